This is an optimization exercise on Yosys and OpenROAD, whose aim is small area, not a production implementation. At most, simulation tests tie the RTL to the original design; equivalence was not proved. Order is by start time. A run may have started before the one above it ended, and the first run may already hold edits. Not every run is shown, and edits may drop behaviour that the tests do not exercise. No functional check of the RTL was part of run 1. No activity file was given, so power comes from the tool's default toggle rates.

===== config.mk =====
export PLATFORM = sky130hd
export DESIGN_NAME = icsp_ctrl
export DESIGN_NICKNAME = icsp_ctrl
export VERILOG_FILES = /design/flow/design.v
export SDC_FILE = /design/flow/constraint.sdc
export NUM_CORES = 4
export LEC_CHECK = 0
export CAP_MARGIN = 20
export CORE_MARGIN = 2
export CORE_UTILIZATION = 40
export SLEW_MARGIN = 20

===== constraint.sdc =====
create_clock -name core_clock -period 10.0 [get_ports {clk}]
set_input_delay 2.0000 -clock core_clock [delete_from_list [all_inputs] [get_ports {clk}]]
set_output_delay 2.0000 -clock core_clock [all_outputs]
set_load 0.01 [all_outputs]

===== design.v =====
module icsp_ctrl #(
    parameter integer T_SETUP    = 2,
    parameter integer T_HOLD     = 2,
    parameter integer T_DV       = 2,
    parameter integer T_RD_LOW   = 1,
    parameter integer T_TURN     = 2,
    parameter integer T_CMD_DATA = 2,
    parameter integer T_DATA_CMD = 3,
    parameter integer T_EN1      = 5,
    parameter integer T_EN2      = 6,
    parameter integer T_EN3      = 4,
    parameter integer T_KEY_END  = 3,
    parameter integer T_EN_DONE  = 5,
    parameter integer T_EX1      = 3,
    parameter integer T_EX2      = 4,
    parameter integer T_ERASE    = 40,
    parameter [31:0]  MAGIC_KEY  = 32'h4D434850
) (
    input  wire        clk,
    input  wire        rst,           
    input  wire        cmd_valid,
    input  wire [7:0]  cmd_op,
    input  wire [23:0] cmd_arg0,
    input  wire [15:0] cmd_arg1,
    output wire        cmd_ready,
    output reg         done,
    output reg  [3:0]  cause,
    output reg  [15:0] result,
    output reg  [1:0]  session,
    output reg  [1:0]  ident,
    output reg  [15:0] devid,
    output reg  [7:0]  cat_index,
    output reg  [23:0] code_size,
    output reg  [3:0]  erase_blocks,
    output reg  [6:0]  wbuf_words,
    output reg         pgc_o,
    output reg         pgc_oe,
    output reg         pgd_o,
    output reg         pgd_oe,
    input  wire        pgd_i,
    output reg         mclr_o,
    output reg         mclr_oe
);
    localparam [7:0] OP_ENTER      = 8'h01,
                     OP_EXIT       = 8'h02,
                     OP_IDENTIFY   = 8'h03,
                     OP_SEND_CMD   = 8'h10,
                     OP_SEND_WORD  = 8'h11,
                     OP_READ_WORD  = 8'h12,
                     OP_SEND_INSN  = 8'h13,
                     OP_GOTO_ADDR  = 8'h14,
                     OP_GOTO_SHORT = 8'h15,
                     OP_ERASE_BLK  = 8'h22,
                     OP_EE_RD_CELL = 8'h44,
                     OP_EE_WR_CELL = 8'h45;
    localparam [3:0] C_NONE = 4'd0, C_BADOP = 4'd1, C_STATE = 4'd2,
                     C_IDENT = 4'd3, C_BADARG = 4'd4, C_EE_TIMEOUT = 4'd7;
    localparam [1:0] S_IDLE = 2'd0, S_ENTERING = 2'd1, S_PROG = 2'd2;
    localparam [1:0] ID_UNRES = 2'd0, ID_RESOLVED = 2'd1, ID_NOT_FOUND = 2'd2;
    localparam [3:0] IC_CORE = 4'h0, IC_SHIFT_TABLAT = 4'h2,
                     IC_TBLRD_POSTINC = 4'h9, IC_TBLWT = 4'hC;
    localparam [15:0] W_NOP        = 16'h0000,
                      W_MOVLW      = 16'h0E00,
                      W_MOVWF_TBLU = 16'h6EF8,
                      W_MOVWF_TBLH = 16'h6EF7,
                      W_MOVWF_TBLL = 16'h6EF6,
                      W_MOVWF_TLAT = 16'h6EF5,
                      W_MOVWF_EEAL = 16'h6E74,
                      W_MOVWF_EEAH = 16'h6E75,
                      W_MOVWF_EED  = 16'h6E73,
                      W_MOVF_EED   = 16'h5073,
                      W_MOVF_EECON = 16'h507F,
                      W_BCF_EEPGD  = 16'h9E7F,
                      W_BCF_CFGS   = 16'h9C7F,
                      W_BSF_WREN   = 16'h847F,
                      W_BCF_WREN   = 16'h947F,
                      W_BSF_RD     = 16'h807F,
                      W_BSF_WR     = 16'h827F;
    localparam [23:0] DEVID_ADDR      = 24'h3FFFFE;
    localparam [23:0] ERASE_CTRL_BASE = 24'h3C0004;
    localparam integer EE_BUSY_BIT    = 1;
    localparam [2:0] K_CMD = 3'd0, K_WORD = 3'd1, K_READ = 3'd2,
                     K_INSN = 3'd3, K_RTXN = 3'd4, K_KEY = 3'd5;
    function automatic [23:0] region_code(input [3:0] r);
        begin
            case (r)
                4'd0:    region_code = 24'h800004;    
                4'd1:    region_code = 24'h800005;    
                4'd2:    region_code = 24'h800002;    
                4'd3:    region_code = 24'h800104;    
                4'd4:    region_code = 24'h800204;
                4'd5:    region_code = 24'h800404;
                4'd6:    region_code = 24'h800804;
                4'd7:    region_code = 24'h801004;
                4'd8:    region_code = 24'h802004;
                4'd9:    region_code = 24'h804004;
                4'd10:   region_code = 24'h808004;    
                default: region_code = 24'h000000;
            endcase
        end
    endfunction
    localparam [3:0] M_IDLE   = 4'd0,
                     M_EN_A   = 4'd1,
                     M_EN_W1  = 4'd2,
                     M_EN_W2  = 4'd3,
                     M_EN_W3  = 4'd4,
                     M_EN_KEY = 4'd5,
                     M_EN_W4  = 4'd6,
                     M_EN_W5  = 4'd7,
                     M_EX_A   = 4'd8,
                     M_EX_W1  = 4'd9,
                     M_EX_W2  = 4'd10,
                     M_ISSUE  = 4'd11,
                     M_WAIT   = 4'd12,
                     M_HOLD   = 4'd13;
    localparam [3:0] T_IDLE = 4'd0,
                     T_OSET = 4'd1,
                     T_OHLD = 4'd2,
                     T_GAP  = 4'd3,
                     T_TRN  = 4'd4,
                     T_IDV  = 4'd5,
                     T_IHLD = 4'd6,
                     T_ILOW = 4'd7,
                     T_RGAP = 4'd8;
    localparam [2:0] P_CMD = 3'd0, P_WORD = 3'd1, P_RPAD = 3'd2, P_KEY = 3'd3;
    reg        busy;
    reg [3:0]  ms;
    reg [7:0]  op;
    reg [23:0] arg0;
    reg [15:0] arg1;
    reg [4:0]  step;
    reg [7:0]  polls;
    reg [7:0]  mdly;
    reg [7:0]  id_lo;
    reg [3:0]  ts;
    reg [2:0]  tkind;
    reg [2:0]  tphase;
    reg [3:0]  tcmd;
    reg [15:0] tword;
    reg [31:0] tsh;
    reg [5:0]  tbits;
    reg [3:0]  tdly;
    reg [7:0]  trd;
    reg        t_done;
    reg        cat_hit;
    reg [7:0]  cat_k;
    reg [23:0] cat_size;
    reg [3:0]  cat_blocks;
    reg [6:0]  cat_wbuf;
    wire [15:0] id_raw = {trd, id_lo};
    always @(*) begin
        cat_hit    = 1'b1;
        cat_k      = 8'hFF;
        cat_size   = 24'd0;
        cat_blocks = 4'd0;
        cat_wbuf   = 7'd0;
        case (id_raw & 16'hFFE0)
            16'h6180: begin cat_k = 8'd0; cat_size = 24'h008000; cat_blocks = 4'd4; cat_wbuf = 7'd64; end
            16'h61C0: begin cat_k = 8'd1; cat_size = 24'h010000; cat_blocks = 4'd4; cat_wbuf = 7'd64; end
            16'h6100: begin cat_k = 8'd2; cat_size = 24'h008000; cat_blocks = 4'd4; cat_wbuf = 7'd64; end
            16'h6120: begin cat_k = 8'd3; cat_size = 24'h010000; cat_blocks = 4'd4; cat_wbuf = 7'd64; end
            16'h0C00: begin cat_k = 8'd4; cat_size = 24'h010000; cat_blocks = 4'd8; cat_wbuf = 7'd32; end
            16'h1240: begin cat_k = 8'd5; cat_size = 24'h004000; cat_blocks = 4'd4; cat_wbuf = 7'd32; end
            default:  cat_hit = 1'b0;
        endcase
    end
    assign cmd_ready = ~busy;
    reg [3:0] issue_cause;
    always @(*) begin
        issue_cause = C_NONE;
        case (cmd_op)
            OP_ENTER:
                if (session != S_IDLE) issue_cause = C_STATE;
            OP_EXIT, OP_SEND_CMD, OP_SEND_WORD, OP_READ_WORD, OP_SEND_INSN,
            OP_GOTO_ADDR, OP_GOTO_SHORT:
                if (session != S_PROG) issue_cause = C_STATE;
            OP_IDENTIFY:
                if (session != S_PROG || ident != ID_UNRES) issue_cause = C_STATE;
            OP_ERASE_BLK, OP_EE_RD_CELL, OP_EE_WR_CELL: begin
                if (session != S_PROG || ident == ID_UNRES)
                    issue_cause = C_STATE;
                else if (ident == ID_NOT_FOUND)
                    issue_cause = C_IDENT;
                else if (cmd_op == OP_ERASE_BLK &&
                         (cmd_arg0[3:0] > 4'd10 ||
                          (cmd_arg0[3:0] >= 4'd3 && cmd_arg0[3:0] - 4'd3 >= erase_blocks)))
                    issue_cause = C_BADARG;
            end
            default:
                issue_cause = C_BADOP;
        endcase
    end
    reg [2:0]  sk;
    reg [3:0]  sc;
    reg [15:0] sw;
    reg        s_last;        
    reg [23:0] rc;
    function automatic [15:0] goto_word(input [2:0] i, input [23:0] a);
        begin
            case (i)
                3'd0:    goto_word = W_MOVLW | {8'h00, a[23:16]};
                3'd1:    goto_word = W_MOVWF_TBLU;
                3'd2:    goto_word = W_MOVLW | {8'h00, a[15:8]};
                3'd3:    goto_word = W_MOVWF_TBLH;
                3'd4:    goto_word = W_MOVLW | {8'h00, a[7:0]};
                default: goto_word = W_MOVWF_TBLL;
            endcase
        end
    endfunction
    always @(*) begin
        sk     = K_INSN;
        sc     = IC_CORE;
        sw     = W_NOP;
        s_last = 1'b0;
        rc     = region_code(arg0[3:0]);
        case (op)
            OP_SEND_CMD: begin
                sk = K_CMD; sc = arg0[3:0]; s_last = 1'b1;
            end
            OP_SEND_WORD: begin
                sk = K_WORD; sw = arg1; s_last = 1'b1;
            end
            OP_READ_WORD: begin
                sk = K_READ; s_last = 1'b1;
            end
            OP_SEND_INSN: begin
                sk = K_INSN; sc = arg0[3:0]; sw = arg1; s_last = 1'b1;
            end
            OP_GOTO_ADDR: begin
                sw = goto_word(step[2:0], arg0);
                s_last = (step == 5'd5);
            end
            OP_GOTO_SHORT: begin
                sw = (step == 5'd0) ? (W_MOVLW | {8'h00, arg0[7:0]}) : W_MOVWF_TBLL;
                s_last = (step == 5'd1);
            end
            OP_IDENTIFY: begin
                if (step < 5'd6) begin
                    sw = goto_word(step[2:0], DEVID_ADDR);
                end else begin
                    sk = K_RTXN; sc = IC_TBLRD_POSTINC;
                    s_last = (step == 5'd7);
                end
            end
            OP_ERASE_BLK: begin
                case (step)
                    5'd0, 5'd1, 5'd2, 5'd3, 5'd4, 5'd5:
                        sw = goto_word(step[2:0], ERASE_CTRL_BASE);
                    5'd6:  begin sc = IC_TBLWT; sw = {rc[7:0], rc[7:0]}; end
                    5'd7:  sw = W_MOVLW | {8'h00, ERASE_CTRL_BASE[7:0] + 8'd1};
                    5'd8:  sw = W_MOVWF_TBLL;
                    5'd9:  begin sc = IC_TBLWT; sw = {rc[15:8], rc[15:8]}; end
                    5'd10: sw = W_MOVLW | {8'h00, ERASE_CTRL_BASE[7:0] + 8'd2};
                    5'd11: sw = W_MOVWF_TBLL;
                    5'd12: begin sc = IC_TBLWT; sw = {rc[23:16], rc[23:16]}; end
                    5'd13: sw = W_NOP;
                    default: begin sw = W_NOP; s_last = 1'b1; end
                endcase
            end
            OP_EE_RD_CELL: begin
                case (step)
                    5'd0:  sw = W_BCF_EEPGD;
                    5'd1:  sw = W_BCF_CFGS;
                    5'd2:  sw = W_MOVLW | {8'h00, arg0[7:0]};
                    5'd3:  sw = W_MOVWF_EEAL;
                    5'd4:  sw = W_MOVLW | {8'h00, arg0[15:8]};
                    5'd5:  sw = W_MOVWF_EEAH;
                    5'd6:  sw = W_BSF_RD;
                    5'd7:  sw = W_MOVF_EED;
                    5'd8:  sw = W_MOVWF_TLAT;
                    5'd9:  sw = W_NOP;
                    default: begin sk = K_RTXN; sc = IC_SHIFT_TABLAT; s_last = 1'b1; end
                endcase
            end
            OP_EE_WR_CELL: begin
                case (step)
                    5'd0:  sw = W_BCF_EEPGD;
                    5'd1:  sw = W_BCF_CFGS;
                    5'd2:  sw = W_MOVLW | {8'h00, arg0[7:0]};
                    5'd3:  sw = W_MOVWF_EEAL;
                    5'd4:  sw = W_MOVLW | {8'h00, arg0[15:8]};
                    5'd5:  sw = W_MOVWF_EEAH;
                    5'd6:  sw = W_MOVLW | {8'h00, arg1[7:0]};
                    5'd7:  sw = W_MOVWF_EED;
                    5'd8:  sw = W_BSF_WREN;
                    5'd9:  sw = W_BSF_WR;
                    5'd10: sw = W_MOVF_EECON;
                    5'd11: sw = W_MOVWF_TLAT;
                    5'd12: sw = W_NOP;
                    5'd13: begin sk = K_RTXN; sc = IC_SHIFT_TABLAT; end
                    default: begin sw = W_BCF_WREN; s_last = 1'b1; end
                endcase
            end
            default: ;
        endcase
    end
    reg [7:0] poll_cap;
    always @(*) poll_cap = (arg1[15:8] == 8'd0) ? 8'd1 : arg1[15:8];
    function automatic [31:0] phase_bits(input [2:0] ph, input [3:0] c, input [15:0] w);
        integer i;
        begin
            case (ph)
                P_CMD:   phase_bits = {28'd0, c};
                P_WORD:  phase_bits = {16'd0, w};
                P_RPAD:  phase_bits = 32'd0;
                default: begin
                    for (i = 0; i < 32; i = i + 1)
                        phase_bits[i] = MAGIC_KEY[31 - i];
                end
            endcase
        end
    endfunction
    function automatic [5:0] phase_len(input [2:0] ph);
        begin
            case (ph)
                P_CMD:   phase_len = 6'd4;
                P_WORD:  phase_len = 6'd16;
                P_RPAD:  phase_len = 6'd8;
                default: phase_len = 6'd32;
            endcase
        end
    endfunction
    function automatic first_bit(input [2:0] ph, input [3:0] c, input [15:0] w);
        begin
            case (ph)
                P_CMD:   first_bit = c[0];
                P_WORD:  first_bit = w[0];
                P_RPAD:  first_bit = 1'b0;
                default: first_bit = MAGIC_KEY[31];
            endcase
        end
    endfunction
    task automatic start_phase(input [2:0] ph, input [3:0] c, input [15:0] w);
        begin
            tphase <= ph;
            tsh    <= phase_bits(ph, c, w);
            tbits  <= phase_len(ph);
            pgd_o  <= first_bit(ph, c, w);
            tdly   <= T_SETUP[3:0] - 4'd1;
            ts     <= T_OSET;
        end
    endtask
    task automatic start_txn(input [2:0] k, input [3:0] c, input [15:0] w);
        begin
            tkind <= k;
            tcmd  <= c;
            tword <= w;
            trd   <= 8'd0;
            case (k)
                K_WORD:  start_phase(P_WORD, c, w);
                K_READ:  start_phase(P_RPAD, c, w);
                K_KEY:   start_phase(P_KEY, c, w);
                default: start_phase(P_CMD, c, w);
            endcase
        end
    endtask
    task automatic finish(input [3:0] c);
        begin
            cause <= c;
            done  <= 1'b1;
            busy  <= 1'b0;
            ms    <= M_IDLE;
        end
    endtask
    always @(posedge clk) begin
        if (rst) begin
            busy         <= 1'b0;
            ms           <= M_IDLE;
            op           <= 8'd0;
            arg0         <= 24'd0;
            arg1         <= 16'd0;
            step         <= 5'd0;
            polls        <= 8'd0;
            mdly         <= 8'd0;
            id_lo        <= 8'd0;
            done         <= 1'b0;
            cause        <= C_NONE;
            result       <= 16'd0;
            session      <= S_IDLE;
            ident        <= ID_UNRES;
            devid        <= 16'd0;
            cat_index    <= 8'hFF;
            code_size    <= 24'd0;
            erase_blocks <= 4'd0;
            wbuf_words   <= 7'd0;
            pgc_o        <= 1'b0;
            pgc_oe       <= 1'b0;
            pgd_o        <= 1'b0;
            pgd_oe       <= 1'b0;
            mclr_o       <= 1'b0;
            mclr_oe      <= 1'b0;
            ts           <= T_IDLE;
            tkind        <= K_CMD;
            tphase       <= P_CMD;
            tcmd         <= 4'd0;
            tword        <= 16'd0;
            tsh          <= 32'd0;
            tbits        <= 6'd0;
            tdly         <= 4'd0;
            trd          <= 8'd0;
            t_done       <= 1'b0;
        end else begin
            done   <= 1'b0;
            t_done <= 1'b0;
            case (ts)
                T_OSET: begin
                    if (tdly != 4'd0) tdly <= tdly - 4'd1;
                    else begin
                        pgc_o <= 1'b1;
                        tdly  <= T_HOLD[3:0] - 4'd1;
                        ts    <= T_OHLD;
                    end
                end
                T_OHLD: begin
                    if (tdly != 4'd0) tdly <= tdly - 4'd1;
                    else begin
                        pgc_o <= 1'b0;
                        if (tbits != 6'd1) begin
                            tbits <= tbits - 6'd1;
                            tsh   <= tsh >> 1;
                            pgd_o <= tsh[1];
                            tdly  <= T_SETUP[3:0] - 4'd1;
                            ts    <= T_OSET;
                        end else begin
                            case (tphase)
                                P_CMD: begin
                                    tdly <= T_CMD_DATA[3:0] - 4'd1;
                                    ts   <= T_GAP;
                                end
                                P_WORD: begin
                                    tdly <= T_DATA_CMD[3:0] - 4'd1;
                                    ts   <= T_GAP;
                                end
                                P_RPAD: begin
                                    pgd_oe <= 1'b0;
                                    tdly   <= T_TURN[3:0] - 4'd1;
                                    tbits  <= 6'd8;
                                    ts     <= T_TRN;
                                end
                                default: begin    
                                    t_done <= 1'b1;
                                    ts     <= T_IDLE;
                                end
                            endcase
                        end
                    end
                end
                T_GAP: begin
                    if (tdly != 4'd0) tdly <= tdly - 4'd1;
                    else if (tphase == P_CMD && tkind == K_INSN)
                        start_phase(P_WORD, tcmd, tword);
                    else if (tphase == P_CMD && tkind == K_RTXN)
                        start_phase(P_RPAD, tcmd, tword);
                    else begin
                        t_done <= 1'b1;
                        ts     <= T_IDLE;
                    end
                end
                T_TRN: begin
                    if (tdly != 4'd0) tdly <= tdly - 4'd1;
                    else begin
                        pgc_o <= 1'b1;
                        tdly  <= T_DV[3:0] - 4'd1;
                        ts    <= T_IDV;
                    end
                end
                T_IDV: begin
                    if (tdly != 4'd0) tdly <= tdly - 4'd1;
                    else begin
                        trd  <= {pgd_i, trd[7:1]};
                        tdly <= T_HOLD[3:0] - 4'd1;
                        ts   <= T_IHLD;
                    end
                end
                T_IHLD: begin
                    if (tdly != 4'd0) tdly <= tdly - 4'd1;
                    else begin
                        pgc_o <= 1'b0;
                        tdly  <= T_RD_LOW[3:0] - 4'd1;
                        ts    <= T_ILOW;
                    end
                end
                T_ILOW: begin
                    if (tdly != 4'd0) tdly <= tdly - 4'd1;
                    else if (tbits != 6'd1) begin
                        tbits <= tbits - 6'd1;
                        pgc_o <= 1'b1;
                        tdly  <= T_DV[3:0] - 4'd1;
                        ts    <= T_IDV;
                    end else begin
                        tdly <= T_DATA_CMD[3:0] - 4'd1;
                        ts   <= T_RGAP;
                    end
                end
                T_RGAP: begin
                    if (tdly != 4'd0) tdly <= tdly - 4'd1;
                    else begin
                        pgd_oe <= 1'b1;
                        t_done <= 1'b1;
                        ts     <= T_IDLE;
                    end
                end
                default: ;
            endcase
            case (ms)
                M_IDLE: begin
                    if (cmd_valid && !busy) begin
                        op     <= cmd_op;
                        arg0   <= cmd_arg0;
                        arg1   <= cmd_arg1;
                        step   <= 5'd0;
                        polls  <= 8'd0;
                        result <= 16'd0;
                        cause  <= C_NONE;
                        if (issue_cause != C_NONE) begin
                            cause <= issue_cause;
                            done  <= 1'b1;
                        end else begin
                            busy <= 1'b1;
                            case (cmd_op)
                                OP_ENTER: begin
                                    session <= S_ENTERING;
                                    ms      <= M_EN_A;
                                end
                                OP_EXIT: ms <= M_EX_A;
                                default: ms <= M_ISSUE;
                            endcase
                        end
                    end
                end
                M_EN_A: begin
                    pgc_o   <= 1'b0;
                    pgc_oe  <= 1'b1;
                    pgd_o   <= 1'b0;
                    pgd_oe  <= 1'b1;
                    mclr_oe <= 1'b0;
                    mdly    <= T_EN1[7:0] - 8'd1;
                    ms      <= M_EN_W1;
                end
                M_EN_W1: begin
                    if (mdly != 8'd0) mdly <= mdly - 8'd1;
                    else begin
                        mclr_o  <= 1'b1;
                        mclr_oe <= 1'b1;
                        mdly    <= T_EN2[7:0] - 8'd1;
                        ms      <= M_EN_W2;
                    end
                end
                M_EN_W2: begin
                    if (mdly != 8'd0) mdly <= mdly - 8'd1;
                    else begin
                        mclr_o <= 1'b0;
                        mdly   <= T_EN3[7:0] - 8'd1;
                        ms     <= M_EN_W3;
                    end
                end
                M_EN_W3: begin
                    if (mdly != 8'd0) mdly <= mdly - 8'd1;
                    else begin
                        start_txn(K_KEY, 4'd0, 16'd0);
                        ms <= M_EN_KEY;
                    end
                end
                M_EN_KEY: begin
                    if (t_done) begin
                        pgd_o <= 1'b0;
                        mdly  <= T_KEY_END[7:0] - 8'd1;
                        ms    <= M_EN_W4;
                    end
                end
                M_EN_W4: begin
                    if (mdly != 8'd0) mdly <= mdly - 8'd1;
                    else begin
                        mclr_o <= 1'b1;
                        mdly   <= T_EN_DONE[7:0] - 8'd1;
                        ms     <= M_EN_W5;
                    end
                end
                M_EN_W5: begin
                    if (mdly != 8'd0) mdly <= mdly - 8'd1;
                    else begin
                        ident        <= ID_UNRES;
                        devid        <= 16'd0;
                        cat_index    <= 8'hFF;
                        code_size    <= 24'd0;
                        erase_blocks <= 4'd0;
                        wbuf_words   <= 7'd0;
                        session      <= S_PROG;
                        finish(C_NONE);
                    end
                end
                M_EX_A: begin
                    pgc_o <= 1'b0;
                    pgd_o <= 1'b0;
                    mdly  <= T_EX1[7:0] - 8'd1;
                    ms    <= M_EX_W1;
                end
                M_EX_W1: begin
                    if (mdly != 8'd0) mdly <= mdly - 8'd1;
                    else begin
                        mclr_o <= 1'b0;
                        mdly   <= T_EX2[7:0] - 8'd1;
                        ms     <= M_EX_W2;
                    end
                end
                M_EX_W2: begin
                    if (mdly != 8'd0) mdly <= mdly - 8'd1;
                    else begin
                        mclr_oe <= 1'b0;
                        session <= S_IDLE;
                        finish(C_NONE);
                    end
                end
                M_ISSUE: begin
                    start_txn(sk, sc, sw);
                    ms <= M_WAIT;
                end
                M_WAIT: begin
                    if (t_done) begin
                        case (op)
                            OP_READ_WORD: begin
                                result <= {8'd0, trd};
                                finish(C_NONE);
                            end
                            OP_EE_RD_CELL: begin
                                if (s_last) begin
                                    result <= {8'd0, trd};
                                    finish(C_NONE);
                                end else begin
                                    step <= step + 5'd1;
                                    ms   <= M_ISSUE;
                                end
                            end
                            OP_IDENTIFY: begin
                                if (step == 5'd6) id_lo <= trd;
                                if (s_last) begin
                                    devid <= {trd, id_lo};
                                    cat_index    <= cat_k;
                                    code_size    <= cat_size;
                                    erase_blocks <= cat_blocks;
                                    wbuf_words   <= cat_wbuf;
                                    if (cat_hit) begin
                                        ident <= ID_RESOLVED;
                                        finish(C_NONE);
                                    end else begin
                                        ident  <= ID_NOT_FOUND;
                                        result <= {trd, id_lo};
                                        finish(C_IDENT);
                                    end
                                end else begin
                                    step <= step + 5'd1;
                                    ms   <= M_ISSUE;
                                end
                            end
                            OP_ERASE_BLK: begin
                                if (s_last) begin
                                    pgd_o <= 1'b0;
                                    mdly  <= T_ERASE[7:0] - 8'd1;
                                    ms    <= M_HOLD;
                                end else begin
                                    step <= step + 5'd1;
                                    ms   <= M_ISSUE;
                                end
                            end
                            OP_EE_WR_CELL: begin
                                if (s_last) begin
                                    finish(C_NONE);
                                end else if (step == 5'd13) begin
                                    polls <= polls + 8'd1;
                                    if (!trd[EE_BUSY_BIT]) begin
                                        step <= 5'd14;
                                        ms   <= M_ISSUE;
                                    end else if (polls + 8'd1 >= poll_cap) begin
                                        result <= {8'd0, trd};
                                        finish(C_EE_TIMEOUT);
                                    end else begin
                                        step <= 5'd10;
                                        ms   <= M_ISSUE;
                                    end
                                end else begin
                                    step <= step + 5'd1;
                                    ms   <= M_ISSUE;
                                end
                            end
                            default: begin
                                if (s_last) finish(C_NONE);
                                else begin
                                    step <= step + 5'd1;
                                    ms   <= M_ISSUE;
                                end
                            end
                        endcase
                    end
                end
                M_HOLD: begin
                    if (mdly != 8'd0) mdly <= mdly - 8'd1;
                    else finish(C_NONE);
                end
                default: ms <= M_IDLE;
            endcase
        end
    end
endmodule

===== run.sh =====
#!/bin/bash
# synth_recipe.tcl (not shown) runs the flow's synth.tcl, then flattens the netlist and writes it again
# the make line also repeats each setting of config.mk as NAME=value (left out here)
make -C /OpenROAD-flow-scripts/flow DESIGN_CONFIG=/design/flow/config.mk WORK_HOME=/design/flow/orfs CLKGATE_MAP_FILE= SYNTH_SCRIPT=/design/flow/synth_recipe.tcl finish

==> run_results.csv, run 1 <==
group,metric,value,unit
clock_tree,clkLatencyLatePin,550,ps
critical_path,critPathCaptureType,"flip-flop",
drt,drtPass1Iterations,6,
logic_synthesis,synthFlopType,"dfxtp_1",
clock_tree,clockBufferDepth,3,
place,hpwl,32500,um
sta,rsz0062_at_grt,"no",
drt,post-route-drc-count,0,
critical_path,cp_slowest_cell,"clkdlybuf4s50_1",
logic_synthesis,ys.warnings.count,1,
drt,wl_per_cell,20.6,um
run_status,status,"finished clean",
job,cap_violations,0,
clock_tree,htree_num_levels,1,
logic_synthesis,seq_area_frac_synth,34.4,%
power_and_ir_drop,power_leakage,0.00543,uW
clock_tree,cts_setup_buffers,0,
power_and_ir_drop,share_comb_of_total_power,30.2,%
min_path,hp-class,"flip-flop to flip-flop",
place,port_buffers,113,
logic_synthesis,synth_area_per_cell,7.71,sq um
logic_synthesis,synthArstFlopShare,0,%
drt,ant_nets,0,
floorplan,dieWidth,186,um
clock_tree,cts_hold_buf,0,
sta,slew_viol_final,0,
logic_synthesis,ys_types,102,
power_and_ir_drop,power_density,190,nW/um^2
drt,drtIter0Drc,1239,
power_and_ir_drop,p_switching,1080,uW
critical_path,max_stage_delay,710,ps
sta,finalHoldViolations,0,
critical_path,critPathMaxFanout,12,
sta,min_period_over_period,42.6,%
sta,fin_tns_setup,0,ps
logic_synthesis,syn_area,13200,sq um
sta,tightest_slew,1000,ps
logic_synthesis,synth_area_leaders,"dfxtp_1, nand2_1, a21oi_1",
global_route,grt_max_degree,81,
power_and_ir_drop,ir_worst_vdd,0.000133,V
floorplan,core_area,32500,sq um
layout,area_growth,15.8,%
logic_synthesis,synth_top_area_cell,"dfxtp_1",
global_route,grt_pass1_wl,71000,um
critical_path,cpMostUsedCell,"a211o_1",
power_and_ir_drop,p_sw_share,37.1,%
floorplan,dieArea,34500,sq um
power_and_ir_drop,p_int,1830,uW
critical_path,setup.worst_path.start_class,"input pin",
clock_tree,cts.sinks,227,
layout,multi_input_area,7910,sq um
sta,min_period,4260,ps
floorplan,io_pins,143,
layout,num-fill-cells,3325,
logic_synthesis,synth_seq_cells,227,
floorplan,die_y,186,um
drt,wirelength,45500,um
drt,vias_per_cell,6.02,
logic_synthesis,synth_edf_count,0,
floorplan,core.rowCount,66,
power_and_ir_drop,pwr-share-clk,32.6,%
power_and_ir_drop,finalPower,2910,uW
place,globalplace.congestion,1.00,
clock_tree,path_clk_slew,60,ps
clock_tree,cts.repair.resized,0,
sta,fmax,0.235,GHz
global_route,grt_overflow_total,0,
power_and_ir_drop,seqPwrFrac,37.2,%
layout,seqCellArea,4540,sq um
critical_path,path_cells,"clkdlybuf4s50_1 > and3b_1 > nand2_1 > or4_1 > a211o_1 > a31o_2 > a211o_1 > o31ai_1",
global_route,antenna_found_initial,3,
sta,skew,14.6,ps
drt,vias,13344,
logic_synthesis,synth_top_area_share,34.4,%
global_route,grt_pass1_vias,12210,
layout,drive_above_1_share,6.78,%
layout,nNetsFinal,1827,
critical_path,path_class,"input pin to flip-flop",
sta,relSlewSlack,32.8,%
global_route,grtUsageTotal,26.0,%
sta,setup_viol,0,
clock_tree,cts_root_buf,"clkbuf_16",
critical_path,cp_data_arrival_time,4720,ps
logic_synthesis,synthCells,1714,
clock_tree,cts_tree,"built",
floorplan,start_util,40.6,%
critical_path,crit_required,10460,ps
clock_tree,cts_buffers,26,
[power by group through the flow]
stage	combinational [uW]	sequential (uW)	clock (uW)
6_report	880	1080	950
5_1_grt	976	1090	1010
4_1_cts	874	1080	970
3_5_place_dp	870	1100	0
3_3_place_gp	859	1100	0
2_1_floorplan	638	1060	0
[worst max-delay path: cells and delay by family]
kind	cells	cell delay, ps
buffers and inverters	1	710
and+or+nand+nor	3	850
AOI/OAI and AO/OA	4	1160
[kinds of logic (layout without fill, tap and decap cells)]
family | Yosys count | in the layout | share of synthesized area [%]
mux | 31 | 31 | 2.36
xor+xnor | 12 | 12 | 0.796
buf+inv | 190 | 219 | 6.72
simple gates | 693 | 693 | 26.0
other cells | 1 | 31 | 0.0284
compound gates | 538 | 538 | 27.6
fa+ha+maj | 22 | 22 | 2.08
flops | 227 | 227 | 34.4
[per-layer routing]
layer / track usage, % / vias to the layer above / part of all wire [%]
met5: 0 / - / 0.055
met4: 9.07 / 2 / 3.5
met3: 5.71 / 96 / 8.7
met2: 39.0 / 551 / 43
met1: 36.6 / 6372 / 45
li1: - / 6323 / -
[stage by stage]
stage	setup slack [ps]	cells	area, sq um	hold WS (ps)	util, %
6_report	5740	2215	15300	457	47.0
5_1_grt	5570	2213	15300	475	47.0
4_1_cts	5840	2213	15300	457	47.0
3_5_place_dp	5290	2167	14400	441	44.4
3_3_place_gp	5300	2167	14400	437	44.3
2_1_floorplan	6280	1742	13300	424	-
[registers in the layout, indices dropped and copies added, names as in the netlist, 5 cells and up]
signal,count
tsh,31
arg0,24
arg1,16
devid,16
result,16
tword,16
rc,12
id_lo,8
mdly,8
op,8
polls,8
trd,8
tbits,6
step,5
[cell type report]
| cell class | count | area share, % |
|---|---|---|
| multi-input combinational | 1325 | 51.7 |
| sequential | 227 | 29.7 |
| timing repair buffer | 135 | 8.45 |
| clock buffer | 34 | 4.84 |
| tap | 442 | 3.61 |
| inverter | 38 | 0.932 |
| clock inverter | 12 | 0.736 |
| antenna | 2 | 0.0327 |
[synth_stat cells (30+ instances only)]
library cell,number
nor2_1,166
clkbuf_1,86
nand3_1,49
nand2_1,237
dfxtp_1,227
nor3_1,48
a22oi_1,51
buf_4,36
inv_1,38
o21ai_0,98
mux2i_1,30
a21oi_1,165
[final timing paths]
kind / start / to / slack (ps) / cells past startpoint
hold / removal: tword[4] / tword[4] / 460 / 2
setup reg to reg: step[1] / cat_index[2] / 5780 / 9
setup / recovery: cmd_op[1] / busy / 5740 / 8
hold reg to reg: tword[4] / tword[4] / 460 / 2
[placed cells by master (no fill, tap or decap), drive strengths merged, types with 8 or more instances in the layout]
master	Yosys	final
nor3b	10	10
nand3b	8	8
buf	65	23
ha	22	22
nor3	52	52
dfxtp	227	227
or2	9	9
nand2b	25	25
nor4	19	19
a221oi	12	12
a32o	11	11
o21ai	106	106
a211oi	16	16
nand2	237	237
and3	16	16
nor2	167	167
nand3	50	50
a22o	12	12
clkdlybuf4s50	0	112
a31oi	16	16
o211ai	14	14
and2	11	11
a222oi	14	14
or3	14	14
clkinv	0	8
nor2b	22	22
o2bb2ai	10	10
clkbuf	87	34
mux2i	30	30
inv	38	39
conb	1	29
nand4	13	13
o31ai	10	10
a22oi	51	51
a21oi	167	167
==> run 2: changes to the inputs <==
==> design.v (replaced) <==
module icsp_ctrl (
    input  wire        clk,
    input  wire        rst,           
    input  wire        cmd_valid,
    input  wire [7:0]  cmd_op,
    input  wire [23:0] cmd_arg0,
    input  wire [15:0] cmd_arg1,
    output wire        cmd_ready,
    output reg         done,
    output wire [3:0]  cause,
    output wire [15:0] result,
    output wire [1:0]  session,
    output wire [1:0]  ident,
    output wire [15:0] devid,
    output wire [7:0]  cat_index,
    output wire [23:0] code_size,
    output wire [3:0]  erase_blocks,
    output wire [6:0]  wbuf_words,
    output wire        pgc_o,
    output wire        pgc_oe,
    output reg         pgd_o,
    output wire        pgd_oe,
    input  wire        pgd_i,
    output wire        mclr_o,
    output wire        mclr_oe
);
    localparam [31:0] MAGIC_KEY = 32'h4D434850;
    localparam [7:0] OP_ENTER      = 8'h01,
                     OP_EXIT       = 8'h02,
                     OP_IDENTIFY   = 8'h03,
                     OP_SEND_CMD   = 8'h10,
                     OP_SEND_WORD  = 8'h11,
                     OP_READ_WORD  = 8'h12,
                     OP_SEND_INSN  = 8'h13,
                     OP_GOTO_ADDR  = 8'h14,
                     OP_GOTO_SHORT = 8'h15,
                     OP_ERASE_BLK  = 8'h22,
                     OP_EE_RD_CELL = 8'h44,
                     OP_EE_WR_CELL = 8'h45;
    localparam [3:0] O_ENTER = 4'd0, O_IDENT = 4'd1, O_CMD = 4'd2, O_WORD = 4'd3,
                     O_READ  = 4'd4, O_INSN  = 4'd5, O_GOTO = 4'd6, O_ERASE = 4'd7,
                     O_EERD  = 4'd8, O_EEWR  = 4'd9;
    localparam [3:0] S_IDLE  = 4'd0,
                     S_EN1   = 4'd1,    
                     S_EN2   = 4'd2,    
                     S_EN3   = 4'd3,    
                     S_EN4   = 4'd4,    
                     S_EN5   = 4'd5,    
                     S_EX1   = 4'd6,
                     S_EX2   = 4'd7,
                     S_HOLD  = 4'd8,
                     S_ISSUE = 4'd9,
                     S_OUT   = 4'd10,
                     S_GAP   = 4'd11,
                     S_TRN   = 4'd12,
                     S_IN    = 4'd13,
                     S_RGAP  = 4'd14,
                     S_END   = 4'd15;
    localparam [2:0] K_CMD = 3'd0, K_WORD = 3'd1, K_READ = 3'd2,
                     K_INSN = 3'd3, K_RTXN = 3'd4, K_KEY = 3'd5;
    localparam [1:0] P_CMD = 2'd0, P_WORD = 2'd1, P_RPAD = 2'd2, P_KEY = 2'd3;
    reg [3:0]  st;
    reg [6:0]  cnt;
    reg        ph2;           
    reg [3:0]  step;
    reg [3:0]  op;
    reg [23:0] a;             
    reg [7:0]  b;             
    reg [15:0] idr;           
    reg        idf;           
    reg        prog;          
    reg        lines_on;      
    reg [2:0]  cz;            
    reg [1:0]  rsel;          
    wire busy = (st != S_IDLE);
    assign cmd_ready = ~busy;
    reg        hit;
    reg [2:0]  k;
    always @(*) begin
        hit = 1'b1;
        k   = 3'd0;
        case (idr[15:5])
            11'h30C: k = 3'd0;    
            11'h30E: k = 3'd1;    
            11'h308: k = 3'd2;    
            11'h309: k = 3'd3;    
            11'h060: k = 3'd4;    
            11'h092: k = 3'd5;    
            default: hit = 1'b0;
        endcase
    end
    wire res = idf & hit;
    assign ident        = {idf & ~hit, res};
    assign devid        = idf ? idr : 16'd0;
    assign cat_index    = res ? {5'd0, k} : 8'hFF;
    assign code_size    = res ? {7'd0, k == 3'd1 || k == 3'd3 || k == 3'd4,
                                 k == 3'd0 || k == 3'd2, k == 3'd5, 14'd0} : 24'd0;
    assign erase_blocks = res ? ((k == 3'd4) ? 4'd8 : 4'd4) : 4'd0;
    assign wbuf_words   = res ? ((k[2]) ? 7'd32 : 7'd64) : 7'd0;
    assign session = {prog, busy && op == O_ENTER};
    assign cause   = {1'b0, cz};
    assign result  = (rsel == 2'd2) ? idr : {8'd0, rsel[0] ? b : 8'd0};
    wire in_read = (st == S_TRN) || (st == S_IN) || (st == S_RGAP);
    assign pgc_o   = ((st == S_OUT) && !cnt[1]) || ((st == S_IN) && cnt[2:0] != 3'd0);
    assign pgc_oe  = lines_on;
    assign pgd_oe  = lines_on & ~in_read;
    assign mclr_o  = (prog && st != S_EX2) || st == S_EN2 || st == S_EN5;
    assign mclr_oe = prog || (session[0] && st != S_EN1);
    wire [3:0] r = cmd_arg0[3:0];
    reg  [2:0] issue_cause;
    always @(*) begin
        issue_cause = 3'd0;
        case (cmd_op)
            OP_ENTER:
                if (session != 2'd0) issue_cause = 3'd2;
            OP_EXIT, OP_SEND_CMD, OP_SEND_WORD, OP_READ_WORD, OP_SEND_INSN,
            OP_GOTO_ADDR, OP_GOTO_SHORT:
                if (!prog) issue_cause = 3'd2;
            OP_IDENTIFY:
                if (!prog || idf) issue_cause = 3'd2;
            OP_ERASE_BLK, OP_EE_RD_CELL, OP_EE_WR_CELL: begin
                if (!prog || !idf)
                    issue_cause = 3'd2;
                else if (!hit)
                    issue_cause = 3'd3;
                else if (cmd_op == OP_ERASE_BLK &&
                         (r > 4'd10 || (r >= 4'd7 && k != 3'd4)))
                    issue_cause = 3'd4;
            end
            default:
                issue_cause = 3'd1;
        endcase
    end
    reg [3:0] new_op;
    always @(*) begin
        case (cmd_op)
            OP_ENTER:      new_op = O_ENTER;
            OP_IDENTIFY:   new_op = O_IDENT;
            OP_SEND_CMD:   new_op = O_CMD;
            OP_SEND_WORD:  new_op = O_WORD;
            OP_READ_WORD:  new_op = O_READ;
            OP_SEND_INSN:  new_op = O_INSN;
            OP_ERASE_BLK:  new_op = O_ERASE;
            OP_EE_RD_CELL: new_op = O_EERD;
            OP_EE_WR_CELL: new_op = O_EEWR;
            default:       new_op = O_GOTO;
        endcase
    end
    reg [2:0]  sk;
    reg [3:0]  sc;
    reg [15:0] sw;
    reg [23:0] rc;
    always @(*) begin
        case (r_a)
            4'd0:    rc = 24'h800004;
            4'd1:    rc = 24'h800005;
            4'd2:    rc = 24'h800002;
            4'd3:    rc = 24'h800104;
            4'd4:    rc = 24'h800204;
            4'd5:    rc = 24'h800404;
            4'd6:    rc = 24'h800804;
            4'd7:    rc = 24'h801004;
            4'd8:    rc = 24'h802004;
            4'd9:    rc = 24'h804004;
            default: rc = 24'h808004;
        endcase
    end
    wire [3:0] r_a = a[3:0];
    function automatic [15:0] goto_word(input [2:0] i, input [23:0] ad);
        begin
            case (i)
                3'd0:    goto_word = {8'h0E, ad[23:16]};
                3'd1:    goto_word = 16'h6EF8;
                3'd2:    goto_word = {8'h0E, ad[15:8]};
                3'd3:    goto_word = 16'h6EF7;
                3'd4:    goto_word = {8'h0E, ad[7:0]};
                default: goto_word = 16'h6EF6;
            endcase
        end
    endfunction
    always @(*) begin
        sk = K_INSN;
        sc = 4'h0;
        sw = 16'h0000;
        case (op)
            O_ENTER: sk = K_KEY;
            O_CMD:   begin sk = K_CMD; sc = a[3:0]; end
            O_WORD:  begin sk = K_WORD; sw = {a[23:16], b}; end
            O_READ:  sk = K_READ;
            O_INSN:  begin sc = a[3:0]; sw = {a[23:16], b}; end
            O_GOTO:  sw = goto_word(step[2:0], a);
            O_IDENT: begin
                if (step[3:1] == 3'd3) begin
                    sk = K_RTXN; sc = 4'h9;
                end else
                    sw = goto_word(step[2:0], 24'h3FFFFE);
            end
            O_ERASE: begin
                case (step)
                    4'd0, 4'd1, 4'd2, 4'd3, 4'd4, 4'd5:
                        sw = goto_word(step[2:0], 24'h3C0004);
                    4'd6:  begin sc = 4'hC; sw = {rc[7:0], rc[7:0]}; end
                    4'd7:  sw = 16'h0E05;
                    4'd8:  sw = 16'h6EF6;
                    4'd9:  begin sc = 4'hC; sw = {rc[15:8], rc[15:8]}; end
                    4'd10: sw = 16'h0E06;
                    4'd11: sw = 16'h6EF6;
                    4'd12: begin sc = 4'hC; sw = {rc[23:16], rc[23:16]}; end
                    default: sw = 16'h0000;
                endcase
            end
            O_EERD: begin
                case (step)
                    4'd0:  sw = 16'h9E7F;
                    4'd1:  sw = 16'h9C7F;
                    4'd2:  sw = {8'h0E, a[7:0]};
                    4'd3:  sw = 16'h6E74;
                    4'd4:  sw = {8'h0E, a[15:8]};
                    4'd5:  sw = 16'h6E75;
                    4'd6:  sw = 16'h807F;
                    4'd7:  sw = 16'h5073;
                    4'd8:  sw = 16'h6EF5;
                    4'd9:  sw = 16'h0000;
                    default: begin sk = K_RTXN; sc = 4'h2; end
                endcase
            end
            default: begin    
                case (step)
                    4'd0:  sw = 16'h9E7F;
                    4'd1:  sw = 16'h9C7F;
                    4'd2:  sw = {8'h0E, a[7:0]};
                    4'd3:  sw = 16'h6E74;
                    4'd4:  sw = {8'h0E, a[15:8]};
                    4'd5:  sw = 16'h6E75;
                    4'd6:  sw = {8'h0E, b};
                    4'd7:  sw = 16'h6E73;
                    4'd8:  sw = 16'h847F;
                    4'd9:  sw = 16'h827F;
                    4'd10: sw = 16'h507F;
                    4'd11: sw = 16'h6EF5;
                    4'd12: sw = 16'h0000;
                    4'd13: begin sk = K_RTXN; sc = 4'h2; end
                    default: sw = 16'h947F;
                endcase
            end
        endcase
    end
    wire [1:0] start_ph = (st == S_GAP) ? ((sk == K_INSN) ? P_WORD : P_RPAD) :
                          (sk == K_WORD) ? P_WORD :
                          (sk == K_READ) ? P_RPAD :
                          (sk == K_KEY)  ? P_KEY  : P_CMD;
    wire [1:0] cur_ph = !ph2 ? ((sk == K_WORD) ? P_WORD :
                                (sk == K_READ) ? P_RPAD :
                                (sk == K_KEY)  ? P_KEY  : P_CMD)
                             : ((sk == K_INSN) ? P_WORD : P_RPAD);
    wire [1:0] bit_ph = (st == S_OUT) ? cur_ph : start_ph;
    reg [6:0] cnt_nx;
    always @(*) begin
        if (st == S_ISSUE || st == S_GAP)
            case (start_ph)
                P_CMD:   cnt_nx = 7'd15;
                P_WORD:  cnt_nx = 7'd63;
                P_RPAD:  cnt_nx = 7'd31;
                default: cnt_nx = 7'd127;
            endcase
        else
            cnt_nx = cnt - 7'd1;
    end
    wire [4:0] bidx = ~cnt_nx[6:2];
    reg nbit;
    always @(*) begin
        case (bit_ph)
            P_CMD:   nbit = sc[bidx[1:0]];
            P_WORD:  nbit = sw[bidx[3:0]];
            P_RPAD:  nbit = 1'b0;
            default: nbit = MAGIC_KEY[cnt_nx[6:2]];
        endcase
    end
    wire cz0 = (cnt == 7'd0);
    always @(posedge clk) begin
        cnt <= cnt - 7'd1;
        if (rst) begin
            st       <= S_IDLE;
            done     <= 1'b0;
            cz       <= 3'd0;
            rsel     <= 2'd0;
            prog     <= 1'b0;
            idf      <= 1'b0;
            lines_on <= 1'b0;
            pgd_o    <= 1'b0;
        end else begin
            done <= 1'b0;
            case (st)
                S_IDLE: begin
                    if (cmd_valid) begin
                        op   <= new_op;
                        step <= (cmd_op[4] & cmd_op[2] & cmd_op[0]) ? 4'd4 : 4'd0;
                        a    <= {(cmd_op[2] & ~cmd_op[0]) ? cmd_arg0[23:16] : cmd_arg1[15:8],
                                 cmd_arg0[15:0]};
                        b    <= cmd_arg1[7:0];
                        rsel <= 2'd0;
                        cz   <= issue_cause;
                        ph2  <= 1'b0;
                        if (issue_cause != 3'd0)
                            done <= 1'b1;
                        else if (cmd_op == OP_ENTER) begin
                            st  <= S_EN1;
                            cnt <= 7'd5;
                        end else if (cmd_op == OP_EXIT) begin
                            st  <= S_EX1;
                            cnt <= 7'd3;
                        end else
                            st <= S_ISSUE;
                    end
                end
                S_EN1: begin
                    lines_on <= 1'b1;
                    if (cz0) begin st <= S_EN2; cnt <= 7'd5; end
                end
                S_EN2: if (cz0) begin st <= S_EN3; cnt <= 7'd2; end
                S_EN3: if (cz0) st <= S_ISSUE;
                S_EN4: if (cz0) begin st <= S_EN5; cnt <= 7'd4; end
                S_EN5: if (cz0) begin
                    idf  <= 1'b0;
                    prog <= 1'b1;
                    done <= 1'b1;
                    st   <= S_IDLE;
                end
                S_EX1: begin
                    pgd_o <= 1'b0;
                    if (cz0) begin st <= S_EX2; cnt <= 7'd3; end
                end
                S_EX2: if (cz0) begin
                    prog <= 1'b0;
                    done <= 1'b1;
                    st   <= S_IDLE;
                end
                S_HOLD: if (cz0) begin
                    done <= 1'b1;
                    st   <= S_IDLE;
                end
                S_ISSUE: begin
                    pgd_o <= nbit;
                    cnt   <= cnt_nx;
                    st    <= S_OUT;
                end
                S_OUT: begin
                    if (cnt[1:0] == 2'd0 && !cz0) pgd_o <= nbit;
                    if (cz0) begin
                        case (cur_ph)
                            P_CMD:   begin st <= S_GAP; cnt <= 7'd1; end
                            P_WORD:  begin st <= S_GAP; cnt <= 7'd2; end
                            P_RPAD:  begin st <= S_TRN; cnt <= 7'd1; end
                            default: st <= S_END;
                        endcase
                    end
                end
                S_GAP: begin
                    if (cz0) begin
                        if (!ph2 && (sk == K_INSN || sk == K_RTXN)) begin
                            ph2   <= 1'b1;
                            pgd_o <= nbit;
                            cnt   <= cnt_nx;
                            st    <= S_OUT;
                        end else
                            st <= S_END;
                    end
                end
                S_TRN: if (cz0) begin st <= S_IN; cnt <= {1'b0, 3'd7, 3'd4}; end
                S_IN: begin
                    if (cnt[2:0] == 3'd3) begin
                        if (op == O_IDENT) idr <= {pgd_i, idr[15:1]};
                        else               b   <= {pgd_i, b[7:1]};
                    end
                    if (cnt[2:0] == 3'd0) cnt[1:0] <= 2'd0;
                    if (cz0) begin st <= S_RGAP; cnt <= 7'd2; end
                end
                S_RGAP: if (cz0) st <= S_END;
                S_END: begin
                    ph2 <= 1'b0;
                    st  <= S_ISSUE;
                    step <= step + 4'd1;
                    case (op)
                        O_ENTER: begin
                            pgd_o <= 1'b0;
                            st    <= S_EN4;
                            cnt   <= 7'd2;
                        end
                        O_IDENT: if (step == 4'd7) begin
                            idf  <= 1'b1;
                            done <= 1'b1;
                            st   <= S_IDLE;
                            if (!hit) begin
                                cz   <= 3'd3;
                                rsel <= 2'd2;
                            end
                        end
                        O_READ: begin
                            rsel <= 2'd1;
                            done <= 1'b1;
                            st   <= S_IDLE;
                        end
                        O_EERD: if (step == 4'd10) begin
                            rsel <= 2'd1;
                            done <= 1'b1;
                            st   <= S_IDLE;
                        end
                        O_EEWR: begin
                            if (step == 4'd14) begin
                                done <= 1'b1;
                                st   <= S_IDLE;
                            end else if (step == 4'd13) begin
                                if (b[1]) begin
                                    if (a[23:17] == 7'd0) begin
                                        cz   <= 3'd7;
                                        rsel <= 2'd1;
                                        done <= 1'b1;
                                        st   <= S_IDLE;
                                    end else begin
                                        a[23:16] <= a[23:16] - 8'd1;
                                        step     <= 4'd10;
                                    end
                                end
                            end
                        end
                        O_ERASE: if (step == 4'd14) begin
                            pgd_o <= 1'b0;
                            cnt   <= 7'd39;
                            st    <= S_HOLD;
                        end
                        O_GOTO: if (step == 4'd5) begin
                            done <= 1'b1;
                            st   <= S_IDLE;
                        end
                        default: begin
                            done <= 1'b1;
                            st   <= S_IDLE;
                        end
                    endcase
                end
                default: ;
            endcase
        end
    end
endmodule
==> run 2 against run 1 <==
Via count decreased by 36%. Combinational power increased by 8.7%. Die area decreased by 38%. Synthesized area decreased by 39%. Core utilization increased by 1.2 points. Sequential share of layout area decreased by 4.8 points. Clock skew decreased by 3.2 ps. Cell area decreased by 38%. Setup slack got worse by 930 ps. Still clean. Power decreased by 36%.
==> run_results.csv, run 2 <==
group,metric,value,unit
clock_tree,cts.repair.resized,0,
critical_path,setup.worst_path.start_class,"flip-flop",
logic_synthesis,synth_edf_count,57,
place,port_buffers,113,
critical_path,critPathCaptureType,"output port",
logic_synthesis,ys.warnings.count,1,
job,cap_violations,0,
logic_synthesis,syn_area,8040,sq um
logic_synthesis,synthArstFlopShare,0,%
clock_tree,clockBufferDepth,2,
floorplan,dieArea,21200,sq um
logic_synthesis,synth_area_leaders,"edfxtp_1, dfxtp_1, a21oi_1",
sta,finalHoldViolations,0,
drt,wl_per_cell,22.0,um
drt,vias_per_cell,6.37,
logic_synthesis,seq_area_frac_synth,29.3,%
layout,drive_above_1_share,7.66,%
place,globalplace.congestion,1.01,
clock_tree,htree_num_levels,3,
power_and_ir_drop,power_leakage,0.00321,uW
sta,relSlewSlack,31.7,%
sta,rsz0062_at_grt,"no",
sta,slew_viol_final,0,
power_and_ir_drop,power_density,197,nW/um^2
drt,drtPass1Iterations,6,
logic_synthesis,synthFlopType,"edfxtp_1",
sta,setup_viol,0,
drt,drtIter0Drc,896,
floorplan,io_pins,143,
global_route,grt_pass1_vias,7751,
min_path,hp-class,"flip-flop to flip-flop",
layout,area_growth,17.5,%
drt,ant_nets,0,
power_and_ir_drop,ir_worst_vdd,0.0000880,V
critical_path,crit_required,8000,ps
clock_tree,cts_tree,"built",
layout,nNetsFinal,1126,
floorplan,start_util,41.0,%
global_route,antenna_found_initial,0,
logic_synthesis,synthCells,1010,
logic_synthesis,ys_top_cells_by_count,"nor2_1, nand2_1, a21oi_1, o21ai_0, edfxtp_1",
drt,post-route-drc-count,0,
sta,fmax,0.193,GHz
layout,layoutNonFillerInstCount,1335,
logic_synthesis,synth_seq_cells,89,
layout,antenna_cells,0,
run_status,status,"finished clean",
clock_tree,cts_hold_buf,0,
place,hpwl,21500,um
sta,skew,11.4,ps
clock_tree,clkLatencyLatePin,360,ps
global_route,grt_pass1_wl,45600,um
logic_synthesis,synth_area_per_cell,7.96,sq um
logic_synthesis,ys_types,106,
logic_synthesis,synth_top_area_cell,"edfxtp_1",
critical_path,path_class,"flip-flop to output port",
layout,largest_register_ffs,24,
layout,layout_common_cells,"clkdlybuf4s50_1, nor2_1, nand2_1",
global_route,grt_overflow_total,0,
sta,min_period,5180,ps
logic_synthesis,yosysMostFrequentCell,"nor2_1",
critical_path,critPathMaxFanout,25,
layout,final_common_cell,"clkdlybuf4s50_1",
sta,fin_tns_setup,0,ps
sta,min_period_over_period,51.8,%
clock_tree,cts_setup_buffers,0,
drt,wirelength,29300,um
layout,top_register,"a",
clock_tree,path_clk_slew,70,ps
floorplan,dieWidth,146,um
drt,vias,8503,
clock_tree,cts_root_buf,"clkbuf_16",
floorplan,core.rowCount,51,
place,dp_cells,1318,
critical_path,cp_data_arrival_time,3180,ps
logic_synthesis,synth_top_area_share,21.3,%
clock_tree,cts.sinks,89,
clock_tree,cts_buffers,9,
global_route,grt_max_degree,55,
global_route,grtUsageTotal,26.8,%
floorplan,die_y,146,um
floorplan,core_area,19600,sq um
sta,tightest_slew,1020,ps
-- run 2: metrics by stage --
stage               util, %  cell area, sq um  setup WS [ps]  power, uW  hold slack [ps]
floorplan                 -              8140           5710       1160              427
global placement       46.5              9110           5390       1460              446
detailed placement     46.5              9110           5300       1450              455
CTS                    48.2              9440           4900       1830              473
global route           48.2              9450           4660       1950              490
finish                 48.2              9450           4820       1860              464
-- run 2: worst paths after layout --
kind	slack (ps)	end	cells after the start	startpoint
setup / recovery	4820	pgc_o	4	st[2]
hold / removal	460	rsel[1]	2	rsel[1]
setup reg to reg	6150	pgd_o	10	step[1]
hold reg to reg	460	rsel[1]	2	rsel[1]
-- run 2: metal layers --
layer / GRT usage [%] / wire (um)
met2: 40.6 / 12900
met4: 9.90 / 940
met3: 5.20 / 2770
met1: 37.8 / 12700
met5: 0 / 0
-- run 2: cell families after synthesis --
family / count (synthesis) / share of synthesized area (%)
AND/OR/NAND/NOR: 377 / 25.1
AO/OA/AOI/OAI: 353 / 30.4
buffers and inverters: 142 / 8.87
flip-flops: 89 / 29.3
multiplexers: 29 / 3.84
XOR/XNOR: 10 / 1.09
adder cells (fa/ha/maj): 9 / 1.40
other: 1 / 0.0466
-- run 2: worst max-delay path: stages, from the launching register on --
cell	delay, ps
dfxtp_1	850
nor2b_1	460
nand3_1	610
o22ai_1	320
clkdlybuf4s50_1	580
-- run 2: final cells by class --
type	count	area [sq um]
fillers	1994	10100
multi-input cells	807	5080
flip-flops and latches	89	2350
repair buffers	127	1230
well taps	265	332
clock buffers	9	225
inverters	31	116
clock inverters	7	101
-- run 2: power breakdown --
| part | internal [uW] | total [uW] | switching (uW) |
|---|---|---|---|
| Clock | 222 | 386 | 164 |
| Sequential | 453 | 521 | 68.0 |
| Combinational | 336 | 957 | 621 |
| Total | 1010 | 1860 | 853 |
==> run 3: changes to the inputs <==
--- a/design.v
+++ b/design.v
@@ -19,5 +19,5 @@
     output wire        pgc_o,
     output wire        pgc_oe,
-    output reg         pgd_o,
+    output reg         pgd_o,      
     output wire        pgd_oe,
     input  wire        pgd_i,
@@ -72,4 +72,5 @@
     reg        lines_on;      
     reg [2:0]  cz;            
+    reg        pgd_q;         
     reg [1:0]  rsel;          
     wire busy = (st != S_IDLE);
@@ -102,5 +103,5 @@
     assign result  = (rsel == 2'd2) ? idr : {8'd0, rsel[0] ? b : 8'd0};
     wire in_read = (st == S_TRN) || (st == S_IN) || (st == S_RGAP);
-    assign pgc_o   = ((st == S_OUT) && !cnt[1]) || ((st == S_IN) && cnt[2:0] != 3'd0);
+    assign pgc_o   = ((st == S_OUT) && cnt[1]) || ((st == S_IN) && cnt[2:0] != 3'd7);
     assign pgc_oe  = lines_on;
     assign pgd_oe  = lines_on & ~in_read;
@@ -147,137 +148,75 @@
         endcase
     end
-    reg [2:0]  sk;
-    reg [3:0]  sc;
-    reg [15:0] sw;
-    reg [23:0] rc;
-    always @(*) begin
-        case (r_a)
-            4'd0:    rc = 24'h800004;
-            4'd1:    rc = 24'h800005;
-            4'd2:    rc = 24'h800002;
-            4'd3:    rc = 24'h800104;
-            4'd4:    rc = 24'h800204;
-            4'd5:    rc = 24'h800404;
-            4'd6:    rc = 24'h800804;
-            4'd7:    rc = 24'h801004;
-            4'd8:    rc = 24'h802004;
-            4'd9:    rc = 24'h804004;
-            default: rc = 24'h808004;
-        endcase
-    end
-    wire [3:0] r_a = a[3:0];
-    function automatic [15:0] goto_word(input [2:0] i, input [23:0] ad);
-        begin
-            case (i)
-                3'd0:    goto_word = {8'h0E, ad[23:16]};
-                3'd1:    goto_word = 16'h6EF8;
-                3'd2:    goto_word = {8'h0E, ad[15:8]};
-                3'd3:    goto_word = 16'h6EF7;
-                3'd4:    goto_word = {8'h0E, ad[7:0]};
-                default: goto_word = 16'h6EF6;
-            endcase
-        end
-    endfunction
-    always @(*) begin
-        sk = K_INSN;
-        sc = 4'h0;
-        sw = 16'h0000;
-        case (op)
-            O_ENTER: sk = K_KEY;
-            O_CMD:   begin sk = K_CMD; sc = a[3:0]; end
-            O_WORD:  begin sk = K_WORD; sw = {a[23:16], b}; end
-            O_READ:  sk = K_READ;
-            O_INSN:  begin sc = a[3:0]; sw = {a[23:16], b}; end
-            O_GOTO:  sw = goto_word(step[2:0], a);
-            O_IDENT: begin
-                if (step[3:1] == 3'd3) begin
-                    sk = K_RTXN; sc = 4'h9;
-                end else
-                    sw = goto_word(step[2:0], 24'h3FFFFE);
-            end
-            O_ERASE: begin
-                case (step)
-                    4'd0, 4'd1, 4'd2, 4'd3, 4'd4, 4'd5:
-                        sw = goto_word(step[2:0], 24'h3C0004);
-                    4'd6:  begin sc = 4'hC; sw = {rc[7:0], rc[7:0]}; end
-                    4'd7:  sw = 16'h0E05;
-                    4'd8:  sw = 16'h6EF6;
-                    4'd9:  begin sc = 4'hC; sw = {rc[15:8], rc[15:8]}; end
-                    4'd10: sw = 16'h0E06;
-                    4'd11: sw = 16'h6EF6;
-                    4'd12: begin sc = 4'hC; sw = {rc[23:16], rc[23:16]}; end
-                    default: sw = 16'h0000;
-                endcase
-            end
-            O_EERD: begin
-                case (step)
-                    4'd0:  sw = 16'h9E7F;
-                    4'd1:  sw = 16'h9C7F;
-                    4'd2:  sw = {8'h0E, a[7:0]};
-                    4'd3:  sw = 16'h6E74;
-                    4'd4:  sw = {8'h0E, a[15:8]};
-                    4'd5:  sw = 16'h6E75;
-                    4'd6:  sw = 16'h807F;
-                    4'd7:  sw = 16'h5073;
-                    4'd8:  sw = 16'h6EF5;
-                    4'd9:  sw = 16'h0000;
-                    default: begin sk = K_RTXN; sc = 4'h2; end
-                endcase
-            end
-            default: begin    
-                case (step)
-                    4'd0:  sw = 16'h9E7F;
-                    4'd1:  sw = 16'h9C7F;
-                    4'd2:  sw = {8'h0E, a[7:0]};
-                    4'd3:  sw = 16'h6E74;
-                    4'd4:  sw = {8'h0E, a[15:8]};
-                    4'd5:  sw = 16'h6E75;
-                    4'd6:  sw = {8'h0E, b};
-                    4'd7:  sw = 16'h6E73;
-                    4'd8:  sw = 16'h847F;
-                    4'd9:  sw = 16'h827F;
-                    4'd10: sw = 16'h507F;
-                    4'd11: sw = 16'h6EF5;
-                    4'd12: sw = 16'h0000;
-                    4'd13: begin sk = K_RTXN; sc = 4'h2; end
-                    default: sw = 16'h947F;
-                endcase
-            end
-        endcase
-    end
-    wire [1:0] start_ph = (st == S_GAP) ? ((sk == K_INSN) ? P_WORD : P_RPAD) :
-                          (sk == K_WORD) ? P_WORD :
-                          (sk == K_READ) ? P_RPAD :
-                          (sk == K_KEY)  ? P_KEY  : P_CMD;
+    localparam [255:0] T_GOTO  = {160'd0, 16'h6EF6, 16'h0E00, 16'h6EF7, 16'h0E00, 16'h6EF8, 16'h0E00};
+    localparam [255:0] T_IDENT = {160'd0, 16'h6EF6, 16'h0EFE, 16'h6EF7, 16'h0EFF, 16'h6EF8, 16'h0E3F};
+    localparam [255:0] T_ERASE = {48'd0, 16'h0000, 16'h0000, 16'h0000, 16'h6EF6, 16'h0E06, 16'h0000,
+                                  16'h6EF6, 16'h0E05, 16'h0000,
+                                  16'h6EF6, 16'h0E04, 16'h6EF7, 16'h0E00, 16'h6EF8, 16'h0E3C};
+    localparam [255:0] T_EERD  = {16'h0000, 16'h0000, 16'h0000, 16'h0000, 16'h0000, 16'h0000,
+                                  16'h0000, 16'h6EF5, 16'h5073, 16'h807F,
+                                  16'h6E75, 16'h0E00, 16'h6E74, 16'h0E00, 16'h9C7F, 16'h9E7F};
+    localparam [255:0] T_EEWR  = {16'h947F, 16'h947F, 16'h0000, 16'h0000, 16'h6EF5, 16'h507F,
+                                  16'h827F, 16'h847F, 16'h6E73, 16'h0E00,
+                                  16'h6E75, 16'h0E00, 16'h6E74, 16'h0E00, 16'h9C7F, 16'h9E7F};
+    wire o_goto = (op == O_GOTO), o_ident = (op == O_IDENT), o_erase = (op == O_ERASE);
+    wire o_eerd = (op == O_EERD), o_eewr = (op == O_EEWR);
+    wire o_ee = o_eerd | o_eewr;
+    wire o_wd = (op == O_WORD) | (op == O_INSN);
+    wire [3:0] wi = cnt[5:2];           
+    wire [2:0] i  = cnt[4:2];           
+    wire [7:0] si = {step, 4'd0};
+    wire cw_bit = o_goto  ? T_GOTO[si + wi]  :
+                  o_ident ? T_IDENT[si + wi] :
+                  o_erase ? T_ERASE[si + wi] :
+                  o_eerd  ? T_EERD[si + wi]  :
+                  o_eewr  ? T_EEWR[si + wi]  : 1'b0;
+    wire [3:0] ra = a[3:0];
+    wire tblwt = o_erase && (step == 4'd6 || step == 4'd9 || step == 4'd12);
+    wire cbit = (step == 4'd6) ? ((i == 3'd2) ? (ra != 4'd2) : (i == 3'd0) ? (ra == 4'd1) : (i == 3'd1) && (ra == 4'd2)) :
+                (step == 4'd9) ? (ra >= 4'd3 && ra - 4'd3 == {1'b0, i}) :
+                                 (i == 3'd7);
+    wire lo_d = (o_goto && step == 4'd0) ? a[16 + i] :
+                ((o_goto && step == 4'd2) || (o_ee && step == 4'd4)) ? a[8 + i] :
+                ((o_goto && step == 4'd4) || (o_ee && step == 4'd2)) ? a[i] :
+                ((o_eewr && step == 4'd6) || o_wd) ? b[i] :
+                tblwt ? cbit : 1'b0;
+    wire hi_d = o_wd ? a[16 + i] : tblwt ? cbit : 1'b0;
+    wire wbit = cw_bit | (cnt[5] ? hi_d : lo_d);
+    wire rtxn = (o_ident && step[3:1] == 3'd3) || (o_eerd && step >= 4'd10) || (o_eewr && step == 4'd13);
+    wire [2:0] sk = (op == O_ENTER) ? K_KEY : (op == O_CMD) ? K_CMD : (op == O_WORD) ? K_WORD :
+                    (op == O_READ) ? K_READ : rtxn ? K_RTXN : K_INSN;
+    wire [3:0] sc = (op == O_CMD || op == O_INSN) ? a[3:0] :
+                    tblwt ? 4'hC : !rtxn ? 4'h0 : o_ident ? 4'h9 : 4'h2;
     wire [1:0] cur_ph = !ph2 ? ((sk == K_WORD) ? P_WORD :
                                 (sk == K_READ) ? P_RPAD :
                                 (sk == K_KEY)  ? P_KEY  : P_CMD)
                              : ((sk == K_INSN) ? P_WORD : P_RPAD);
-    wire [1:0] bit_ph = (st == S_OUT) ? cur_ph : start_ph;
-    reg [6:0] cnt_nx;
+    reg obit;
     always @(*) begin
-        if (st == S_ISSUE || st == S_GAP)
-            case (start_ph)
-                P_CMD:   cnt_nx = 7'd15;
-                P_WORD:  cnt_nx = 7'd63;
-                P_RPAD:  cnt_nx = 7'd31;
-                default: cnt_nx = 7'd127;
-            endcase
-        else
-            cnt_nx = cnt - 7'd1;
+        case (cur_ph)
+            P_CMD:   obit = sc[cnt[3:2]];
+            P_WORD:  obit = wbit;
+            P_RPAD:  obit = 1'b0;
+            default: obit = MAGIC_KEY[~cnt[6:2]];
+        endcase
     end
-    wire [4:0] bidx = ~cnt_nx[6:2];
-    reg nbit;
+    wire in_out = (st == S_OUT);
+    always @(*) pgd_o = in_out ? obit : pgd_q;
+    reg [6:0] msk;
     always @(*) begin
-        case (bit_ph)
-            P_CMD:   nbit = sc[bidx[1:0]];
-            P_WORD:  nbit = sw[bidx[3:0]];
-            P_RPAD:  nbit = 1'b0;
-            default: nbit = MAGIC_KEY[cnt_nx[6:2]];
-        endcase
+        msk = 7'd0;
+        if (in_out)
+            case (cur_ph)
+                P_CMD:   msk = 7'b1110000;
+                P_WORD:  msk = 7'b1000000;
+                P_RPAD:  msk = 7'b1100000;
+                default: msk = 7'b0000000;
+            endcase
+        else if (st == S_IN)
+            msk = 7'b1000000;
     end
-    wire cz0 = (cnt == 7'd0);
+    wire term = &(cnt | msk);
     always @(posedge clk) begin
-        cnt <= cnt - 7'd1;
+        cnt <= cnt + 7'd1;
         if (rst) begin
             st       <= S_IDLE;
@@ -288,7 +227,8 @@
             idf      <= 1'b0;
             lines_on <= 1'b0;
-            pgd_o    <= 1'b0;
+            pgd_q    <= 1'b0;
         end else begin
             done <= 1'b0;
+            if (in_out) pgd_q <= obit;
             case (st)
                 S_IDLE: begin
@@ -306,8 +246,8 @@
                         else if (cmd_op == OP_ENTER) begin
                             st  <= S_EN1;
-                            cnt <= 7'd5;
+                            cnt <= 7'd122;
                         end else if (cmd_op == OP_EXIT) begin
                             st  <= S_EX1;
-                            cnt <= 7'd3;
+                            cnt <= 7'd124;
                         end else
                             st <= S_ISSUE;
@@ -316,10 +256,10 @@
                 S_EN1: begin
                     lines_on <= 1'b1;
-                    if (cz0) begin st <= S_EN2; cnt <= 7'd5; end
+                    if (term) begin st <= S_EN2; cnt <= 7'd122; end
                 end
-                S_EN2: if (cz0) begin st <= S_EN3; cnt <= 7'd2; end
-                S_EN3: if (cz0) st <= S_ISSUE;
-                S_EN4: if (cz0) begin st <= S_EN5; cnt <= 7'd4; end
-                S_EN5: if (cz0) begin
+                S_EN2: if (term) begin st <= S_EN3; cnt <= 7'd125; end
+                S_EN3: if (term) st <= S_ISSUE;
+                S_EN4: if (term) begin st <= S_EN5; cnt <= 7'd123; end
+                S_EN5: if (term) begin
                     idf  <= 1'b0;
                     prog <= 1'b1;
@@ -328,28 +268,26 @@
                 end
                 S_EX1: begin
-                    pgd_o <= 1'b0;
-                    if (cz0) begin st <= S_EX2; cnt <= 7'd3; end
+                    pgd_q <= 1'b0;
+                    if (term) begin st <= S_EX2; cnt <= 7'd124; end
                 end
-                S_EX2: if (cz0) begin
+                S_EX2: if (term) begin
                     prog <= 1'b0;
                     done <= 1'b1;
                     st   <= S_IDLE;
                 end
-                S_HOLD: if (cz0) begin
+                S_HOLD: if (term) begin
                     done <= 1'b1;
                     st   <= S_IDLE;
                 end
                 S_ISSUE: begin
-                    pgd_o <= nbit;
-                    cnt   <= cnt_nx;
-                    st    <= S_OUT;
+                    cnt <= 7'd0;
+                    st  <= S_OUT;
                 end
                 S_OUT: begin
-                    if (cnt[1:0] == 2'd0 && !cz0) pgd_o <= nbit;
-                    if (cz0) begin
+                    if (term) begin
                         case (cur_ph)
-                            P_CMD:   begin st <= S_GAP; cnt <= 7'd1; end
-                            P_WORD:  begin st <= S_GAP; cnt <= 7'd2; end
-                            P_RPAD:  begin st <= S_TRN; cnt <= 7'd1; end
+                            P_CMD:   begin st <= S_GAP; cnt <= 7'd126; end
+                            P_WORD:  begin st <= S_GAP; cnt <= 7'd125; end
+                            P_RPAD:  begin st <= S_TRN; cnt <= 7'd126; end
                             default: st <= S_END;
                         endcase
@@ -357,24 +295,23 @@
                 end
                 S_GAP: begin
-                    if (cz0) begin
+                    if (term) begin
                         if (!ph2 && (sk == K_INSN || sk == K_RTXN)) begin
-                            ph2   <= 1'b1;
-                            pgd_o <= nbit;
-                            cnt   <= cnt_nx;
-                            st    <= S_OUT;
+                            ph2 <= 1'b1;
+                            cnt <= 7'd0;
+                            st  <= S_OUT;
                         end else
                             st <= S_END;
                     end
                 end
-                S_TRN: if (cz0) begin st <= S_IN; cnt <= {1'b0, 3'd7, 3'd4}; end
+                S_TRN: if (term) begin st <= S_IN; cnt <= 7'd3; end
                 S_IN: begin
-                    if (cnt[2:0] == 3'd3) begin
+                    if (cnt[2:0] == 3'd4) begin
                         if (op == O_IDENT) idr <= {pgd_i, idr[15:1]};
                         else               b   <= {pgd_i, b[7:1]};
                     end
-                    if (cnt[2:0] == 3'd0) cnt[1:0] <= 2'd0;
-                    if (cz0) begin st <= S_RGAP; cnt <= 7'd2; end
+                    if (cnt[2:0] == 3'd7) cnt[1:0] <= 2'b11;
+                    if (term) begin st <= S_RGAP; cnt <= 7'd125; end
                 end
-                S_RGAP: if (cz0) st <= S_END;
+                S_RGAP: if (term) st <= S_END;
                 S_END: begin
                     ph2 <= 1'b0;
@@ -383,7 +320,6 @@
                     case (op)
                         O_ENTER: begin
-                            pgd_o <= 1'b0;
                             st    <= S_EN4;
-                            cnt   <= 7'd2;
+                            cnt   <= 7'd125;
                         end
                         O_IDENT: if (step == 4'd7) begin
@@ -425,6 +361,5 @@
                         end
                         O_ERASE: if (step == 4'd14) begin
-                            pgd_o <= 1'b0;
-                            cnt   <= 7'd39;
+                            cnt   <= 7'd88;
                             st    <= S_HOLD;
                         end
==> flow/run.sh (new file) <==
#!/bin/bash
set -euo pipefail
export BUFFER_PORTS_ARGS="-buffer_cell sky130_fd_sc_hd__buf_1"
bash standard.sh > standard_flow.log 2>&1
==> standard.sh (new file) <==
#!/bin/bash
# synth_recipe.tcl (not shown) runs the flow's synth.tcl, then flattens the netlist and writes it again
# the make line also repeats each setting of config.mk as NAME=value (left out here)
make -C /OpenROAD-flow-scripts/flow DESIGN_CONFIG=/design/flow/config.mk WORK_HOME=/design/flow/orfs CLKGATE_MAP_FILE= SYNTH_SCRIPT=/design/flow/synth_recipe.tcl "${@:-finish}"
removed: run.sh
==> run 3 against run 2 <==
Sequential power is 17% lower. Cell count is 12% lower. Maximum frequency is 10% lower.
==> run_results.csv, run 3 <==
group,metric,value,unit
run_status,status,"finished clean",
clock_tree,cts_buffers,9,
critical_path,critPathCaptureType,"output port",
critical_path,cp_data_arrival_time,3770,ps
layout,largest_register_ffs,24,
logic_synthesis,synth_area_leaders,"edfxtp_1, dfxtp_1, nand2_1",
logic_synthesis,synth_seq_cells,78,
critical_path,path_class,"flip-flop to output port",
logic_synthesis,seq_area_frac_synth,29.8,%
power_and_ir_drop,ir_worst_vdd,0.000143,V
clock_tree,path_clk_slew,60,ps
logic_synthesis,ys.warnings.count,1,
layout,layoutNonFillerInstCount,1178,
clock_tree,cts_tree,"built",
sta,finalHoldViolations,0,
floorplan,core_area,17400,sq um
critical_path,cp_slowest_cell,"edfxtp_1",
critical_path,path_buf_inv,2,
clock_tree,cts.repair.resized,0,
layout,area_growth,9.76,%
place,place_ws,4650,ps
sta,skew,8.05,ps
layout,nNetsFinal,1017,
floorplan,dieWidth,138,um
critical_path,setup.worst_path.start_class,"flip-flop",
logic_synthesis,ys_top_cells_by_count,"nand2_1, nor2_1, edfxtp_1, a21oi_1, clkbuf_1",
critical_path,cpMostUsedCell,"o31ai_1",
clock_tree,cts.sinks,78,
floorplan,die_y,138,um
place,port_buffers,113,
drt,drtPass1Iterations,6,
global_route,grt_overflow_total,0,
floorplan,core.rowCount,48,
layout,num-fill-cells,1760,
sta,whs,479,ps
sta,tightest_slew,1200,ps
min_path,hp-class,"flip-flop to flip-flop",
logic_synthesis,ys_types,95,
logic_synthesis,synthArstFlopShare,0,%
power_and_ir_drop,power_density,158,nW/um^2
drt,ant_nets,0,
floorplan,dieArea,18900,sq um
sta,rsz0062_at_grt,"no",
layout,layout_common_cells,"buf_1, nand2_1, nor2_1",
drt,vias,6927,
logic_synthesis,syn_area,7140,sq um
clock_tree,clockBufferDepth,2,
clock_tree,cts_root_buf,"clkbuf_16",
critical_path,path_cells,"inv_1 > ha_1 > nor2b_1 > a22oi_1 > o311ai_1 > o31ai_1 > a211oi_1 > o31ai_1 > a21oi_1 > buf_1",
clock_tree,clkLatencyLatePin,350,ps
clock_tree,htree_num_levels,3,
sta,setup_viol,0,
floorplan,start_util,41.2,%
global_route,grt.met2_usage,34.9,%
critical_path,crit_required,8000,ps
global_route,gr-usage-met1,32.6,%
global_route,grt_max_degree,37,
sta,setup_slack,4230,ps
drt,drtIter0Drc,787,
global_route,antenna_found_initial,0,
drt,wl_per_cell,18.2,um
logic_synthesis,synthFlopType,"edfxtp_1",
power_and_ir_drop,power_leakage,0.00272,uW
sta,min_period_over_period,57.7,%
logic_synthesis,synth_top_area_share,24.0,%
clock_tree,cts_setup_buffers,0,
layout,drive_above_1_share,7.14,%
place,hpwl,15700,um
logic_synthesis,synth_edf_count,57,
floorplan,io_pins,143,
global_route,grtUsageTotal,22.8,%
critical_path,cp_top_family,"compound AO/OA/AOI/OAI gates",
sta,min_period,5770,ps
logic_synthesis,synth_top_area_cell,"edfxtp_1",
clock_tree,cts_hold_buf,0,
critical_path,critPathMaxFanout,26,
global_route,busiest_layer,"met2",
layout,top_register,"a",
critical_path,max_stage_delay,910,ps
layout,antenna_cells,0,
drt,post-route-drc-count,0,
place,globalplace.congestion,0.907,
logic_synthesis,synth_area_per_cell,8.10,sq um
place,dp_cells,1162,
sta,slew_viol_final,0,
logic_synthesis,yosysMostFrequentCell,"nand2_1",
global_route,grt_pass1_wl,33800,um
sta,relSlewSlack,19.2,%
sta,fin_tns_setup,0,ps
drt,vias_per_cell,5.88,
drt,wirelength,21400,um
sta,fmax,0.173,GHz
job,cap_violations,0,
global_route,use_met3,3.94,%
layout,final_common_cell,"buf_1",
global_route,grt_pass1_vias,6268,
logic_synthesis,synthCells,882,
run 3: cell types whose count changed after synthesis, moves of 9 or more:
| cell | change |
|---|---|
| o21ai_0 | -27 |
| a21oi_1 | -23 |
| nand2_1 | +23 |
| buf_2 | -19 |
| nor2_1 | -13 |
| clkbuf_1 | +11 |
| dfxtp_1 | -11 |
| o2bb2ai_1 | -9 |
run 3: final timing paths:
check,cells past startpoint,from,slack [ps],endpoint
worst min-delay path,0,idr[3],480,idr[2]
worst max-delay path,10,step[0],4230,pgd_o
worst max register to register,9,step[0],6190,st[1]
worst min register to register,0,idr[3],480,idr[2]
run 3: worst register-to-register path, delay by kind of cell (launching register included):
family / cells / cell delay (ps)
AO/OA/AOI/OAI: 6 / 1930
buffers and inverters: 1 / 340
flip-flops: 1 / 910
adder cells (fa/ha/maj): 1 / 400
AND/OR/NAND/NOR: 1 / 120
run 3: report_power, final:
group	switching, uW	internal, uW
clock	136	218
sequential	48.0	385
combinational	278	175
total	462	778
run 3: routing by layer:
layer | up-vias | wire [um]
met5 | - | 0
met4 | 0 | 405
met3 | 34 | 1450
met2 | 289 | 9780
met1 | 3260 | 9800
li1 | 3344 | -
run 3: kinds of logic (layout without fill, tap and decap cells):
family | Yosys count | in the layout | share of synthesized area [%]
mux | 27 | 27 | 5.25
simple gates | 362 | 362 | 26.1
flops | 78 | 78 | 29.8
buf+inv | 129 | 172 | 9.02
compound gates | 247 | 247 | 24.2
fa+ha+maj | 18 | 18 | 3.12
xor+xnor | 20 | 20 | 2.45
other cells | 1 | 29 | 0.0525
run 3: final cells by class:
type	instances	area, sq um	share of cell area [%]
Clock buffer	10	229	2.92
Sequential cell	78	2130	27.2
Inverter	31	116	1.48
Clock inverter	6	86.3	1.10
Tap cell	225	282	3.59
Multi-Input combinational cell	703	4480	57.1
Timing Repair Buffer	125	514	6.56
run 3: metrics by stage:
step	instance area (sq um)	power [uW]	utilization (%)
floorplan	7250	770	-
global placement	7520	886	43.4
detailed placement	7520	884	43.4
CTS	7840	1240	45.2
global route	7840	1310	45.2
finish	7840	1240	45.2
==> run 4: changes to the inputs <==
==> run.sh (new file) <==
#!/bin/bash
# synth_recipe.tcl (not shown) runs the flow's synth.tcl, then flattens the netlist and writes it again
# the make line also repeats each setting of config.mk as NAME=value (left out here)
make -C /OpenROAD-flow-scripts/flow DESIGN_CONFIG=/design/flow/config.mk WORK_HOME=/design/flow/orfs CLKGATE_MAP_FILE= SYNTH_SCRIPT=/design/flow/synth_recipe.tcl finish
removed: flow/run.sh
removed: standard.sh
==> run 4 against run 3 <==
Critical endpoint unchanged. Cell count unchanged. Cell area grew 9.3%. Still clean on timing, DRC and antenna. Flip-flop and latch count unchanged.
==> run_results.csv, run 4 <==
group,metric,value,unit
global_route,grt_overflow_total,0,
critical_path,cpMostUsedCell,"nor2_1",
critical_path,crit_required,8000,ps
clock_tree,cts_hold_buf,0,
sta,relSlewSlack,28.2,%
logic_synthesis,synth_area_per_cell,8.10,sq um
clock_tree,cts.repair.resized,0,
sta,fmax,0.166,GHz
critical_path,crit_cells,11,
logic_synthesis,ys.warnings.count,1,
power_and_ir_drop,seqPwrFrac,33.4,%
layout,layout_common_cells,"clkdlybuf4s50_1, nand2_1, nor2_1",
place,dp_cells,1162,
power_and_ir_drop,power_leakage,0.00301,uW
layout,final_common_cell,"clkdlybuf4s50_1",
logic_synthesis,synthCells,882,
logic_synthesis,synth_top_area_cell,"edfxtp_1",
clock_tree,cts_tree,"built",
critical_path,path_buf_inv,2,
floorplan,dieArea,18900,sq um
drt,vias_per_cell,6.00,
floorplan,dieWidth,138,um
sta,fin_tns_setup,0,ps
clock_tree,cts_root_buf,"clkbuf_16",
min_path,holdPathStages,0,
global_route,grt_pass1_vias,6411,
floorplan,core.rowCount,48,
global_route,grtUsageTotal,23.7,%
logic_synthesis,ys_top_cells_by_count,"nand2_1, nor2_1, edfxtp_1, a21oi_1, clkbuf_1",
critical_path,cp_slowest_cell,"edfxtp_1",
clock_tree,cts_setup_buffers,0,
layout,nNetsFinal,1017,
layout,area_growth,19.9,%
logic_synthesis,seq_area_frac_synth,29.8,%
power_and_ir_drop,p_switching,477,uW
logic_synthesis,synth_top_area_share,24.0,%
min_path,hp-class,"flip-flop to flip-flop",
critical_path,max_stage_delay,790,ps
layout,fin_util,49.4,%
power_and_ir_drop,pwr-share-clk,28.6,%
critical_path,cp_data_arrival_time,4030,ps
clock_tree,cts.sinks,78,
power_and_ir_drop,p_int,811,uW
drt,drtIter0Drc,695,
global_route,grt_max_degree,37,
logic_synthesis,synthFlopType,"edfxtp_1",
power_and_ir_drop,share_comb_of_total_power,38.0,%
clock_tree,cts_buffers,9,
critical_path,path_class,"flip-flop to output port",
place,hpwl,16200,um
floorplan,start_util,41.2,%
floorplan,die_y,138,um
clock_tree,clkLatencyLatePin,350,ps
critical_path,setup.worst_path.start_class,"flip-flop",
logic_synthesis,yosysMostFrequentCell,"nand2_1",
critical_path,critPathMaxFanout,19,
global_route,grt_pass1_wl,34900,um
layout,drive_above_1_share,7.35,%
power_and_ir_drop,power_density,150,nW/um^2
sta,min_period,6030,ps
critical_path,r2r_cells,9,
logic_synthesis,synth_seq_cells,78,
floorplan,io_pins,143,
layout,top_register,"a",
logic_synthesis,syn_area,7140,sq um
logic_synthesis,synth_area_leaders,"edfxtp_1, dfxtp_1, nand2_1",
run_status,status,"finished clean",
clock_tree,htree_num_levels,3,
drt,vias,7066,
sta,finalHoldViolations,0,
logic_synthesis,synthArstFlopShare,0,%
place,globalplace.congestion,0.923,
logic_synthesis,ys_types,95,
layout,fin_area,8570,sq um
drt,wirelength,22400,um
critical_path,cp_top_family,"compound AO/OA/AOI/OAI gates",
place,dpl_cell_area,8230,sq um
drt,wl_per_cell,19.0,um
layout,antenna_cells,0,
job,cap_violations,0,
critical_path,critPathCaptureType,"output port",
floorplan,core_area,17400,sq um
logic_synthesis,synth_edf_count,57,
sta,min_period_over_period,60.3,%
drt,drtPass1Iterations,6,
sta,skew,8.85,ps
sta,rsz0062_at_grt,"no",
layout,largest_register_ffs,24,
sta,tightest_slew,1080,ps
global_route,antenna_found_initial,0,
drt,ant_nets,0,
clock_tree,clockBufferDepth,2,
sta,setup_viol,0,
layout,layoutNonFillerInstCount,1178,
power_and_ir_drop,p_sw_share,37.0,%
sta,slew_viol_final,0,
power_and_ir_drop,finalPower,1290,uW
clock_tree,path_clk_slew,70,ps
drt,post-route-drc-count,0,
critical_path,path_cells,"clkinv_1 > ha_1 > and2_1 > a22oi_1 > nor2_1 > a31oi_1 > nor2_1 > a211oi_1 > o31ai_1 > a21oi_1 > clkdlybuf4s50_1",
power_and_ir_drop,ir_worst_vdd,0.000103,V
place,port_buffers,113,
## run 4: kinds of logic (layout without fill, tap and decap cells)
family,Yosys count,after routing,share of synthesized area (%)
adders and majority gates,18,18,3.12
muxes,27,27,5.25
AOI/OAI and AO/OA,247,247,24.2
and+or+nand+nor,362,362,26.1
xor gates and xnor gates,20,20,2.45
buffers and inverters,129,172,9.02
other,1,29,0.0525
DFF,78,78,29.8
## run 4: metrics by stage
stage	setup slack [ps]	hold WS, ps
after global placement	4430	456
after CTS	4050	477
after floorplan	5140	424
final	3970	475
after detailed placement	4420	463
after global routing	3710	496
## run 4: layer usage
metal | track usage [%] | wire [um] | up-vias
li1 | - | - | 3345
met1 | 33.5 | 10100 | 3387
met2 | 37.1 | 10400 | 303
met3 | 3.83 | 1460 | 31
met4 | 7.22 | 488 | 0
met5 | 0 | 0 | -
## run 4: cell type report
class | instances | area [sq um]
inverter | 31 | 116
tap | 225 | 282
multi-input combinational | 703 | 4490
clock inverter | 7 | 103
fill | 1722 | 8790
clock buffer | 9 | 225
timing repair buffer | 125 | 1220
sequential | 78 | 2130
## run 4: worst paths after layout
check	start	slack (ps)	endpoint
hold reg to reg	idr[3]	480	idr[2]
setup reg to reg	step[0]	6300	st[1]
setup / recovery	step[1]	3970	pgd_o
hold / removal	idr[3]	480	idr[2]
## run 4: power groups by stage
stage,clock network [uW],logic (uW),registers [uW]
after floorplan,0,353,417
after global placement,0,481,435
after detailed placement,0,480,435
after CTS,374,483,428
after global routing,386,529,434
final,369,489,430
==> run 5: changes to the inputs <==
==> flow/run.sh (new file) <==
#!/bin/bash
set -euo pipefail
export BUFFER_PORTS_ARGS="-buffer_cell sky130_fd_sc_hd__buf_1"
bash standard.sh > standard_flow.log 2>&1
==> standard.sh (new file) <==
#!/bin/bash
# synth_recipe.tcl (not shown) runs the flow's synth.tcl, then flattens the netlist and writes it again
# the make line also repeats each setting of config.mk as NAME=value (left out here)
make -C /OpenROAD-flow-scripts/flow DESIGN_CONFIG=/design/flow/config.mk WORK_HOME=/design/flow/orfs CLKGATE_MAP_FILE= SYNTH_SCRIPT=/design/flow/synth_recipe.tcl "${@:-finish}"
--- a/config.mk
+++ b/config.mk
@@ -6,6 +6,8 @@
 export NUM_CORES = 4
 export LEC_CHECK = 0
+export ABC_AREA = 1
 export CAP_MARGIN = 20
 export CORE_MARGIN = 2
 export CORE_UTILIZATION = 40
+export CTS_BUF_LIST = sky130_fd_sc_hd__clkbuf_8
 export SLEW_MARGIN = 20
removed: run.sh
==> run 5 against run 4 <==
Core utilization shrank 4.6 points. Flip-flop and latch count is the same. Cell area shrank 10%. Synthesized area shrank 2.2%. Non-clock buffer count shrank 4. Routed wire length shrank 5.7%. Setup slack gained 450 ps. Clock-buffer cell count is the same. Synthesized cell count grew 20%. Largest power group unchanged.
==> run_results.csv, run 5 <==
group,metric,value,unit
run_status,status,"finished clean",
floorplan,core.rowCount,48,
sta,skew,11.6,ps
logic_synthesis,syn_area,6990,sq um
power_and_ir_drop,power_leakage,0.00343,uW
logic_synthesis,ys.warnings.count,1,
power_and_ir_drop,p_sw_share,51.3,%
critical_path,cp_slowest_cell,"edfxtp_1",
place,port_buffers,113,
critical_path,cpMostUsedCell,"nand2_1",
clock_tree,path_clk_slew,90,ps
clock_tree,cts_tree,"built",
place,dp_cells,1371,
sta,min_period,5580,ps
clock_tree,clkLatencyLatePin,380,ps
drt,vias_per_cell,5.19,
logic_synthesis,yosysMostFrequentCell,"nand2_1",
global_route,grt_pass1_wl,34100,um
power_and_ir_drop,p_switching,904,uW
layout,area_growth,10.0,%
critical_path,path_cells,"clkinv_1 > ha_1 > inv_1 > nor2_1 > inv_1 > o21ai_0 > o21ai_0 > a21oi_1 > nand2_1 > nand2_1 > nand2_1 > nand2_1 > nand2_1 > nand2_1 > nand2_1 > nand2_1 > nand2_1 > nand2_1 > nand2_1 > inv_1 > buf_1",
floorplan,io_pins,143,
drt,drtIter0Drc,607,
sta,slew_viol_final,0,
power_and_ir_drop,share_comb_of_total_power,57.0,%
logic_synthesis,synth_top_area_share,24.5,%
critical_path,critPathCaptureType,"output port",
power_and_ir_drop,pwr-share-clk,14.9,%
clock_tree,cts_buffers,9,
sta,tightest_slew,897,ps
clock_tree,cts.repair.resized,0,
global_route,use_met3,3.28,%
floorplan,dieArea,18500,sq um
power_and_ir_drop,p_int,857,uW
layout,layout_common_cells,"nand2_1, inv_1, nor2_1",
logic_synthesis,ys_types,57,
critical_path,ff2ff_setup_slack,6430,ps
logic_synthesis,synthCells,1057,
floorplan,dieWidth,136,um
critical_path,cp_top_family,"buffers and inverters",
clock_tree,clockBufferDepth,2,
floorplan,start_util,40.7,%
sta,fmax,0.179,GHz
drt,wl_per_cell,15.2,um
critical_path,max_stage_delay,730,ps
global_route,grt.met2_usage,39.0,%
power_and_ir_drop,power_density,229,nW/um^2
logic_synthesis,synth_edf_count,57,
min_path,worstHoldEndpoint,"cz[0]",
clock_tree,cts_root_buf,"clkbuf_8",
place,hpwl,16500,um
critical_path,cp_data_arrival_time,3580,ps
min_path,worstHoldStart,"cz[0]",
floorplan,core_area,17200,sq um
sta,rsz0062_at_grt,"no",
layout,largest_register_ffs,24,
drt,ant_nets,0,
layout,final_common_cell,"nand2_1",
logic_synthesis,ys_top_cells_by_count,"nand2_1, inv_1, nor2_1, o21ai_0, nand3_1",
drt,vias,7194,
layout,layoutNonFillerInstCount,1387,
job,cap_violations,0,
sta,finalHoldViolations,0,
global_route,busiest_layer,"met2",
min_path,holdPathStages,2,
sta,relSlewSlack,39.7,%
global_route,grt_pass1_vias,6725,
global_route,grt_overflow_total,0,
logic_synthesis,synthArstFlopShare,0,%
critical_path,rr_endpoint,"ph2",
sta,fin_tns_setup,0,ps
min_path,hp-class,"flip-flop to flip-flop",
layout,top_register,"a",
power_and_ir_drop,seqPwrFrac,28.1,%
floorplan,die_y,136,um
power_and_ir_drop,ir_worst_vdd,0.0000979,V
critical_path,r2r_cells,14,
clock_tree,cts.sinks,78,
global_route,grtUsageTotal,23.3,%
logic_synthesis,synth_area_per_cell,6.61,sq um
sta,min_period_over_period,55.8,%
critical_path,worstReg2RegStart,"step[0]",
critical_path,path_class,"flip-flop to output port",
critical_path,setup.worst_path.start_class,"flip-flop",
drt,wirelength,21200,um
global_route,grt_max_degree,29,
drt,drtPass1Iterations,5,
logic_synthesis,synth_area_leaders,"edfxtp_1, nand2_1, inv_1",
global_route,antenna_found_initial,0,
layout,drive_above_1_share,7.83,%
critical_path,crit_required,8000,ps
logic_synthesis,seq_area_frac_synth,30.5,%
layout,nNetsFinal,1226,
layout,antenna_cells,0,
clock_tree,cts_setup_buffers,0,
critical_path,path_buf_inv,5,
drt,post-route-drc-count,0,
clock_tree,cts_hold_buf,0,
logic_synthesis,synth_top_area_cell,"edfxtp_1",
global_route,gr-usage-met1,31.0,%
critical_path,critPathMaxFanout,16,
logic_synthesis,synthFlopType,"edfxtp_1",
place,globalplace.congestion,0.955,
clock_tree,htree_num_levels,3,
sta,setup_viol,0,
logic_synthesis,synth_seq_cells,78,
run 5: cell count changes in the layout (fill, tap and decap cells not counted), sizes merged, moves of 14 or more:
| cell | before | now |
|---|---|---|
| buf | 12 | 121 |
| nor2 | 80 | 142 |
| nor2b | 17 | 0 |
| nand2b | 17 | 0 |
| and2 | 28 | 0 |
| mux2i | 15 | 1 |
| clkdlybuf4s50 | 113 | 0 |
| nand2 | 108 | 250 |
| nand3 | 24 | 79 |
| o21ai | 51 | 88 |
| inv | 32 | 158 |
run 5: layout make-up:
class,count,area [sq um]
Tap cell,225,282
Multi-Input combinational cell,789,4000
Inverter,158,593
Fill cell,1904,9490
Clock buffer,9,124
Sequential cell,78,2130
Timing Repair Buffer,121,484
Clock inverter,7,80.1
run 5: tightest hold or removal path, cell delays in order (launching register included):
cell      delay (ps)
dfxtp_1          320
inv_1             40
a211oi_1          60
run 5: logic make-up (layout without fill, tap and decap cells):
logic type	Yosys count	after routing	share of synthesized area, %
compound gates	201	201	16.9
xor+xnor	10	10	1.25
mux	1	1	0.143
simple gates	531	531	34.1
fa+ha+maj	17	17	3.04
other cells	1	29	0.0537
buf+inv	218	295	14.0
flops	78	78	30.5
run 5: worst max-delay path by stage:
stage / to / slack (ps) / start / cells after the start
finish: pgd_o / 4420 / step[0] / 21
global route: pgd_o / 4010 / step[0] / 21
CTS: pgd_o / 4510 / cnt[2] / 23
detailed placement: pgd_o / 4940 / cnt[2] / 23
global placement: pgd_o / 4980 / cnt[2] / 23
floorplan: pgd_o / 5470 / cnt[2] / 22
run 5: routing by layer:
layer | vias up | part of all wire (%)
li1 | 3640 | -
met1 | 3271 | 45
met2 | 244 | 47
met3 | 39 | 5.4
met4 | 0 | 2.6
met5 | - | 0
run 5: power by group through the flow:
stage          clock network (uW)  registers, uW  logic [uW]
2_1_floorplan                   0            476         752
3_3_place_gp                    0            502         994
3_5_place_dp                    0            501         989
4_1_cts                       267            494         996
5_1_grt                       277            504        1130
6_report                      262            496        1000
run 5: through the flow:
| stage | hold slack [ps] | total power (uW) | cell area (sq um) | setup WS [ps] | util [%] |
|---|---|---|---|---|---|
| 2_1_floorplan | 451 | 1230 | 7090 | 5470 | - |
| 3_3_place_gp | 461 | 1500 | 7490 | 4980 | 43.6 |
| 3_5_place_dp | 455 | 1490 | 7490 | 4940 | 43.6 |
| 4_1_cts | 470 | 1760 | 7690 | 4510 | 44.8 |
| 5_1_grt | 485 | 1910 | 7690 | 4010 | 44.8 |
| 6_report | 464 | 1760 | 7690 | 4420 | 44.8 |
==> run 6: changes to the inputs <==
==> flow/run.sh (replaced) <==
#!/bin/bash
set -euo pipefail
W=$PWD
export AREA_ABC_SCRIPT=$W/flow/area.abc
export FLOW_SYNTH_TCL=$W/synth_recipe.tcl
export BUFFER_PORTS_ARGS="-buffer_cell sky130_fd_sc_hd__buf_1"
sed "s#SYNTH_SCRIPT=[^ ]*#SYNTH_SCRIPT=$W/flow/area_synth.tcl#" standard.sh > area_standard.sh
grep -q "SYNTH_SCRIPT=$W/flow/area_synth.tcl" area_standard.sh
bash area_standard.sh > standard_flow.log 2>&1
==> flow/area.abc (new file) <==
strash
&get -n
&fraig -x
&put
dc2
dc2
strash
&get -n
&dch -f
&nf -R 1000
&put
strash
dc2
&get -n
&dch -f
&nf -R 1000
&put
==> flow/area_synth.tcl (new file) <==
# The standard synthesis script, with only the ABC script of its
# technology-mapping step replaced by flow/area.abc (area-oriented).
proc abc {args} {
  set i [lsearch -exact $args -script]
  if {$i >= 0} {
    set args [lreplace $args $i [expr {$i + 1}] -script $::env(AREA_ABC_SCRIPT)]
  }
  yosys abc {*}$args
}
source $::env(FLOW_SYNTH_TCL)
--- a/config.mk
+++ b/config.mk
@@ -6,5 +6,4 @@
 export NUM_CORES = 4
 export LEC_CHECK = 0
-export ABC_AREA = 1
 export CAP_MARGIN = 20
 export CORE_MARGIN = 2
==> run 6 against run 5 <==
Still clean on timing, DRC and antenna. Clock skew increased by 1.6 ps. Setup slack got worse by 1300 ps. Cell count decreased by 22%.
==> run_results.csv, run 6 <==
group,metric,value,unit
power_and_ir_drop,power_density,190,nW/um^2
logic_synthesis,synth_area_leaders,"edfxtp_1, nor2_1, dfxtp_1",
critical_path,path_class,"flip-flop to output port",
clock_tree,clockBufferDepth,2,
drt,vias_per_cell,5.78,
place,dpl_cell_area,6590,sq um
logic_synthesis,synthFlopType,"edfxtp_1",
layout,fin_util,46.6,%
min_path,hp-class,"flip-flop to flip-flop",
floorplan,core.rowCount,44,
floorplan,start_util,41.2,%
clock_tree,cts.sinks,78,
critical_path,cp_data_arrival_time,4910,ps
drt,drtIter0Drc,714,
logic_synthesis,seq_area_frac_synth,35.5,%
logic_synthesis,synth_edf_count,57,
place,globalplace.congestion,0.977,
logic_synthesis,synthArstFlopShare,0,%
global_route,grt_pass1_wl,30400,um
global_route,grtUsageTotal,23.9,%
floorplan,core_area,14600,sq um
logic_synthesis,synth_top_area_cell,"edfxtp_1",
critical_path,ff2ff_setup_slack,5440,ps
drt,wirelength,19300,um
logic_synthesis,synthCells,760,
layout,area_growth,13.1,%
sta,rsz0062_at_grt,"no",
sta,fin_tns_setup,0,ps
global_route,grt_pass1_vias,5733,
run_status,status,"finished clean",
floorplan,dieWidth,127,um
clock_tree,cts_buffers,9,
clock_tree,clkLatencyLatePin,380,ps
floorplan,die_y,127,um
logic_synthesis,ys.warnings.count,1,
critical_path,critPathCaptureType,"output port",
layout,top_register,"a",
critical_path,setup.worst_path.start_class,"flip-flop",
layout,antenna_cells,0,
sta,fmax,0.145,GHz
place,place_ws,3640,ps
logic_synthesis,synth_top_area_share,28.5,%
drt,drtPass1Iterations,5,
power_and_ir_drop,ir_worst_vdd,0.0000951,V
critical_path,crit_required,8000,ps
logic_synthesis,ys_top_cells_by_count,"nor2_1, nand2_1, o21ai_0, a21oi_1, edfxtp_1",
sta,setup_slack,3090,ps
clock_tree,cts_setup_buffers,0,
job,cap_violations,0,
logic_synthesis,ys_types,56,
sta,relSlewSlack,42.8,%
logic_synthesis,synth_seq_cells,78,
layout,drive_above_1_share,3.25,%
layout,layout_common_cells,"nor2_1, buf_1, nand2_1",
sta,finalHoldViolations,0,
floorplan,io_pins,143,
place,hpwl,14400,um
logic_synthesis,yosysMostFrequentCell,"nor2_1",
clock_tree,cts_tree,"built",
sta,min_period_over_period,69.1,%
global_route,antenna_found_initial,0,
drt,ant_nets,0,
global_route,grt_max_degree,30,
drt,vias,6223,
floorplan,dieArea,16000,sq um
clock_tree,path_clk_slew,90,ps
layout,final_common_cell,"nor2_1",
clock_tree,cts.repair.resized,0,
sta,skew,13.2,ps
clock_tree,htree_num_levels,3,
layout,nNetsFinal,956,
sta,setup_viol,0,
logic_synthesis,synth_area_per_cell,7.91,sq um
logic_synthesis,syn_area,6010,sq um
drt,wl_per_cell,17.9,um
layout,largest_register_ffs,24,
sta,min_period,6910,ps
critical_path,critPathMaxFanout,17,
place,port_buffers,113,
power_and_ir_drop,power_leakage,0.00241,uW
layout,fin_area,6790,sq um
clock_tree,cts_hold_buf,0,
clock_tree,cts_root_buf,"clkbuf_8",
sta,slew_viol_final,0,
sta,tightest_slew,850,ps
global_route,grt_overflow_total,0,
drt,post-route-drc-count,0,
-- run 6: critical path: stages (launching register included) --
cell and delay [ps]:
dfxtp_1 810, clkinv_1 560, ha_1 410, nor2b_1 160, o21ai_0 700, o21ai_0 330
or3_1 390, a21oi_1 150, o311ai_0 130, o21ai_0 220, a211o_1 180, nand3_1 90
a31oi_1 210, buf_1 180
-- run 6: path summary, 6_finish.rpt --
kind / startpoint / to / depth (start not counted)
min reg2reg: idr[4] / idr[3] / 0
max: cnt[2] / pgd_o / 13
min: idr[4] / idr[3] / 0
max reg2reg: cnt[2] / pgd_q / 14
-- run 6: layout make-up --
| class | count | area [sq um] |
|---|---|---|
| repair buffers | 123 | 499 |
| clock inverters | 7 | 73.8 |
| fillers | 1490 | 7800 |
| inverters | 18 | 67.6 |
| flip-flops and latches | 78 | 2130 |
| clock buffers | 9 | 124 |
| multi-input cells | 657 | 3670 |
| well taps | 184 | 230 |
-- run 6: per-stage QoR --
| stage | hold slack [ps] | total power (uW) | cells |
|---|---|---|---|
| 3_5_place_dp | 460 | 1030 | 1060 |
| 4_1_cts | 482 | 1280 | 1076 |
| 2_1_floorplan | 444 | 860 | 788 |
| 6_report | 486 | 1290 | 1076 |
| 5_1_grt | 505 | 1380 | 1076 |
| 3_3_place_gp | 457 | 1040 | 1060 |
-- run 6: cell families (layout without fill, tap and decap cells) --
| group | Yosys count | after routing | share of synthesized area [%] |
|---|---|---|---|
| fa+ha+maj | 17 | 17 | 3.54 |
| simple gates | 370 | 370 | 28.9 |
| flops | 78 | 78 | 35.5 |
| buf+inv | 53 | 157 | 5.50 |
| xor+xnor | 13 | 13 | 1.90 |
| other cells | 1 | 29 | 0.0624 |
| mux | 11 | 11 | 2.04 |
| compound gates | 217 | 217 | 22.6 |
-- run 6: power by group --
part           internal [uW]  total [uW]  switching (uW)
sequential               406         498            92.3
combinational            197         542             345
clock                    116         249             134
total                    718        1290             571
-- run 6: layer usage --
| layer | share of wire (%) | routed length [um] | vias up | GRT usage [%] |
|---|---|---|---|---|
| met5 | 0 | 0 | - | 1.24 |
| met4 | 2.3 | 450 | 0 | 7.63 |
| met3 | 7.6 | 1460 | 39 | 4.89 |
| met2 | 46 | 8810 | 311 | 37.7 |
| met1 | 44 | 8570 | 2875 | 32.9 |
| li1 | - | - | 2998 | - |
==> run 7: changes to the inputs <==
--- a/flow/run.sh
+++ b/flow/run.sh
@@ -5,4 +5,5 @@
 export FLOW_SYNTH_TCL=$W/synth_recipe.tcl
 export BUFFER_PORTS_ARGS="-buffer_cell sky130_fd_sc_hd__buf_1"
+export CTS_ARGS="-sink_clustering_enable -repair_clock_nets -dont_use_dummy_load -buf_list sky130_fd_sc_hd__clkbuf_8"
 sed "s#SYNTH_SCRIPT=[^ ]*#SYNTH_SCRIPT=$W/flow/area_synth.tcl#" standard.sh > area_standard.sh
 grep -q "SYNTH_SCRIPT=$W/flow/area_synth.tcl" area_standard.sh
==> run 7 against run 6 <==
Routed wire length hardly changed. Global-route usage fell by 0.065 points. Via count decreased by 0.14%. Clock power fell by 23%. Flip-flop and latch count did not move. Sequential share of layout area grew 0.34 points. Non-clock buffer count unchanged. Critical path depth unchanged. Die area stayed put. Largest cell class unchanged. Largest power group unchanged.
==> run_results.csv, run 7 <==
group,metric,value,unit
run_status,status,"finished clean",
sta,rsz0062_at_grt,"no",
critical_path,path_cells,"clkinv_1 > ha_1 > nor2b_1 > o21ai_0 > o21ai_0 > or3_1 > a21oi_1 > o311ai_0 > o21ai_0 > a211o_1 > nand3_1 > a31oi_1 > buf_1",
sta,min_period_over_period,68.4,%
floorplan,dieArea,16000,sq um
power_and_ir_drop,finalPower,1230,uW
logic_synthesis,synth_area_leaders,"edfxtp_1, nor2_1, dfxtp_1",
logic_synthesis,synth_top_area_share,28.5,%
layout,antenna_cells,0,
critical_path,setup.worst_path.start_class,"flip-flop",
floorplan,start_util,41.2,%
global_route,grt_max_degree,30,
sta,fin_tns_setup,0,ps
logic_synthesis,yosysMostFrequentCell,"nor2_1",
clock_tree,cts.repair.resized,0,
clock_tree,cts_root_buf,"clkbuf_8",
critical_path,cp_top_family,"compound AO/OA/AOI/OAI gates",
clock_tree,cts_setup_buffers,0,
logic_synthesis,synth_edf_count,57,
place,globalplace.congestion,0.977,
global_route,antenna_found_initial,0,
logic_synthesis,synth_area_per_cell,7.91,sq um
logic_synthesis,ys_top_cells_by_count,"nor2_1, nand2_1, o21ai_0, a21oi_1, edfxtp_1",
layout,nNetsFinal,956,
sta,finalHoldViolations,0,
sta,fmax,0.146,GHz
layout,largest_register_ffs,24,
critical_path,cp_data_arrival_time,4840,ps
floorplan,dieWidth,127,um
drt,drtIter0Drc,657,
sta,skew,21.5,ps
job,cap_violations,0,
clock_tree,path_clk_slew,90,ps
global_route,grtUsageTotal,23.8,%
logic_synthesis,synthFlopType,"edfxtp_1",
critical_path,path_buf_inv,2,
floorplan,core_area,14600,sq um
power_and_ir_drop,power_leakage,0.00239,uW
global_route,grt_overflow_total,0,
layout,area_growth,11.8,%
critical_path,max_stage_delay,810,ps
layout,layoutNonFillerInstCount,1069,
place,hpwl,14400,um
drt,post-route-drc-count,0,
clock_tree,clkLatencyLatePin,380,ps
layout,fin_area,6720,sq um
critical_path,cpMostUsedCell,"o21ai_0",
logic_synthesis,synth_top_area_cell,"edfxtp_1",
sta,setup_viol,0,
logic_synthesis,synthArstFlopShare,0,%
clock_tree,cts_hold_buf,0,
drt,drtPass1Iterations,6,
place,port_buffers,113,
clock_tree,htree_num_levels,3,
logic_synthesis,ys.warnings.count,1,
logic_synthesis,ys_types,56,
sta,relSlewSlack,45.2,%
critical_path,critPathMaxFanout,17,
logic_synthesis,synth_seq_cells,78,
drt,wl_per_cell,18.0,um
clock_tree,cts_buffers,9,
layout,top_register,"a",
drt,ant_nets,0,
global_route,grt_pass1_vias,5740,
power_and_ir_drop,power_density,184,nW/um^2
place,dpl_cell_area,6590,sq um
min_path,hp-class,"flip-flop to flip-flop",
layout,drive_above_1_share,2.60,%
sta,slew_viol_final,0,
drt,vias_per_cell,5.81,
place,dp_cells,1060,
power_and_ir_drop,ir_worst_vdd,0.0000860,V
critical_path,crit_required,8000,ps
logic_synthesis,synthCells,760,
critical_path,path_class,"flip-flop to output port",
layout,layout_common_cells,"nor2_1, buf_1, nand2_1",
critical_path,critPathCaptureType,"output port",
clock_tree,clockBufferDepth,2,
drt,vias,6214,
floorplan,io_pins,143,
drt,wirelength,19300,um
sta,min_period,6840,ps
floorplan,core.rowCount,44,
logic_synthesis,syn_area,6010,sq um
global_route,grt_pass1_wl,30400,um
clock_tree,cts_tree,"built",
critical_path,cp_slowest_cell,"dfxtp_1",
layout,final_common_cell,"nor2_1",
clock_tree,cts.sinks,78,
floorplan,die_y,127,um
sta,whs,486,ps
logic_synthesis,seq_area_frac_synth,35.5,%
sta,tightest_slew,821,ps
==> run 7: cell counts after synthesis <==
No cell type changed its count.
==> run 7: final cells by class <==
class,count,area (sq um)
Fill cell,1490,7870
Tap cell,184,230
Multi-Input combinational cell,657,3670
Timing Repair Buffer,123,499
Clock buffer,9,124
Sequential cell,78,2130
Inverter,18,67.6
==> run 7: per-stage QoR <==
step | utilization [%] | worst slack [ps]
after CTS | 46.0 | 3190
final | 46.1 | 3160
after detailed placement | 45.2 | 3640
after global routing | 46.1 | 2690
after global placement | 45.2 | 3890
after floorplan | - | 4770
==> run 7: logic make-up after synthesis <==
group	count (synthesis)	share of synthesized area [%]
AOI/OAI and AO/OA	217	22.6
xor gates and xnor gates	13	1.90
adders and majority gates	17	3.54
buffers and inverters	53	5.50
DFF	78	35.5
muxes	11	2.04
other	1	0.0624
and+or+nand+nor	370	28.9
==> run 7: metal layers <==
metal | track usage [%] | wire (um) | vias to the layer above
met5 | 1.24 | 0 | -
met3 | 4.89 | 1580 | 33
met1 | 32.6 | 8500 | 2868
met4 | 7.63 | 420 | 0
li1 | - | - | 2992
met2 | 37.8 | 8790 | 321
==> run 7: final timing paths <==
path | slack [ps] | cells past startpoint | end | from
max | 3160 | 13 | pgd_o | cnt[2]
min | 490 | 0 | idr[3] | idr[4]
max reg2reg | 5490 | 14 | pgd_q | cnt[2]
min reg2reg | 490 | 0 | idr[3] | idr[4]
==> run 7: report_power, final <==
part	switching, uW	internal (uW)
logic	346	197
clock network	111	80.5
registers	92.7	406
total	550	683
==> run 8: changes to the inputs <==
--- a/flow/run.sh
+++ b/flow/run.sh
@@ -5,4 +5,5 @@
 export FLOW_SYNTH_TCL=$W/synth_recipe.tcl
 export BUFFER_PORTS_ARGS="-buffer_cell sky130_fd_sc_hd__buf_1"
+export SKIP_REPAIR_TIE_FANOUT=1
 export CTS_ARGS="-sink_clustering_enable -repair_clock_nets -dont_use_dummy_load -buf_list sky130_fd_sc_hd__clkbuf_8"
 sed "s#SYNTH_SCRIPT=[^ ]*#SYNTH_SCRIPT=$W/flow/area_synth.tcl#" standard.sh > area_standard.sh
==> run 8 against run 7 <==
Via count down 0.51%. Synthesized cell count did not move. Cell area fell by 1.5%. Synthesized area is the same. Die area unchanged. First-iteration DRC count is 12% lower. Non-clock buffer count increased by 1. Cell count is 2.5% lower. Clock power barely moved. Power fell by 0.68%. Routed wire length shrank 2.4%. Largest power group unchanged. Highest routed layer unchanged.
==> run_results.csv, run 8 <==
group,metric,value,unit
floorplan,core_area,14600,sq um
clock_tree,htree_num_levels,3,
drt,drtPass1Iterations,6,
critical_path,max_stage_delay,820,ps
floorplan,dieWidth,127,um
min_path,worstHoldStart,"idr[1]",
logic_synthesis,ys_types,56,
global_route,grt_pass1_wl,30400,um
critical_path,ff2ff_setup_slack,5660,ps
power_and_ir_drop,ir_worst_vdd,0.000106,V
logic_synthesis,ys.warnings.count,1,
sta,fin_tns_setup,0,ps
clock_tree,path_clk_slew,80,ps
drt,ant_nets,0,
global_route,grt_max_degree,30,
logic_synthesis,synth_area_per_cell,7.91,sq um
sta,finalHoldViolations,0,
sta,tightest_slew,773,ps
layout,seqCellArea,2130,sq um
floorplan,io_pins,143,
sta,skew,25.5,ps
logic_synthesis,yosysMostFrequentCell,"nor2_1",
sta,fmax,0.150,GHz
place,globalplace.congestion,0.926,
critical_path,crit_required,8000,ps
layout,nNetsFinal,929,
drt,vias_per_cell,5.93,
job,cap_violations,0,
place,place_ws,3780,ps
critical_path,cp_top_family,"compound AO/OA/AOI/OAI gates",
logic_synthesis,synth_area_leaders,"edfxtp_1, nor2_1, dfxtp_1",
logic_synthesis,synth_top_area_cell,"edfxtp_1",
drt,wl_per_cell,18.1,um
min_path,worstHoldEndpoint,"idr[0]",
place,port_buffers,113,
power_and_ir_drop,p_sw_share,44.2,%
global_route,grt_overflow_total,0,
layout,top_register,"a",
layout,num-fill-cells,1483,
critical_path,path_cells,"clkinv_1 > ha_1 > nor2b_1 > o21ai_0 > o21ai_0 > or3_1 > a21oi_1 > o311ai_0 > o21ai_0 > a211o_1 > nand3_1 > a31oi_1 > buf_1",
logic_synthesis,syn_area,6010,sq um
logic_synthesis,synth_top_area_share,28.5,%
critical_path,cp_slowest_cell,"dfxtp_1",
power_and_ir_drop,share_comb_of_total_power,44.1,%
logic_synthesis,synthArstFlopShare,0,%
layout,area_growth,10.2,%
critical_path,critPathCaptureType,"output port",
clock_tree,cts_setup_buffers,0,
floorplan,dieArea,16000,sq um
power_and_ir_drop,power_leakage,0.00230,uW
logic_synthesis,seq_area_frac_synth,35.5,%
critical_path,setup.worst_path.start_class,"flip-flop",
drt,wirelength,18800,um
layout,multi_input_area,3560,sq um
critical_path,path_class,"flip-flop to output port",
critical_path,cpMostUsedCell,"o21ai_0",
clock_tree,cts_tree,"built",
logic_synthesis,synth_seq_cells,78,
logic_synthesis,ys_top_cells_by_count,"nor2_1, nand2_1, o21ai_0, a21oi_1, edfxtp_1",
sta,setup_viol,0,
power_and_ir_drop,p_switching,542,uW
critical_path,r2r_cells,14,
logic_synthesis,synthFlopType,"edfxtp_1",
floorplan,start_util,41.2,%
layout,final_common_cell,"nor2_1",
clock_tree,cts_root_buf,"clkbuf_8",
power_and_ir_drop,seqPwrFrac,40.4,%
global_route,antenna_found_initial,0,
clock_tree,cts_buffers,9,
global_route,grtUsageTotal,23.7,%
drt,vias,6182,
sta,min_period,6660,ps
clock_tree,cts.sinks,78,
layout,layout_common_cells,"nor2_1, buf_1, nand2_1",
clock_tree,cts.repair.resized,0,
sta,slew_viol_final,0,
min_path,hp-class,"flip-flop to flip-flop",
clock_tree,clkLatencyLatePin,380,ps
drt,drtIter0Drc,579,
sta,rsz0062_at_grt,"no",
floorplan,core.rowCount,44,
power_and_ir_drop,power_density,185,nW/um^2
global_route,grt_pass1_vias,5649,
layout,drive_above_1_share,2.80,%
critical_path,rr_endpoint,"pgd_q",
clock_tree,clockBufferDepth,2,
logic_synthesis,synth_edf_count,57,
drt,post-route-drc-count,0,
clock_tree,cts_hold_buf,0,
sta,relSlewSlack,48.4,%
sta,min_period_over_period,66.6,%
sta,setup_slack,3340,ps
run_status,status,"finished clean",
power_and_ir_drop,p_int,683,uW
layout,antenna_cells,0,
min_path,holdPathStages,0,
critical_path,critPathMaxFanout,17,
power_and_ir_drop,pwr-share-clk,15.5,%
critical_path,worstReg2RegStart,"cnt[2]",
layout,largest_register_ffs,24,
place,hpwl,14000,um
critical_path,path_buf_inv,2,
floorplan,die_y,127,um
critical_path,cp_data_arrival_time,4660,ps
logic_synthesis,synthCells,760,
## run 8: cell counts after synthesis
No cell type changed its count.
## run 8: worst max-delay path by stage
stage	start	to	slack, ps	depth (start not counted)
after global routing	cnt[2]	pgd_o	2970	13
final	cnt[2]	pgd_o	3340	13
after floorplan	cnt[2]	pgd_o	4770	12
after detailed placement	cnt[2]	pgd_o	3780	13
after global placement	cnt[2]	pgd_o	3820	13
after CTS	cnt[2]	pgd_o	3370	13
## run 8: through the flow
step	cell area, sq um	power, uW	hold slack [ps]	cells	utilization [%]
global route	6620	1310	510	1042	45.4
floorplan	6010	860	444	760	-
finish	6620	1220	490	1042	45.4
global placement	6490	1040	456	1033	44.5
detailed placement	6490	1030	466	1033	44.5
CTS	6610	1220	488	1042	45.3
## run 8: per-layer routing
metal	global-route usage (%)	wire, um	vias up
li1	-	-	2982
met1	33.2	8460	2880
met2	37.6	8570	286
met3	3.25	1410	34
met4	7.95	401	0
met5	0	0	-
## run 8: power by group through the flow
stage               Combinational [uW]  Clock, uW  Sequential, uW
detailed placement                 529          0             500
finish                             540        190             495
global placement                   536          0             501
global route                       602        206             505
CTS                                533        196             493
floorplan                          380          0             479
## run 8: cells by family after synthesis
group	Yosys count	synth area share [%]
AOI/OAI and AO/OA	217	22.6
xor gates and xnor gates	13	1.90
adders and majority gates	17	3.54
buffers and inverters	53	5.50
DFF	78	35.5
muxes	11	2.04
other	1	0.0624
and+or+nand+nor	370	28.9
## run 8: cell type report
type	instances	area share (%)
flip-flops and latches	78	32.2
repair buffers	124	7.65
clock buffers	9	1.87
inverters	18	1.02
multi-input cells	629	53.8
well taps	184	3.48
==> run 9: changes to the inputs <==
==> flow/run.sh (replaced) <==
#!/bin/bash
set -euo pipefail
W=$PWD
export AREA_ABC_SCRIPT=$W/flow/area.abc
export FLOW_SYNTH_TCL=$W/synth_recipe.tcl
export BUFFER_PORTS_ARGS="-buffer_cell sky130_fd_sc_hd__buf_1"
export SKIP_REPAIR_TIE_FANOUT=1
export CTS_ARGS="-sink_clustering_enable -repair_clock_nets -dont_use_dummy_load -sink_clustering_size 20 -sink_clustering_max_diameter 200 -buf_list sky130_fd_sc_hd__clkbuf_8"
sed "s#SYNTH_SCRIPT=[^ ]*#SYNTH_SCRIPT=$W/flow/area_synth.tcl#" standard.sh > area_standard.sh
grep -q "SYNTH_SCRIPT=$W/flow/area_synth.tcl" area_standard.sh
bash area_standard.sh > standard_flow.log 2>&1
==> run 9 against run 8 <==
Combinational power about the same. Critical path type unchanged. First-iteration DRC count unchanged. Still clean. Global-route usage unchanged. Routed wire length unchanged. Flip-flop and latch count unchanged. Cell count unchanged.
==> run_results.csv, run 9 <==
group,metric,value,unit
clock_tree,cts_tree,"built",
layout,drive_above_1_share,2.80,%
critical_path,setup.worst_path.start_class,"flip-flop",
floorplan,start_util,41.2,%
power_and_ir_drop,power_leakage,0.00230,uW
sta,setup_slack,3340,ps
clock_tree,htree_num_levels,3,
logic_synthesis,ys_types,56,
clock_tree,cts.repair.resized,0,
layout,fin_area,6620,sq um
logic_synthesis,synthArstFlopShare,0,%
place,hpwl,14000,um
clock_tree,clkLatencyLatePin,380,ps
sta,skew,25.5,ps
floorplan,dieArea,16000,sq um
floorplan,dieWidth,127,um
sta,min_period_over_period,66.6,%
critical_path,critPathCaptureType,"output port",
drt,vias,6182,
sta,fmax,0.150,GHz
layout,nNetsFinal,929,
min_path,hp-class,"flip-flop to flip-flop",
clock_tree,cts_buffers,9,
clock_tree,path_clk_slew,80,ps
place,place_ws,3780,ps
layout,layout_common_cells,"nor2_1, buf_1, nand2_1",
power_and_ir_drop,power_density,185,nW/um^2
global_route,antenna_found_initial,0,
sta,min_period,6660,ps
logic_synthesis,syn_area,6010,sq um
logic_synthesis,ys.warnings.count,1,
run_status,status,"finished clean",
layout,top_register,"a",
logic_synthesis,synth_area_leaders,"edfxtp_1, nor2_1, dfxtp_1",
floorplan,core.rowCount,44,
logic_synthesis,yosysMostFrequentCell,"nor2_1",
critical_path,cp_data_arrival_time,4660,ps
drt,wl_per_cell,18.1,um
clock_tree,clockBufferDepth,2,
critical_path,path_class,"flip-flop to output port",
floorplan,die_y,127,um
logic_synthesis,seq_area_frac_synth,35.5,%
critical_path,crit_required,8000,ps
global_route,grt_overflow_total,0,
layout,area_growth,10.2,%
sta,tightest_slew,773,ps
place,dpl_cell_area,6490,sq um
job,cap_violations,0,
layout,antenna_cells,0,
sta,fin_tns_setup,0,ps
critical_path,critPathMaxFanout,17,
layout,seqCellArea,2130,sq um
logic_synthesis,synth_top_area_cell,"edfxtp_1",
logic_synthesis,synth_seq_cells,78,
logic_synthesis,ys_top_cells_by_count,"nor2_1, nand2_1, o21ai_0, a21oi_1, edfxtp_1",
floorplan,io_pins,143,
logic_synthesis,synth_top_area_share,28.5,%
power_and_ir_drop,ir_worst_vdd,0.000106,V
clock_tree,cts.sinks,78,
layout,fin_util,45.4,%
layout,multi_input_area,3560,sq um
drt,drtPass1Iterations,6,
global_route,grt_pass1_wl,30400,um
sta,rsz0062_at_grt,"no",
min_path,holdPathStages,0,
drt,wirelength,18800,um
layout,num-fill-cells,1483,
drt,vias_per_cell,5.93,
place,port_buffers,113,
sta,setup_viol,0,
logic_synthesis,synth_area_per_cell,7.91,sq um
sta,slew_viol_final,0,
place,globalplace.congestion,0.926,
logic_synthesis,synthCells,760,
layout,final_common_cell,"nor2_1",
floorplan,core_area,14600,sq um
clock_tree,cts_hold_buf,0,
drt,ant_nets,0,
critical_path,r2r_cells,14,
sta,relSlewSlack,48.4,%
clock_tree,cts_setup_buffers,0,
global_route,grtUsageTotal,23.7,%
global_route,grt_pass1_vias,5649,
logic_synthesis,synthFlopType,"edfxtp_1",
clock_tree,cts_root_buf,"clkbuf_8",
drt,post-route-drc-count,0,
sta,finalHoldViolations,0,
layout,largest_register_ffs,24,
drt,drtIter0Drc,579,
logic_synthesis,synth_edf_count,57,
global_route,grt_max_degree,30,
-- run 9: path summary, 6_finish.rpt --
path          start     end  slack, ps
max          cnt[2]   pgd_o       3340
min          idr[1]  idr[0]        490
max reg2reg  cnt[2]   pgd_q       5660
min reg2reg  idr[1]  idr[0]        490
-- run 9: metal layers --
metal  track usage [%]  share of wire [%]  up-vias
met1              33.2                 45     2880
li1                  -                  -     2982
met3              3.25                7.5       34
met4              7.95                2.1        0
met5                 0                  0        -
met2              37.6                 45      286
-- run 9: final cells by class --
cell class | instances | area share, %
tap | 184 | 3.48
inverter | 18 | 1.02
clock buffer | 9 | 1.87
sequential | 78 | 32.2
timing repair buffer | 124 | 7.65
multi-input combinational | 629 | 53.8
-- run 9: cell families after synthesis --
logic type | after synthesis | share of synthesized area (%)
and+or+nand+nor | 370 | 28.9
AOI/OAI and AO/OA | 217 | 22.6
DFF | 78 | 35.5
buffers and inverters | 53 | 5.50
adders and majority gates | 17 | 3.54
xor gates and xnor gates | 13 | 1.90
muxes | 11 | 2.04
other | 1 | 0.0624
-- run 9: metrics by stage --
| step | power [uW] | std cells | hold WS [ps] |
|---|---|---|---|
| 3_5_place_dp | 1030 | 1033 | 466 |
| 2_1_floorplan | 860 | 760 | 444 |
| 3_3_place_gp | 1040 | 1033 | 456 |
| 5_1_grt | 1310 | 1042 | 510 |
| 6_report | 1220 | 1042 | 490 |
| 4_1_cts | 1220 | 1042 | 488 |
-- run 9: worst max-delay path: stages, from the launching register on --
cell,delay (ps)
dfxtp_1,820
clkinv_1,540
ha_1,400
nor2b_1,160
o21ai_0,590
o21ai_0,280
or3_1,370
a21oi_1,170
o311ai_0,140
o21ai_0,180
a211o_1,170
nand3_1,90
a31oi_1,210
buf_1,180
-- run 9: power breakdown --
group          switching (uW)  internal, uW  total, uW
sequential               88.8           406        495
clock                     109          80.5        190
combinational             343           197        540
==> run 10: changes to the inputs <==
==> flow/run.sh (replaced) <==
#!/bin/bash
set -euo pipefail
W=$PWD
export AREA_ABC_SCRIPT=$W/flow/area.abc
export FLOW_SYNTH_TCL=$W/synth_recipe.tcl
export BUFFER_PORTS_ARGS="-buffer_cell sky130_fd_sc_hd__buf_1"
export SKIP_REPAIR_TIE_FANOUT=1
export CTS_ARGS="-sink_clustering_enable -repair_clock_nets -dont_use_dummy_load -sink_clustering_size 40 -sink_clustering_max_diameter 300 -buf_list sky130_fd_sc_hd__clkbuf_16"
sed "s#SYNTH_SCRIPT=[^ ]*#SYNTH_SCRIPT=$W/flow/area_synth.tcl#" standard.sh > area_standard.sh
grep -q "SYNTH_SCRIPT=$W/flow/area_synth.tcl" area_standard.sh
bash area_standard.sh > standard_flow.log 2>&1
==> run 10 against run 9 <==
Sequential power about the same. Cell area up 1.5%. Cell count unchanged. Largest power group unchanged. First-iteration DRC count up 11%. Power up 7.5%. Core utilization up 0.69 points.
==> run_results.csv, run 10 <==
group,metric,value,unit
run_status,status,"finished clean",
logic_synthesis,synth_edf_count,57,
sta,min_period_over_period,66.7,%
global_route,antenna_found_initial,0,
power_and_ir_drop,pwr-share-clk,21.2,%
critical_path,crit_required,8000,ps
layout,antenna_cells,0,
clock_tree,cts_buffers,9,
logic_synthesis,synth_area_per_cell,7.91,sq um
critical_path,critPathLaunch,"cnt[2]",
floorplan,die_y,127,um
logic_synthesis,synth_compound_area_share,22.6,%
logic_synthesis,synthXorXnorAreaFrac,1.90,%
drt,drtIter0Drc,645,
layout,fin_area,6720,sq um
logic_synthesis,synth_top_area_share,28.5,%
layout,area_growth,11.9,%
logic_synthesis,synth-simple-area-share,28.9,%
clock_tree,htree_num_levels,3,
critical_path,worstReg2RegStart,"cnt[2]",
sta,slew_viol_final,0,
sta,rsz0062_at_grt,"no",
job,cap_violations,0,
power_and_ir_drop,power_leakage,0.00235,uW
power_and_ir_drop,power_density,196,nW/um^2
power_and_ir_drop,ir_worst_vdd,0.000128,V
logic_synthesis,synth_comb_area_leader,"simple AND/OR/NAND/NOR gates",
clock_tree,cts_tree,"built",
floorplan,dieWidth,127,um
critical_path,rr_endpoint,"pgd_q",
critical_path,cpMostUsedCell,"o21ai_0",
power_and_ir_drop,p_switching,555,uW
critical_path,max_stage_delay,850,ps
logic_synthesis,syn_area,6010,sq um
logic_synthesis,ys.warnings.count,1,
sta,fmax,0.150,GHz
sta,min_period,6670,ps
clock_tree,clkLatencyLatePin,350,ps
global_route,grt_pass1_vias,5649,
layout,layout_common_cells,"nor2_1, buf_1, nand2_1",
logic_synthesis,yosysMostFrequentCell,"nor2_1",
clock_tree,cts_setup_buffers,0,
critical_path,critPathMaxFanout,17,
sta,tightest_slew,818,ps
power_and_ir_drop,p_int,762,uW
layout,seqCellArea,2130,sq um
clock_tree,cts_root_buf,"clkbuf_16",
sta,relSlewSlack,45.4,%
drt,wirelength,18900,um
clock_tree,cts.sinks,78,
place,dpl_cell_area,6490,sq um
clock_tree,path_clk_slew,60,ps
critical_path,ff2ff_setup_slack,5630,ps
floorplan,core.rowCount,44,
sta,fin_tns_setup,0,ps
clock_tree,clockBufferDepth,2,
critical_path,path_cells,"clkinv_1 > ha_1 > nor2b_1 > o21ai_0 > o21ai_0 > or3_1 > a21oi_1 > o311ai_0 > o21ai_0 > a211o_1 > nand3_1 > a31oi_1 > buf_1",
global_route,grtUsageTotal,23.7,%
power_and_ir_drop,p_sw_share,42.2,%
logic_synthesis,ys_types,56,
sta,finalHoldViolations,0,
power_and_ir_drop,share_comb_of_total_power,41.2,%
layout,largest_register_ffs,24,
floorplan,io_pins,143,
floorplan,start_util,41.2,%
drt,drtPass1Iterations,5,
critical_path,setup.worst_path.start_class,"flip-flop",
logic_synthesis,ys_top_cells_by_count,"nor2_1, nand2_1, o21ai_0, a21oi_1, edfxtp_1",
logic_synthesis,synthArstFlopShare,0,%
global_route,grt_max_degree,30,
critical_path,critical_path.endpoint,"pgd_o",
place,port_buffers,113,
logic_synthesis,synthCells,760,
floorplan,dieArea,16000,sq um
layout,multi_input_area,3560,sq um
drt,post-route-drc-count,0,
sta,setup_viol,0,
layout,layoutNonFillerInstCount,1042,
critical_path,cp_data_arrival_time,4670,ps
critical_path,cp_slowest_cell,"dfxtp_1",
drt,vias_per_cell,5.90,
drt,vias,6151,
logic_synthesis,synthFlopType,"edfxtp_1",
place,dp_cells,1033,
logic_synthesis,seq_area_frac_synth,35.5,%
min_path,hp-class,"flip-flop to flip-flop",
global_route,grt_overflow_total,0,
global_route,grt_pass1_wl,30400,um
power_and_ir_drop,seqPwrFrac,37.7,%
layout,final_common_cell,"nor2_1",
critical_path,r2r_cells,14,
layout,num-fill-cells,1478,
place,hpwl,14000,um
logic_synthesis,synth_area_leaders,"edfxtp_1, nor2_1, dfxtp_1",
sta,whs,483,ps
clock_tree,cts.repair.resized,0,
drt,ant_nets,0,
critical_path,path_class,"flip-flop to output port",
floorplan,core_area,14600,sq um
critical_path,critPathCaptureType,"output port",
sta,skew,16.5,ps
layout,drive_above_1_share,2.80,%
layout,nNetsFinal,929,
logic_synthesis,synth-adder-area-share,3.54,%
drt,wl_per_cell,18.2,um
place,globalplace.congestion,0.926,
logic_synthesis,synth_top_area_cell,"edfxtp_1",
logic_synthesis,synthMuxAreaShare,2.04,%
layout,top_register,"a",
logic_synthesis,synth_seq_cells,78,
clock_tree,cts_hold_buf,0,
-- run 10: cells by family (layout without fill, tap and decap cells) --
| logic type | Yosys count | after routing |
|---|---|---|
| AOI/OAI and AO/OA | 217 | 217 |
| xor gates and xnor gates | 13 | 13 |
| adders and majority gates | 17 | 17 |
| buffers and inverters | 53 | 151 |
| DFF | 78 | 78 |
| muxes | 11 | 11 |
| other | 1 | 1 |
| and+or+nand+nor | 370 | 370 |
-- run 10: worst min-delay path by stage --
stage	slack, ps	startpoint	endpoint	cells past startpoint
CTS	480	idr[4]	idr[3]	0
finish	480	idr[4]	idr[3]	0
detailed placement	470	idr[4]	idr[3]	0
global route	500	idr[4]	idr[3]	0
global placement	460	idr[2]	idr[1]	0
floorplan	440	idr[1]	idr[0]	0
-- run 10: through the flow --
step,power (uW),setup WS (ps),util [%]
6_report,1320,3330,46.1
5_1_grt,1400,2980,46.1
4_1_cts,1310,3400,46.0
3_5_place_dp,1030,3780,44.5
3_3_place_gp,1040,3820,44.5
2_1_floorplan,860,4770,-
-- run 10: power by group through the flow --
stage	combinational [uW]	sequential [uW]	clock [uW]
after floorplan	380	479	0
after global placement	536	501	0
after detailed placement	529	500	0
after CTS	533	494	284
after global routing	602	505	296
final	542	496	279
-- run 10: critical path, delay by kind of cell (launching register included) --
kind,cells,cell delay (ps)
flip-flops,1,850
AO/OA/AOI/OAI,7,1730
buffers and inverters,2,730
AND/OR/NAND/NOR,3,610
adder cells (fa/ha/maj),1,400
-- run 10: cell type report --
type	instances	share of cell area (%)
tap	184	3.42
inverter	18	1.01
sequential	78	31.7
multi-input combinational	629	53.0
clock buffer	9	3.35
timing repair buffer	124	7.54
-- run 10: layer usage --
metal / vias to the layer above / wire [um] / track usage [%]
met2: 266 / 8610 / 37.4
li1: 2983 / - / -
met3: 25 / 1400 / 3.29
met4: 0 / 412 / 8.14
met1: 2877 / 8510 / 33.4
met5: - / 0 / 0
==> run 11: changes to the inputs <==
==> flow/run.sh (replaced) <==
#!/bin/bash
set -euo pipefail
W=$PWD
export AREA_ABC_SCRIPT=$W/flow/area.abc
export FLOW_SYNTH_TCL=$W/synth_recipe.tcl
export BUFFER_PORTS_ARGS="-buffer_cell sky130_fd_sc_hd__buf_1"
export SKIP_REPAIR_TIE_FANOUT=1
export CTS_ARGS="-sink_clustering_enable -repair_clock_nets -dont_use_dummy_load -buf_list sky130_fd_sc_hd__clkbuf_8"
sed "s#SYNTH_SCRIPT=[^ ]*#SYNTH_SCRIPT=$W/flow/area_synth.tcl#" standard.sh > area_standard.sh
grep -q "SYNTH_SCRIPT=$W/flow/area_synth.tcl" area_standard.sh
bash area_standard.sh > standard_flow.log 2>&1
--- a/config.mk
+++ b/config.mk
@@ -6,7 +6,7 @@
 export NUM_CORES = 4
 export LEC_CHECK = 0
-export CAP_MARGIN = 20
+export CAP_MARGIN = 0
 export CORE_MARGIN = 2
 export CORE_UTILIZATION = 40
 export CTS_BUF_LIST = sky130_fd_sc_hd__clkbuf_8
-export SLEW_MARGIN = 20
+export SLEW_MARGIN = 0
==> run 11 against run 10 <==
Synthesized area did not move. Die area did not move. Routed wire length fell by 0.64%. Setup slack improved by 22 ps. Clock skew rose by 10 ps. Via count rose by 0.20%. First-iteration DRC count fell by 10%. Core utilization fell by 0.75 points. Critical path type unchanged.
==> run_results.csv, run 11 <==
group,metric,value,unit
global_route,grt_max_degree,30,
layout,final_common_cell,"nor2_1",
sta,skew,26.8,ps
place,dp_cells,1033,
logic_synthesis,ys_types,56,
global_route,grtUsageTotal,23.7,%
sta,slew_viol_final,0,
global_route,grt_overflow_total,0,
drt,wirelength,18800,um
power_and_ir_drop,ir_worst_vdd,0.000106,V
floorplan,die_y,127,um
logic_synthesis,synthCells,760,
global_route,antenna_found_initial,0,
sta,relSlewSlack,30.1,%
layout,antenna_cells,0,
clock_tree,htree_num_levels,3,
layout,top_register,"a",
clock_tree,cts_tree,"built",
layout,largest_register_ffs,24,
clock_tree,path_clk_slew,80,ps
place,port_buffers,113,
logic_synthesis,synthFlopType,"edfxtp_1",
clock_tree,cts.repair.resized,0,
critical_path,cp_top_family,"compound AO/OA/AOI/OAI gates",
critical_path,setup.worst_path.start_class,"flip-flop",
logic_synthesis,synth_area_leaders,"edfxtp_1, nor2_1, dfxtp_1",
layout,drive_above_1_share,2.68,%
logic_synthesis,synthArstFlopShare,0,%
min_path,worstHoldStart,"idr[1]",
floorplan,start_util,41.2,%
critical_path,path_cells,"clkinv_1 > ha_1 > nor2b_1 > o21ai_0 > o21ai_0 > or3_1 > a21oi_1 > o311ai_0 > o21ai_0 > a211o_1 > nand3_1 > a31oi_1 > buf_1",
layout,layoutNonFillerInstCount,1042,
sta,setup_viol,0,
floorplan,core_area,14600,sq um
global_route,grt_pass1_vias,5649,
power_and_ir_drop,power_density,185,nW/um^2
place,hpwl,14000,um
logic_synthesis,synth_top_area_cell,"edfxtp_1",
critical_path,cp_data_arrival_time,4650,ps
sta,rsz0062_at_grt,"no",
place,globalplace.congestion,0.926,
floorplan,io_pins,143,
critical_path,crit_required,8000,ps
logic_synthesis,synth_seq_cells,78,
clock_tree,cts.sinks,78,
job,cap_violations,0,
critical_path,r2r_cells,14,
sta,whs,490,ps
sta,fmax,0.150,GHz
critical_path,rr_endpoint,"pgd_q",
logic_synthesis,synth_top_area_share,28.5,%
drt,vias,6163,
drt,wl_per_cell,18.0,um
critical_path,path_buf_inv,2,
layout,layout_common_cells,"nor2_1, buf_1, nand2_1",
drt,vias_per_cell,5.91,
min_path,worstHoldEndpoint,"idr[0]",
logic_synthesis,ys.warnings.count,1,
clock_tree,clockBufferDepth,2,
logic_synthesis,synth_area_per_cell,7.91,sq um
logic_synthesis,syn_area,6010,sq um
critical_path,worstReg2RegStart,"cnt[2]",
global_route,grt_pass1_wl,30400,um
power_and_ir_drop,power_leakage,0.00230,uW
clock_tree,clkLatencyLatePin,370,ps
floorplan,dieWidth,127,um
critical_path,cpMostUsedCell,"o21ai_0",
sta,finalHoldViolations,0,
logic_synthesis,ys_top_cells_by_count,"nor2_1, nand2_1, o21ai_0, a21oi_1, edfxtp_1",
critical_path,critPathLaunch,"cnt[2]",
logic_synthesis,synth_edf_count,57,
critical_path,critPathCaptureType,"output port",
sta,tightest_slew,1050,ps
sta,min_period_over_period,66.5,%
critical_path,critPathMaxFanout,17,
layout,fin_util,45.3,%
sta,fin_tns_setup,0,ps
clock_tree,cts_root_buf,"clkbuf_8",
drt,post-route-drc-count,0,
critical_path,ff2ff_setup_slack,5670,ps
logic_synthesis,yosysMostFrequentCell,"nor2_1",
drt,drtIter0Drc,580,
place,place_ws,3780,ps
drt,ant_nets,0,
min_path,holdPathStages,0,
run_status,status,"finished clean",
critical_path,max_stage_delay,810,ps
drt,drtPass1Iterations,6,
layout,area_growth,10.1,%
clock_tree,cts_buffers,9,
logic_synthesis,seq_area_frac_synth,35.5,%
clock_tree,cts_setup_buffers,0,
layout,nNetsFinal,929,
sta,setup_slack,3350,ps
min_path,hp-class,"flip-flop to flip-flop",
sta,min_period,6650,ps
floorplan,dieArea,16000,sq um
critical_path,path_class,"flip-flop to output port",
floorplan,core.rowCount,44,
clock_tree,cts_hold_buf,0,
critical_path,cp_slowest_cell,"dfxtp_1",
==> run 11: final cells by class <==
cell class | count | area [sq um]
multi-input cells | 629 | 3550
repair buffers | 124 | 507
inverters | 18 | 67.6
flip-flops and latches | 78 | 2130
well taps | 184 | 230
clock buffers | 9 | 124
fillers | 1485 | 7980
==> run 11: routing by layer <==
| metal | up-vias | global-route usage [%] | share of wire [%] |
|---|---|---|---|
| met2 | 280 | 37.6 | 46 |
| li1 | 2976 | - | - |
| met3 | 28 | 3.25 | 7.4 |
| met5 | - | 0 | 0 |
| met1 | 2879 | 33.2 | 45 |
| met4 | 0 | 7.95 | 2.1 |
==> run 11: power breakdown <==
| group | internal, uW | switching, uW | leakage [uW] |
|---|---|---|---|
| Clock | 80.5 | 109 | 0.0000647 |
| Sequential | 406 | 88.4 | 0.000693 |
| Combinational | 196 | 344 | 0.00154 |
==> run 11: cells by family after synthesis <==
| group | synth area share (%) |
|---|---|
| flip-flops | 35.5 |
| other | 0.0624 |
| AND/OR/NAND/NOR | 28.9 |
| buffers and inverters | 5.50 |
| multiplexers | 2.04 |
| AO/OA/AOI/OAI | 22.6 |
| adder cells (fa/ha/maj) | 3.54 |
| XOR/XNOR | 1.90 |
==> run 11: through the flow <==
| step | instance area [sq um] | power, uW |
|---|---|---|
| 6_report | 6610 | 1220 |
| 5_1_grt | 6610 | 1310 |
| 4_1_cts | 6610 | 1220 |
| 3_5_place_dp | 6490 | 1030 |
| 3_3_place_gp | 6490 | 1040 |
| 2_1_floorplan | 6010 | 860 |
==> run 11: worst max-delay path by stage <==
stage | to | cells past startpoint
2_1_floorplan | pgd_o | 12
3_3_place_gp | pgd_o | 13
3_5_place_dp | pgd_o | 13
4_1_cts | pgd_o | 13
5_1_grt | pgd_o | 13
6_report | pgd_o | 13
==> run 11: worst reg2reg max path, cell delays in order, from the launching register on <==
cell and delay, ps:
dfxtp_1 810, clkinv_1 550, ha_1 400, nor2b_1 160, o21ai_0 590, o21ai_0 280
or3_1 360, a21oi_1 170, o311ai_0 140, o21ai_0 180, a211o_1 170, nand3_1 90
a31oi_1 210, nand2_1 80, nor2_1 70
==> run 12: changes to the inputs <==
--- a/flow/area.abc
+++ b/flow/area.abc
@@ -16,2 +16,8 @@
 &nf -R 1000
 &put
+strash
+dc2
+&get -n
+&dch -f
+&nf -R 1000
+&put
--- a/config.mk
+++ b/config.mk
@@ -6,7 +6,7 @@
 export NUM_CORES = 4
 export LEC_CHECK = 0
-export CAP_MARGIN = 0
+export CAP_MARGIN = 20
 export CORE_MARGIN = 2
 export CORE_UTILIZATION = 40
 export CTS_BUF_LIST = sky130_fd_sc_hd__clkbuf_8
-export SLEW_MARGIN = 0
+export SLEW_MARGIN = 20
==> run 12 against run 11 <==
Clock-buffer cell count stayed put. Synthesized cell count is 2.9% lower. Register-to-register slack better by 380 ps. Critical endpoint unchanged. Critical path type unchanged. Still clean.
==> run_results.csv, run 12 <==
group,metric,value,unit
power_and_ir_drop,power_density,196,nW/um^2
clock_tree,cts.sinks,78,
logic_synthesis,ys.warnings.count,1,
critical_path,critPathMaxFanout,17,
clock_tree,cts_root_buf,"clkbuf_8",
logic_synthesis,yosysMostFrequentCell,"nor2_1",
sta,finalHoldViolations,0,
place,globalplace.congestion,0.969,
sta,relSlewSlack,30.0,%
drt,vias,6073,
critical_path,critical_path.endpoint,"pgd_o",
floorplan,die_y,126,um
sta,skew,32.7,ps
critical_path,cpMostUsedCell,"o21ai_0",
layout,final_common_cell,"nor2_1",
sta,rsz0062_at_grt,"no",
drt,wl_per_cell,18.5,um
critical_path,cp_slowest_cell,"o21ai_0",
critical_path,worstReg2RegStart,"step[2]",
logic_synthesis,synth_area_leaders,"edfxtp_1, nor2_1, dfxtp_1",
clock_tree,clockBufferDepth,2,
power_and_ir_drop,pwr-share-clk,14.5,%
critical_path,rr_endpoint,"cnt[5]",
job,cap_violations,0,
layout,layout_common_cells,"nor2_1, buf_1, nand2_1",
logic_synthesis,synth_seq_cells,78,
logic_synthesis,syn_area,5950,sq um
critical_path,setup.worst_path.start_class,"flip-flop",
power_and_ir_drop,seqPwrFrac,37.3,%
floorplan,core_area,14500,sq um
clock_tree,cts_hold_buf,0,
floorplan,dieArea,15900,sq um
power_and_ir_drop,p_sw_share,44.9,%
logic_synthesis,ys_types,58,
drt,ant_nets,0,
clock_tree,cts_buffers,9,
layout,drive_above_1_share,3.11,%
critical_path,critPathLaunch,"cnt[2]",
drt,vias_per_cell,5.95,
min_path,hp-class,"flip-flop to flip-flop",
critical_path,ff2ff_setup_slack,6050,ps
floorplan,start_util,41.0,%
drt,wirelength,18900,um
place,port_buffers,113,
power_and_ir_drop,p_int,711,uW
global_route,grt_max_degree,30,
global_route,grt_pass1_vias,5533,
clock_tree,cts_tree,"built",
critical_path,cp_data_arrival_time,4220,ps
layout,area_growth,10.3,%
floorplan,core.rowCount,44,
layout,antenna_cells,0,
floorplan,dieWidth,126,um
layout,fin_util,45.2,%
power_and_ir_drop,ir_worst_vdd,0.0000734,V
critical_path,critPathCaptureType,"output port",
critical_path,max_stage_delay,570,ps
drt,drtPass1Iterations,7,
logic_synthesis,synthArstFlopShare,0,%
clock_tree,cts.repair.resized,0,
power_and_ir_drop,finalPower,1290,uW
logic_synthesis,synth_top_area_share,28.8,%
layout,num-fill-cells,1573,
logic_synthesis,synth_top_area_cell,"edfxtp_1",
sta,fin_tns_setup,0,ps
sta,tightest_slew,1050,ps
clock_tree,clkLatencyLatePin,380,ps
floorplan,io_pins,143,
critical_path,crit_required,8000,ps
layout,largest_register_ffs,24,
sta,min_period_over_period,62.2,%
global_route,grt_pass1_wl,29700,um
sta,slew_viol_final,0,
logic_synthesis,synth_area_per_cell,8.06,sq um
power_and_ir_drop,power_leakage,0.00221,uW
critical_path,path_cells,"buf_4 > clkinv_1 > ha_1 > nor2b_1 > o21ai_0 > o31ai_1 > and2_0 > o21ai_0 > a21oi_1 > a311oi_1 > o21ai_0 > nand3_1 > o21ai_0 > and3_1 > o21ai_0 > buf_1",
global_route,antenna_found_initial,0,
sta,fmax,0.161,GHz
global_route,grtUsageTotal,23.6,%
drt,drtIter0Drc,603,
clock_tree,htree_num_levels,3,
logic_synthesis,ys_top_cells_by_count,"nor2_1, nand2_1, edfxtp_1, o21ai_0, a21oi_1",
layout,top_register,"a",
clock_tree,path_clk_slew,90,ps
logic_synthesis,synthFlopType,"edfxtp_1",
run_status,status,"finished clean",
logic_synthesis,synthCells,738,
sta,min_period,6220,ps
global_route,grt_overflow_total,0,
critical_path,r2r_cells,13,
clock_tree,cts_setup_buffers,0,
layout,nNetsFinal,908,
logic_synthesis,seq_area_frac_synth,35.8,%
power_and_ir_drop,share_comb_of_total_power,48.2,%
critical_path,path_class,"flip-flop to output port",
logic_synthesis,synth_edf_count,57,
sta,setup_viol,0,
power_and_ir_drop,p_switching,579,uW
place,hpwl,14000,um
drt,post-route-drc-count,0,
-- run 12: changes by cell type after synthesis, sizes merged, moves of 4 or more --
| cell | change |
|---|---|
| mux2i | -4 |
| o21ai | -9 |
| a21oi | -12 |
| nand3 | +6 |
| nor3 | -11 |
| clkinv | +6 |
| nor2 | -11 |
| nand2 | -8 |
| nor4 | +6 |
-- run 12: logic make-up after synthesis --
logic type / after synthesis / synth area share, %
xor gates and xnor gates: 13 / 1.91
AOI/OAI and AO/OA: 205 / 22.1
buffers and inverters: 59 / 5.93
DFF: 78 / 35.8
other: 1 / 0.0630
adders and majority gates: 17 / 3.57
muxes: 9 / 1.95
and+or+nand+nor: 356 / 28.7
-- run 12: worst min-delay path by stage --
stage,startpoint,end,slack (ps),depth (start not counted)
floorplan,idr[1],idr[0],440,0
global placement,idr[2],idr[1],460,0
detailed placement,idr[2],idr[1],470,0
CTS,idr[1],idr[0],470,0
global route,idr[1],idr[0],490,0
finish,idr[1],idr[0],470,0
-- run 12: power by group through the flow --
stage / Clock (uW) / Combinational (uW) / Sequential, uW
2_1_floorplan: 0 / 363 / 482
3_3_place_gp: 0 / 615 / 486
3_5_place_dp: 0 / 609 / 485
4_1_cts: 194 / 613 / 478
5_1_grt: 207 / 682 / 489
6_report: 187 / 621 / 481
-- run 12: worst max-delay path: cells and delay by family (launching register included) --
family          cells  cell delay [ps]
compound gates      8             1640
fa+ha+maj           1              390
buf+inv             3              820
flops               1              310
simple gates        4              680
-- run 12: per-stage QoR --
| step | worst slack, ps | hold WS, ps | instances | cell area, sq um |
|---|---|---|---|---|
| after floorplan | 4690 | 444 | 738 | 5950 |
| after global placement | 4330 | 464 | 1012 | 6440 |
| after detailed placement | 4240 | 469 | 1012 | 6440 |
| after CTS | 3850 | 471 | 1021 | 6570 |
| after global routing | 3460 | 486 | 1021 | 6570 |
| final | 3780 | 474 | 1021 | 6570 |
-- run 12: layer usage --
metal	track usage, %	vias to the layer above	wire length [um]
met5	0	-	0
met4	8.02	0	481
met3	3.82	31	1220
met2	36.3	243	8570
met1	33.7	2884	8650
li1	-	2915	-
-- run 12: area by class of cell --
class                   count  area [sq um]  share of cell area (%)
flip-flops and latches     78          2130                    32.5
repair buffers            125           514                    7.83
multi-input cells         601          3480                    52.9
inverters                  24          90.1                    1.37
well taps                 184           230                    3.51
clock buffers               9           124                    1.89
==> run 13: changes to the inputs <==
==> flow/run.sh (replaced) <==
#!/bin/bash
set -euo pipefail
W=$PWD
export AREA_ABC_SCRIPT=$W/flow/area.abc
export FLOW_SYNTH_TCL=$W/synth_recipe.tcl
export BUFFER_PORTS_ARGS="-buffer_cell sky130_fd_sc_hd__buf_1"
export SKIP_REPAIR_TIE_FANOUT=1
export CTS_ARGS="-sink_clustering_enable -repair_clock_nets -dont_use_dummy_load -buf_list \"sky130_fd_sc_hd__clkbuf_4 sky130_fd_sc_hd__clkbuf_8\""
sed "s#SYNTH_SCRIPT=[^ ]*#SYNTH_SCRIPT=$W/flow/area_synth.tcl#" standard.sh > area_standard.sh
grep -q "SYNTH_SCRIPT=$W/flow/area_synth.tcl" area_standard.sh
bash area_standard.sh > standard_flow.log 2>&1
==> run 13 against run 12 <==
Cell count did not move. Combinational power about the same. Power unchanged. Clock-buffer cell count stayed put. First-iteration DRC count unchanged. Setup slack unchanged. Routed wire length unchanged. Largest power group unchanged.
==> run_results.csv, run 13 <==
group,metric,value,unit
sta,skew,32.7,ps
clock_tree,clkLatencyLatePin,380,ps
min_path,worstHoldStart,"idr[1]",
critical_path,worstReg2RegStart,"step[2]",
layout,final_common_cell,"nor2_1",
critical_path,cp_data_arrival_time,4220,ps
sta,min_period,6220,ps
clock_tree,cts.sinks,78,
job,cap_violations,0,
min_path,hp-class,"flip-flop to flip-flop",
clock_tree,cts_root_buf,"clkbuf_8",
logic_synthesis,synthFlopType,"edfxtp_1",
layout,antenna_cells,0,
critical_path,cpMostUsedCell,"o21ai_0",
floorplan,start_util,41.0,%
global_route,grt_max_degree,30,
place,hpwl,14000,um
run_status,status,"finished clean",
drt,vias_per_cell,5.95,
place,port_buffers,113,
logic_synthesis,synth_area_leaders,"edfxtp_1, nor2_1, dfxtp_1",
floorplan,core_area,14500,sq um
logic_synthesis,seq_area_frac_synth,35.8,%
layout,nNetsFinal,908,
critical_path,path_cells,"buf_4 > clkinv_1 > ha_1 > nor2b_1 > o21ai_0 > o31ai_1 > and2_0 > o21ai_0 > a21oi_1 > a311oi_1 > o21ai_0 > nand3_1 > o21ai_0 > and3_1 > o21ai_0 > buf_1",
drt,wirelength,18900,um
critical_path,max_stage_delay,570,ps
floorplan,dieWidth,126,um
logic_synthesis,synthCells,738,
clock_tree,cts.repair.resized,0,
global_route,grtUsageTotal,23.6,%
drt,drtIter0Drc,603,
logic_synthesis,synthArstFlopShare,0,%
layout,layout_common_cells,"nor2_1, buf_1, nand2_1",
sta,fin_tns_setup,0,ps
logic_synthesis,ys_top_cells_by_count,"nor2_1, nand2_1, edfxtp_1, o21ai_0, a21oi_1",
critical_path,setup.worst_path.start_class,"flip-flop",
place,place_ws,4240,ps
drt,ant_nets,0,
layout,area_growth,10.3,%
logic_synthesis,syn_area,5950,sq um
clock_tree,path_clk_slew,90,ps
sta,fmax,0.161,GHz
critical_path,critPathLaunch,"cnt[2]",
logic_synthesis,synth_edf_count,57,
clock_tree,cts_tree,"built",
logic_synthesis,synth_area_per_cell,8.06,sq um
critical_path,path_class,"flip-flop to output port",
logic_synthesis,synth_seq_cells,78,
drt,vias,6073,
sta,setup_viol,0,
layout,layoutNonFillerInstCount,1021,
clock_tree,cts_buffers,9,
sta,tightest_slew,1050,ps
floorplan,core.rowCount,44,
critical_path,cp_slowest_cell,"o21ai_0",
global_route,grt_pass1_wl,29700,um
logic_synthesis,synth_top_area_cell,"edfxtp_1",
layout,drive_above_1_share,3.11,%
place,globalplace.congestion,0.969,
layout,largest_register_ffs,24,
drt,wl_per_cell,18.5,um
clock_tree,clockBufferDepth,2,
logic_synthesis,ys_types,58,
global_route,grt_pass1_vias,5533,
global_route,antenna_found_initial,0,
critical_path,critPathMaxFanout,17,
clock_tree,cts_hold_buf,0,
logic_synthesis,synth_top_area_share,28.8,%
sta,setup_slack,3780,ps
critical_path,crit_required,8000,ps
clock_tree,cts_setup_buffers,0,
power_and_ir_drop,power_density,196,nW/um^2
logic_synthesis,ys.warnings.count,1,
sta,min_period_over_period,62.2,%
sta,relSlewSlack,30.0,%
sta,slew_viol_final,0,
critical_path,critPathCaptureType,"output port",
drt,post-route-drc-count,0,
drt,drtPass1Iterations,7,
floorplan,dieArea,15900,sq um
floorplan,io_pins,143,
sta,finalHoldViolations,0,
layout,top_register,"a",
power_and_ir_drop,ir_worst_vdd,0.0000734,V
layout,fin_util,45.2,%
sta,rsz0062_at_grt,"no",
power_and_ir_drop,power_leakage,0.00221,uW
logic_synthesis,yosysMostFrequentCell,"nor2_1",
place,dp_cells,1012,
power_and_ir_drop,finalPower,1290,uW
floorplan,die_y,126,um
global_route,grt_overflow_total,0,
clock_tree,htree_num_levels,3,
-- run 13: cell counts after synthesis --
No cell type changed its count.
-- run 13: per-stage QoR --
step                hold slack [ps]  instance area (sq um)
floorplan                       444                   5950
detailed placement              469                   6440
CTS                             471                   6570
global placement                464                   6440
finish                          474                   6570
global route                    486                   6570
-- run 13: critical path: cells and delay by family, from the launching register on --
kind	cells	cell delay [ps]
AOI/OAI and AO/OA	8	1640
buffers and inverters	3	820
and+or+nand+nor	4	680
adders and majority gates	1	390
DFF	1	310
-- run 13: report_power, final --
group	switching [uW]	total (uW)	leakage, uW	internal [uW]
clock	107	187	0.0000647	80.4
sequential	72.0	481	0.000693	409
combinational	400	621	0.00146	222
-- run 13: final timing paths --
path                  to  slack [ps]  depth (start not counted)
setup / recovery   pgd_o        3780                         16
hold / removal    idr[0]         470                          0
hold reg to reg   idr[0]         470                          0
setup reg to reg  cnt[5]        6050                         13
-- run 13: routing by layer --
metal  track usage, %  part of all wire, %
met1             33.7                   46
met2             36.3                   45
met3             3.82                  6.5
met4             8.02                  2.5
met5                0                    0
-- run 13: cell type report --
cell class | instances | area [sq um]
fillers | 1573 | 7970
repair buffers | 125 | 514
well taps | 184 | 230
multi-input cells | 601 | 3480
flip-flops and latches | 78 | 2130
inverters | 24 | 90.1
clock buffers | 9 | 124
-- run 13: cell families (layout without fill, tap and decap cells) --
group,after synthesis,count (layout),synth area share (%)
AND/OR/NAND/NOR,356,356,28.7
AO/OA/AOI/OAI,205,205,22.1
flip-flops,78,78,35.8
buffers and inverters,59,158,5.93
adder cells (fa/ha/maj),17,17,3.57
XOR/XNOR,13,13,1.91
multiplexers,9,9,1.95
other,1,1,0.0630
==> run 14: changes to the inputs <==
==> flow/run.sh (replaced) <==
#!/bin/bash
set -euo pipefail
W=$PWD
export AREA_ABC_SCRIPT=$W/flow/area.abc
export FLOW_SYNTH_TCL=$W/synth_recipe.tcl
export BUFFER_PORTS_ARGS="-buffer_cell sky130_fd_sc_hd__buf_1"
export SKIP_REPAIR_TIE_FANOUT=1
export CTS_ARGS="-sink_clustering_enable -repair_clock_nets -dont_use_dummy_load -root_buf sky130_fd_sc_hd__clkbuf_16 -buf_list sky130_fd_sc_hd__clkbuf_4"
sed "s#SYNTH_SCRIPT=[^ ]*#SYNTH_SCRIPT=$W/flow/area_synth.tcl#" standard.sh > area_standard.sh
grep -q "SYNTH_SCRIPT=$W/flow/area_synth.tcl" area_standard.sh
bash area_standard.sh > standard_flow.log 2>&1
==> run 14 against run 13 <==
Die area is the same. First-iteration DRC count grew 3.0%. Flip-flop and latch count is the same. Core utilization grew 0.70 points. Cell area grew 1.5%. Sequential share of layout area is 0.49 points lower. Critical path depth stayed put. Cell count is the same. Critical path type unchanged.
==> run_results.csv, run 14 <==
group,metric,value,unit
run_status,status,"finished clean",
logic_synthesis,ys.warnings.count,1,
drt,ant_nets,0,
critical_path,path_class,"flip-flop to output port",
power_and_ir_drop,pwr-share-clk,20.0,%
layout,layout_common_cells,"nor2_1, buf_1, nand2_1",
drt,drtIter0Drc,621,
drt,wirelength,18800,um
place,port_buffers,113,
sta,whs,475,ps
layout,nNetsFinal,908,
global_route,grt_pass1_wl,29800,um
floorplan,io_pins,143,
clock_tree,cts_setup_buffers,0,
layout,top_register,"a",
power_and_ir_drop,power_density,206,nW/um^2
layout,layoutNonFillerInstCount,1021,
layout,largest_register_ffs,24,
floorplan,core_area,14500,sq um
critical_path,cp_data_arrival_time,4200,ps
drt,vias,6088,
logic_synthesis,synthArstFlopShare,0,%
drt,drtPass1Iterations,8,
critical_path,cpMostUsedCell,"o21ai_0",
layout,drive_above_1_share,3.11,%
sta,setup_viol,0,
critical_path,ff2ff_setup_slack,6070,ps
power_and_ir_drop,share_comb_of_total_power,45.0,%
critical_path,cp_slowest_cell,"o21ai_0",
sta,skew,23.6,ps
floorplan,core.rowCount,44,
sta,relSlewSlack,30.0,%
logic_synthesis,ys_top_cells_by_count,"nor2_1, nand2_1, edfxtp_1, o21ai_0, a21oi_1",
logic_synthesis,yosysMostFrequentCell,"nor2_1",
sta,min_period_over_period,62.0,%
place,dp_cells,1012,
clock_tree,clockBufferDepth,2,
layout,antenna_cells,0,
critical_path,setup.worst_path.start_class,"flip-flop",
logic_synthesis,synth_top_area_share,28.8,%
drt,wl_met3,1200,um
place,globalplace.congestion,0.969,
logic_synthesis,synth_seq_cells,78,
sta,rsz0062_at_grt,"no",
layout,final_common_cell,"nor2_1",
floorplan,start_util,41.0,%
logic_synthesis,synth_area_leaders,"edfxtp_1, nor2_1, dfxtp_1",
clock_tree,cts_buffers,9,
min_path,hp-class,"flip-flop to flip-flop",
min_path,worstHoldStart,"idr[1]",
power_and_ir_drop,p_sw_share,42.7,%
floorplan,die_y,126,um
floorplan,dieArea,15900,sq um
drt,vias_per_cell,5.96,
power_and_ir_drop,p_int,788,uW
critical_path,critPathMaxFanout,17,
clock_tree,cts_tree,"built",
power_and_ir_drop,power_leakage,0.00226,uW
sta,slew_viol_final,0,
clock_tree,cts_hold_buf,0,
sta,tightest_slew,1050,ps
critical_path,crit_required,8000,ps
logic_synthesis,synth_edf_count,57,
sta,fin_tns_setup,0,ps
clock_tree,htree_num_levels,3,
sta,finalHoldViolations,0,
drt,top_layer,"met4",
drt,wl_per_cell,18.5,um
power_and_ir_drop,seqPwrFrac,35.0,%
clock_tree,cts_root_buf,"clkbuf_16",
clock_tree,cts.repair.resized,0,
global_route,grt_max_degree,30,
logic_synthesis,syn_area,5950,sq um
logic_synthesis,synth_area_per_cell,8.06,sq um
power_and_ir_drop,ir_worst_vdd,0.0000836,V
sta,min_period,6200,ps
critical_path,max_stage_delay,570,ps
drt,routed-wl-met2,8510,um
global_route,grt_pass1_vias,5594,
critical_path,worstReg2RegStart,"step[2]",
floorplan,dieWidth,126,um
logic_synthesis,seq_area_frac_synth,35.8,%
clock_tree,cts.sinks,78,
layout,area_growth,12.0,%
sta,fmax,0.161,GHz
clock_tree,clkLatencyLatePin,360,ps
global_route,antenna_found_initial,0,
critical_path,path_cells,"buf_4 > clkinv_1 > ha_1 > nor2b_1 > o21ai_0 > o31ai_1 > and2_0 > o21ai_0 > a21oi_1 > a311oi_1 > o21ai_0 > nand3_1 > o21ai_0 > and3_1 > o21ai_0 > buf_1",
clock_tree,path_clk_slew,70,ps
global_route,grtUsageTotal,23.6,%
global_route,grt_overflow_total,0,
logic_synthesis,synthFlopType,"edfxtp_1",
drt,post-route-drc-count,0,
place,hpwl,14000,um
job,cap_violations,0,
logic_synthesis,synthCells,738,
logic_synthesis,ys_types,58,
drt,route.layer.met1.wl,8540,um
critical_path,critPathLaunch,"cnt[2]",
logic_synthesis,synth_top_area_cell,"edfxtp_1",
power_and_ir_drop,p_switching,587,uW
critical_path,critPathCaptureType,"output port",
-- run 14: layout make-up --
class	count	area (sq um)
Clock buffer	9	225
Multi-Input combinational cell	601	3480
Sequential cell	78	2130
Tap cell	184	230
Inverter	24	90.1
Fill cell	1560	7870
Timing Repair Buffer	125	514
-- run 14: power groups by stage --
stage	logic (uW)	clock network, uW	registers (uW)
2_1_floorplan	363	0	482
3_3_place_gp	615	0	486
3_5_place_dp	609	0	485
4_1_cts	613	280	479
5_1_grt	682	292	490
6_report	619	276	481
-- run 14: worst paths after layout --
check	to	cells after the start
min reg2reg	idr[0]	0
max reg2reg	cnt[5]	13
min	idr[0]	0
max	pgd_o	16
-- run 14: per-stage QoR --
step / setup slack [ps] / power [uW] / util [%] / instance area [sq um]
2_1_floorplan: 4690 / 845 / - / 5950
3_3_place_gp: 4330 / 1100 / 44.3 / 6440
3_5_place_dp: 4240 / 1090 / 44.3 / 6440
4_1_cts: 3880 / 1370 / 45.9 / 6670
5_1_grt: 3510 / 1460 / 45.9 / 6670
6_report: 3800 / 1380 / 45.9 / 6670
-- run 14: layer usage --
metal,track usage (%),vias up
met3,2.72,36
li1,-,2922
met4,9.63,0
met2,36.6,261
met1,33.4,2869
met5,0,-
-- run 14: critical path: cells and delay by family (launching register included) --
family          cells  cell delay (ps)
flops               1              300
buf+inv             3              830
fa+ha+maj           1              400
simple gates        4              680
compound gates      8             1640
-- run 14: cell families after synthesis --
group / share of synthesized area, %
compound gates: 22.1
buf+inv: 5.93
other cells: 0.0630
flops: 35.8
fa+ha+maj: 3.57
mux: 1.95
xor+xnor: 1.91
simple gates: 28.7

## re-timing with driven ports
Ports are ideal in the flow. The routed layouts listed here were re-timed in OpenROAD. Step 1 assumes that a clkbuf_16 drives the clock port and a buf_2 every other input. Step 2 adds t to the input delays and takes it off the output delays; t is the mean of the earliest and latest rising clock arrival at the registers after step 1. Input paths then give back, and output paths get back, about the clock's delay inside the block. Three values: no drivers, after step 1, after step 2; two values: the first two.
run	t (ns)	setup slack, ns	worst hold slack (ns)	worst setup path at the end	worst data-port slew with drivers (ns)
run 1	0.595	5.743 / 5.752 / 5.157	0.457 / 0.457 / 0.457	input to register	0.13
run 2	0.397	4.817 / 4.775 / 5.172	0.464 / 0.464 / 0.464	register to output	0.04
run 3	0.387	4.226 / 4.185 / 4.572	0.479 / 0.479 / 0.479	register to output	0.05
run 4	0.389	3.967 / 3.921 / 4.310	0.475 / 0.475 / 0.475	register to output	0.06
run 5	0.411	4.422 / 4.381 / 4.792	0.464 / 0.464 / 0.464	register to output	0.04
run 6	0.415	3.088 / 3.049 / 3.464	0.486 / 0.486 / 0.486	register to output	0.05
run 7	0.408	3.156 / 3.116 / 3.524	0.486 / 0.486 / 0.486	register to output	0.05
run 8	0.401	3.345 / 3.306 / 3.708	0.490 / 0.490 / 0.490	register to output	0.05
run 9	0.401	3.345 / 3.306 / 3.708	0.490 / 0.490 / 0.490	register to output	0.05
run 10	0.385	3.329 / 3.284 / 3.668	0.483 / 0.483 / 0.483	register to output	0.05
run 11	0.400	3.351 / 3.312 / 3.712	0.490 / 0.490 / 0.490	register to output	0.05
run 12	0.406	3.783 / 3.744 / 4.151	0.474 / 0.474 / 0.474	register to output	0.05
run 13	0.406	3.783 / 3.744 / 4.151	0.474 / 0.474 / 0.474	register to output	0.05
run 14	0.386	3.797 / 3.756 / 4.142	0.475 / 0.475 / 0.475	register to output	0.05
After both steps setup and hold are still met in every run listed. The setup slack of run 1, which loses most, moves by +0.009 ns with the drivers and by -0.586 ns with both steps.
